Source: an optimization exercise on an open RTL-to-GDS flow (aim: a short achievable clock period and few clock cycles). Production flows keep margins and buffers that such runs may drop.
Where RTL was checked, it was by simulation tests only, not by an equivalence proof against the original.
The runs stand in the order in which they began. Some may have run side by side, so a run need not build on the results above it, and the first need not be the original design.
The series may have gaps, and a smaller design here may also do less where the tests do not look.
Only the layout flow was run in runs 4, 5, 7, 9 to 11 and 13; the RTL was not checked for function there.
The clock port is modelled as an ideal driver; clocking choices that lean on that would not hold on a real chip.
Power and IR drop assume default switching activity.

===== design/flow/config.mk =====
export PLATFORM = sky130hd
export DESIGN_NAME = dcpu16_core
export DESIGN_NICKNAME = dcpu16_core
export VERILOG_FILES = /design/flow/design.v
export SDC_FILE = /design/flow/constraint.sdc
export NUM_CORES = 4
export LEC_CHECK = 0
export CAP_MARGIN = 20
export CORE_MARGIN = 2
export CORE_UTILIZATION = 40
export PLACE_DENSITY = 0.6
export SLEW_MARGIN = 20

===== design/flow/constraint.sdc =====
create_clock -name core_clock -period 33.0 [get_ports {clk}]
set_input_delay 6.6000 -clock core_clock [delete_from_list [all_inputs] [get_ports {clk}]]
set_output_delay 6.6000 -clock core_clock [all_outputs]
set_load 0.01 [all_outputs]

===== design/flow/design.v =====
module dcpu16_core (
    input  wire         clk,
    input  wire         rst,         
    input  wire         start,       
    output wire         busy,        
    output reg          mem_req,
    output reg          mem_we,
    output reg  [15:0]  mem_addr,
    output reg  [15:0]  mem_wdata,
    input  wire         mem_ready,
    input  wire [15:0]  mem_rdata,
    output wire [127:0] regs,        
    output wire [15:0]  pc,
    output wire [15:0]  sp,
    output wire         o
);
    localparam integer DIVB  = 4;
    localparam integer DIVK  = 16 / DIVB;
    reg s_idle, s_f, s_ax, s_am, s_bx, s_bm, s_k, s_w;
    reg [15:0] gpr [0:7];
    reg [15:0] pc_r;
    reg [15:0] sp_r;
    reg        o_r;
    reg [15:0] addr_r;       
    reg [15:0] av, bv;       
    reg [15:0] a_loc;        
    reg [5:0]  ca_r, cb_r;   
    reg        exe;          
    reg [7:0]  wr_reg;       
    reg        wr_sp, wr_pc, wr_o, wr_mem;
    reg        slow;         
    reg f_set, f_add, f_sub, f_mul, f_div, f_mod, f_shl, f_shr;
    reg f_and, f_bor, f_xor, f_ife, f_ifn, f_ifg, f_ifb, f_wo;
    reg [15:0] res_r;        
    reg        ores_r;       
    reg [15:0] drem;         
    reg [3:0]  kcnt;
    reg        bvz;
    assign busy = ~s_idle;
    function c_ext(input [5:0] c);
        c_ext = (c[5:3] == 3'b010) || (c == 6'd30) || (c == 6'd31);
    endfunction
    function c_mem(input [5:0] c);
        c_mem = (c[5:3] == 3'b001) || (c[5:3] == 3'b010) || (c == 6'd24) ||
                (c == 6'd25) || (c == 6'd26) || (c == 6'd30);
    endfunction
    function [15:0] nval(input [5:0] c);
        if (c[5])
            nval = {11'd0, c[4:0]};
        else if (c[4:3] != 2'b11)
            nval = gpr[c[2:0]];
        else if (c == 6'd27)
            nval = sp_r;
        else if (c == 6'd28)
            nval = pc_r;
        else
            nval = {15'd0, o_r};
    endfunction
    function [15:0] maddr(input [5:0] c);
        if (c[4:3] != 2'b11)
            maddr = gpr[c[2:0]];
        else if (c == 6'd26)
            maddr = sp_r - 16'd1;
        else
            maddr = sp_r;
    endfunction
    function has_res(input [3:0] op);
        has_res = (op != 4'd0) && (op < 4'd12);
    endfunction
    wire [16:0] add_raw = {1'b0, av} + {1'b0, bv};
    wire [16:0] sub_raw = {1'b0, av} - {1'b0, bv};
    wire        big_sh  = (bv[15:4] != 12'd0);
    wire [31:0] shl_raw = {16'd0, av} << bv[3:0];
    wire [15:0] shr_raw = av >> bv[3:0];
    wire [15:0] ex_result =
          ({16{f_set}} & bv)
        | ({16{f_add}} & add_raw[15:0])
        | ({16{f_sub}} & sub_raw[15:0])
        | ({16{f_mul}} & res_r)
        | ({16{f_div & ~bvz}} & av)
        | ({16{f_mod & ~bvz}} & drem)
        | ({16{f_shl & ~big_sh}} & shl_raw[15:0])
        | ({16{f_shr & ~big_sh}} & shr_raw)
        | ({16{f_and}} & (av & bv))
        | ({16{f_bor}} & (av | bv))
        | ({16{f_xor}} & (av ^ bv));
    wire ex_o = (f_add & add_raw[16])
              | (f_sub & sub_raw[16])
              | (f_mul & ores_r)
              | (f_div & bvz)
              | (f_shl & (big_sh ? (av != 16'd0) : (shl_raw[31:16] != 16'd0)));
    wire ex_skip = (f_ife & (av != bv))
                 | (f_ifn & (av == bv))
                 | (f_ifg & ~(av > bv))
                 | (f_ifb & ((av & bv) == 16'd0));
    wire [15:0] pc_inc1 = pc_r + 16'd1;
    wire [15:0] pc_inc2 = pc_r + 16'd2;
    wire [15:0] new_pc = !exe   ? pc_r :
                         wr_pc  ? ex_result + 16'd1 :
                         ex_skip ? pc_inc2 : pc_inc1;
    wire        new_o  = !exe   ? o_r :
                         wr_o   ? (ex_result != 16'd0) :
                         f_wo   ? ex_o : o_r;
    genvar gi;
    generate
        for (gi = 0; gi < 8; gi = gi + 1) begin : g_out
            assign regs[16*gi +: 16] = wr_reg[gi] ? ex_result : gpr[gi];
        end
    endgenerate
    assign pc = new_pc;
    assign sp = wr_sp ? ex_result : sp_r;
    assign o  = new_o;
    reg [15:0] dv_r, dv_q;
    reg [16:0] dv_t;
    integer j;
    always @(*) begin
        dv_r = drem;
        dv_q = av;
        for (j = 0; j < DIVB; j = j + 1) begin
            dv_t = {dv_r, dv_q[15]};
            if (dv_t >= {1'b0, bv}) begin
                dv_t = dv_t - {1'b0, bv};
                dv_q = {dv_q[14:0], 1'b1};
            end else begin
                dv_q = {dv_q[14:0], 1'b0};
            end
            dv_r = dv_t[15:0];
        end
    end
    wire [31:0] mul_raw = av * bv;
    task go_idle;
        begin
            s_idle <= 1'b1;
            exe    <= 1'b1;
        end
    endtask
    task post(input slow_i, input wmem_i, input [15:0] wloc);
        begin
            if (slow_i) begin
                s_k <= 1'b1;
            end else if (wmem_i) begin
                s_w    <= 1'b1;
                addr_r <= wloc;
            end else begin
                go_idle;
            end
        end
    endtask
    task resolve_b(input [5:0] c, input slow_i, input wmem_i, input [15:0] wloc);
        begin
            bv <= nval(c);
            if (c_ext(c)) begin
                s_bx   <= 1'b1;
                addr_r <= pc_r + 16'd1;
                pc_r   <= pc_r + 16'd1;
            end else if (c_mem(c)) begin
                s_bm   <= 1'b1;
                addr_r <= maddr(c);
                if (c == 6'd24) sp_r <= sp_r + 16'd1;
                if (c == 6'd26) sp_r <= sp_r - 16'd1;
            end else begin
                post(slow_i, wmem_i, wloc);
            end
        end
    endtask
    wire [15:0] w  = mem_rdata;
    wire [3:0]  wo = w[3:0];
    wire [5:0]  wa = w[9:4];
    wire [5:0]  wb = w[15:10];
    wire        w_res  = has_res(wo);
    wire        w_slow = (wo == 4'd4) || (wo == 4'd5) || (wo == 4'd6);
    integer i;
    always @(posedge clk) begin
        if (rst) begin
            s_idle <= 1'b1;
            s_f  <= 1'b0; s_ax <= 1'b0; s_am <= 1'b0; s_bx <= 1'b0;
            s_bm <= 1'b0; s_k  <= 1'b0; s_w  <= 1'b0;
            for (i = 0; i < 8; i = i + 1) gpr[i] <= 16'd0;
            pc_r   <= 16'd0;
            sp_r   <= 16'd0;
            o_r    <= 1'b0;
            addr_r <= 16'd0;
            exe    <= 1'b0;
            wr_reg <= 8'd0;
            wr_sp  <= 1'b0;
            wr_pc  <= 1'b0;
            wr_o   <= 1'b0;
            wr_mem <= 1'b0;
            kcnt   <= 4'd0;
            drem   <= 16'd0;
        end else begin
            exe <= 1'b0;
            if (s_idle) begin
                if (exe) begin
                    for (i = 0; i < 8; i = i + 1)
                        if (wr_reg[i]) gpr[i] <= ex_result;
                    if (wr_sp) sp_r <= ex_result;
                    pc_r <= new_pc;
                    o_r  <= new_o;
                    wr_reg <= 8'd0;
                    wr_sp  <= 1'b0;
                    wr_pc  <= 1'b0;
                    wr_o   <= 1'b0;
                end
                addr_r <= new_pc;
                if (start) begin
                    s_idle <= 1'b0;
                    s_f    <= 1'b1;
                end
            end
            if (s_f && mem_ready) begin
                s_f  <= 1'b0;
                ca_r <= wa;
                cb_r <= wb;
                f_set <= (wo == 4'd1);  f_add <= (wo == 4'd2);
                f_sub <= (wo == 4'd3);  f_mul <= (wo == 4'd4);
                f_div <= (wo == 4'd5);  f_mod <= (wo == 4'd6);
                f_shl <= (wo == 4'd7);  f_shr <= (wo == 4'd8);
                f_and <= (wo == 4'd9);  f_bor <= (wo == 4'd10);
                f_xor <= (wo == 4'd11); f_ife <= (wo == 4'd12);
                f_ifn <= (wo == 4'd13); f_ifg <= (wo == 4'd14);
                f_ifb <= (wo == 4'd15);
                f_wo  <= (wo >= 4'd2) && (wo <= 4'd8);
                slow  <= w_slow;
                for (i = 0; i < 8; i = i + 1)
                    wr_reg[i] <= w_res && (wa[5:3] == 3'b000) && (wa[2:0] == i);
                wr_sp  <= w_res && (wa == 6'd27);
                wr_pc  <= w_res && (wa == 6'd28);
                wr_o   <= w_res && (wa == 6'd29);
                wr_mem <= w_res && c_mem(wa);
                av <= nval(wa);
                if (c_ext(wa)) begin
                    s_ax   <= 1'b1;
                    addr_r <= pc_r + 16'd1;
                    pc_r   <= pc_r + 16'd1;
                end else if (c_mem(wa)) begin
                    s_am   <= 1'b1;
                    addr_r <= maddr(wa);
                    if (wa == 6'd24) sp_r <= sp_r + 16'd1;
                    if (wa == 6'd26) sp_r <= sp_r - 16'd1;
                end else begin
                    resolve_b(wb, w_slow, 1'b0, a_loc);
                end
            end
            if (s_ax && mem_ready) begin
                s_ax <= 1'b0;
                if (ca_r[5:3] == 3'b010) begin
                    s_am   <= 1'b1;
                    addr_r <= av + mem_rdata;
                end else if (ca_r == 6'd30) begin
                    s_am   <= 1'b1;
                    addr_r <= mem_rdata;
                end else begin
                    av <= mem_rdata;
                    resolve_b(cb_r, slow, 1'b0, a_loc);
                end
            end
            if (s_am && mem_ready) begin
                s_am  <= 1'b0;
                av    <= mem_rdata;
                a_loc <= addr_r;
                resolve_b(cb_r, slow, wr_mem, addr_r);
            end
            if (s_bx && mem_ready) begin
                s_bx <= 1'b0;
                if (cb_r[5:3] == 3'b010) begin
                    s_bm   <= 1'b1;
                    addr_r <= bv + mem_rdata;
                end else if (cb_r == 6'd30) begin
                    s_bm   <= 1'b1;
                    addr_r <= mem_rdata;
                end else begin
                    bv <= mem_rdata;
                    post(slow, wr_mem, a_loc);
                end
            end
            if (s_bm && mem_ready) begin
                s_bm <= 1'b0;
                bv   <= mem_rdata;
                post(slow, wr_mem, a_loc);
            end
            if (s_k) begin
                kcnt <= kcnt + 4'd1;
                bvz  <= (bv == 16'd0);
                if (f_mul) begin
                    res_r  <= mul_raw[15:0];
                    ores_r <= (mul_raw[31:16] != 16'd0);
                end else begin
                    drem <= dv_r;
                    av   <= dv_q;
                end
                if (f_mul || kcnt == DIVK - 1) begin
                    s_k  <= 1'b0;
                    kcnt <= 4'd0;
                    if (wr_mem) begin
                        s_w    <= 1'b1;
                        addr_r <= a_loc;
                    end else begin
                        go_idle;
                    end
                end
            end else if (s_f) begin
                drem <= 16'd0;
            end
            if (s_w && mem_ready) begin
                s_w <= 1'b0;
                go_idle;
            end
        end
    end
    always @(*) begin
        mem_req   = s_f | s_ax | s_am | s_bx | s_bm | s_w;
        mem_we    = s_w;
        mem_addr  = addr_r;
        mem_wdata = ex_result;
    end
endmodule

===== design/flow/run.sh =====
#!/bin/bash
# synth_recipe.tcl (not shown) runs the flow's synth.tcl, then flattens the netlist and writes it again
# the make line also repeats each setting of config.mk as NAME=value (left out here)
make -C /OpenROAD-flow-scripts/flow DESIGN_CONFIG=/design/flow/config.mk WORK_HOME=/design/flow/orfs CLKGATE_MAP_FILE= SYNTH_SCRIPT=/design/flow/synth_recipe.tcl finish

==> summary.md, run 1 <==
| Metric | Value |
|---|---|
| Outcome | finished clean |
| Post-DP HPWL | 165,100 µm |
| Cells after synthesis | 5,754 |
| Row count | 119 |
| Avg Vias per Cell | 6.594 |
| CTS tree | done |
| Post-synthesis mux area share | 0.05810 |
| Adder-cell share of the synthesized area | 0.1742 |
| Initial antenna violation count | 11 |
| Pre-CTS WS | 20.34 ns |
| Core ar. | 0.1048 mm² |
| Actual slew at the worst max-slew pin | 1.210 ns |
| I/O pin cnt | 216 |
| Largest net degree at the start of global routing | 96 |
| Worst EP arrival | 6.84 ns |
| Clock buffer count from CTS | 40 |
| Setup crit end kind | output pin |
| Post-CTS Setup Inserts | 0 |
| Worst-Skew Late Latency | 0.65 ns |
| Logic pwr share | 0.699 |
| Fill count | 10.77k |
| PnR worst setup slack | 19.56 ns |
| Peak VDD IR | 0.3854 mV |
| Clk buf depth | 3 |
| Setup TNS | 0 ns |
| Nets | 6,221 |
| Post-synthesis compound-gate area fraction | 0.2776 |
| # DRC | 0 |
| Starting Density | 0.4017 |
| Final setup skew | 0.05006 ns |
| Worst Path Buf+Inv | 3 |
| Pwr per Cell Area | 65.74 mW/mm² |
| Fin util | 0.4498 |
| DRT iter0 DRCs | 6,581 |
| Global-route wire length before repair | 318,400 µm |
| PostCTS Resize Cnt | 0 |
| EDFF count, synth | 95 |
| Post-synthesis xor/xnor area fraction | 0.03828 |
| WP data required | 26.40 ns |
| Most flop-heavy register | gpr |
| Seq cells post-synth | 313 |
| Reg2Reg Setup Slack | 20.45 ns |
| Largest family of logic cells by synthesized area | compound AO/OA/AOI/OAI gates |
| Crit path cell chain | buf_4, ha_1, fa_1, o21bai_1, a211o_1, a21oi_1, mux2i_1, nor4_2, buf_4, a2111oi_2, or4b_1, o21a_1, o21ai_1, o21ai_0, a21oi_1, clkdlybuf4s50_1 |
| CP max-delay cell | a2111oi_2 |
| ANT nets after route | 0 |
| Die Y | 328.4 µm |
| Psw | 1.562 mW |
| Max reg flops | 128 |
| Routed len/inst | 31.27 µm |
| Top_reg_cell synth | dfxtp_1 |
| Synth cell types | 97 |
| Period utilization | 0.4073 |
| Die W | 328.4 µm |
| Simple logic cell fraction of the synthesized area | 0.2036 |
| DR vias | 47.22k |
| RSZ-0062 raised after global routing | false |
| Most common cell after layout, fill and taps aside | nand2_1 |
| Fin. Hold Viols | 0 |
| Non-filler cells, final | 7,160 |
| Max cap viols | 0 |
| Proportion of layout cells with a drive suffix above 1 | 0.07543 |
| Most frequent cells in the layout | 724 x nand2_1, 661 x nor2_1, 605 x a21oi_1 |
| Top cell type's share of synthesized area | 0.1037 |
| Largest area contributor in the netlist | dfxtp_1 |
| Worst stage delay on the critical path | 0.83 ns |
| Sequential fraction of the synthesis area | 0.1714 |
| Final Critical Period | 13.44 ns |
| Peak Freq | 74.40 MHz |
| Synthesis Warnings | 2 |
| Full die area | 0.1079 mm² |
| Total wire length | 223,900 µm |
| Hold-fix buffer count after cts | 0 |
| Dpl cells | 7,085 |
| Switching Fraction | 0.5041 |
| Total power | 3.099 mW |
| Vias in the first global route | 44.19k |
| Setup violators final | 0 |
| First-pass DRT Iterations | 7 |
| Final Wtd Congestion | 1.075 |
| Overall routing resource usage | 0.4013 |
| Post-synth ARST share | 0 |
| Clock share of power | 0.155 |
| Clock Sinks | 313 |
| Final Max Tran Viols | 0 |
| Int Pwr | 1.537 mW |
| Synth Cell Area | 0.04210 mm² |
| P_leak | 18.20 nW |
| Seq pwr share | 0.146 |
| Total grt overflow | 0 |
| CP Launch Type | flip-flop |
| H-tree Lvls | 2 |
| Clk slew on worst S/H paths | 0.06 ns |
| Crit path kind | flip-flop to output pin |
| Crit-path leading delay family | compound AO/OA/AOI/OAI gates |
| Synth top area cells | dfxtp_1 10%, fa_1 9.6%, ha_1 7.8% |
| PortBufs | 215 |
| CTS root buf | clkbuf_16 |
| Area Overhead vs Synth | 11.97% |
| Avg Inst Size Synth | 7.317 µm² |
| Worst hold path type | flip-flop to flip-flop |
| Critical path fanouts, max | 61 |
| Slew headroom | 0.1936 |
| Syn_nets | 6,239 |
[kinds of logic after synthesis]
family,after synthesis
AO/OA/AOI/OAI,1817
XOR/XNOR,184
adder cells (fa/ha/maj),465
buffers and inverters,841
flip-flops,313
multiplexers,193
AND/OR/NAND/NOR,1941
[cell type report]
cell class	count	area, µm²	area share
flip-flops and latches	313	7219	0.1531
repair buffers	393	3460	0.07338
multi-input cells	4600	31880	0.6763
clock inverters	20	281.5	0.005971
diodes	2	5.005	0.0001062
well taps	1391	1740	0.03692
inverters	388	1456	0.03089
clock buffers	53	1100	0.02333
[through the flow]
step | hold slack (ns) | area, µm²
5_1_grt | 0.5031 | 47140
2_1_floorplan | 0.4364 | 42100
3_3_place_gp | 0.4580 | 45750
3_5_place_dp | 0.4694 | 45750
6_report | 0.4758 | 47150
4_1_cts | 0.4777 | 47130
[worst register-to-register path, delay by kind of cell, from the launching register on]
kind	cells	cell delay (ns)
compound gates	23	6.25
mux	3	1.01
buf+inv	5	1.13
simple gates	7	1.91
flops	1	0.84
fa+ha+maj	4	1.32
[power by group through the flow]
stage / sequential, mW / combinational [mW] / clock [mW]
2_1_floorplan: 0.451 / 1.48 / 0
3_3_place_gp: 0.459 / 2.12 / 0
3_5_place_dp: 0.460 / 2.15 / 0
4_1_cts: 0.451 / 2.17 / 0.485
5_1_grt: 0.453 / 2.37 / 0.496
6_report: 0.453 / 2.17 / 0.481
[worst paths after layout]
check	startpoint	end	depth (start not counted)
worst max-delay path	bv[0]$_DFFE_PN_	pc[11]	16
worst min-delay path	gpr[2][6]$_SDFFE_PP0P_	gpr[2][6]$_SDFFE_PP0P_	2
worst max register to register	bv[9]$_DFFE_PN_	drem[15]$_SDFFE_PP0P_	42
worst min register to register	gpr[2][6]$_SDFFE_PP0P_	gpr[2][6]$_SDFFE_PP0P_	2
[routing by layer]
layer	up-vias	wire (µm)	global-route usage
met4	12	18190	0.2592
met1	22651	84840	0.5062
met2	3264	97360	0.6238
li1	20485	-	-
met5	-	81	0
met3	803	23430	0.08117
[cell usage after synthesis, drive strengths merged (16+ instances only)]
cell type  instances
nand4             38
mux4              35
xor2              69
a21oi            605
ha               263
nand2b            36
buf              102
a22oi             75
inv              376
a221oi            69
o21a              40
edfxtp            95
o221ai            34
a22o              27
and2              42
a221o             49
a211oi            60
and3              29
clkbuf           351
o211ai            72
o31ai             34
dfxtp            218
o21bai            22
mux2              61
nor3             110
o21ai            377
nor2             664
or2               26
xnor2            115
nand3             88
o22ai             57
or3               31
nor2b             58
mux2i             97
nor4              38
fa               202
a222oi            16
a211o             26
a21o              44
a31oi             44
nand2            726
Testbench counts, summed over its fixed seeds: cycles 464,930.
==> run 2: changes to the inputs <==
--- a/design/flow/config.mk
+++ b/design/flow/config.mk
@@ -5,6 +5,7 @@
 export SDC_FILE = /design/flow/constraint.sdc
 export NUM_CORES = 4
 export LEC_CHECK = 0
+export ABC_CLOCK_PERIOD_IN_PS = 5000
 export CAP_MARGIN = 20
 export CORE_MARGIN = 2
 export CORE_UTILIZATION = 40
==> run 2 against run 1 <==
Net effect:
- synthesized area stayed put
- clock-buffer cell count unchanged
- combinational power hardly changed
- critical path depth unchanged
- clock power about the same
- flip-flop and latch count unchanged
- core utilization unchanged
- hold slack stayed put
- first-iteration DRC count unchanged
- maximum frequency unchanged
- via count unchanged
- global-route usage unchanged
- critical path type unchanged
- largest cell class unchanged
==> summary.md, run 2 <==
| Metric | Value |
|---|---|
| Period utilization | 0.4073 (unchanged) |
| Initial antenna violation count | 11 (unchanged) |
| Clk buf depth | 3 (unchanged) |
| Critical path fanouts, max | 61 (unchanged) |
| Largest net degree at the start of global routing | 96 (unchanged) |
| Actual slew at the worst max-slew pin | 1.210 ns (unchanged) |
| Nets | 6,221 (unchanged) |
| Worst hold path type | flip-flop to flip-flop |
| Post-DP HPWL | 165,100 µm (unchanged) |
| Max reg flops | 128 (unchanged) |
| P_leak | 18.20 nW (unchanged) |
| Hold Path Stages | 2 (unchanged) |
| Crit path kind | flip-flop to output pin |
| Vias in the first global route | 44.19k (unchanged) |
| Die Y | 328.4 µm (unchanged) |
| Final Wtd Congestion | 1.075 (unchanged) |
| Area Overhead vs Synth | 11.97% (unchanged) |
| Syn_nets | 6,239 (unchanged) |
| Fill count | 10.77k (unchanged) |
| Full die area | 0.1079 mm² (unchanged) |
| Pwr per Cell Area | 65.74 mW/mm² (unchanged) |
| Row count | 119 (unchanged) |
| Sequential fraction of the synthesis area | 0.1714 (unchanged) |
| Hold-fix buffer count after cts | 0 (unchanged) |
| DR vias | 47.22k (unchanged) |
| Slew headroom | 0.1936 (unchanged) |
| Setup violators final | 0 (unchanged) |
| Clock buffer count from CTS | 40 (unchanged) |
| Seq cells post-synth | 313 (unchanged) |
| Post-CTS Setup Inserts | 0 (unchanged) |
| Most flop-heavy register | gpr |
| CP Launch Type | flip-flop |
| Placed instance area | 0.04575 mm² (unchanged) |
| Top-count cell post-synth | nand2_1 |
| # DRC | 0 (unchanged) |
| Peak VDD IR | 0.3854 mV (unchanged) |
| Max cap viols | 0 (unchanged) |
| First-pass DRT Iterations | 7 (unchanged) |
| Synth Cell Area | 0.04210 mm² (unchanged) |
| FF-to-FF path depth | 42 (unchanged) |
| PortBufs | 215 (unchanged) |
| Crit path cell chain | buf_4, ha_1, fa_1, o21bai_1, a211o_1, a21oi_1, mux2i_1, nor4_2, buf_4, a2111oi_2, or4b_1, o21a_1, o21ai_1, o21ai_0, a21oi_1, clkdlybuf4s50_1 |
| Worst EP arrival | 6.84 ns (about the same) |
| Avg Inst Size Synth | 7.317 µm² (unchanged) |
| DRT iter0 DRCs | 6,581 (unchanged) |
| Setup TNS | 0 ns (unchanged) |
| Fin. Hold Viols | 0 (unchanged) |
| CP max-delay cell | a2111oi_2 |
| Final setup skew | 0.05006 ns (unchanged) |
| Avg Vias per Cell | 6.594 (unchanged) |
| Synth top area cells | dfxtp_1 10%, fa_1 9.6%, ha_1 7.8% |
| Routed len/inst | 31.27 µm (unchanged) |
| Critical Path Stages | 16 (unchanged) |
| Top_reg_cell synth | dfxtp_1 |
| Die W | 328.4 µm (unchanged) |
| Hold slack | 0.4758 ns (unchanged) |
| Top cells by count, synth | 725 x nand2_1, 664 x nor2_1, 605 x a21oi_1 |
| Global-route wire length before repair | 318,400 µm (unchanged) |
| CTS root buf | clkbuf_16 |
| Synth cell types | 97 (unchanged) |
| Setup crit end kind | output pin |
| Clock Sinks | 313 (unchanged) |
| Most frequent cells in the layout | 724 x nand2_1, 661 x nor2_1, 605 x a21oi_1 |
| Post-synth ARST share | 0 (unchanged) |
| Worst stage delay on the critical path | 0.83 ns (about the same) |
| Reg2Reg Setup Slack | 20.45 ns (about the same) |
| Most common cell after layout, fill and taps aside | nand2_1 |
| Post-route cell area | 0.04715 mm² (unchanged) |
| Top cell type's share of synthesized area | 0.1037 (unchanged) |
| Worst Path Buf+Inv | 3 (unchanged) |
| Core ar. | 0.1048 mm² (unchanged) |
| Total grt overflow | 0 (unchanged) |
| Crit-path leading delay family | compound AO/OA/AOI/OAI gates |
| Cells after synthesis | 5,754 (unchanged) |
| Synthesis Warnings | 2 (unchanged) |
| PostCTS Resize Cnt | 0 (unchanged) |
| Fin util | 0.4498 (unchanged) |
| Peak Freq | 74.40 MHz (unchanged) |
| CTS tree | done |
| ANT nets after route | 0 (unchanged) |
| Worst-Skew Late Latency | 0.65 ns (about the same) |
| Outcome | finished clean |
| EDFF count, synth | 95 (unchanged) |
| Final Max Tran Viols | 0 (unchanged) |
| Clk slew on worst S/H paths | 0.06 ns (about the same) |
| RSZ-0062 raised after global routing | false |
| Total wire length | 223,900 µm (unchanged) |
| Overall routing resource usage | 0.4013 (unchanged) |
| Total power | 3.099 mW (unchanged) |
| Starting Density | 0.4017 (unchanged) |
| Proportion of layout cells with a drive suffix above 1 | 0.07543 (unchanged) |
| WP data required | 26.40 ns (about the same) |
| Final Critical Period | 13.44 ns (unchanged) |
| I/O pin cnt | 216 (unchanged) |
| Largest area contributor in the netlist | dfxtp_1 |
| H-tree Lvls | 2 (unchanged) |
-- run 2: cell counts in the layout (fill, tap and decap cells not counted) --
Identical to the previous run, type by type.
-- run 2: stage by stage --
step	setup slack, ns	instances
floorplan	21.30	5754
global placement	20.43	7085
detailed placement	20.34	7085
CTS	19.67	7158
finish	19.56	7160
global route	19.36	7158
-- run 2: worst register-to-register path: cells and delay by family (launching register included) --
kind                       cells  cell delay (ns)
muxes                          3             1.01
adders and majority gates      4             1.32
buffers and inverters          5             1.13
and+or+nand+nor                7             1.91
DFF                            1             0.84
AOI/OAI and AO/OA             23             6.25
-- run 2: where the power goes --
| group | internal, mW | switching, mW |
|---|---|---|
| Sequential | 0.434 | 0.0193 |
| Combinational | 0.833 | 1.33 |
| Clock | 0.270 | 0.211 |
| Total | 1.54 | 1.56 |
-- run 2: worst paths after layout --
kind,from,to
max,bv[0]$_DFFE_PN_,pc[11]
min,gpr[2][6]$_SDFFE_PP0P_,gpr[2][6]$_SDFFE_PP0P_
max reg2reg,bv[9]$_DFFE_PN_,drem[15]$_SDFFE_PP0P_
min reg2reg,gpr[2][6]$_SDFFE_PP0P_,gpr[2][6]$_SDFFE_PP0P_
-- run 2: cells by family (layout without fill, tap and decap cells) --
group | after synthesis | in the layout | share of synthesized area
simple gates | 1941 | 1941 | 0.2036
compound gates | 1817 | 1817 | 0.2776
buf+inv | 841 | 854 | 0.07679
fa+ha+maj | 465 | 465 | 0.1742
flops | 313 | 313 | 0.1714
mux | 193 | 193 | 0.05810
xor+xnor | 184 | 184 | 0.03828
other cells | 0 | 2 | 0
-- run 2: layout make-up --
class                           count  area, µm²  area share
Inverter                          388       1456     0.03089
Antenna cell                        2      5.005   0.0001062
Timing Repair Buffer              393       3460     0.07338
Tap cell                         1391       1740     0.03692
Clock buffer                       53       1100     0.02333
Clock inverter                     20      281.5    0.005971
Sequential cell                   313       7219      0.1531
Multi-Input combinational cell   4600      31880      0.6763
-- run 2: per-layer routing --
metal  vias up  wire length (µm)  global-route usage  share of wire
met4        12             18190              0.2592          0.081
met5         -                81                   0        0.00036
met3       803             23430             0.08117           0.10
met1     22651             84840              0.5062           0.38
met2      3264             97360              0.6238           0.43
li1      20485                 -                   -              -
==> run 3: changes to the inputs <==
==> design/flow/flow/run.sh (new file) <==
#!/bin/bash
set -euo pipefail
MARGIN=$(cat flow/margin.txt)
bash standard.sh SETUP_SLACK_MARGIN=$MARGIN finish > standard_flow.log 2>&1
==> design/flow/flow/margin.txt (new file) <==
24
==> design/flow/standard.sh (new file) <==
#!/bin/bash
# synth_recipe.tcl (not shown) runs the flow's synth.tcl, then flattens the netlist and writes it again
# the make line also repeats each setting of config.mk as NAME=value (left out here)
make -C /OpenROAD-flow-scripts/flow DESIGN_CONFIG=/design/flow/config.mk WORK_HOME=/design/flow/orfs CLKGATE_MAP_FILE= SYNTH_SCRIPT=/design/flow/synth_recipe.tcl "${@:-finish}"
--- a/design/flow/config.mk
+++ b/design/flow/config.mk
@@ -5,7 +5,6 @@
 export SDC_FILE = /design/flow/constraint.sdc
 export NUM_CORES = 4
 export LEC_CHECK = 0
-export ABC_CLOCK_PERIOD_IN_PS = 5000
 export CAP_MARGIN = 20
 export CORE_MARGIN = 2
 export CORE_UTILIZATION = 40
removed: design/flow/run.sh
==> run 3 against run 2 <==
Net effect:
- register-to-register slack improved by 2.2 ns
- core utilization rose by 10 points
- largest power group unchanged
- setup slack improved by 2.0 ns
- final cell count rose by 7.1%
- maximum frequency rose by 18%
- sequential share of layout area fell by 2.9 points
- global-route usage rose by 6.0 points
- cell area rose by 23%
- flip-flop and latch count did not move
- clock power rose by 5.6%
- still clean on timing, DRC and antenna
- synthesized area did not move
- synthesized cell count did not move
- critical path type unchanged
==> summary.md, run 3 <==
| Metric | Value |
|---|---|
| Setup crit end kind | output pin |
| Reg2Reg Setup Slack | 22.61 ns (+2.16 ns) |
| Top cells by count, synth | 725 x nand2_1, 664 x nor2_1, 605 x a21oi_1 |
| Most common cell after layout, fill and taps aside | nand2_1 |
| Routed len/inst | 34.01 µm (+8.8%) |
| Met2 global-route usage | 0.6893 (+0.06554) |
| Hold-fix buffer count after cts | 0 (unchanged) |
| Total power | 3.558 mW (+15%) |
| Nets | 6,729 (+8.2%) |
| Top-count cell post-synth | nand2_1 |
| Actual slew at the worst max-slew pin | 1.315 ns (+0.1057 ns) |
| M3 GR Usage | 0.1369 (+0.05572) |
| Max reg flops | 128 (unchanged) |
| Row count | 119 (unchanged) |
| Avg Vias per Cell | 6.729 (+2.0%) |
| Final Max Tran Viols | 0 (unchanged) |
| Most frequent cells in the layout | 710 x nand2_1, 634 x nor2_1, 440 x a21oi_1 |
| Most flop-heavy register | gpr |
| Critical path fanouts, max | 4 (-93%) |
| Syn_nets | 6,239 (unchanged) |
| Worst EP arrival | 4.82 ns (-2.02 ns) |
| Vias in the first global route | 48.06k (+8.8%) |
| Worst-Skew Late Latency | 0.69 ns (+0.04 ns) |
| I/O pin cnt | 216 (unchanged) |
| Starting Density | 0.4017 (unchanged) |
| Crit path from | bv[0]$_DFFE_PN_ |
| EDFF count, synth | 95 (unchanged) |
| Max cap viols | 0 (unchanged) |
| Overall routing resource usage | 0.4614 (+0.06014) |
| Worst Min Path Start | gpr[2][6]$_SDFFE_PP0P_ |
| Post-DP HPWL | 174,000 µm (+5.4%) |
| Synth Cell Area | 0.04210 mm² (unchanged) |
| PortBufs | 215 (unchanged) |
| Final Wtd Congestion | 1.031 (-4.1%) |
| Slew headroom | 0.1193 (-0.07430) |
| Core ar. | 0.1048 mm² (unchanged) |
| Die W | 328.4 µm (unchanged) |
| Synthesis Warnings | 2 (unchanged) |
| Final Critical Period | 11.42 ns (-2.020 ns) |
| Synth cell types | 97 (unchanged) |
| Clk slew on worst S/H paths | 0.07 ns (about the same) |
| Crit path kind | flip-flop to output pin |
| Avg Inst Size Synth | 7.317 µm² (unchanged) |
| CTS tree | done |
| Period utilization | 0.3461 (-0.06122) |
| Post-synth ARST share | 0 (unchanged) |
| First-pass DRT Iterations | 7 (unchanged) |
| Area Overhead vs Synth | 37.87% |
| Total grt overflow | 0 (unchanged) |
| CTS root buf | clkbuf_16 |
| Top_reg_cell synth | dfxtp_1 |
| Initial antenna violation count | 9 (-2) |
| Largest net degree at the start of global routing | 151 (+57%) |
| M1 GR Usage | 0.5432 (+0.03703) |
| Outcome | finished clean |
| RSZ-0062 raised after global routing | true |
| ANT nets after route | 0 (unchanged) |
| Clock Sinks | 313 (unchanged) |
| RR Startpoint | bv[1]$_DFFE_PN_ |
| Fin. Hold Viols | 0 (unchanged) |
| Setup TNS | 0 ns (unchanged) |
| Worst hold path type | flip-flop to flip-flop |
| Synth top area cells | dfxtp_1 10%, fa_1 9.6%, ha_1 7.8% |
| DR vias | 51.62k (+9.3%) |
| WP data required | 26.40 ns (about the same) |
| Largest area contributor in the netlist | dfxtp_1 |
| Global-route wire length before repair | 358,500 µm (+13%) |
| # DRC | 0 (unchanged) |
| Clock buffer count from CTS | 42 (+5.0%) |
| Peak Freq | 87.57 MHz (+18%) |
| Top cell type's share of synthesized area | 0.1037 (unchanged) |
| Full die area | 0.1079 mm² (unchanged) |
| CP Launch Type | flip-flop |
| Sequential fraction of the synthesis area | 0.1714 (unchanged) |
| Die Y | 328.4 µm (unchanged) |
| Setup violators final | 0 (unchanged) |
| Cells after synthesis | 5,754 (unchanged) |
| Total wire length | 260,900 µm (+17%) |
| Clk buf depth | 3 (unchanged) |
| Peak VDD IR | 0.1785 mV (-54%) |
| Pwr per Cell Area | 61.28 mW/mm² (-6.8%) |
| DRT iter0 DRCs | 7,786 (+18%) |
| Final setup skew | 0.05108 ns (+0.001022 ns) |
| Proportion of layout cells with a drive suffix above 1 | 0.2676 (+0.1921) |
| P_leak | 22.85 nW (+26%) |
| H-tree Lvls | 2 (unchanged) |
| Most Used Layer, Global Route | met2 |
| Seq cells post-synth | 313 (unchanged) |
## run 3: metrics by stage
step	setup slack [ns]	hold WS (ns)	area, µm²	util	instances
4_1_cts	21.55	0.4838	55280	0.5274	7518
6_report	21.58	0.4869	58050	0.5538	7671
3_3_place_gp	20.73	0.4619	47060	0.4489	7073
3_5_place_dp	20.76	0.4760	47070	0.4491	7074
5_1_grt	21.53	0.5040	58050	0.5538	7669
2_1_floorplan	22.69	0.4364	44040	-	5754
## run 3: area by class of cell
type                            count  area [µm²]
Tap cell                         1391        1740
Antenna cell                        5       12.51
Inverter                          388        1717
Sequential cell                   313        7217
Fill cell                        9880       46770
Timing Repair Buffer              895        9658
Timing Repair inverter              3       26.28
Clock inverter                     19       260.3
Clock buffer                       56        1176
Multi-Input combinational cell   4601       36240
## run 3: worst paths after layout
check,to,cells after the start
worst min-delay path,gpr[2][6]$_SDFFE_PP0P_,2
worst max register to register,drem[2]$_SDFFE_PP0P_,48
worst max-delay path,pc[15],16
worst min register to register,gpr[2][6]$_SDFFE_PP0P_,2
## run 3: logic make-up (layout without fill, tap and decap cells)
kind of cell,after synthesis,in the layout,share of synthesized area
and+or+nand+nor,1941,1942,0.2036
AOI/OAI and AO/OA,1817,1817,0.2776
DFF,313,313,0.1714
adders and majority gates,465,465,0.1742
xor gates and xnor gates,184,184,0.03828
other,0,5,0
buffers and inverters,841,1361,0.07679
muxes,193,193,0.05810
## run 3: power by group
group	internal [mW]	switching, mW
combinational	1.02	1.58
clock	0.279	0.229
sequential	0.433	0.0150
total	1.73	1.83
## run 3: critical path, stage by stage, from the launching register on
cell and delay [ns]:
edfxtp_1 0.45, buf_12 0.17, buf_4 0.14, buf_6 0.11
buf_12 0.13, inv_16 0.06, buf_12 0.10, ha_4 0.15
nand2b_4 0.09, o41ai_4 0.52, o22ai_4 0.28, or3_4 0.43
or4b_4 0.59, buf_12 0.16, o31a_1 0.28, o31ai_4 0.24
buf_2 0.20
## run 3: routing by layer
layer  part of all wire  wire length [µm]
met1               0.35             91920
met2               0.42            109400
met3               0.12             31520
met4               0.11             27870
met5            0.00048               124
## run 3: repair_timing
action | 4_1_cts | 5_1_grt
setup buffers | 340 | 139
hold endpoints to repair | 0 | 0
pin swaps | 187 | 187
endpoints found under the setup margin | 274 | 233
gates cloned | 29 | 8
resized for setup | 1510 | 404
==> run 4: changes to the inputs <==
--- a/design/flow/design.v
+++ b/design/flow/design.v
@@ -29,7 +29,8 @@
     reg [7:0]  wr_reg;       
     reg        wr_sp, wr_pc, wr_o, wr_mem;
     reg        slow;         
-    reg f_set, f_add, f_sub, f_mul, f_div, f_mod, f_shl, f_shr;
+    reg q_set, q_add, q_sub, q_mul, q_shl, q_shr, q_and, q_bor, q_xor;
+    reg f_set, f_add, f_sub, f_div, f_mod, f_shl, f_shr, f_res;
     reg f_and, f_bor, f_xor, f_ife, f_ifn, f_ifg, f_ifb, f_wo;
     reg [15:0] res_r;        
     reg        ores_r;       
@@ -72,34 +73,61 @@
     wire        big_sh  = (bv[15:4] != 12'd0);
     wire [31:0] shl_raw = {16'd0, av} << bv[3:0];
     wire [15:0] shr_raw = av >> bv[3:0];
+    wire [31:0] mul_raw = av * bv;
+    wire        shl_o   = big_sh ? (av != 16'd0) : (shl_raw[31:16] != 16'd0);
+    wire [15:0] reg_result =
+          ({16{f_res}} & res_r)
+        | ({16{f_div & ~bvz}} & av)
+        | ({16{f_mod & ~bvz}} & drem);
+    wire [15:0] logic_result =
+          ({16{f_and}} & (av & bv))
+        | ({16{f_bor}} & (av | bv))
+        | ({16{f_xor}} & (av ^ bv))
+        | reg_result;
     wire [15:0] ex_result =
           ({16{f_set}} & bv)
         | ({16{f_add}} & add_raw[15:0])
         | ({16{f_sub}} & sub_raw[15:0])
-        | ({16{f_mul}} & res_r)
-        | ({16{f_div & ~bvz}} & av)
-        | ({16{f_mod & ~bvz}} & drem)
         | ({16{f_shl & ~big_sh}} & shl_raw[15:0])
         | ({16{f_shr & ~big_sh}} & shr_raw)
-        | ({16{f_and}} & (av & bv))
-        | ({16{f_bor}} & (av | bv))
-        | ({16{f_xor}} & (av ^ bv));
+        | logic_result;
     wire ex_o = (f_add & add_raw[16])
               | (f_sub & sub_raw[16])
-              | (f_mul & ores_r)
-              | (f_div & bvz)
-              | (f_shl & (big_sh ? (av != 16'd0) : (shl_raw[31:16] != 16'd0)));
+              | (f_shl & shl_o)
+              | (f_res & ores_r)
+              | (f_div & bvz);
+    wire [15:0] k_result =
+          ({16{q_set}} & bv)
+        | ({16{q_add}} & add_raw[15:0])
+        | ({16{q_sub}} & sub_raw[15:0])
+        | ({16{q_mul}} & mul_raw[15:0])
+        | ({16{q_shl & ~big_sh}} & shl_raw[15:0])
+        | ({16{q_shr & ~big_sh}} & shr_raw)
+        | ({16{q_and}} & (av & bv))
+        | ({16{q_bor}} & (av | bv))
+        | ({16{q_xor}} & (av ^ bv));
+    wire k_o = (q_add & add_raw[16])
+             | (q_sub & sub_raw[16])
+             | (q_mul & (mul_raw[31:16] != 16'd0))
+             | (q_shl & shl_o);
     wire ex_skip = (f_ife & (av != bv))
                  | (f_ifn & (av == bv))
                  | (f_ifg & ~(av > bv))
                  | (f_ifb & ((av & bv) == 16'd0));
+    wire [15:0] nbv    = ~bv;
+    wire [15:0] sp1_s  = av ^ nbv ^ 16'h0002;
+    wire [15:0] sp1_c  = (av & nbv) | ((av ^ nbv) & 16'h0002);
+    wire [15:0] sub_p1 = sp1_s + {sp1_c[14:0], 1'b0};
+    wire [15:0] set_p1 = bv + 16'd1;
+    wire [15:0] log_p1 = logic_result + 16'd1;
+    wire [15:0] res_p1 = f_set ? set_p1 : f_sub ? sub_p1 : log_p1;
     wire [15:0] pc_inc1 = pc_r + 16'd1;
     wire [15:0] pc_inc2 = pc_r + 16'd2;
-    wire [15:0] new_pc = !exe   ? pc_r :
-                         wr_pc  ? ex_result + 16'd1 :
+    wire [15:0] new_pc = !exe    ? pc_r :
+                         wr_pc   ? res_p1 :
                          ex_skip ? pc_inc2 : pc_inc1;
     wire        new_o  = !exe   ? o_r :
-                         wr_o   ? (ex_result != 16'd0) :
+                         wr_o   ? (reg_result != 16'd0) :
                          f_wo   ? ex_o : o_r;
     genvar gi;
     generate
@@ -127,7 +155,6 @@
             dv_r = dv_t[15:0];
         end
     end
-    wire [31:0] mul_raw = av * bv;
     task go_idle;
         begin
             s_idle <= 1'b1;
@@ -168,7 +195,9 @@
     wire [5:0]  wa = w[9:4];
     wire [5:0]  wb = w[15:10];
     wire        w_res  = has_res(wo);
-    wire        w_slow = (wo == 4'd4) || (wo == 4'd5) || (wo == 4'd6);
+    wire        w_slow = (wo == 4'd4) || (wo == 4'd5) || (wo == 4'd6) ||
+                         (w_res && wa == 6'd29) ||
+                         (wa == 6'd28 && (wo == 4'd2 || wo == 4'd7 || wo == 4'd8));
     integer i;
     always @(posedge clk) begin
         if (rst) begin
@@ -212,12 +241,17 @@
                 s_f  <= 1'b0;
                 ca_r <= wa;
                 cb_r <= wb;
-                f_set <= (wo == 4'd1);  f_add <= (wo == 4'd2);
-                f_sub <= (wo == 4'd3);  f_mul <= (wo == 4'd4);
+                q_set <= (wo == 4'd1);  q_add <= (wo == 4'd2);
+                q_sub <= (wo == 4'd3);  q_mul <= (wo == 4'd4);
+                q_shl <= (wo == 4'd7);  q_shr <= (wo == 4'd8);
+                q_and <= (wo == 4'd9);  q_bor <= (wo == 4'd10);
+                q_xor <= (wo == 4'd11);
+                f_set <= !w_slow && (wo == 4'd1);  f_add <= !w_slow && (wo == 4'd2);
+                f_sub <= !w_slow && (wo == 4'd3);  f_res <= w_slow && (wo != 4'd5) && (wo != 4'd6);
                 f_div <= (wo == 4'd5);  f_mod <= (wo == 4'd6);
-                f_shl <= (wo == 4'd7);  f_shr <= (wo == 4'd8);
-                f_and <= (wo == 4'd9);  f_bor <= (wo == 4'd10);
-                f_xor <= (wo == 4'd11); f_ife <= (wo == 4'd12);
+                f_shl <= !w_slow && (wo == 4'd7);  f_shr <= !w_slow && (wo == 4'd8);
+                f_and <= !w_slow && (wo == 4'd9);  f_bor <= !w_slow && (wo == 4'd10);
+                f_xor <= !w_slow && (wo == 4'd11); f_ife <= (wo == 4'd12);
                 f_ifn <= (wo == 4'd13); f_ifg <= (wo == 4'd14);
                 f_ifb <= (wo == 4'd15);
                 f_wo  <= (wo >= 4'd2) && (wo <= 4'd8);
@@ -282,14 +316,14 @@
             if (s_k) begin
                 kcnt <= kcnt + 4'd1;
                 bvz  <= (bv == 16'd0);
-                if (f_mul) begin
-                    res_r  <= mul_raw[15:0];
-                    ores_r <= (mul_raw[31:16] != 16'd0);
+                if (f_res) begin
+                    res_r  <= k_result;
+                    ores_r <= k_o;
                 end else begin
                     drem <= dv_r;
                     av   <= dv_q;
                 end
-                if (f_mul || kcnt == DIVK - 1) begin
+                if (f_res || kcnt == DIVK - 1) begin
                     s_k  <= 1'b0;
                     kcnt <= 4'd0;
                     if (wr_mem) begin
==> run 4 against run 3 <==
Net effect:
- critical path depth is 3 lower
- clock-buffer cell count grew 1
- core utilization up 0.69 points
- sequential share of layout area down 0.38 points
- register-to-register slack better by 1.1 ns
- wire length is 10% higher
- largest cell class unchanged
- via count up 8.4%
==> summary.md, run 4 <==
| Metric | Value |
|---|---|
| Outcome | finished clean |
| Final Max Tran Viols | 0 (unchanged) |
| Max cap viols | 0 (unchanged) |
| Die W | 339.1 µm (+3.2%) |
| I/O pin cnt | 216 (unchanged) |
| M1 WL | 101,100 µm (+10%) |
| Setup crit end kind | output pin |
| Total power | 3.888 mW (+9.3%) |
| Setup violators final | 0 (unchanged) |
| Hold slack | 0.4925 ns (+0.005561 ns) |
| Sequential fraction of the synthesis area | 0.1667 (-0.004670) |
| Seq cells post-synth | 322 (+2.9%) |
| First-pass DRT Iterations | 8 (+1) |
| Metal2 WL | 118,900 µm (+8.7%) |
| Max reg flops | 128 (unchanged) |
| Die Y | 339.1 µm (+3.2%) |
| Setup TNS | 0 ns (unchanged) |
| Global-route wire length before repair | 395,200 µm (+10%) |
| Most common cell after layout, fill and taps aside | nor2_1 |
| Avg Vias per Cell | 6.814 (+1.3%) |
| Placed instance area | 0.05003 mm² (+6.3%) |
| Top-count cell post-synth | nor2_1 |
| Proportion of layout cells with a drive suffix above 1 | 0.2717 (+0.004129) |
| Actual slew at the worst max-slew pin | 1.310 ns (-0.005431 ns) |
| DRT iter0 DRCs | 8,266 (+6.2%) |
| Worst-Skew Late Latency | 0.66 ns (-0.03 ns) |
| Clk buf depth | 3 (unchanged) |
| P_leak | 24.71 nW (+8.1%) |
| PortBufs | 215 (unchanged) |
| Cells after synthesis | 6,136 (+6.6%) |
| Top cells by count, synth | 772 x nor2_1, 731 x nand2_1, 588 x a21oi_1 |
| Worst Path Buf+Inv | 6 (-2) |
| Crit path cell chain | buf_12, buf_4, buf_4, mux2_2, mux2i_1, mux2i_1, o21ai_1, o221ai_2, nor3b_4, buf_12, buf_16, a21oi_2, buf_2 |
| Dpl cells | 7,541 (+6.6%) |
| Synth cell types | 102 (+5.2%) |
| ANT nets after route | 0 (unchanged) |
| Row count | 122 (+2.5%) |
| EDFF count, synth | 104 (+9.5%) |
| Top cell type's share of synthesized area | 0.09719 (-0.006464) |
| Hold-fix buffer count after cts | 0 (unchanged) |
| Routed len/inst | 35.00 µm (+2.9%) |
| Synth top area cells | dfxtp_1 9.7%, fa_1 9.6%, ha_1 7.7% |
| Critical path fanouts, max | 11 (+7) |
| Fin. Hold Viols | 0 (unchanged) |
| Total wire length | 287,500 µm (+10%) |
| Crit-path leading delay family | compound AO/OA/AOI/OAI gates |
| Worst hold path type | flip-flop to flip-flop |
| CTS tree | done |
| DR vias | 55.97k (+8.4%) |
| Core ar. | 0.1110 mm² (+5.9%) |
| # DRC | 0 (unchanged) |
| Slew headroom | 0.1229 (+0.003636) |
| H-tree Lvls | 2 (unchanged) |
| Full die area | 0.1150 mm² (+6.6%) |
| WP data required | 26.40 ns (about the same) |
| Syn_nets | 6,647 (+6.5%) |
| Post-route cell area | 0.06223 mm² (+7.2%) |
| Largest area contributor in the netlist | dfxtp_1 |
| Post-synth ARST share | 0 (unchanged) |
| Worst stage delay on the critical path | 0.79 ns (+0.20 ns) |
| Pwr per Cell Area | 62.48 mW/mm² (+2.0%) |
| Area Overhead vs Synth | 38.57% |
| Most flop-heavy register | gpr |
| Largest net degree at the start of global routing | 77 (-49%) |
| Post-DP HPWL | 191,500 µm (+10%) |
| Final setup skew | 0.03870 ns (-0.01238 ns) |
| Clock Sinks | 322 (+2.9%) |
| DR top layer | met5 |
| Final Critical Period | 11.03 ns (-0.3907 ns) |
| Clk slew on worst S/H paths | 0.06 ns (about the same) |
| Clock buffer count from CTS | 43 (+2.4%) |
| Avg Inst Size Synth | 7.318 µm² (about the same) |
| Synth Cell Area | 0.04490 mm² (+6.7%) |
| Most frequent cells in the layout | 729 x nor2_1, 708 x nand2_1, 510 x buf_4 |
| Vias in the first global route | 51.64k (+7.4%) |
| Non-filler cells, final | 8,213 (+7.1%) |
| Synthesis Warnings | 2 (unchanged) |
| Overall routing resource usage | 0.4767 (+0.01530) |
| Final Wtd Congestion | 1.088 (+5.5%) |
| Nets | 7,194 (+6.9%) |
| Total grt overflow | 0 (unchanged) |
| Starting Density | 0.4046 (+0.002960) |
| Crit path kind | flip-flop to output pin |
| Period utilization | 0.3342 (-0.01184) |
| CP Launch Type | flip-flop |
| RSZ-0062 raised after global routing | true |
| Initial antenna violation count | 14 (+5) |
| Top_reg_cell synth | dfxtp_1 |
| CP max-delay cell | o21ai_1 |
| Peak VDD IR | 0.2417 mV (+35%) |
| CTS root buf | clkbuf_16 |
| Met3 wire length | 37,660 µm (+20%) |
| Peak Freq | 90.67 MHz (+3.5%) |
| Worst EP arrival | 4.43 ns (-0.39 ns) |
[run 4: cell count changes in the layout (fill, tap and decap cells not counted), sizes merged, moves of 17 or more]
cell / delta
nor2: +109
mux2i: +24
o211ai: +20
buf: +19
nand3: +24
dlymetal6s2s: +17
clkdlybuf4s50: +18
xnor2: +47
a211oi: +20
nand2b: +29
nor3: +18
mux2: -27
inv: +25
[run 4: repair_timing]
action                                   CTS  global route
endpoints found under the hold margin      0             0
pin swaps                                226           203
endpoints found under the setup margin   279           229
resized for setup                       1352           420
gates cloned                              40             2
setup buffers                            387           153
[run 4: metal layers]
| metal | vias up | GRT usage |
|---|---|---|
| met5 | - | 0 |
| met4 | 14 | 0.3720 |
| met3 | 1373 | 0.1592 |
| met2 | 4462 | 0.7039 |
| met1 | 27063 | 0.5680 |
| li1 | 23053 | - |
[run 4: area by class of cell]
| class | count | area (µm²) |
|---|---|---|
| Antenna cell | 8 | 20.02 |
| Sequential cell | 322 | 7501 |
| Timing Repair inverter | 5 | 36.28 |
| Tap cell | 1488 | 1862 |
| Inverter | 414 | 1785 |
| Multi-Input combinational cell | 4925 | 39300 |
| Clock inverter | 22 | 239.0 |
| Fill cell | 10391 | 48750 |
| Clock buffer | 57 | 1241 |
| Timing Repair Buffer | 972 | 10240 |
[run 4: final timing paths]
| path | from | endpoint | slack (ns) | depth (start not counted) |
|---|---|---|---|---|
| max | av[2]$_DFFE_PN_ | sp[14] | 21.97 | 13 |
| min | kcnt[1]$_SDFFE_PP0P_ | kcnt[1]$_SDFFE_PP0P_ | 0.49 | 2 |
| min reg2reg | kcnt[1]$_SDFFE_PP0P_ | kcnt[1]$_SDFFE_PP0P_ | 0.49 | 2 |
| max reg2reg | bv[1]$_DFFE_PN_ | drem[13]$_SDFFE_PP0P_ | 23.75 | 48 |
[run 4: worst register-to-register path, delay by kind of cell, from the launching register on]
kind,cells,cell delay [ns]
buffers and inverters,11,1.51
flip-flops,1,0.40
multiplexers,2,0.50
adder cells (fa/ha/maj),4,1.06
AO/OA/AOI/OAI,24,4.68
AND/OR/NAND/NOR,7,0.96
[run 4: cells by family (layout without fill, tap and decap cells)]
| family | count (synthesis) | in the layout | synth area share |
|---|---|---|---|
| AO/OA/AOI/OAI | 1871 | 1874 | 0.2728 |
| XOR/XNOR | 235 | 235 | 0.04584 |
| adder cells (fa/ha/maj) | 492 | 492 | 0.1731 |
| buffers and inverters | 894 | 1470 | 0.07554 |
| flip-flops | 322 | 322 | 0.1667 |
| multiplexers | 200 | 200 | 0.05807 |
| other | 0 | 8 | 0 |
| AND/OR/NAND/NOR | 2122 | 2124 | 0.2079 |
[run 4: through the flow]
step	worst slack, ns	utilization
floorplan	22.71	-
global placement	20.95	0.4508
detailed placement	20.93	0.4508
CTS	22.10	0.5366
global route	21.92	0.5606
finish	21.97	0.5607
[run 4: power breakdown]
group | internal, mW | total [mW] | switching (mW)
clock network | 0.292 | 0.521 | 0.230
registers | 0.421 | 0.435 | 0.0137
logic | 1.12 | 2.93 | 1.82
==> run 5: changes to the inputs <==
--- a/design/flow/design.v
+++ b/design/flow/design.v
@@ -14,8 +14,7 @@
     output wire [15:0]  sp,
     output wire         o
 );
-    localparam integer DIVB  = 4;
-    localparam integer DIVK  = 16 / DIVB;
+    localparam integer DIVK  = 4;
     reg s_idle, s_f, s_ax, s_am, s_bx, s_bm, s_k, s_w;
     reg [15:0] gpr [0:7];
     reg [15:0] pc_r;
@@ -23,6 +22,7 @@
     reg        o_r;
     reg [15:0] addr_r;       
     reg [15:0] av, bv;       
+    reg [15:0] mav, mbv;     
     reg [15:0] a_loc;        
     reg [5:0]  ca_r, cb_r;   
     reg        exe;          
@@ -35,6 +35,9 @@
     reg [15:0] res_r;        
     reg        ores_r;       
     reg [15:0] drem;         
+    reg [15:0] dq;           
+    reg [15:0] dbv;          
+    reg [17:0] db3;          
     reg [3:0]  kcnt;
     reg        bvz;
     assign busy = ~s_idle;
@@ -73,11 +76,17 @@
     wire        big_sh  = (bv[15:4] != 12'd0);
     wire [31:0] shl_raw = {16'd0, av} << bv[3:0];
     wire [15:0] shr_raw = av >> bv[3:0];
-    wire [31:0] mul_raw = av * bv;
+    wire [16:0] madd_raw = {1'b0, mav} + {1'b0, mbv};
+    wire [16:0] msub_raw = {1'b0, mav} - {1'b0, mbv};
+    wire        mbig_sh  = (mbv[15:4] != 12'd0);
+    wire [31:0] mshl_raw = {16'd0, mav} << mbv[3:0];
+    wire [15:0] mshr_raw = mav >> mbv[3:0];
+    wire [31:0] mul_raw  = mav * mbv;
+    wire        mshl_o   = mbig_sh ? (mav != 16'd0) : (mshl_raw[31:16] != 16'd0);
     wire        shl_o   = big_sh ? (av != 16'd0) : (shl_raw[31:16] != 16'd0);
     wire [15:0] reg_result =
           ({16{f_res}} & res_r)
-        | ({16{f_div & ~bvz}} & av)
+        | ({16{f_div & ~bvz}} & dq)
         | ({16{f_mod & ~bvz}} & drem);
     wire [15:0] logic_result =
           ({16{f_and}} & (av & bv))
@@ -97,19 +106,19 @@
               | (f_res & ores_r)
               | (f_div & bvz);
     wire [15:0] k_result =
-          ({16{q_set}} & bv)
-        | ({16{q_add}} & add_raw[15:0])
-        | ({16{q_sub}} & sub_raw[15:0])
+          ({16{q_set}} & mbv)
+        | ({16{q_add}} & madd_raw[15:0])
+        | ({16{q_sub}} & msub_raw[15:0])
         | ({16{q_mul}} & mul_raw[15:0])
-        | ({16{q_shl & ~big_sh}} & shl_raw[15:0])
-        | ({16{q_shr & ~big_sh}} & shr_raw)
-        | ({16{q_and}} & (av & bv))
-        | ({16{q_bor}} & (av | bv))
-        | ({16{q_xor}} & (av ^ bv));
-    wire k_o = (q_add & add_raw[16])
-             | (q_sub & sub_raw[16])
+        | ({16{q_shl & ~mbig_sh}} & mshl_raw[15:0])
+        | ({16{q_shr & ~mbig_sh}} & mshr_raw)
+        | ({16{q_and}} & (mav & mbv))
+        | ({16{q_bor}} & (mav | mbv))
+        | ({16{q_xor}} & (mav ^ mbv));
+    wire k_o = (q_add & madd_raw[16])
+             | (q_sub & msub_raw[16])
              | (q_mul & (mul_raw[31:16] != 16'd0))
-             | (q_shl & shl_o);
+             | (q_shl & mshl_o);
     wire ex_skip = (f_ife & (av != bv))
                  | (f_ifn & (av == bv))
                  | (f_ifg & ~(av > bv))
@@ -138,21 +147,49 @@
     assign pc = new_pc;
     assign sp = wr_sp ? ex_result : sp_r;
     assign o  = new_o;
-    reg [15:0] dv_r, dv_q;
-    reg [16:0] dv_t;
+    reg [15:0] d0_r, d0_q;
+    reg [16:0] d0_t;
+    reg [15:0] d4_r, d4_q, d1_r, d1_q;
+    reg [17:0] d4_t;
     integer j;
     always @(*) begin
-        dv_r = drem;
-        dv_q = av;
-        for (j = 0; j < DIVB; j = j + 1) begin
-            dv_t = {dv_r, dv_q[15]};
-            if (dv_t >= {1'b0, bv}) begin
-                dv_t = dv_t - {1'b0, bv};
-                dv_q = {dv_q[14:0], 1'b1};
+        d0_r = 16'd0;
+        d0_q = mav;
+        for (j = 0; j < 2; j = j + 1) begin
+            d0_t = {d0_r, d0_q[15]};
+            if (d0_t >= {1'b0, mbv}) begin
+                d0_t = d0_t - {1'b0, mbv};
+                d0_q = {d0_q[14:0], 1'b1};
             end else begin
-                dv_q = {dv_q[14:0], 1'b0};
+                d0_q = {d0_q[14:0], 1'b0};
+            end
+            d0_r = d0_t[15:0];
+        end
+    end
+    always @(*) begin
+        d4_r = drem;
+        d4_q = dq;
+        d1_r = drem;
+        d1_q = dq;
+        for (j = 0; j < 3; j = j + 1) begin
+            d4_t = {d4_r, d4_q[15:14]};
+            if (d4_t >= db3) begin
+                d4_t = d4_t - db3;
+                d4_q = {d4_q[13:0], 2'd3};
+            end else if (d4_t >= {1'b0, dbv, 1'b0}) begin
+                d4_t = d4_t - {1'b0, dbv, 1'b0};
+                d4_q = {d4_q[13:0], 2'd2};
+            end else if (d4_t >= {2'b0, dbv}) begin
+                d4_t = d4_t - {2'b0, dbv};
+                d4_q = {d4_q[13:0], 2'd1};
+            end else begin
+                d4_q = {d4_q[13:0], 2'd0};
+            end
+            d4_r = d4_t[15:0];
+            if (j == 0) begin
+                d1_r = d4_r;
+                d1_q = d4_q;
             end
-            dv_r = dv_t[15:0];
         end
     end
     task go_idle;
@@ -176,6 +213,7 @@
     task resolve_b(input [5:0] c, input slow_i, input wmem_i, input [15:0] wloc);
         begin
             bv <= nval(c);
+            if (slow_i) mbv <= nval(c);
             if (c_ext(c)) begin
                 s_bx   <= 1'b1;
                 addr_r <= pc_r + 16'd1;
@@ -263,6 +301,7 @@
                 wr_o   <= w_res && (wa == 6'd29);
                 wr_mem <= w_res && c_mem(wa);
                 av <= nval(wa);
+                if (w_slow) mav <= nval(wa);
                 if (c_ext(wa)) begin
                     s_ax   <= 1'b1;
                     addr_r <= pc_r + 16'd1;
@@ -286,12 +325,14 @@
                     addr_r <= mem_rdata;
                 end else begin
                     av <= mem_rdata;
+                    if (slow) mav <= mem_rdata;
                     resolve_b(cb_r, slow, 1'b0, a_loc);
                 end
             end
             if (s_am && mem_ready) begin
                 s_am  <= 1'b0;
                 av    <= mem_rdata;
+                if (slow) mav <= mem_rdata;
                 a_loc <= addr_r;
                 resolve_b(cb_r, slow, wr_mem, addr_r);
             end
@@ -305,23 +346,34 @@
                     addr_r <= mem_rdata;
                 end else begin
                     bv <= mem_rdata;
+                    if (slow) mbv <= mem_rdata;
                     post(slow, wr_mem, a_loc);
                 end
             end
             if (s_bm && mem_ready) begin
                 s_bm <= 1'b0;
                 bv   <= mem_rdata;
+                if (slow) mbv <= mem_rdata;
                 post(slow, wr_mem, a_loc);
             end
             if (s_k) begin
                 kcnt <= kcnt + 4'd1;
-                bvz  <= (bv == 16'd0);
+                bvz  <= (mbv == 16'd0);
                 if (f_res) begin
                     res_r  <= k_result;
                     ores_r <= k_o;
+                end
+                if (kcnt == 4'd0) begin
+                    drem <= d0_r;
+                    dq   <= d0_q;
+                    dbv  <= mbv;
+                    db3  <= {2'b0, mbv} + {1'b0, mbv, 1'b0};
+                end else if (kcnt == DIVK - 1) begin
+                    drem <= d1_r;
+                    dq   <= d1_q;
                 end else begin
-                    drem <= dv_r;
-                    av   <= dv_q;
+                    drem <= d4_r;
+                    dq   <= d4_q;
                 end
                 if (f_res || kcnt == DIVK - 1) begin
                     s_k  <= 1'b0;
@@ -333,8 +385,6 @@
                         go_idle;
                     end
                 end
-            end else if (s_f) begin
-                drem <= 16'd0;
             end
             if (s_w && mem_ready) begin
                 s_w <= 1'b0;
--- a/design/flow/config.mk
+++ b/design/flow/config.mk
@@ -7,6 +7,8 @@
 export LEC_CHECK = 0
 export CAP_MARGIN = 20
 export CORE_MARGIN = 2
-export CORE_UTILIZATION = 40
-export PLACE_DENSITY = 0.6
+export CORE_UTILIZATION = 30
+export CTS_BUF_LIST = sky130_fd_sc_hd__clkbuf_16
+export CTS_CLUSTER_SIZE = 30
+export PLACE_DENSITY = 0.45
 export SLEW_MARGIN = 20
==> run 5 against run 4 <==
Net effect:
- critical path depth is 1 higher
- critical endpoint is now pc[14]
- flip-flop and latch count grew 81
- maximum frequency decreased by 3.3%
- first-iteration DRC count fell by 6.0%
- clock-buffer cell count is 4 lower
- still clean
- non-clock buffer count is 47 higher
- highest routed layer unchanged
- clock power grew 17%
==> summary.md, run 5 <==
| Metric | Value |
|---|---|
| Outcome | finished clean |
| Synth top area cells | ha_1 10%, edfxtp_1 9.9%, fa_1 8.0% |
| Most frequent cells in the layout | 867 x nand2_1, 864 x nor2_1, 593 x a21oi_1 |
| Final Critical Period | 11.41 ns (+0.3801 ns) |
| Fill count | 19.23k (+85%) |
| P_leak | 29.67 nW (+20%) |
| Crit path kind | flip-flop to output pin |
| Setup TNS | 0 ns (unchanged) |
| Clk slew on worst S/H paths | 0.06 ns (about the same) |
| RSZ-0062 raised after global routing | true |
| DR top layer | met5 |
| Clk buf depth | 3 (unchanged) |
| DRT iter0 DRCs | 7,773 (-6.0%) |
| Syn_nets | 8,343 (+26%) |
| FF-to-FF path depth | 42 (-13%) |
| Die Y | 436.3 µm (+29%) |
| Pwr per Cell Area | 45.62 mW/mm² (-27%) |
| PortBufs | 215 (unchanged) |
| Cells after synthesis | 7,645 (+25%) |
| Sequential fraction of the synthesis area | 0.1770 (+0.01022) |
| Vias in the first global route | 61.68k (+19%) |
| Largest net degree at the start of global routing | 84 (+9.1%) |
| Most flop-heavy register | gpr |
| Core ar. | 0.1856 mm² (+67%) |
| Die W | 436.3 µm (+29%) |
| Fin. Hold Viols | 0 (unchanged) |
| Hold Path Stages | 2 (unchanged) |
| Proportion of layout cells with a drive suffix above 1 | 0.2324 (-0.03932) |
| WP data required | 26.40 ns (about the same) |
| Top cell type's share of synthesized area | 0.1011 (+0.003923) |
| Starting Density | 0.3020 (-0.1027) |
| Row count | 158 (+30%) |
| Setup crit end kind | output pin |
| M1 WL | 131,100 µm (+30%) |
| Total wire length | 338,800 µm (+18%) |
| Max reg flops | 128 (unchanged) |
| Peak VDD IR | 0.09466 mV (-61%) |
| Peak Freq | 87.65 MHz (-3.3%) |
| Top cells by count, synth | 900 x nor2_1, 894 x nand2_1, 810 x a21oi_1 |
| Total power | 3.394 mW (-13%) |
| Synth Cell Area | 0.05606 mm² (+25%) |
| Final Wtd Congestion | 1.013 (-6.9%) |
| Final Max Tran Viols | 0 (unchanged) |
| Avg Inst Size Synth | 7.332 µm² (+0.19%) |
| Total grt overflow | 0 (unchanged) |
| Top-count cell post-synth | nor2_1 |
| Metal2 WL | 149,700 µm (+26%) |
| Largest area contributor in the netlist | ha_1 |
| Worst-Skew Late Latency | 0.73 ns (+0.07 ns) |
| CTS root buf | clkbuf_16 |
| Seq cells post-synth | 403 (+25%) |
| CTS tree | done |
| Initial antenna violation count | 17 (+3) |
| I/O pin cnt | 216 (unchanged) |
| Worst stage delay on the critical path | 0.59 ns (-0.20 ns) |
| Avg Vias per Cell | 6.102 (-10%) |
| DR vias | 65.52k (+17%) |
| Setup violators final | 0 (unchanged) |
| Synthesis Warnings | 2 (unchanged) |
| EDFF count, synth | 185 (+78%) |
| PnR worst setup slack | 21.59 ns (-0.3801 ns) |
| Post-synth ARST share | 0 (unchanged) |
| Global-route wire length before repair | 467,400 µm (+18%) |
| Met3 wire length | 28,730 µm (-24%) |
| ANT nets after route | 0 (unchanged) |
| Worst EP arrival | 4.81 ns (+0.38 ns) |
| CP max-delay cell | fa_2 |
| CP Launch Type | flip-flop |
| Period utilization | 0.3457 (+0.01152) |
| Worst hold path type | flip-flop to flip-flop |
| Top_reg_cell synth | dfxtp_1 |
| Full die area | 0.1903 mm² (+66%) |
| Area Overhead vs Synth | 32.72% |
| H-tree Lvls | 2 (unchanged) |
| Post-route cell area | 0.07440 mm² (+20%) |
| Final setup skew | 0.06854 ns (+0.02984 ns) |
| Critical path fanouts, max | 3 (-8) |
| Pre-CTS WS | 20.90 ns (-0.03200 ns) |
| Placed instance area | 0.06204 mm² (+24%) |
| Max cap viols | 0 (unchanged) |
| Routed len/inst | 31.55 µm (-9.9%) |
| Hold slack | 0.4670 ns (-0.02548 ns) |
| Most common cell after layout, fill and taps aside | nand2_1 |
| # DRC | 0 (unchanged) |
| Slew headroom | 0.08582 (-0.03708) |
| Overall routing resource usage | 0.3364 (-0.1403) |
| Clock buffer count from CTS | 53 (+23%) |
| First-pass DRT Iterations | 9 (+1) |
| Post-DP HPWL | 235,400 µm (+23%) |
| Synth cell types | 96 (-5.9%) |
| Actual slew at the worst max-slew pin | 1.371 ns (+0.06138 ns) |
| Clock Sinks | 403 (+25%) |
| Nets | 8,898 (+24%) |
| Largest regs | gpr (128), db3 (18) |
| Crit path cell chain | buf_4, ha_4, fa_2, a21oi_4, o211ai_1, a311o_1, a2111oi_4, or4b_4, o21ai_2, nand2_2, a31oi_4, nor2_4, a211oi_4, buf_2 |
## run 5: cell count changes in the layout (fill, tap and decap cells not counted), sizes merged, moves of 35 or more
| cell | delta |
|---|---|
| a31oi | +44 |
| edfxtp | +81 |
| a21o | +35 |
| inv | +118 |
| a21oi | +221 |
| buf | +75 |
| nor2 | +127 |
| ha | +178 |
| nand2 | +162 |
| o21ai | +156 |
| a221o | -48 |
| xnor2 | +51 |
| xor2 | +43 |
## run 5: kinds of logic (layout without fill, tap and decap cells)
kind of cell / count (synthesis) / after routing / share of synthesized area
DFF: 403 / 403 / 0.1770
xor gates and xnor gates: 329 / 329 / 0.05140
adders and majority gates: 678 / 678 / 0.1815
AOI/OAI and AO/OA: 2467 / 2467 / 0.2810
buffers and inverters: 1063 / 1661 / 0.07140
and+or+nand+nor: 2498 / 2500 / 0.1947
muxes: 207 / 207 / 0.04303
other: 0 / 13 / 0
## run 5: path summary, 6_finish.rpt
check,start,endpoint,slack [ns]
min reg2reg,a_loc[5]$_DFFE_PP_,addr_r[5]$_SDFF_PP0_,0.47
max,av[2]$_DFFE_PN_,pc[14],21.59
min,a_loc[5]$_DFFE_PP_,addr_r[5]$_SDFF_PP0_,0.47
max reg2reg,dq[14]$_DFFE_PP_,drem[7]$_SDFFE_PP0P_,24.16
## run 5: power breakdown
group          internal (mW)  switching [mW]  leakage, nW
Combinational          0.872            1.36         25.3
Clock                  0.333           0.275        0.885
Sequential             0.538          0.0192         3.47
## run 5: critical path: cells and delay by family (launching register included)
family / cells / cell delay [ns]
AND/OR/NAND/NOR: 3 / 0.64
adder cells (fa/ha/maj): 2 / 0.77
buffers and inverters: 2 / 0.45
flip-flops: 1 / 0.48
AO/OA/AOI/OAI: 7 / 1.80
## run 5: layer usage
| metal | track usage | vias up |
|---|---|---|
| met5 | 0 | - |
| li1 | - | 28548 |
| met2 | 0.5333 | 3661 |
| met3 | 0.06236 | 1118 |
| met1 | 0.4156 | 32179 |
| met4 | 0.2235 | 16 |
## run 5: final cells by class
class | instances | area [µm²] | share of cell area
repair inverters | 2 | 17.52 | 0.0002354
repair buffers | 1019 | 10250 | 0.1378
clock inverters | 47 | 414.1 | 0.005567
well taps | 2480 | 3103 | 0.04171
diodes | 13 | 32.53 | 0.0004373
multi-input cells | 6181 | 47110 | 0.6333
clock buffers | 53 | 1326 | 0.01783
flip-flops and latches | 403 | 9945 | 0.1337
inverters | 540 | 2195 | 0.02950
## run 5: through the flow
stage / cells / utilization
after floorplan: 7645 / -
after global placement: 10024 / 0.3342
after detailed placement: 10025 / 0.3342
after CTS: 10517 / 0.3793
after global routing: 10730 / 0.4007
final: 10738 / 0.4008
## run 5: timing repair
item,CTS,global route
resized for setup,1236,721
hold buffers,0,0
cloned,29,9
endpoints found under the setup margin,316,247
setup buffers,363,198
pin swaps,166,240
==> run 6: changes to the inputs <==
--- a/design/flow/design.v
+++ b/design/flow/design.v
@@ -23,6 +23,14 @@
     reg [15:0] addr_r;       
     reg [15:0] av, bv;       
     reg [15:0] mav, mbv;     
+    reg [15:0] na, nb;       
+    reg [15:0] r_and, r_or, r_xor;   
+    reg [15:0] r_andn;               
+    reg [15:0] r1_p, r1_g;           
+    reg [18:0] r_shl2;               
+    reg [15:0] r_shr2;               
+    reg        r_big;                
+    reg        r_anz;                
     reg [15:0] a_loc;        
     reg [5:0]  ca_r, cb_r;   
     reg        exe;          
@@ -71,11 +79,33 @@
     function has_res(input [3:0] op);
         has_res = (op != 4'd0) && (op < 4'd12);
     endfunction
-    wire [16:0] add_raw = {1'b0, av} + {1'b0, bv};
-    wire [16:0] sub_raw = {1'b0, av} - {1'b0, bv};
-    wire        big_sh  = (bv[15:4] != 12'd0);
-    wire [31:0] shl_raw = {16'd0, av} << bv[3:0];
-    wire [15:0] shr_raw = av >> bv[3:0];
+    function [16:0] ks_carry(input [15:0] g, input [15:0] p, input cin);
+        reg [15:0] gg, pp, g2, p2;
+        integer k, d;
+        begin
+            gg = g;
+            pp = p;
+            gg[0] = g[0] | (p[0] & cin);
+            for (d = 1; d < 16; d = d * 2) begin
+                g2 = gg;
+                p2 = pp;
+                for (k = d; k < 16; k = k + 1) begin
+                    g2[k] = gg[k] | (pp[k] & gg[k-d]);
+                    p2[k] = pp[k] & pp[k-d];
+                end
+                gg = g2;
+                pp = p2;
+            end
+            ks_carry = {gg, cin};
+        end
+    endfunction
+    wire [16:0] add_c   = ks_carry(r_and, r_xor, 1'b0);
+    wire [16:0] sub_c   = ks_carry(r_andn, ~r_xor, 1'b1);
+    wire [16:0] add_raw = {add_c[16], r_xor ^ add_c[15:0]};
+    wire [16:0] sub_raw = {~sub_c[16], ~r_xor ^ sub_c[15:0]};
+    wire        big_sh  = r_big;
+    wire [31:0] shl_raw = {13'd0, r_shl2} << {bv[3:2], 2'b00};
+    wire [15:0] shr_raw = r_shr2 >> {bv[3:2], 2'b00};
     wire [16:0] madd_raw = {1'b0, mav} + {1'b0, mbv};
     wire [16:0] msub_raw = {1'b0, mav} - {1'b0, mbv};
     wire        mbig_sh  = (mbv[15:4] != 12'd0);
@@ -83,15 +113,15 @@
     wire [15:0] mshr_raw = mav >> mbv[3:0];
     wire [31:0] mul_raw  = mav * mbv;
     wire        mshl_o   = mbig_sh ? (mav != 16'd0) : (mshl_raw[31:16] != 16'd0);
-    wire        shl_o   = big_sh ? (av != 16'd0) : (shl_raw[31:16] != 16'd0);
+    wire        shl_o   = big_sh ? r_anz : (shl_raw[31:16] != 16'd0);
     wire [15:0] reg_result =
           ({16{f_res}} & res_r)
         | ({16{f_div & ~bvz}} & dq)
         | ({16{f_mod & ~bvz}} & drem);
     wire [15:0] logic_result =
-          ({16{f_and}} & (av & bv))
-        | ({16{f_bor}} & (av | bv))
-        | ({16{f_xor}} & (av ^ bv))
+          ({16{f_and}} & r_and)
+        | ({16{f_bor}} & r_or)
+        | ({16{f_xor}} & r_xor)
         | reg_result;
     wire [15:0] ex_result =
           ({16{f_set}} & bv)
@@ -119,14 +149,13 @@
              | (q_sub & msub_raw[16])
              | (q_mul & (mul_raw[31:16] != 16'd0))
              | (q_shl & mshl_o);
-    wire ex_skip = (f_ife & (av != bv))
-                 | (f_ifn & (av == bv))
-                 | (f_ifg & ~(av > bv))
-                 | (f_ifb & ((av & bv) == 16'd0));
-    wire [15:0] nbv    = ~bv;
-    wire [15:0] sp1_s  = av ^ nbv ^ 16'h0002;
-    wire [15:0] sp1_c  = (av & nbv) | ((av ^ nbv) & 16'h0002);
-    wire [15:0] sub_p1 = sp1_s + {sp1_c[14:0], 1'b0};
+    wire a_ne_b  = (r_xor != 16'd0);
+    wire ex_skip = (f_ife & a_ne_b)
+                 | (f_ifn & ~a_ne_b)
+                 | (f_ifg & ~(sub_c[16] & a_ne_b))
+                 | (f_ifb & (r_and == 16'd0));
+    wire [16:0] sp1_cc = ks_carry(r1_g, r1_p, 1'b0);
+    wire [15:0] sub_p1 = r1_p ^ sp1_cc[15:0];
     wire [15:0] set_p1 = bv + 16'd1;
     wire [15:0] log_p1 = logic_result + 16'd1;
     wire [15:0] res_p1 = f_set ? set_p1 : f_sub ? sub_p1 : log_p1;
@@ -212,7 +241,7 @@
     endtask
     task resolve_b(input [5:0] c, input slow_i, input wmem_i, input [15:0] wloc);
         begin
-            bv <= nval(c);
+            nb = nval(c);
             if (slow_i) mbv <= nval(c);
             if (c_ext(c)) begin
                 s_bx   <= 1'b1;
@@ -238,6 +267,8 @@
                          (wa == 6'd28 && (wo == 4'd2 || wo == 4'd7 || wo == 4'd8));
     integer i;
     always @(posedge clk) begin
+        na = av;
+        nb = bv;
         if (rst) begin
             s_idle <= 1'b1;
             s_f  <= 1'b0; s_ax <= 1'b0; s_am <= 1'b0; s_bx <= 1'b0;
@@ -300,7 +331,7 @@
                 wr_pc  <= w_res && (wa == 6'd28);
                 wr_o   <= w_res && (wa == 6'd29);
                 wr_mem <= w_res && c_mem(wa);
-                av <= nval(wa);
+                na = nval(wa);
                 if (w_slow) mav <= nval(wa);
                 if (c_ext(wa)) begin
                     s_ax   <= 1'b1;
@@ -324,14 +355,14 @@
                     s_am   <= 1'b1;
                     addr_r <= mem_rdata;
                 end else begin
-                    av <= mem_rdata;
+                    na = mem_rdata;
                     if (slow) mav <= mem_rdata;
                     resolve_b(cb_r, slow, 1'b0, a_loc);
                 end
             end
             if (s_am && mem_ready) begin
                 s_am  <= 1'b0;
-                av    <= mem_rdata;
+                na    = mem_rdata;
                 if (slow) mav <= mem_rdata;
                 a_loc <= addr_r;
                 resolve_b(cb_r, slow, wr_mem, addr_r);
@@ -345,14 +376,14 @@
                     s_bm   <= 1'b1;
                     addr_r <= mem_rdata;
                 end else begin
-                    bv <= mem_rdata;
+                    nb = mem_rdata;
                     if (slow) mbv <= mem_rdata;
                     post(slow, wr_mem, a_loc);
                 end
             end
             if (s_bm && mem_ready) begin
                 s_bm <= 1'b0;
-                bv   <= mem_rdata;
+                nb   = mem_rdata;
                 if (slow) mbv <= mem_rdata;
                 post(slow, wr_mem, a_loc);
             end
@@ -391,6 +422,20 @@
                 go_idle;
             end
         end
+        av     <= na;
+        bv     <= nb;
+        r_and  <= na & nb;
+        r_or   <= na | nb;
+        r_xor  <= na ^ nb;
+        r_andn <= na & ~nb;
+        r1_p   <= (na ^ ~nb ^ 16'h0002) ^
+                  {((na[14:0] & ~nb[14:0]) | ((na[14:0] ^ ~nb[14:0]) & 15'h0002)), 1'b0};
+        r1_g   <= (na ^ ~nb ^ 16'h0002) &
+                  {((na[14:0] & ~nb[14:0]) | ((na[14:0] ^ ~nb[14:0]) & 15'h0002)), 1'b0};
+        r_shl2 <= {3'd0, na} << nb[1:0];
+        r_shr2 <= na >> nb[1:0];
+        r_big  <= (nb[15:4] != 12'd0);
+        r_anz  <= (na != 16'd0);
     end
     always @(*) begin
         mem_req   = s_f | s_ax | s_am | s_bx | s_bm | s_w;
==> design/flow/config.mk (replaced) <==
export PLATFORM = sky130hd
export DESIGN_NAME = dcpu16_core
export DESIGN_NICKNAME = dcpu16_core
export VERILOG_FILES = /design/flow/design.v
export SDC_FILE = /design/flow/constraint.sdc
export NUM_CORES = 4
export LEC_CHECK = 0
export CAP_MARGIN = 20
export CORE_MARGIN = 2
export CORE_UTILIZATION = 40
export PLACE_DENSITY = 0.6
export SLEW_MARGIN = 20
==> run 6 against run 5 <==
Net effect:
- non-clock buffer count up 139
- synthesized area up 4.5%
- final cell count down 1.8%
- setup slack better by 0.61 ns
- core utilization up 14 points
- global-route usage up 7.0 points
- clock power up 32%
- die area down 21%
- clock skew down 0.023 ns
- flip-flop and latch count up 131
- register-to-register slack better by 0.06 ns
- largest cell class unchanged
==> summary.md, run 6 <==
| Metric | Value |
|---|---|
| Avg Vias per Cell | 6.499 (+6.5%) |
| Top_reg_cell synth | dfxtp_1 |
| Vias in the first global route | 63.68k (+3.2%) |
| Die W | 386.7 µm (-11%) |
| Row count | 140 (-11%) |
| Post-DP HPWL | 218,900 µm (-7.0%) |
| Total power | 5.003 mW (+47%) |
| DR vias | 68.52k (+4.6%) |
| Top cell type's share of synthesized area | 0.1302 (+0.02911) |
| Setup TNS | 0 ns (unchanged) |
| Worst-Skew Late Latency | 0.69 ns (-0.04 ns) |
| Peak Freq | 92.57 MHz (+5.6%) |
| Final Wtd Congestion | 1.047 (+3.3%) |
| Clock buffer count from CTS | 68 (+28%) |
| RSZ-0062 raised after global routing | true |
| Actual slew at the worst max-slew pin | 1.148 ns (-0.2234 ns) |
| Non-filler cells, final | 10.54k (-1.8%) |
| Final Max Tran Viols | 0 (unchanged) |
| Synth cell types | 111 (+16%) |
| Largest net degree at the start of global routing | 93 (+11%) |
| Overall routing resource usage | 0.4066 (+0.07022) |
| Die Y | 386.7 µm (-11%) |
| Core ar. | 0.1456 mm² (-22%) |
| Cells after synthesis | 7,872 (+3.0%) |
| Setup crit end kind | output pin |
| Crit path kind | flip-flop to output pin |
| Sequential fraction of the synthesis area | 0.2087 (+0.03170) |
| Hold slack | 0.4797 ns (+0.01271 ns) |
| Hold-fix buffer count after cts | 0 (unchanged) |
| Avg Inst Size Synth | 7.441 µm² (+1.5%) |
| PortBufs | 215 (unchanged) |
| Fin. Hold Viols | 0 (unchanged) |
| EDFF count, synth | 153 (-17%) |
| P_leak | 32.11 nW (+8.2%) |
| DRT iter0 DRCs | 9,245 (+19%) |
| Total grt overflow | 0 (unchanged) |
| Peak VDD IR | 0.1097 mV (+16%) |
| Nets | 9,251 (+4.0%) |
| Final Critical Period | 10.80 ns (-0.6070 ns) |
| Area Overhead vs Synth | 33.95% |
| Dpl cells | 9,674 (-3.5%) |
| Largest regs | gpr (128), r_shl2 (19), db3 (18) |
| First-pass DRT Iterations | 9 (unchanged) |
| Fin util | 0.5390 (+0.1382) |
| Synthesis Warnings | 2 (unchanged) |
| Proportion of layout cells with a drive suffix above 1 | 0.2472 (+0.01480) |
| Largest area contributor in the netlist | dfxtp_1 |
| Synth top area cells | dfxtp_1 13%, ha_1 9.8%, edfxtp_1 7.8% |
| Fill count | 13.58k (-29%) |
| Full die area | 0.1495 mm² (-21%) |
| Top cells by count, synth | 902 x nor2_1, 889 x nand2_1, 815 x a21oi_1 |
| Clk slew on worst S/H paths | 0.06 ns (about the same) |
| Pwr per Cell Area | 63.76 mW/mm² (+40%) |
| ANT nets after route | 0 (unchanged) |
| Multi-input gate area | 0.04727 mm² (+0.33%) |
| Setup violators final | 0 (unchanged) |
| H-tree Lvls | 3 (+1) |
| Starting Density | 0.4024 (+0.1004) |
| Int Pwr | 2.621 mW (+50%) |
| Total wire length | 323,700 µm (-4.5%) |
| Outcome | finished clean |
| Initial antenna violation count | 7 (-10) |
| Global-route wire length before repair | 450,000 µm (-3.7%) |
| CP Launch Type | flip-flop |
| Period utilization | 0.3273 (-0.01839) |
| WP data required | 26.40 ns (about the same) |
| Switching Fraction | 0.4760 (-0.01040) |
| Psw | 2.381 mW (+44%) |
| Seq cells post-synth | 534 (+33%) |
| Max reg flops | 128 (unchanged) |
| Most flop-heavy register | gpr |
| Clock Sinks | 534 (+33%) |
| Most common cell after layout, fill and taps aside | nand2_1 |
| Clock share of power | 0.160 (-0.019) |
| Post-synth ARST share | 0 (unchanged) |
| I/O pin cnt | 216 (unchanged) |
| Slew headroom | 0.2324 (+0.1465) |
| CTS tree | done |
| Worst EP arrival | 4.20 ns (-0.61 ns) |
| Clk buf depth | 3 (unchanged) |
| Syn_nets | 8,558 (+2.6%) |
| Worst hold path type | flip-flop to flip-flop |
| Reg area | 0.01226 mm² (+23%) |
| Final setup skew | 0.04566 ns (-0.02288 ns) |
| Logic pwr share | 0.657 (about the same) |
| Routed len/inst | 30.70 µm (-2.7%) |
| Seq pwr share | 0.182 (+0.018) |
| Critical path fanouts, max | 6 (+3) |
| Most frequent cells in the layout | 853 x nand2_1, 844 x nor2_1, 667 x buf_4 |
| # DRC | 0 (unchanged) |
| Max cap viols | 0 (unchanged) |
| Top-count cell post-synth | nor2_1 |
| Synth Cell Area | 0.05857 mm² (+4.5%) |
| CTS root buf | clkbuf_16 |
## run 6: final timing paths
kind | start | end | slack, ns | depth (start not counted)
min reg2reg | gpr[4][1]$_SDFFE_PP0P_ | gpr[4][1]$_SDFFE_PP0P_ | 0.48 | 2
max | f_bor$_DFFE_PP_ | pc[15] | 22.20 | 14
max reg2reg | dq[14]$_DFFE_PP_ | drem[7]$_SDFFE_PP0P_ | 24.22 | 45
min | gpr[4][1]$_SDFFE_PP0P_ | gpr[4][1]$_SDFFE_PP0P_ | 0.48 | 2
## run 6: through the flow
step,instance area (µm²),setup slack (ns)
2_1_floorplan,59900,23.57
3_3_place_gp,63680,21.46
3_5_place_dp,63680,21.31
4_1_cts,73180,22.31
5_1_grt,78450,22.24
6_report,78460,22.20
## run 6: power by group through the flow
stage | logic, mW | registers (mW) | clock network [mW]
after floorplan | 1.74 | 0.827 | 0
after global placement | 2.48 | 0.905 | 0
after detailed placement | 2.50 | 0.903 | 0
after CTS | 2.98 | 0.897 | 0.803
after global routing | 3.52 | 0.911 | 0.826
final | 3.29 | 0.911 | 0.802
## run 6: final cells by class
cell class | instances | share of cell area
clock buffers | 92 | 0.02507
diodes | 6 | 0.0001914
inverters | 579 | 0.02973
repair inverters | 1 | 0.00006379
clock inverters | 34 | 0.004896
flip-flops and latches | 534 | 0.1563
multi-input cells | 6223 | 0.6025
repair buffers | 1158 | 0.1507
well taps | 1917 | 0.03057
## run 6: cell families (layout without fill, tap and decap cells)
family | Yosys count | count (layout) | share of synthesized area
simple gates | 2509 | 2512 | 0.1884
compound gates | 2512 | 2512 | 0.2720
buf+inv | 1118 | 1864 | 0.07216
other cells | 0 | 6 | 0
fa+ha+maj | 666 | 666 | 0.1691
flops | 534 | 534 | 0.2087
xor+xnor | 318 | 318 | 0.04755
mux | 215 | 215 | 0.04221
## run 6: per-layer routing
metal  up-vias  routed length [µm]  GRT usage
li1      29478                   -          -
met1     32925              118600     0.4950
met2      4669              136400     0.6134
met3      1449               34740    0.09202
met4         0               33950     0.3339
met5         -                   0          0
## run 6: worst max-delay path: stages, from the launching register on
cell and delay (ns):
edfxtp_1 0.43, buf_12 0.18, a222oi_1 0.85, nand4_1 0.22, buf_6 0.19, o211ai_1 0.13
buf_4 0.18, nor4_4 0.06, nand3_1 0.13, nand3b_1 0.17, xnor2_2 0.17, o21ai_0 0.11
a31oi_1 0.30, o221a_4 0.27, clkbuf_2 0.14
## run 6: timing repair
action,CTS,global route
setup buffers,430,260
gates resized for setup,1281,677
endpoints found under the setup margin,450,382
cloned,30,17
pin swaps,271,312
Testbench counts for the RTL of run 6, summed over its fixed seeds: cycles 466,988.
==> run 7: changes to the inputs <==
--- a/design/flow/design.v
+++ b/design/flow/design.v
@@ -14,7 +14,7 @@
     output wire [15:0]  sp,
     output wire         o
 );
-    localparam integer DIVK  = 4;
+    localparam integer DIVK  = 3;
     reg s_idle, s_f, s_ax, s_am, s_bx, s_bm, s_k, s_w;
     reg [15:0] gpr [0:7];
     reg [15:0] pc_r;
@@ -24,8 +24,10 @@
     reg [15:0] av, bv;       
     reg [15:0] mav, mbv;     
     reg [15:0] na, nb;       
-    reg [15:0] r_and, r_or, r_xor;   
-    reg [15:0] r_andn;               
+    reg [15:0] r_and, r_xor;         
+    reg [15:0] r_lg;                 
+    reg [15:0] r_ag, r_ap;           
+    reg        r_sub;                
     reg [15:0] r1_p, r1_g;           
     reg [18:0] r_shl2;               
     reg [15:0] r_shr2;               
@@ -99,10 +101,9 @@
             ks_carry = {gg, cin};
         end
     endfunction
-    wire [16:0] add_c   = ks_carry(r_and, r_xor, 1'b0);
-    wire [16:0] sub_c   = ks_carry(r_andn, ~r_xor, 1'b1);
-    wire [16:0] add_raw = {add_c[16], r_xor ^ add_c[15:0]};
-    wire [16:0] sub_raw = {~sub_c[16], ~r_xor ^ sub_c[15:0]};
+    wire [16:0] ar_c    = ks_carry(r_ag, r_ap, r_sub);
+    wire [15:0] ar_sum  = r_ap ^ ar_c[15:0];
+    wire        ar_co   = ar_c[16];
     wire        big_sh  = r_big;
     wire [31:0] shl_raw = {13'd0, r_shl2} << {bv[3:2], 2'b00};
     wire [15:0] shr_raw = r_shr2 >> {bv[3:2], 2'b00};
@@ -118,20 +119,14 @@
           ({16{f_res}} & res_r)
         | ({16{f_div & ~bvz}} & dq)
         | ({16{f_mod & ~bvz}} & drem);
-    wire [15:0] logic_result =
-          ({16{f_and}} & r_and)
-        | ({16{f_bor}} & r_or)
-        | ({16{f_xor}} & r_xor)
-        | reg_result;
+    wire [15:0] logic_result = r_lg | reg_result;
     wire [15:0] ex_result =
-          ({16{f_set}} & bv)
-        | ({16{f_add}} & add_raw[15:0])
-        | ({16{f_sub}} & sub_raw[15:0])
+          ({16{f_add | f_sub}} & ar_sum)
         | ({16{f_shl & ~big_sh}} & shl_raw[15:0])
         | ({16{f_shr & ~big_sh}} & shr_raw)
         | logic_result;
-    wire ex_o = (f_add & add_raw[16])
-              | (f_sub & sub_raw[16])
+    wire ex_o = (f_add & ar_co)
+              | (f_sub & ~ar_co)
               | (f_shl & shl_o)
               | (f_res & ores_r)
               | (f_div & bvz);
@@ -152,13 +147,12 @@
     wire a_ne_b  = (r_xor != 16'd0);
     wire ex_skip = (f_ife & a_ne_b)
                  | (f_ifn & ~a_ne_b)
-                 | (f_ifg & ~(sub_c[16] & a_ne_b))
+                 | (f_ifg & ~(ar_co & a_ne_b))
                  | (f_ifb & (r_and == 16'd0));
     wire [16:0] sp1_cc = ks_carry(r1_g, r1_p, 1'b0);
     wire [15:0] sub_p1 = r1_p ^ sp1_cc[15:0];
-    wire [15:0] set_p1 = bv + 16'd1;
     wire [15:0] log_p1 = logic_result + 16'd1;
-    wire [15:0] res_p1 = f_set ? set_p1 : f_sub ? sub_p1 : log_p1;
+    wire [15:0] res_p1 = f_sub ? sub_p1 : log_p1;
     wire [15:0] pc_inc1 = pc_r + 16'd1;
     wire [15:0] pc_inc2 = pc_r + 16'd2;
     wire [15:0] new_pc = !exe    ? pc_r :
@@ -176,51 +170,32 @@
     assign pc = new_pc;
     assign sp = wr_sp ? ex_result : sp_r;
     assign o  = new_o;
-    reg [15:0] d0_r, d0_q;
-    reg [16:0] d0_t;
-    reg [15:0] d4_r, d4_q, d1_r, d1_q;
-    reg [17:0] d4_t;
-    integer j;
-    always @(*) begin
-        d0_r = 16'd0;
-        d0_q = mav;
-        for (j = 0; j < 2; j = j + 1) begin
-            d0_t = {d0_r, d0_q[15]};
-            if (d0_t >= {1'b0, mbv}) begin
-                d0_t = d0_t - {1'b0, mbv};
-                d0_q = {d0_q[14:0], 1'b1};
-            end else begin
-                d0_q = {d0_q[14:0], 1'b0};
-            end
-            d0_r = d0_t[15:0];
-        end
-    end
-    always @(*) begin
-        d4_r = drem;
-        d4_q = dq;
-        d1_r = drem;
-        d1_q = dq;
-        for (j = 0; j < 3; j = j + 1) begin
-            d4_t = {d4_r, d4_q[15:14]};
-            if (d4_t >= db3) begin
-                d4_t = d4_t - db3;
-                d4_q = {d4_q[13:0], 2'd3};
-            end else if (d4_t >= {1'b0, dbv, 1'b0}) begin
-                d4_t = d4_t - {1'b0, dbv, 1'b0};
-                d4_q = {d4_q[13:0], 2'd2};
-            end else if (d4_t >= {2'b0, dbv}) begin
-                d4_t = d4_t - {2'b0, dbv};
-                d4_q = {d4_q[13:0], 2'd1};
+    function [31:0] r4_step(input [15:0] r, input [15:0] q, input [15:0] b, input [17:0] b3);
+        reg [17:0] t;
+        reg [1:0]  d;
+        begin
+            t = {r, q[15:14]};
+            if (t >= b3) begin
+                t = t - b3;
+                d = 2'd3;
+            end else if (t >= {1'b0, b, 1'b0}) begin
+                t = t - {1'b0, b, 1'b0};
+                d = 2'd2;
+            end else if (t >= {2'b0, b}) begin
+                t = t - {2'b0, b};
+                d = 2'd1;
             end else begin
-                d4_q = {d4_q[13:0], 2'd0};
-            end
-            d4_r = d4_t[15:0];
-            if (j == 0) begin
-                d1_r = d4_r;
-                d1_q = d4_q;
+                d = 2'd0;
             end
+            r4_step = {t[15:0], q[13:0], d};
         end
-    end
+    endfunction
+    wire [17:0] mb3 = {2'b0, mbv} + {1'b0, mbv, 1'b0};
+    wire [31:0] d0a = r4_step(16'd0, mav, mbv, mb3);
+    wire [31:0] d0  = r4_step(d0a[31:16], d0a[15:0], mbv, mb3);
+    wire [31:0] d4a = r4_step(drem, dq, dbv, db3);
+    wire [31:0] d4b = r4_step(d4a[31:16], d4a[15:0], dbv, db3);
+    wire [31:0] d4  = r4_step(d4b[31:16], d4b[15:0], dbv, db3);
     task go_idle;
         begin
             s_idle <= 1'b1;
@@ -265,6 +240,12 @@
     wire        w_slow = (wo == 4'd4) || (wo == 4'd5) || (wo == 4'd6) ||
                          (w_res && wa == 6'd29) ||
                          (wa == 6'd28 && (wo == 4'd2 || wo == 4'd7 || wo == 4'd8));
+    wire ld_f   = s_f & mem_ready;
+    wire n_set  = ld_f ? (!w_slow && wo == 4'd1)  : f_set;
+    wire n_and  = ld_f ? (!w_slow && wo == 4'd9)  : f_and;
+    wire n_bor  = ld_f ? (!w_slow && wo == 4'd10) : f_bor;
+    wire n_xor  = ld_f ? (!w_slow && wo == 4'd11) : f_xor;
+    wire n_subm = ld_f ? (wo == 4'd3 || wo == 4'd14) : (f_sub | f_ifg);
     integer i;
     always @(posedge clk) begin
         na = av;
@@ -395,16 +376,13 @@
                     ores_r <= k_o;
                 end
                 if (kcnt == 4'd0) begin
-                    drem <= d0_r;
-                    dq   <= d0_q;
+                    drem <= d0[31:16];
+                    dq   <= d0[15:0];
                     dbv  <= mbv;
-                    db3  <= {2'b0, mbv} + {1'b0, mbv, 1'b0};
-                end else if (kcnt == DIVK - 1) begin
-                    drem <= d1_r;
-                    dq   <= d1_q;
+                    db3  <= mb3;
                 end else begin
-                    drem <= d4_r;
-                    dq   <= d4_q;
+                    drem <= d4[31:16];
+                    dq   <= d4[15:0];
                 end
                 if (f_res || kcnt == DIVK - 1) begin
                     s_k  <= 1'b0;
@@ -425,9 +403,12 @@
         av     <= na;
         bv     <= nb;
         r_and  <= na & nb;
-        r_or   <= na | nb;
         r_xor  <= na ^ nb;
-        r_andn <= na & ~nb;
+        r_lg   <= ({16{n_set}} & nb) | ({16{n_and}} & (na & nb)) |
+                  ({16{n_bor}} & (na | nb)) | ({16{n_xor}} & (na ^ nb));
+        r_sub  <= n_subm;
+        r_ag   <= n_subm ? (na & ~nb) : (na & nb);
+        r_ap   <= n_subm ? ~(na ^ nb) : (na ^ nb);
         r1_p   <= (na ^ ~nb ^ 16'h0002) ^
                   {((na[14:0] & ~nb[14:0]) | ((na[14:0] ^ ~nb[14:0]) & 15'h0002)), 1'b0};
         r1_g   <= (na ^ ~nb ^ 16'h0002) &
==> run 7 against run 6 <==
Net effect:
- sequential power grew 3.5%
- final cell count increased by 2.5%
- first-iteration DRC count increased by 1.8%
- largest cell class unchanged
- highest routed layer is now met5
==> summary.md, run 7 <==
| Metric | Value |
|---|---|
| Outcome | finished clean |
| Setup crit end kind | output pin |
| Final Max Tran Viols | 0 (unchanged) |
| Fin. Hold Viols | 0 (unchanged) |
| Crit-path leading delay family | simple AND/OR/NAND/NOR gates |
| Period utilization | 0.3308 (+0.003500) |
| RSZ-0062 raised after global routing | true |
| Hold-fix buffer count after cts | 0 (unchanged) |
| Largest area contributor in the netlist | dfxtp_1 |
| # DRC | 0 (unchanged) |
| Most flop-heavy register | gpr |
| Total power | 4.940 mW (-1.3%) |
| Full die area | 0.1575 mm² (+5.3%) |
| Psw | 2.356 mW (-1.1%) |
| Clock share of power | 0.172 (+0.012) |
| Global-route wire length before repair | 495,200 µm (+10%) |
| Most frequent cells in the layout | 854 x nor2_1, 813 x nand2_1, 598 x a21oi_1 |
| Top-count cell post-synth | nor2_1 |
| Critical path fanouts, max | 11 (+5) |
| Most common cell after layout, fill and taps aside | nor2_1 |
| Max cap viols | 0 (unchanged) |
| DR vias | 71.44k (+4.3%) |
| Sequential fraction of the synthesis area | 0.2035 (-0.005129) |
| Largest regs | gpr (128), r_shl2 (19), db3 (18) |
| ANT nets after route | 0 (unchanged) |
| Seq pwr share | 0.191 (+0.009) |
| Final setup skew | 0.09048 ns (+0.04482 ns) |
| Logic pwr share | 0.637 (-0.020) |
| Final Critical Period | 10.92 ns (+0.1155 ns) |
| Overall routing resource usage | 0.4338 (+0.02715) |
| PortBufs | 215 (unchanged) |
| Reg area | 0.01258 mm² (+2.6%) |
| Hold slack | 0.5026 ns (+0.02287 ns) |
| Row count | 144 (+2.9%) |
| Largest net degree at the start of global routing | 158 (+70%) |
| Crit path from | pc_r[3]$_SDFF_PP0_ |
| Die Y | 396.8 µm (+2.6%) |
| WP data required | 26.40 ns (about the same) |
| Starting Density | 0.4016 (-0.0007836) |
| Max reg flops | 128 (unchanged) |
| Clock buffer count from CTS | 69 (+1.5%) |
| Synth cell types | 114 (+2.7%) |
| Nets | 9,425 (+1.9%) |
| Synth Cell Area | 0.06172 mm² (+5.4%) |
| Synthesis Warnings | 2 (unchanged) |
| Int Pwr | 2.584 mW (-1.4%) |
| Avg Inst Size Synth | 7.600 µm² (+2.1%) |
| Core ar. | 0.1537 mm² (+5.6%) |
| Fill count | 14.41k (+6.1%) |
| Crit path cell chain | and4_1, nand2_1, nor2_1, nand3_1, xor2_1, mux2i_1, o211a_1, nand2b_4, buf_6 |
| Actual slew at the worst max-slew pin | 1.390 ns (+0.2426 ns) |
| CTS root buf | clkbuf_16 |
| Crit path kind | flip-flop to output pin |
| Cells after synthesis | 8,121 (+3.2%) |
| CP Launch Type | flip-flop |
| DRT iter0 DRCs | 9,411 (+1.8%) |
| Worst Path Buf+Inv | 1 (-3) |
| Area Overhead vs Synth | 31.05% |
| Initial antenna violation count | 12 (+5) |
| Worst hold path type | flip-flop to flip-flop |
| Synth top area cells | dfxtp_1 13%, ha_1 10%, edfxtp_1 7.4% |
| Die W | 396.8 µm (+2.6%) |
| Setup violators final | 0 (unchanged) |
| Total wire length | 359,000 µm (+11%) |
| Pwr per Cell Area | 61.08 mW/mm² (-4.2%) |
| Peak VDD IR | 0.1539 mV (+40%) |
| Avg Vias per Cell | 6.612 (+1.7%) |
| Final Wtd Congestion | 1.069 (+2.1%) |
| Vias in the first global route | 66.39k (+4.2%) |
| Setup TNS | 0 ns (unchanged) |
| Post-DP HPWL | 245,100 µm (+12%) |
| H-tree Lvls | 3 (unchanged) |
| Switching Fraction | 0.4770 (+0.0009722) |
| EDFF count, synth | 153 (unchanged) |
| Multi-input gate area | 0.05059 mm² (+7.0%) |
| Worst EP arrival | 4.32 ns (+0.12 ns) |
| Clk slew on worst S/H paths | 0.06 ns (about the same) |
| Clock Sinks | 551 (+3.2%) |
| Seq cells post-synth | 551 (+3.2%) |
| I/O pin cnt | 216 (unchanged) |
| CP max-delay cell | dfxtp_1 |
| Routed len/inst | 33.23 µm (+8.2%) |
| P_leak | 32.71 nW (+1.9%) |
| Slew headroom | 0.07301 (-0.1594) |
| CTS tree | done |
| Syn_nets | 8,851 (+3.4%) |
| Clk buf depth | 3 (unchanged) |
| RR Startpoint | dq[14]$_DFFE_PP_ |
| Proportion of layout cells with a drive suffix above 1 | 0.2354 (-0.01181) |
| Top cells by count, synth | 912 x nor2_1, 841 x nand2_1, 807 x a21oi_1 |
| Top cell type's share of synthesized area | 0.1291 (-0.001128) |
| Peak Freq | 91.60 MHz (-1.1%) |
| Worst stage delay on the critical path | 1.07 ns (+0.22 ns) |
| Top_reg_cell synth | dfxtp_1 |
| Worst-Skew Late Latency | 0.73 ns (+0.04 ns) |
| Total grt overflow | 0 (unchanged) |
| First-pass DRT Iterations | 7 (-2) |
| Post-synth ARST share | 0 (unchanged) |
| Worst Min Path Start | gpr[6][11]$_SDFFE_PP0P_ |
## run 7: logic make-up (layout without fill, tap and decap cells)
| family | count (synthesis) | in the layout | synth area share |
|---|---|---|---|
| buffers and inverters | 1066 | 1690 | 0.06548 |
| other | 0 | 8 | 0 |
| AO/OA/AOI/OAI | 2597 | 2599 | 0.2741 |
| flip-flops | 551 | 551 | 0.2035 |
| XOR/XNOR | 360 | 360 | 0.05121 |
| AND/OR/NAND/NOR | 2589 | 2590 | 0.1897 |
| adder cells (fa/ha/maj) | 710 | 710 | 0.1698 |
| multiplexers | 248 | 252 | 0.04614 |
## run 7: final cells by class
cell class,count,share of cell area
Antenna cell,8,0.0002475
Clock buffer,101,0.02616
Clock inverter,27,0.004749
Inverter,539,0.02651
Multi-Input combinational cell,6511,0.6254
Sequential cell,551,0.1555
Tap cell,2044,0.03162
Timing Repair Buffer,1022,0.1296
Timing Repair inverter,1,0.0001392
## run 7: worst min-delay path: stages (launching register included)
cell and delay (ns):
dfxtp_1 0.34, nand2_1 0.06, a21oi_1 0.05
## run 7: final timing paths
kind / to / slack (ns) / cells past startpoint
setup / recovery: pc[10] / 22.08 / 9
hold / removal: gpr[6][11]$_SDFFE_PP0P_ / 0.50 / 2
setup reg to reg: drem[6]$_SDFFE_PP0P_ / 24.20 / 38
hold reg to reg: gpr[6][11]$_SDFFE_PP0P_ / 0.50 / 2
## run 7: layer usage
layer	GRT usage	vias up	wire [µm]
met4	0.3587	14	37500
met5	0	-	142
met3	0.1146	1506	39360
li1	-	30519	-
met1	0.5160	34386	129500
met2	0.6548	5010	152500
## run 7: per-stage QoR
step | utilization | std cells | setup WS (ns) | instance area (µm²)
final | 0.5263 | 10804 | 22.08 | 80890
after global routing | 0.5262 | 10797 | 22.04 | 80870
after CTS | 0.4988 | 10575 | 22.18 | 76650
after detailed placement | 0.4348 | 10046 | 21.17 | 66830
after global placement | 0.4348 | 10046 | 21.20 | 66820
after floorplan | - | 8121 | 23.60 | 62880
## run 7: timing repair
| item | in CTS | in global routing |
|---|---|---|
| endpoints found under the hold margin | 0 | 0 |
| endpoints found under the setup margin | 465 | 343 |
| setup buffers | 369 | 210 |
| gates cloned | 32 | 8 |
| gates resized for setup | 1618 | 561 |
| pin swaps | 212 | 243 |
## run 7: power by group through the flow
stage / clock (mW) / combinational, mW / sequential (mW)
after floorplan: 0 / 1.80 / 0.865
after global placement: 0 / 2.51 / 0.935
after detailed placement: 0 / 2.53 / 0.931
after CTS: 0.844 / 2.89 / 0.926
after global routing: 0.871 / 3.40 / 0.942
final: 0.849 / 3.15 / 0.943
==> run 8: changes to the inputs <==
--- a/design/flow/design.v
+++ b/design/flow/design.v
@@ -24,10 +24,8 @@
     reg [15:0] av, bv;       
     reg [15:0] mav, mbv;     
     reg [15:0] na, nb;       
-    reg [15:0] r_and, r_xor;         
-    reg [15:0] r_lg;                 
-    reg [15:0] r_ag, r_ap;           
-    reg        r_sub;                
+    reg [15:0] r_and, r_or, r_xor;   
+    reg [15:0] r_andn;               
     reg [15:0] r1_p, r1_g;           
     reg [18:0] r_shl2;               
     reg [15:0] r_shr2;               
@@ -101,9 +99,10 @@
             ks_carry = {gg, cin};
         end
     endfunction
-    wire [16:0] ar_c    = ks_carry(r_ag, r_ap, r_sub);
-    wire [15:0] ar_sum  = r_ap ^ ar_c[15:0];
-    wire        ar_co   = ar_c[16];
+    wire [16:0] add_c   = ks_carry(r_and, r_xor, 1'b0);
+    wire [16:0] sub_c   = ks_carry(r_andn, ~r_xor, 1'b1);
+    wire [16:0] add_raw = {add_c[16], r_xor ^ add_c[15:0]};
+    wire [16:0] sub_raw = {~sub_c[16], ~r_xor ^ sub_c[15:0]};
     wire        big_sh  = r_big;
     wire [31:0] shl_raw = {13'd0, r_shl2} << {bv[3:2], 2'b00};
     wire [15:0] shr_raw = r_shr2 >> {bv[3:2], 2'b00};
@@ -119,14 +118,20 @@
           ({16{f_res}} & res_r)
         | ({16{f_div & ~bvz}} & dq)
         | ({16{f_mod & ~bvz}} & drem);
-    wire [15:0] logic_result = r_lg | reg_result;
+    wire [15:0] logic_result =
+          ({16{f_and}} & r_and)
+        | ({16{f_bor}} & r_or)
+        | ({16{f_xor}} & r_xor)
+        | reg_result;
     wire [15:0] ex_result =
-          ({16{f_add | f_sub}} & ar_sum)
+          ({16{f_set}} & bv)
+        | ({16{f_add}} & add_raw[15:0])
+        | ({16{f_sub}} & sub_raw[15:0])
         | ({16{f_shl & ~big_sh}} & shl_raw[15:0])
         | ({16{f_shr & ~big_sh}} & shr_raw)
         | logic_result;
-    wire ex_o = (f_add & ar_co)
-              | (f_sub & ~ar_co)
+    wire ex_o = (f_add & add_raw[16])
+              | (f_sub & sub_raw[16])
               | (f_shl & shl_o)
               | (f_res & ores_r)
               | (f_div & bvz);
@@ -147,12 +152,13 @@
     wire a_ne_b  = (r_xor != 16'd0);
     wire ex_skip = (f_ife & a_ne_b)
                  | (f_ifn & ~a_ne_b)
-                 | (f_ifg & ~(ar_co & a_ne_b))
+                 | (f_ifg & ~(sub_c[16] & a_ne_b))
                  | (f_ifb & (r_and == 16'd0));
     wire [16:0] sp1_cc = ks_carry(r1_g, r1_p, 1'b0);
     wire [15:0] sub_p1 = r1_p ^ sp1_cc[15:0];
+    wire [15:0] set_p1 = bv + 16'd1;
     wire [15:0] log_p1 = logic_result + 16'd1;
-    wire [15:0] res_p1 = f_sub ? sub_p1 : log_p1;
+    wire [15:0] res_p1 = f_set ? set_p1 : f_sub ? sub_p1 : log_p1;
     wire [15:0] pc_inc1 = pc_r + 16'd1;
     wire [15:0] pc_inc2 = pc_r + 16'd2;
     wire [15:0] new_pc = !exe    ? pc_r :
@@ -240,12 +246,6 @@
     wire        w_slow = (wo == 4'd4) || (wo == 4'd5) || (wo == 4'd6) ||
                          (w_res && wa == 6'd29) ||
                          (wa == 6'd28 && (wo == 4'd2 || wo == 4'd7 || wo == 4'd8));
-    wire ld_f   = s_f & mem_ready;
-    wire n_set  = ld_f ? (!w_slow && wo == 4'd1)  : f_set;
-    wire n_and  = ld_f ? (!w_slow && wo == 4'd9)  : f_and;
-    wire n_bor  = ld_f ? (!w_slow && wo == 4'd10) : f_bor;
-    wire n_xor  = ld_f ? (!w_slow && wo == 4'd11) : f_xor;
-    wire n_subm = ld_f ? (wo == 4'd3 || wo == 4'd14) : (f_sub | f_ifg);
     integer i;
     always @(posedge clk) begin
         na = av;
@@ -403,12 +403,9 @@
         av     <= na;
         bv     <= nb;
         r_and  <= na & nb;
+        r_or   <= na | nb;
         r_xor  <= na ^ nb;
-        r_lg   <= ({16{n_set}} & nb) | ({16{n_and}} & (na & nb)) |
-                  ({16{n_bor}} & (na | nb)) | ({16{n_xor}} & (na ^ nb));
-        r_sub  <= n_subm;
-        r_ag   <= n_subm ? (na & ~nb) : (na & nb);
-        r_ap   <= n_subm ? ~(na ^ nb) : (na ^ nb);
+        r_andn <= na & ~nb;
         r1_p   <= (na ^ ~nb ^ 16'h0002) ^
                   {((na[14:0] & ~nb[14:0]) | ((na[14:0] ^ ~nb[14:0]) & 15'h0002)), 1'b0};
         r1_g   <= (na ^ ~nb ^ 16'h0002) &
==> run 8 against run 7 <==
Net effect:
- highest routed layer unchanged
- core utilization is 1.1 points higher
- sequential share of layout area is 0.66 points lower
- power is 7.1% higher
- cell area is 2.0% higher
- setup slack better by 0.54 ns
- largest power group unchanged
- critical path type unchanged
- flip-flop and latch count is 17 lower
- non-clock buffer count is 144 higher
==> summary.md, run 8 <==
| Metric | Value |
|---|---|
| Outcome | finished clean |
| Most frequent cells in the layout | 911 x nor2_1, 828 x nand2_1, 624 x buf_4 |
| Synth Cell Area | 0.06166 mm² (about the same) |
| Routed len/inst | 32.14 µm (-3.3%) |
| Clock buffer count from CTS | 68 (-1.4%) |
| Row count | 144 (unchanged) |
| CTS root buf | clkbuf_16 |
| Avg Vias per Cell | 6.580 (-0.48%) |
| Worst Path Buf+Inv | 3 (+2) |
| Crit path kind | flip-flop to output pin |
| Avg Inst Size Synth | 7.459 µm² (-1.9%) |
| Peak VDD IR | 0.2075 mV (+35%) |
| Syn_nets | 8,997 (+1.6%) |
| Most flop-heavy register | gpr |
| Area Overhead vs Synth | 33.84% |
| Largest regs | gpr (128), r_shl2 (19), db3 (18) |
| RSZ-0062 raised after global routing | true |
| First-pass DRT Iterations | 9 (+2) |
| EDFF count, synth | 153 (unchanged) |
| Slew headroom | 0.1626 (+0.08955) |
| Final setup skew | 0.06192 ns (-0.02856 ns) |
| WP data required | 26.40 ns (about the same) |
| Setup TNS | 0 ns (unchanged) |
| I/O pin cnt | 216 (unchanged) |
| Total wire length | 355,800 µm (-0.90%) |
| Synth top area cells | dfxtp_1 12%, ha_1 10%, edfxtp_1 7.5% |
| PnR worst setup slack | 22.63 ns (+0.5443 ns) |
| Top_reg_cell synth | dfxtp_1 |
| Worst EP arrival | 3.77 ns (-0.55 ns) |
| Cells after synthesis | 8,266 (+1.8%) |
| Most frequent CP cell | buf_6 |
| Clock Sinks | 534 (-3.1%) |
| Sequential fraction of the synthesis area | 0.1982 (-0.005317) |
| R2r endpoint | ores_r$_DFFE_PP_ |
| Worst stage delay on the critical path | 0.39 ns (-0.68 ns) |
| Synthesis Warnings | 2 (unchanged) |
| Final Max Tran Viols | 0 (unchanged) |
| Top-count cell post-synth | nor2_1 |
| Worst-Skew Late Latency | 0.71 ns (-0.02 ns) |
| Hold-fix buffer count after cts | 0 (unchanged) |
| Worst hold path type | flip-flop to flip-flop |
| Overall routing resource usage | 0.4290 (-0.004829) |
| Actual slew at the worst max-slew pin | 1.256 ns (-0.1343 ns) |
| # DRC | 0 (unchanged) |
| Nets | 9,695 (+2.9%) |
| Top cells by count, synth | 966 x nor2_1, 857 x nand2_1, 806 x a21oi_1 |
| Max reg flops | 128 (unchanged) |
| Post-synthesis xor/xnor area fraction | 0.05213 (+0.0009235) |
| Post-synthesis compound-gate area fraction | 0.2752 (+0.001125) |
| Proportion of layout cells with a drive suffix above 1 | 0.2497 (+0.01435) |
| Pre-CTS WS | 21.37 ns (+0.1995 ns) |
| CP Launch Type | flip-flop |
| Die Y | 396.6 µm (about the same) |
| Post-DP HPWL | 240,800 µm (-1.7%) |
| Setup violators final | 0 (unchanged) |
| Clk slew on worst S/H paths | 0.06 ns (about the same) |
| Starting Density | 0.4017 (about the same) |
| Crit-path leading delay family | simple AND/OR/NAND/NOR gates |
| Simple logic cell fraction of the synthesized area | 0.1927 (+0.002969) |
| Reg2Reg Setup Slack | 24.23 ns (+0.03 ns) |
| Peak Freq | 96.40 MHz (+5.2%) |
| Full die area | 0.1573 mm² (about the same) |
| Adder-cell share of the synthesized area | 0.1702 (+0.0003718) |
| Synth cell types | 107 (-6.1%) |
| Post-synthesis mux area share | 0.04150 (-0.004642) |
| Largest area contributor in the netlist | dfxtp_1 |
| Setup crit end kind | output pin |
| Post-synth ARST share | 0 (unchanged) |
| DR vias | 72.84k (+2.0%) |
| Worst Min Path Start | gpr[1][8]$_SDFFE_PP0P_ |
| Most common cell after layout, fill and taps aside | nor2_1 |
| Core ar. | 0.1535 mm² (-0.12%) |
| PortBufs | 215 (unchanged) |
| Largest net degree at the start of global routing | 69 (-56%) |
| H-tree Lvls | 3 (unchanged) |
| Worst Hold End | gpr[1][8]$_SDFFE_PP0P_ |
| Period utilization | 0.3143 (-0.01649) |
| Crit path cell chain | buf_6, nand3b_1, nand4_1, nand3_1, nor4b_4, buf_6, nand2_8, xor2_1, o21ai_1, a211oi_2, a21oi_2, a21oi_4, a21oi_4, buf_6 |
| Top cell type's share of synthesized area | 0.1237 (-0.005391) |
| FF-to-FF path depth | 27 (-29%) |
| Clk buf depth | 3 (unchanged) |
| P_leak | 33.27 nW (+1.7%) |
| Fin. Hold Viols | 0 (unchanged) |
| Seq cells post-synth | 534 (-3.1%) |
| Max cap viols | 0 (unchanged) |
| ANT nets after route | 0 (unchanged) |
| Die W | 396.6 µm (about the same) |
| Final Critical Period | 10.37 ns (-0.5443 ns) |
| Vias in the first global route | 68.65k (+3.4%) |
| DRT iter0 DRCs | 10.13k (+7.7%) |
| Pwr per Cell Area | 64.12 mW/mm² (+5.0%) |
| CTS tree | done |
| Total grt overflow | 0 (unchanged) |
| Initial antenna violation count | 18 (+6) |
| Final Wtd Congestion | 1.077 (+0.79%) |
| RR Startpoint | mbv[1]$_DFFE_PN_ |
| Global-route wire length before repair | 494,100 µm (-0.21%) |
| Crit path from | bvz$_DFFE_PP_ |
| Hold Path Stages | 2 (unchanged) |
| Largest family of logic cells by synthesized area | compound AO/OA/AOI/OAI gates |
| Critical path fanouts, max | 11 (unchanged) |
| CP max-delay cell | edfxtp_1 |
[run 8: cell types whose count changed after synthesis, sizes merged, moves of 29 or more]
| cell | delta |
|---|---|
| o22ai | -29 |
| nor3 | +34 |
| nor2 | +52 |
| a211oi | +32 |
| inv | +57 |
| o21ai | +50 |
[run 8: what timing repair did]
action | in CTS | in global routing
setup endpoints to repair | 444 | 371
gates resized for setup | 1705 | 639
setup buffers | 467 | 204
gates cloned | 43 | 8
pin swaps | 225 | 272
[run 8: worst max path at each step]
| stage | end | slack (ns) | depth (start not counted) |
|---|---|---|---|
| 2_1_floorplan | r1_p[1]$_DFF_P_ | 23.58 | 15 |
| 3_3_place_gp | r_shl2[3]$_DFF_P_ | 20.93 | 16 |
| 6_report | pc[15] | 22.63 | 14 |
| 4_1_cts | pc[6] | 22.60 | 16 |
| 5_1_grt | pc[15] | 22.51 | 14 |
| 3_5_place_dp | r_shl2[12]$_DFF_P_ | 21.37 | 16 |
[run 8: layout make-up]
type                    instances  area (µm²)
diodes                          8       20.02
clock buffers                  96        1993
clock inverters                28       326.6
fillers                     14459       70980
inverters                     592        2456
multi-input cells            6600       50750
flip-flops and latches        534       12290
well taps                    2044        2557
repair buffers               1166       12120
repair inverters                2       15.01
[run 8: report_power, final]
group / internal, mW / total [mW] / switching (mW)
Combinational: 1.47 / 3.57 / 2.09
Sequential: 0.770 / 0.914 / 0.145
Clock: 0.465 / 0.811 / 0.346
Total: 2.71 / 5.29 / 2.58
[run 8: logic make-up (layout without fill, tap and decap cells)]
logic type | Yosys count | count (layout)
AO/OA/AOI/OAI | 2632 | 2633
XOR/XNOR | 367 | 367
adder cells (fa/ha/maj) | 711 | 711
buffers and inverters | 1139 | 1884
flip-flops | 534 | 534
multiplexers | 221 | 223
other | 0 | 8
AND/OR/NAND/NOR | 2662 | 2666
[run 8: routing by layer]
metal  global-route usage  wire length, µm  vias up
li1                     -                -    31124
met1               0.5004           126700    34808
met2               0.6513           150200     5219
met3               0.1163            39390     1668
met4               0.3665            39260       20
met5             0.005850              268        -
[run 8: metrics by stage]
step	std cells	area [µm²]	power [mW]	hold slack, ns	utilization
after global routing	11065	82510	5.569	0.5026	0.5375
after detailed placement	10213	66910	3.670	0.4677	0.4359
final	11070	82520	5.291	0.4856	0.5376
after CTS	10847	77880	4.947	0.4755	0.5074
after floorplan	8266	62750	2.776	0.4440	-
after global placement	10212	66890	3.647	0.4551	0.4357
[run 8: worst reg2reg max path, stage by stage, from the launching register on]
cell and delay [ns]:
edfxtp_1 0.44, buf_6 0.25, inv_4 0.28, buf_6 0.35
nor2_1 0.15, fa_1 0.54, fa_1 0.43, ha_1 0.23
fa_1 0.54, inv_1 0.05, fa_1 0.48, fa_1 0.54
inv_1 0.04, ha_1 0.34, o21a_1 0.12, o21ai_0 0.22
a21boi_0 0.18, a2111oi_1 0.51, buf_4 0.21, o31ai_1 0.12
a311oi_1 0.44, nor2_1 0.12, xnor2_1 0.15, o2111ai_1 0.16
a2111oi_1 0.49, nand4_1 0.26, o21ai_0 0.34, o311ai_0 0.38
Testbench counts for the RTL of run 8, summed over its fixed seeds: cycles 462,108.
==> run 9: changes to the inputs <==
--- a/design/flow/design.v
+++ b/design/flow/design.v
@@ -24,9 +24,10 @@
     reg [15:0] av, bv;       
     reg [15:0] mav, mbv;     
     reg [15:0] na, nb;       
-    reg [15:0] r_and, r_or, r_xor;   
-    reg [15:0] r_andn;               
-    reg [15:0] r1_p, r1_g;           
+    reg [15:0] r_and, r_xor;         
+    reg [15:0] r_lg;                 
+    reg [15:0] r_ag, r_ap;           
+    reg        r_sub;                
     reg [18:0] r_shl2;               
     reg [15:0] r_shr2;               
     reg        r_big;                
@@ -99,10 +100,9 @@
             ks_carry = {gg, cin};
         end
     endfunction
-    wire [16:0] add_c   = ks_carry(r_and, r_xor, 1'b0);
-    wire [16:0] sub_c   = ks_carry(r_andn, ~r_xor, 1'b1);
-    wire [16:0] add_raw = {add_c[16], r_xor ^ add_c[15:0]};
-    wire [16:0] sub_raw = {~sub_c[16], ~r_xor ^ sub_c[15:0]};
+    wire [16:0] ar_c    = ks_carry(r_ag, r_ap, r_sub);
+    wire [15:0] ar_sum  = r_ap ^ ar_c[15:0];
+    wire        ar_co   = ar_c[16];
     wire        big_sh  = r_big;
     wire [31:0] shl_raw = {13'd0, r_shl2} << {bv[3:2], 2'b00};
     wire [15:0] shr_raw = r_shr2 >> {bv[3:2], 2'b00};
@@ -118,20 +118,14 @@
           ({16{f_res}} & res_r)
         | ({16{f_div & ~bvz}} & dq)
         | ({16{f_mod & ~bvz}} & drem);
-    wire [15:0] logic_result =
-          ({16{f_and}} & r_and)
-        | ({16{f_bor}} & r_or)
-        | ({16{f_xor}} & r_xor)
-        | reg_result;
+    wire [15:0] logic_result = r_lg | reg_result;
     wire [15:0] ex_result =
-          ({16{f_set}} & bv)
-        | ({16{f_add}} & add_raw[15:0])
-        | ({16{f_sub}} & sub_raw[15:0])
+          ({16{f_add | f_sub}} & ar_sum)
         | ({16{f_shl & ~big_sh}} & shl_raw[15:0])
         | ({16{f_shr & ~big_sh}} & shr_raw)
         | logic_result;
-    wire ex_o = (f_add & add_raw[16])
-              | (f_sub & sub_raw[16])
+    wire ex_o = (f_add & ar_co)
+              | (f_sub & ~ar_co)
               | (f_shl & shl_o)
               | (f_res & ores_r)
               | (f_div & bvz);
@@ -152,13 +146,10 @@
     wire a_ne_b  = (r_xor != 16'd0);
     wire ex_skip = (f_ife & a_ne_b)
                  | (f_ifn & ~a_ne_b)
-                 | (f_ifg & ~(sub_c[16] & a_ne_b))
+                 | (f_ifg & ~(ar_co & a_ne_b))
                  | (f_ifb & (r_and == 16'd0));
-    wire [16:0] sp1_cc = ks_carry(r1_g, r1_p, 1'b0);
-    wire [15:0] sub_p1 = r1_p ^ sp1_cc[15:0];
-    wire [15:0] set_p1 = bv + 16'd1;
     wire [15:0] log_p1 = logic_result + 16'd1;
-    wire [15:0] res_p1 = f_set ? set_p1 : f_sub ? sub_p1 : log_p1;
+    wire [15:0] res_p1 = log_p1;
     wire [15:0] pc_inc1 = pc_r + 16'd1;
     wire [15:0] pc_inc2 = pc_r + 16'd2;
     wire [15:0] new_pc = !exe    ? pc_r :
@@ -245,7 +236,13 @@
     wire        w_res  = has_res(wo);
     wire        w_slow = (wo == 4'd4) || (wo == 4'd5) || (wo == 4'd6) ||
                          (w_res && wa == 6'd29) ||
-                         (wa == 6'd28 && (wo == 4'd2 || wo == 4'd7 || wo == 4'd8));
+                         (wa == 6'd28 && (wo == 4'd2 || wo == 4'd3 || wo == 4'd7 || wo == 4'd8));
+    wire ld_f   = s_f & mem_ready;
+    wire n_set  = ld_f ? (wo == 4'd1)  : f_set;
+    wire n_and  = ld_f ? (wo == 4'd9)  : f_and;
+    wire n_bor  = ld_f ? (wo == 4'd10) : f_bor;
+    wire n_xor  = ld_f ? (wo == 4'd11) : f_xor;
+    wire n_subm = ld_f ? (wo == 4'd3 || wo == 4'd14) : (f_sub | f_ifg);
     integer i;
     always @(posedge clk) begin
         na = av;
@@ -403,13 +400,12 @@
         av     <= na;
         bv     <= nb;
         r_and  <= na & nb;
-        r_or   <= na | nb;
         r_xor  <= na ^ nb;
-        r_andn <= na & ~nb;
-        r1_p   <= (na ^ ~nb ^ 16'h0002) ^
-                  {((na[14:0] & ~nb[14:0]) | ((na[14:0] ^ ~nb[14:0]) & 15'h0002)), 1'b0};
-        r1_g   <= (na ^ ~nb ^ 16'h0002) &
-                  {((na[14:0] & ~nb[14:0]) | ((na[14:0] ^ ~nb[14:0]) & 15'h0002)), 1'b0};
+        r_lg   <= ({16{n_set}} & nb) | ({16{n_and}} & (na & nb)) |
+                  ({16{n_bor}} & (na | nb)) | ({16{n_xor}} & (na ^ nb));
+        r_sub  <= n_subm;
+        r_ag   <= n_subm ? (na & ~nb) : (na & nb);
+        r_ap   <= n_subm ? ~(na ^ nb) : (na ^ nb);
         r_shl2 <= {3'd0, na} << nb[1:0];
         r_shr2 <= na >> nb[1:0];
         r_big  <= (nb[15:4] != 12'd0);
==> design/flow/flow/margin.txt (replaced) <==
23
==> run 9 against run 8 <==
Net effect:
- hold slack better by 0.031 ns
- global-route usage fell by 4.3 points
- cell area down 15%
- register-to-register slack got worse by 0.81 ns
- sequential share of layout area is 2.2 points higher
- highest routed layer unchanged
- largest power group unchanged
- sequential power fell by 7.8%
- via count down 9.5%
- combinational power shrank 18%
- critical endpoint is now regs[42]
- synthesized area fell by 3.2%
==> summary.md, run 9 <==
| Metric | Value |
|---|---|
| Largest regs | gpr (128), r_shl2 (19), db3 (18) |
| Adder-cell share of the synthesized area | 0.1723 (+0.002099) |
| EDFF count, synth | 153 (unchanged) |
| Global-route wire length before repair | 433,800 µm (-12%) |
| WP data required | 26.40 ns (about the same) |
| Reg area | 0.01198 mm² (-2.5%) |
| Initial antenna violation count | 11 (-7) |
| Largest net degree at the start of global routing | 85 (+23%) |
| Synthesis Warnings | 2 (unchanged) |
| Avg Inst Size Synth | 7.522 µm² (+0.84%) |
| Die Y | 390.2 µm (-1.6%) |
| Vias in the first global route | 61.16k (-11%) |
| Max reg flops | 128 (unchanged) |
| PnR worst setup slack | 22.43 ns (-0.1946 ns) |
| Final Max Tran Viols | 0 (unchanged) |
| Fin. Hold Viols | 0 (unchanged) |
| Outcome | finished clean |
| Row count | 141 (-2.1%) |
| DRT iter0 DRCs | 9,241 (-8.8%) |
| Hold slack | 0.5170 ns (+0.03143 ns) |
| Final setup skew | 0.04889 ns (-0.01303 ns) |
| Pwr per Cell Area | 63.62 mW/mm² (-0.77%) |
| First-pass DRT Iterations | 8 (-1) |
| Fill count | 14.56k (+0.71%) |
| Simple logic cell fraction of the synthesized area | 0.1890 (-0.003654) |
| Total wire length | 309,600 µm (-13%) |
| Core ar. | 0.1480 mm² (-3.6%) |
| Clock buffer count from CTS | 61 (-10%) |
| Post-route cell area | 0.07026 mm² (-15%) |
| Placed instance area | 0.06369 mm² (-4.8%) |
| Clock Sinks | 521 (-2.4%) |
| Multi-input gate area | 0.04579 mm² (-9.8%) |
| Clock share of power | 0.161 (+0.008) |
| Synth Cell Area | 0.05967 mm² (-3.2%) |
| Hold-fix buffer count after cts | 0 (unchanged) |
| Syn_nets | 8,647 (-3.9%) |
| Clk slew on worst S/H paths | 0.06 ns (about the same) |
| CTS tree | done |
| Seq cells post-synth | 521 (-2.4%) |
| DR vias | 65.94k (-9.5%) |
| Top cells by count, synth | 924 x nor2_1, 907 x nand2_1, 854 x a21oi_1 |
| RSZ-0062 raised after global routing | true |
| Post-synthesis mux area share | 0.04569 (+0.004190) |
| Top-count cell post-synth | nor2_1 |
| Pre-CTS WS | 21.22 ns (-0.1491 ns) |
| Post-synthesis xor/xnor area fraction | 0.05064 (-0.001494) |
| ANT nets after route | 0 (unchanged) |
| Post-synthesis compound-gate area fraction | 0.2735 (-0.001702) |
| Largest family of logic cells by synthesized area | compound AO/OA/AOI/OAI gates |
| Setup TNS | 0 ns (unchanged) |
| Starting Density | 0.4032 (+0.001487) |
| Total power | 4.470 mW (-16%) |
| PortBufs | 215 (unchanged) |
| Full die area | 0.1523 mm² (-3.2%) |
| CP Launch Type | flip-flop |
| Setup violators final | 0 (unchanged) |
| Int Pwr | 2.288 mW (-15%) |
| Seq pwr share | 0.189 (+0.016) |
| Nets | 8,800 (-9.2%) |
| Avg Vias per Cell | 6.548 (-0.48%) |
| Routed len/inst | 30.74 µm (-4.3%) |
| Psw | 2.182 mW (-16%) |
| Most frequent cells in the layout | 901 x nor2_1, 892 x nand2_1, 707 x a21oi_1 |
| Setup crit end kind | output pin |
| # DRC | 0 (unchanged) |
| Period utilization | 0.3202 (+0.005897) |
| Peak Freq | 94.63 MHz (-1.8%) |
| Crit path kind | flip-flop to output pin |
| Post-DP HPWL | 222,600 µm (-7.6%) |
| Logic pwr share | 0.650 (-0.024) |
| Slew headroom | 0.1891 (+0.02655) |
| Max cap viols | 0 (unchanged) |
| CTS root buf | clkbuf_16 |
| Top_reg_cell synth | dfxtp_1 |
| Critical path fanouts, max | 6 (-5) |
| Synth top area cells | dfxtp_1 12%, ha_1 10%, edfxtp_1 7.7% |
| Sequential fraction of the synthesis area | 0.2004 (+0.002234) |
| P_leak | 28.48 nW (-14%) |
| Final Wtd Congestion | 1.062 (-1.4%) |
| I/O pin cnt | 216 (unchanged) |
| Proportion of layout cells with a drive suffix above 1 | 0.1396 (-0.1101) |
| Most flop-heavy register | gpr |
| Worst EP arrival | 3.97 ns (+0.20 ns) |
| Synth cell types | 127 (+19%) |
| Actual slew at the worst max-slew pin | 1.215 ns (-0.04116 ns) |
| Clk buf depth | 3 (unchanged) |
| Cells after synthesis | 7,933 (-4.0%) |
| Worst-Skew Late Latency | 0.71 ns (about the same) |
| Post-synth ARST share | 0 (unchanged) |
| Switching Fraction | 0.4882 (about the same) |
| Total grt overflow | 0 (unchanged) |
| Most common cell after layout, fill and taps aside | nor2_1 |
| Worst hold path type | flip-flop to flip-flop |
| Peak VDD IR | 0.1219 mV (-41%) |
| Largest area contributor in the netlist | dfxtp_1 |
| Final Critical Period | 10.57 ns (+0.1946 ns) |
| H-tree Lvls | 2 (-1) |
| Top cell type's share of synthesized area | 0.1235 (-0.0002450) |
| Area Overhead vs Synth | 17.74% |
| Overall routing resource usage | 0.3864 (-0.04251) |
| Die W | 390.2 µm (-1.6%) |
==> run 9: cell count changes after synthesis, sizes merged, moves of 38 or more <==
cell | before | now
nand2 | 857 | 907
a21oi | 807 | 860
o21ai | 563 | 487
clkbuf | 461 | 421
nor3 | 185 | 142
inv | 582 | 514
nor2 | 966 | 928
==> run 9: metal layers <==
metal | routed length, µm | global-route usage | part of all wire | vias to the layer above
li1 | - | - | - | 28741
met1 | 113800 | 0.4722 | 0.37 | 31518
met2 | 132000 | 0.5903 | 0.43 | 4467
met3 | 34390 | 0.09321 | 0.11 | 1195
met4 | 29110 | 0.2865 | 0.094 | 18
met5 | 294 | 0 | 0.00095 | -
==> run 9: kinds of logic (layout without fill, tap and decap cells) <==
logic type	after synthesis	in the layout
buf+inv	1055	1256
fa+ha+maj	694	694
xor+xnor	345	345
mux	241	241
flops	521	521
other cells	0	4
simple gates	2559	2559
compound gates	2518	2520
==> run 9: per-stage QoR <==
step,cells,util
detailed placement,9729,0.4303
global placement,9729,0.4302
floorplan,7933,-
CTS,9969,0.4614
finish,10070,0.4747
global route,10066,0.4746
==> run 9: cell type report <==
class | count | share of cell area
Antenna cell | 4 | 0.0001425
Timing Repair inverter | 1 | 0.00007123
Sequential cell | 521 | 0.1705
Inverter | 528 | 0.02874
Multi-Input combinational cell | 6359 | 0.6518
Clock inverter | 24 | 0.003882
Tap cell | 1930 | 0.03437
Clock buffer | 89 | 0.02570
Timing Repair Buffer | 614 | 0.08477
==> run 9: repair_timing <==
action | 4_1_cts | 5_1_grt
endpoints found under the setup margin | 336 | 269
setup buffers | 121 | 85
pin swaps | 82 | 90
gates resized for setup | 771 | 431
gates cloned | 6 | 8
==> run 9: path summary, 6_finish.rpt <==
kind | start | endpoint | slack (ns) | cells after the start
max | r_sub$_DFF_P_ | regs[42] | 22.43 | 17
min | gpr[3][12]$_SDFFE_PP0P_ | gpr[3][12]$_SDFFE_PP0P_ | 0.52 | 2
max reg2reg | db3[0]$_DFFE_PP_ | drem[8]$_SDFFE_PP0P_ | 23.42 | 34
min reg2reg | gpr[3][12]$_SDFFE_PP0P_ | gpr[3][12]$_SDFFE_PP0P_ | 0.52 | 2
==> run 9: worst max-delay path: stages, from the launching register on <==
cell and delay (ns):
dfxtp_2 0.33, ha_4 0.16, or2_4 0.24, ha_4 0.16, o21a_4 0.20, o21ai_4 0.19, a21oi_4 0.10, or3_4 0.35
a21oi_4 0.20, o21bai_1 0.08, a21oi_1 0.19, xnor2_1 0.20, a21oi_4 0.10, buf_12 0.18, buf_16 0.18, buf_6 0.14
a21oi_4 0.12, buf_2 0.15
==> run 9: power groups by stage <==
stage | Sequential, mW | Clock [mW] | Combinational [mW]
after floorplan | 0.786 | 0 | 1.72
after global placement | 0.840 | 0 | 2.45
after detailed placement | 0.837 | 0 | 2.46
after CTS | 0.829 | 0.721 | 2.72
after global routing | 0.843 | 0.743 | 3.15
final | 0.843 | 0.720 | 2.91
==> run 10: changes to the inputs <==
--- a/design/flow/design.v
+++ b/design/flow/design.v
@@ -18,6 +18,8 @@
     reg s_idle, s_f, s_ax, s_am, s_bx, s_bm, s_k, s_w;
     reg [15:0] gpr [0:7];
     reg [15:0] pc_r;
+    reg [15:0] pc1_r, pc2_r;     
+    reg [15:0] npc;              
     reg [15:0] sp_r;
     reg        o_r;
     reg [15:0] addr_r;       
@@ -31,7 +33,6 @@
     reg [18:0] r_shl2;               
     reg [15:0] r_shr2;               
     reg        r_big;                
-    reg        r_anz;                
     reg [15:0] a_loc;        
     reg [5:0]  ca_r, cb_r;   
     reg        exe;          
@@ -113,7 +114,7 @@
     wire [15:0] mshr_raw = mav >> mbv[3:0];
     wire [31:0] mul_raw  = mav * mbv;
     wire        mshl_o   = mbig_sh ? (mav != 16'd0) : (mshl_raw[31:16] != 16'd0);
-    wire        shl_o   = big_sh ? r_anz : (shl_raw[31:16] != 16'd0);
+    wire        shl_o   = big_sh ? (r_shl2 != 19'd0) : (shl_raw[31:16] != 16'd0);
     wire [15:0] reg_result =
           ({16{f_res}} & res_r)
         | ({16{f_div & ~bvz}} & dq)
@@ -150,8 +151,8 @@
                  | (f_ifb & (r_and == 16'd0));
     wire [15:0] log_p1 = logic_result + 16'd1;
     wire [15:0] res_p1 = log_p1;
-    wire [15:0] pc_inc1 = pc_r + 16'd1;
-    wire [15:0] pc_inc2 = pc_r + 16'd2;
+    wire [15:0] pc_inc1 = pc1_r;
+    wire [15:0] pc_inc2 = pc2_r;
     wire [15:0] new_pc = !exe    ? pc_r :
                          wr_pc   ? res_p1 :
                          ex_skip ? pc_inc2 : pc_inc1;
@@ -217,8 +218,8 @@
             if (slow_i) mbv <= nval(c);
             if (c_ext(c)) begin
                 s_bx   <= 1'b1;
-                addr_r <= pc_r + 16'd1;
-                pc_r   <= pc_r + 16'd1;
+                addr_r <= pc1_r;
+                npc     = pc1_r;
             end else if (c_mem(c)) begin
                 s_bm   <= 1'b1;
                 addr_r <= maddr(c);
@@ -245,14 +246,15 @@
     wire n_subm = ld_f ? (wo == 4'd3 || wo == 4'd14) : (f_sub | f_ifg);
     integer i;
     always @(posedge clk) begin
-        na = av;
-        nb = bv;
+        na  = av;
+        nb  = bv;
+        npc = pc_r;
         if (rst) begin
             s_idle <= 1'b1;
             s_f  <= 1'b0; s_ax <= 1'b0; s_am <= 1'b0; s_bx <= 1'b0;
             s_bm <= 1'b0; s_k  <= 1'b0; s_w  <= 1'b0;
             for (i = 0; i < 8; i = i + 1) gpr[i] <= 16'd0;
-            pc_r   <= 16'd0;
+            npc     = 16'd0;
             sp_r   <= 16'd0;
             o_r    <= 1'b0;
             addr_r <= 16'd0;
@@ -271,7 +273,7 @@
                     for (i = 0; i < 8; i = i + 1)
                         if (wr_reg[i]) gpr[i] <= ex_result;
                     if (wr_sp) sp_r <= ex_result;
-                    pc_r <= new_pc;
+                    npc   = new_pc;
                     o_r  <= new_o;
                     wr_reg <= 8'd0;
                     wr_sp  <= 1'b0;
@@ -313,8 +315,8 @@
                 if (w_slow) mav <= nval(wa);
                 if (c_ext(wa)) begin
                     s_ax   <= 1'b1;
-                    addr_r <= pc_r + 16'd1;
-                    pc_r   <= pc_r + 16'd1;
+                    addr_r <= pc1_r;
+                    npc     = pc1_r;
                 end else if (c_mem(wa)) begin
                     s_am   <= 1'b1;
                     addr_r <= maddr(wa);
@@ -399,6 +401,9 @@
         end
         av     <= na;
         bv     <= nb;
+        pc_r   <= npc;
+        pc1_r  <= npc + 16'd1;
+        pc2_r  <= npc + 16'd2;
         r_and  <= na & nb;
         r_xor  <= na ^ nb;
         r_lg   <= ({16{n_set}} & nb) | ({16{n_and}} & (na & nb)) |
@@ -409,7 +414,6 @@
         r_shl2 <= {3'd0, na} << nb[1:0];
         r_shr2 <= na >> nb[1:0];
         r_big  <= (nb[15:4] != 12'd0);
-        r_anz  <= (na != 16'd0);
     end
     always @(*) begin
         mem_req   = s_f | s_ax | s_am | s_bx | s_bm | s_w;
==> run 10 against run 9 <==
Net effect:
- still clean on timing, DRC and antenna
- sequential share of layout area is 0.16 points higher
- wire length is 5.8% higher
- first-iteration DRC count is 1.3% lower
- register-to-register slack better by 0.02 ns
- combinational power is 13% lower
- clock skew is 0.015 ns higher
- flip-flop and latch count is 30 higher
- cell area is 3.9% higher
- core utilization is 1.2 points higher
- maximum frequency is 2.2% lower
- critical path type unchanged
- critical endpoint is now pc[12]
- highest routed layer unchanged
==> summary.md, run 10 <==
| Metric | Value |
|---|---|
| Outcome | finished clean |
| Row count | 142 (+0.71%) |
| Placed instance area | 0.06516 mm² (+2.3%) |
| DR vias | 67.88k (+2.9%) |
| Largest net degree at the start of global routing | 92 (+8.2%) |
| CP Launch Type | flip-flop |
| Max cap viols | 0 (unchanged) |
| Reg area | 0.01257 mm² (+4.9%) |
| WP data required | 26.40 ns (about the same) |
| Synth cell types | 111 (-13%) |
| Core ar. | 0.1500 mm² (+1.3%) |
| Syn_nets | 8,709 (+0.72%) |
| Setup violators final | 0 (unchanged) |
| Top-count cell post-synth | nor2_1 |
| Overall routing resource usage | 0.4075 (+0.02104) |
| Final Wtd Congestion | 1.067 (+0.54%) |
| Synthesis Warnings | 2 (unchanged) |
| ANT nets after route | 0 (unchanged) |
| Die W | 392.8 µm (+0.66%) |
| P_leak | 30.06 nW (+5.5%) |
| Cells after synthesis | 7,995 (+0.78%) |
| Multi-input gate area | 0.04651 mm² (+1.6%) |
| Vias in the first global route | 62.81k (+2.7%) |
| Hold-fix buffer count after cts | 0 (unchanged) |
| Slew headroom | 0.1759 (-0.01321) |
| Proportion of layout cells with a drive suffix above 1 | 0.1548 (+0.01513) |
| Peak Freq | 92.56 MHz (-2.2%) |
| PortBufs | 215 (unchanged) |
| Clk slew on worst S/H paths | 0.06 ns (about the same) |
| Most flop-heavy register | gpr |
| Clk buf depth | 3 (unchanged) |
| Pwr per Cell Area | 57.64 mW/mm² (-9.4%) |
| Fill count | 14.69k (+0.90%) |
| Max reg flops | 128 (unchanged) |
| EDFF count, synth | 153 (unchanged) |
| Final Max Tran Viols | 0 (unchanged) |
| Final setup skew | 0.06400 ns (+0.01511 ns) |
| Synth Cell Area | 0.06047 mm² (+1.3%) |
| Hold Path Stages | 2 (unchanged) |
| Area Overhead vs Synth | 20.74% |
| Final Critical Period | 10.80 ns (+0.2360 ns) |
| DRT iter0 DRCs | 9,118 (-1.3%) |
| I/O pin cnt | 216 (unchanged) |
| Initial antenna violation count | 9 (-2) |
| Clock buffer count from CTS | 68 (+11%) |
| Total wire length | 327,400 µm (+5.8%) |
| Setup crit end kind | output pin |
| Dpl cells | 9,943 (+2.2%) |
| Clock Sinks | 551 (+5.8%) |
| Synth top area cells | dfxtp_1 13%, ha_1 10%, edfxtp_1 7.6% |
| Peak VDD IR | 0.1279 mV (+5.0%) |
| Global-route wire length before repair | 457,300 µm (+5.4%) |
| Sequential fraction of the synthesis area | 0.2077 (+0.007281) |
| Die Y | 392.8 µm (+0.66%) |
| Period utilization | 0.3274 (+0.007152) |
| Top_reg_cell synth | dfxtp_1 |
| Post-route cell area | 0.07302 mm² (+3.9%) |
| CTS root buf | clkbuf_16 |
| Crit path kind | flip-flop to output pin |
| Most frequent cells in the layout | 901 x nor2_1, 857 x nand2_1, 713 x a21oi_1 |
| Starting Density | 0.4033 (about the same) |
| RSZ-0062 raised after global routing | true |
| Post-synth ARST share | 0 (unchanged) |
| Nets | 8,990 (+2.2%) |
| Setup TNS | 0 ns (unchanged) |
| Top cells by count, synth | 926 x nor2_1, 864 x nand2_1, 841 x a21oi_1 |
| Top cell type's share of synthesized area | 0.1318 (+0.008299) |
| Total power | 4.208 mW (-5.9%) |
| Worst-Skew Late Latency | 0.71 ns (about the same) |
| Critical path fanouts, max | 6 (unchanged) |
| First-pass DRT Iterations | 8 (unchanged) |
| Post-DP HPWL | 236,600 µm (+6.3%) |
| Largest area contributor in the netlist | dfxtp_1 |
| H-tree Lvls | 3 (+1) |
| Avg Inst Size Synth | 7.564 µm² (+0.55%) |
| Seq cells post-synth | 551 (+5.8%) |
| Fin. Hold Viols | 0 (unchanged) |
| Non-filler cells, final | 10.35k (+2.8%) |
| Most common cell after layout, fill and taps aside | nor2_1 |
| Avg Vias per Cell | 6.558 (+0.15%) |
| Worst EP arrival | 4.20 ns (+0.23 ns) |
| # DRC | 0 (unchanged) |
| Routed len/inst | 31.63 µm (+2.9%) |
| FF-to-FF path depth | 38 (+12%) |
| Worst hold path type | flip-flop to flip-flop |
| CTS tree | done |
| Total grt overflow | 0 (unchanged) |
| Largest regs | gpr (128), r_shl2 (19), db3 (18) |
| Full die area | 0.1543 mm² (+1.3%) |
| Actual slew at the worst max-slew pin | 1.236 ns (+0.02115 ns) |
| Hold slack | 0.4779 ns (-0.03911 ns) |
-- run 10: cell count changes after synthesis, sizes merged, moves of 21 or more --
cell | before | now
inv | 514 | 537
a311oi | 15 | 36
o21ai | 487 | 552
nand2 | 907 | 866
dfxtp | 368 | 398
mux2 | 49 | 73
-- run 10: timing repair --
item | in CTS | in global routing
setup buffers | 152 | 110
cloned | 10 | 6
pin swaps | 104 | 143
setup endpoints to repair | 359 | 245
hold endpoints to repair | 0 | 0
resized for setup | 962 | 422
-- run 10: final timing paths --
| kind | startpoint | to | slack (ns) |
|---|---|---|---|
| setup / recovery | bvz$_DFFE_PP_ | pc[12] | 22.20 |
| hold / removal | gpr[4][10]$_SDFFE_PP0P_ | gpr[4][10]$_SDFFE_PP0P_ | 0.48 |
| setup reg to reg | dq[14]$_DFFE_PP_ | drem[12]$_SDFFE_PP0P_ | 23.44 |
| hold reg to reg | gpr[4][10]$_SDFFE_PP0P_ | gpr[4][10]$_SDFFE_PP0P_ | 0.48 |
-- run 10: per-stage QoR --
| step | util | setup WS [ns] |
|---|---|---|
| 6_report | 0.4869 | 22.20 |
| 5_1_grt | 0.4868 | 22.22 |
| 4_1_cts | 0.4699 | 22.39 |
| 3_5_place_dp | 0.4345 | 21.32 |
| 3_3_place_gp | 0.4343 | 21.38 |
| 2_1_floorplan | - | 23.04 |
-- run 10: layout make-up --
| class | instances | share of cell area |
|---|---|---|
| multi-input combinational | 6383 | 0.6370 |
| sequential | 551 | 0.1721 |
| timing repair buffer | 726 | 0.09543 |
| tap | 2016 | 0.03455 |
| inverter | 546 | 0.02848 |
| clock buffer | 88 | 0.02687 |
| clock inverter | 35 | 0.005295 |
| antenna | 6 | 0.0002056 |
-- run 10: power breakdown --
| part | switching (mW) | total (mW) | leakage, nW | internal (mW) |
|---|---|---|---|---|
| Clock | 0.354 | 0.804 | 1.15 | 0.451 |
| Sequential | 0.104 | 0.871 | 4.63 | 0.768 |
| Combinational | 1.54 | 2.53 | 24.3 | 0.995 |
| Total | 1.99 | 4.21 | 30.1 | 2.21 |
-- run 10: kinds of logic (layout without fill, tap and decap cells) --
kind of cell,after synthesis,in the layout,share of synthesized area
fa+ha+maj,694,694,0.1700
compound gates,2507,2508,0.2642
xor+xnor,349,349,0.05055
other cells,0,6,0
mux,285,285,0.05433
buf+inv,1063,1395,0.06681
flops,551,551,0.2077
simple gates,2546,2547,0.1864
-- run 10: routing by layer --
| layer | vias to the layer above | GRT usage | wire length (µm) |
|---|---|---|---|
| met1 | 32711 | 0.5120 | 123700 |
| li1 | 29218 | - | - |
| met2 | 4736 | 0.6087 | 138000 |
| met3 | 1208 | 0.09136 | 35710 |
| met5 | - | 0 | 37 |
| met4 | 6 | 0.3044 | 30030 |
-- run 10: worst max-delay path, cell delays in order (launching register included) --
cell      delay [ns]
edfxtp_1        0.53
buf_4           0.20
buf_4           0.13
nor2b_4         0.13
buf_6           0.14
a2111o_1        0.26
buf_4           0.22
nand4_1         0.20
buf_4           0.21
or3_4           0.36
nor4_4          0.19
xnor2_2         0.28
mux2i_1         0.19
mux2_4          0.33
buf_6           0.13
==> run 11: changes to the inputs <==
--- a/design/flow/design.v
+++ b/design/flow/design.v
@@ -25,6 +25,7 @@
     reg [15:0] addr_r;       
     reg [15:0] av, bv;       
     reg [15:0] mav, mbv;     
+    reg        q_md;         
     reg [15:0] na, nb;       
     reg [15:0] r_and, r_xor;         
     reg [15:0] r_lg;                 
@@ -107,13 +108,7 @@
     wire        big_sh  = r_big;
     wire [31:0] shl_raw = {13'd0, r_shl2} << {bv[3:2], 2'b00};
     wire [15:0] shr_raw = r_shr2 >> {bv[3:2], 2'b00};
-    wire [16:0] madd_raw = {1'b0, mav} + {1'b0, mbv};
-    wire [16:0] msub_raw = {1'b0, mav} - {1'b0, mbv};
-    wire        mbig_sh  = (mbv[15:4] != 12'd0);
-    wire [31:0] mshl_raw = {16'd0, mav} << mbv[3:0];
-    wire [15:0] mshr_raw = mav >> mbv[3:0];
     wire [31:0] mul_raw  = mav * mbv;
-    wire        mshl_o   = mbig_sh ? (mav != 16'd0) : (mshl_raw[31:16] != 16'd0);
     wire        shl_o   = big_sh ? (r_shl2 != 19'd0) : (shl_raw[31:16] != 16'd0);
     wire [15:0] reg_result =
           ({16{f_res}} & res_r)
@@ -130,20 +125,13 @@
               | (f_shl & shl_o)
               | (f_res & ores_r)
               | (f_div & bvz);
-    wire [15:0] k_result =
-          ({16{q_set}} & mbv)
-        | ({16{q_add}} & madd_raw[15:0])
-        | ({16{q_sub}} & msub_raw[15:0])
-        | ({16{q_mul}} & mul_raw[15:0])
-        | ({16{q_shl & ~mbig_sh}} & mshl_raw[15:0])
-        | ({16{q_shr & ~mbig_sh}} & mshr_raw)
-        | ({16{q_and}} & (mav & mbv))
-        | ({16{q_bor}} & (mav | mbv))
-        | ({16{q_xor}} & (mav ^ mbv));
-    wire k_o = (q_add & madd_raw[16])
-             | (q_sub & msub_raw[16])
-             | (q_mul & (mul_raw[31:16] != 16'd0))
-             | (q_shl & mshl_o);
+    wire [15:0] k_result = q_mul ? mul_raw[15:0] :
+          (r_lg
+        | ({16{q_add | q_sub}} & ar_sum)
+        | ({16{q_shl & ~big_sh}} & shl_raw[15:0])
+        | ({16{q_shr & ~big_sh}} & shr_raw));
+    wire k_o = q_mul ? (mul_raw[31:16] != 16'd0) :
+               ((q_add & ar_co) | (q_sub & ~ar_co) | (q_shl & shl_o));
     wire a_ne_b  = (r_xor != 16'd0);
     wire ex_skip = (f_ife & a_ne_b)
                  | (f_ifn & ~a_ne_b)
@@ -200,6 +188,16 @@
             exe    <= 1'b1;
         end
     endtask
+    wire [15:0] w  = mem_rdata;
+    wire [3:0]  wo = w[3:0];
+    wire [5:0]  wa = w[9:4];
+    wire [5:0]  wb = w[15:10];
+    wire        w_res  = has_res(wo);
+    wire        w_md   = (wo == 4'd4) || (wo == 4'd5) || (wo == 4'd6);
+    wire        md_now = s_f ? w_md : q_md;
+    wire        w_slow = (wo == 4'd4) || (wo == 4'd5) || (wo == 4'd6) ||
+                         (w_res && wa == 6'd29) ||
+                         (wa == 6'd28 && (wo == 4'd2 || wo == 4'd3 || wo == 4'd7 || wo == 4'd8));
     task post(input slow_i, input wmem_i, input [15:0] wloc);
         begin
             if (slow_i) begin
@@ -215,7 +213,7 @@
     task resolve_b(input [5:0] c, input slow_i, input wmem_i, input [15:0] wloc);
         begin
             nb = nval(c);
-            if (slow_i) mbv <= nval(c);
+            if (md_now) mbv <= nval(c);
             if (c_ext(c)) begin
                 s_bx   <= 1'b1;
                 addr_r <= pc1_r;
@@ -230,20 +228,12 @@
             end
         end
     endtask
-    wire [15:0] w  = mem_rdata;
-    wire [3:0]  wo = w[3:0];
-    wire [5:0]  wa = w[9:4];
-    wire [5:0]  wb = w[15:10];
-    wire        w_res  = has_res(wo);
-    wire        w_slow = (wo == 4'd4) || (wo == 4'd5) || (wo == 4'd6) ||
-                         (w_res && wa == 6'd29) ||
-                         (wa == 6'd28 && (wo == 4'd2 || wo == 4'd3 || wo == 4'd7 || wo == 4'd8));
     wire ld_f   = s_f & mem_ready;
-    wire n_set  = ld_f ? (wo == 4'd1)  : f_set;
-    wire n_and  = ld_f ? (wo == 4'd9)  : f_and;
-    wire n_bor  = ld_f ? (wo == 4'd10) : f_bor;
-    wire n_xor  = ld_f ? (wo == 4'd11) : f_xor;
-    wire n_subm = ld_f ? (wo == 4'd3 || wo == 4'd14) : (f_sub | f_ifg);
+    wire n_set  = ld_f ? (wo == 4'd1)  : (q_set & ~s_k);
+    wire n_and  = ld_f ? (wo == 4'd9)  : (q_and & ~s_k);
+    wire n_bor  = ld_f ? (wo == 4'd10) : (q_bor & ~s_k);
+    wire n_xor  = ld_f ? (wo == 4'd11) : (q_xor & ~s_k);
+    wire n_subm = ld_f ? (wo == 4'd3 || wo == 4'd14) : (q_sub | f_ifg);
     integer i;
     always @(posedge clk) begin
         na  = av;
@@ -312,7 +302,8 @@
                 wr_o   <= w_res && (wa == 6'd29);
                 wr_mem <= w_res && c_mem(wa);
                 na = nval(wa);
-                if (w_slow) mav <= nval(wa);
+                if (w_md) mav <= nval(wa);
+                q_md <= w_md;
                 if (c_ext(wa)) begin
                     s_ax   <= 1'b1;
                     addr_r <= pc1_r;
@@ -336,14 +327,14 @@
                     addr_r <= mem_rdata;
                 end else begin
                     na = mem_rdata;
-                    if (slow) mav <= mem_rdata;
+                    if (q_md) mav <= mem_rdata;
                     resolve_b(cb_r, slow, 1'b0, a_loc);
                 end
             end
             if (s_am && mem_ready) begin
                 s_am  <= 1'b0;
                 na    = mem_rdata;
-                if (slow) mav <= mem_rdata;
+                if (q_md) mav <= mem_rdata;
                 a_loc <= addr_r;
                 resolve_b(cb_r, slow, wr_mem, addr_r);
             end
@@ -357,14 +348,14 @@
                     addr_r <= mem_rdata;
                 end else begin
                     nb = mem_rdata;
-                    if (slow) mbv <= mem_rdata;
+                    if (q_md) mbv <= mem_rdata;
                     post(slow, wr_mem, a_loc);
                 end
             end
             if (s_bm && mem_ready) begin
                 s_bm <= 1'b0;
                 nb   = mem_rdata;
-                if (slow) mbv <= mem_rdata;
+                if (q_md) mbv <= mem_rdata;
                 post(slow, wr_mem, a_loc);
             end
             if (s_k) begin
==> run 11 against run 10 <==
Net effect:
- die area fell by 3.2%
- first-iteration DRC count fell by 9.3%
- clock skew fell by 0.0028 ns
- wire length fell by 7.2%
- clock-buffer cell count fell by 7
- flip-flop and latch count fell by 3
- hold slack improved by 0.026 ns
- sequential share of layout area rose by 0.55 points
- via count fell by 5.2%
- final cell count fell by 5.2%
- maximum frequency rose by 1.2%
==> summary.md, run 11 <==
| Metric | Value |
|---|---|
| Clock Sinks | 548 (-0.54%) |
| Period utilization | 0.3235 (-0.003924) |
| Worst-Skew Late Latency | 0.74 ns (+0.03 ns) |
| Setup TNS | 0 ns (unchanged) |
| Fill count | 14.16k (-3.6%) |
| Setup crit end kind | output pin |
| Most common cell after layout, fill and taps aside | nand2_1 |
| Synthesis Warnings | 2 (unchanged) |
| Fin. Hold Viols | 0 (unchanged) |
| Synth Cell Area | 0.05853 mm² (-3.2%) |
| Total wire length | 303,800 µm (-7.2%) |
| Avg Vias per Cell | 6.561 (about the same) |
| Crit-path leading delay family | compound AO/OA/AOI/OAI gates |
| Critical Path Stages | 17 (+3) |
| Total power | 4.505 mW (+7.1%) |
| Core ar. | 0.1454 mm² (-3.0%) |
| Final setup skew | 0.06117 ns (-0.002828 ns) |
| RSZ-0062 raised after global routing | true |
| # DRC | 0 (unchanged) |
| Actual slew at the worst max-slew pin | 1.191 ns (-0.04493 ns) |
| Crit path kind | flip-flop to output pin |
| Multi-input gate area | 0.04481 mm² (-3.7%) |
| Largest area contributor in the netlist | dfxtp_1 |
| I/O pin cnt | 216 (unchanged) |
| Top-count cell post-synth | nand2_1 |
| CTS root buf | clkbuf_16 |
| Peak Freq | 93.68 MHz (+1.2%) |
| Outcome | finished clean |
| Peak VDD IR | 0.08618 mV (-33%) |
| Non-filler cells, final | 9,808 (-5.2%) |
| Syn_nets | 8,232 (-5.5%) |
| Worst stage delay on the critical path | 0.33 ns (-0.20 ns) |
| Final Wtd Congestion | 1.059 (-0.80%) |
| Final Critical Period | 10.67 ns (-0.1295 ns) |
| Routed len/inst | 30.98 µm (-2.1%) |
| Top_reg_cell synth | dfxtp_1 |
| Vias in the first global route | 59.80k (-4.8%) |
| Slew headroom | 0.1853 (+0.009416) |
| Proportion of layout cells with a drive suffix above 1 | 0.1562 (+0.001438) |
| Worst Path Buf+Inv | 3 (-3) |
| Crit path cell chain | ha_4, or2_4, ha_4, o21a_1, o21ai_2, a21oi_2, o31ai_2, nand2_2, buf_6, a221oi_4, mux2i_1, nand3_1, o21ai_2, o21ai_2, buf_6, mux2_4, buf_6 |
| Setup violators final | 0 (unchanged) |
| ANT nets after route | 0 (unchanged) |
| Hold-fix buffer count after cts | 0 (unchanged) |
| Pwr per Cell Area | 64.10 mW/mm² (+11%) |
| FF-to-FF path depth | 22 (-42%) |
| Total grt overflow | 0 (unchanged) |
| Die Y | 386.5 µm (-1.6%) |
| CP max-delay cell | dfxtp_2 |
| Global-route wire length before repair | 426,500 µm (-6.7%) |
| Seq cells post-synth | 548 (-0.54%) |
| Worst EP arrival | 4.07 ns (-0.13 ns) |
| Starting Density | 0.4026 (-0.0006871) |
| Avg Inst Size Synth | 7.732 µm² (+2.2%) |
| Max reg flops | 128 (unchanged) |
| Cells after synthesis | 7,570 (-5.3%) |
| Post-synth ARST share | 0 (unchanged) |
| Top cells by count, synth | 803 x nand2_1, 756 x a21oi_1, 698 x nor2_1 |
| CTS tree | done |
| CP Launch Type | flip-flop |
| Nets | 8,491 (-5.6%) |
| PortBufs | 215 (unchanged) |
| Largest regs | gpr (128), r_shl2 (19), db3 (18) |
| Largest net degree at the start of global routing | 86 (-6.5%) |
| Final Max Tran Viols | 0 (unchanged) |
| Sequential fraction of the synthesis area | 0.2131 (+0.005348) |
| Synth top area cells | dfxtp_1 14%, ha_1 9.2%, edfxtp_1 7.7% |
| Reg area | 0.01249 mm² (-0.64%) |
| Most frequent cells in the layout | 787 x nand2_1, 679 x nor2_1, 629 x a21oi_1 |
| H-tree Lvls | 2 (-1) |
| Post-DP HPWL | 221,100 µm (-6.6%) |
| Die W | 386.5 µm (-1.6%) |
| DR vias | 64.35k (-5.2%) |
| Most flop-heavy register | gpr |
| Clk slew on worst S/H paths | 0.06 ns (about the same) |
| Hold Path Stages | 2 (unchanged) |
| Overall routing resource usage | 0.3842 (-0.02331) |
| Synth cell types | 109 (-1.8%) |
| First-pass DRT Iterations | 9 (+1) |
| Clk buf depth | 3 (unchanged) |
| Worst hold path type | flip-flop to flip-flop |
| Clock buffer count from CTS | 61 (-10%) |
| P_leak | 28.66 nW (-4.6%) |
| Top cell type's share of synthesized area | 0.1361 (+0.004368) |
| Area Overhead vs Synth | 20.09% |
| Row count | 140 (-1.4%) |
| EDFF count, synth | 150 (-2.0%) |
| WP data required | 26.40 ns (about the same) |
| Initial antenna violation count | 21 (+12) |
| Critical path fanouts, max | 3 (-3) |
| Max cap viols | 0 (unchanged) |
| DRT iter0 DRCs | 8,269 (-9.3%) |
| Full die area | 0.1494 mm² (-3.2%) |
| Dpl cells | 9,400 (-5.5%) |
==> run 11: cell count changes after synthesis, moves of 24 or more <==
| cell | before | now |
|---|---|---|
| ha_1 | 481 | 431 |
| a21oi_1 | 841 | 756 |
| a211oi_1 | 95 | 69 |
| a22o_1 | 21 | 46 |
| clkbuf_1 | 418 | 394 |
| o21ai_0 | 520 | 455 |
| and2_1 | 48 | 183 |
| inv_1 | 527 | 500 |
| xnor2_1 | 225 | 195 |
| nor2_1 | 926 | 698 |
| nand2_1 | 864 | 803 |
==> run 11: where the power goes <==
| part | switching (mW) | internal, mW | total, mW |
|---|---|---|---|
| Combinational | 1.69 | 1.13 | 2.82 |
| Clock | 0.334 | 0.441 | 0.774 |
| Sequential | 0.134 | 0.774 | 0.908 |
| Total | 2.16 | 2.35 | 4.51 |
==> run 11: final cells by class <==
cell class                      count  share of cell area
Antenna cell                       10           0.0003560
Clock buffer                       81             0.02602
Clock inverter                     34            0.006017
Inverter                          521             0.02857
Multi-Input combinational cell   6032              0.6376
Sequential cell                   548              0.1777
Tap cell                         1917             0.03412
Timing Repair Buffer              664             0.08957
Timing Repair inverter              1           0.0001068
==> run 11: repair_timing <==
action	in CTS	in global routing
cloned	10	8
setup endpoints to repair	321	252
setup buffers	146	116
pin swaps	64	113
gates resized for setup	715	502
==> run 11: path summary, 6_finish.rpt <==
| path | from | end | slack, ns |
|---|---|---|---|
| worst min-delay path | a_loc[3]$_DFFE_PP_ | addr_r[3]$_SDFF_PP0_ | 0.50 |
| worst max register to register | mbv[6]$_DFFE_PN_ | drem[5]$_SDFFE_PP0P_ | 23.27 |
| worst max-delay path | r_ap[0]$_DFF_P_ | o | 22.33 |
| worst min register to register | a_loc[3]$_DFFE_PP_ | addr_r[3]$_SDFF_PP0_ | 0.50 |
==> run 11: cell families after synthesis <==
| group | after synthesis | share of synthesized area |
|---|---|---|
| and+or+nand+nor | 2426 | 0.1923 |
| DFF | 548 | 0.2131 |
| adders and majority gates | 642 | 0.1643 |
| AOI/OAI and AO/OA | 2359 | 0.2629 |
| buffers and inverters | 994 | 0.06471 |
| xor gates and xnor gates | 330 | 0.04938 |
| muxes | 271 | 0.05329 |
==> run 11: worst reg2reg max path, cell delays in order, from the launching register on <==
cell and delay [ns]:
edfxtp_1 0.97, clkinvlp_4 0.80, ha_1 0.54, or3_1 0.38
o32a_1 0.19, a2111oi_2 0.68, o2111ai_2 0.25, a2111oi_4 0.78
a21oi_1 0.30, mux2i_1 0.57, ha_1 0.42, nor2b_1 0.17
o21ai_0 0.27, a21oi_1 0.16, o31ai_1 0.38, a21oi_1 0.17
a221o_1 0.38, a31oi_1 0.43, o21ai_2 0.38, mux2_1 0.43
a2111oi_0 0.66, a311o_1 0.22, a21oi_1 0.05
==> run 11: through the flow <==
| step | hold slack [ns] | instance area (µm²) | setup slack, ns | utilization |
|---|---|---|---|---|
| final | 0.5038 | 70290 | 22.33 | 0.4835 |
| after global routing | 0.5236 | 70270 | 22.15 | 0.4833 |
| after CTS | 0.5069 | 67720 | 22.39 | 0.4658 |
| after detailed placement | 0.4790 | 62690 | 21.51 | 0.4312 |
| after global placement | 0.4651 | 62680 | 21.57 | 0.4311 |
| after floorplan | 0.4418 | 58530 | 23.03 | - |
==> run 11: routing by layer <==
layer / vias to the layer above / wire, µm / global-route usage
li1: 27804 / - / -
met1: 31016 / 113900 / 0.4792
met2: 4366 / 129300 / 0.5859
met3: 1150 / 33930 / 0.08897
met4: 18 / 26650 / 0.2672
met5: - / 117 / 0
==> run 12: changes to the inputs <==
==> design/flow/design.v: back to that of run 8 <==
==> design/flow/flow/run.sh (replaced) <==
#!/bin/bash
set -euo pipefail
MARGIN=$(cat flow/margin.txt)
bash standard.sh SETUP_SLACK_MARGIN=$MARGIN POST_CTS_TCL=$PWD/flow/extra_cts.tcl finish > standard_flow.log 2>&1
==> design/flow/flow/extra_cts.tcl (new file) <==
# More setup repair passes after CTS's own, then legalize again.
estimate_parasitics -placement
repair_timing_helper -setup
detailed_placement
estimate_parasitics -placement
repair_timing_helper -setup
detailed_placement
check_placement -verbose
==> design/flow/flow/margin.txt (replaced) <==
24
==> run 12 against run 11 <==
Net effect:
- still clean
- final cell count rose by 14%
- maximum frequency rose by 0.97%
- hold slack got worse by 0.021 ns
- flip-flop and latch count fell by 14
- clock-buffer cell count rose by 15
- register-to-register slack improved by 0.95 ns
- via count rose by 15%
- combinational power rose by 32%
- critical path depth fell by 5
- cell area rose by 22%
- setup slack improved by 0.10 ns
- critical path type unchanged
==> summary.md, run 12 <==
| Metric | Value |
|---|---|
| Starting Density | 0.4017 (-0.0009211) |
| Synthesis Warnings | 2 (unchanged) |
| Most common cell after layout, fill and taps aside | nor2_1 |
| FF-to-FF path depth | 25 (+14%) |
| Final Wtd Congestion | 1.077 (+1.7%) |
| Outcome | finished clean |
| Top cells by count, synth | 966 x nor2_1, 857 x nand2_1, 806 x a21oi_1 |
| EDFF count, synth | 153 (+2.0%) |
| RR Startpoint | mbv[6]$_DFFE_PN_ |
| Post-DP HPWL | 240,800 µm (+8.9%) |
| Clock Sinks | 534 (-2.6%) |
| Max reg flops | 128 (unchanged) |
| Top-count cell post-synth | nor2_1 |
| Most flop-heavy register | gpr |
| Routed len/inst | 32.28 µm (+4.2%) |
| DRT iter0 DRCs | 10.66k (+29%) |
| WP data required | 26.40 ns (about the same) |
| Die W | 396.6 µm (+2.6%) |
| Reg2Reg Setup Slack | 24.22 ns (+0.95 ns) |
| Final Max Tran Viols | 0 (unchanged) |
| Dpl cells | 10.21k (+8.6%) |
| Total wire length | 362,500 µm (+19%) |
| PortBufs | 215 (unchanged) |
| Setup violators final | 0 (unchanged) |
| Worst hold path type | flip-flop to flip-flop |
| Slew headroom | 0.1228 (-0.06255) |
| Vias in the first global route | 70.24k (+17%) |
| Syn_nets | 8,997 (+9.3%) |
| Top cell type's share of synthesized area | 0.1237 (-0.01242) |
| # DRC | 0 (unchanged) |
| Die Y | 396.6 µm (+2.6%) |
| Largest net degree at the start of global routing | 69 (-20%) |
| Avg Inst Size Synth | 7.459 µm² (-3.5%) |
| Seq cells post-synth | 534 (-2.6%) |
| CTS tree | done |
| Sequential fraction of the synthesis area | 0.1982 (-0.01486) |
| Non-filler cells, final | 11.23k (+14%) |
| Setup crit end kind | output pin |
| Max cap viols | 0 (unchanged) |
| Actual slew at the worst max-slew pin | 1.313 ns (+0.1218 ns) |
| Final Critical Period | 10.57 ns (-0.1021 ns) |
| Setup TNS | 0 ns (unchanged) |
| Critical path fanouts, max | 4 (+1) |
| Worst EP arrival | 3.97 ns (-0.10 ns) |
| Final setup skew | 0.06806 ns (+0.006880 ns) |
| Fill count | 14.03k (-0.93%) |
| Largest area contributor in the netlist | dfxtp_1 |
| RSZ-0062 raised after global routing | true |
| Worst Hold End | gpr[1][8]$_SDFFE_PP0P_ |
| Largest regs | gpr (128), r_shl2 (19), db3 (18) |
| Global-route wire length before repair | 503,500 µm (+18%) |
| Crit path kind | flip-flop to output pin |
| Initial antenna violation count | 15 (-29%) |
| First-pass DRT Iterations | 9 (unchanged) |
| Synth Cell Area | 0.06166 mm² (+5.3%) |
| DR vias | 74.18k (+15%) |
| ANT nets after route | 0 (unchanged) |
| Avg Vias per Cell | 6.605 (+0.67%) |
| Nets | 9,855 (+16%) |
| Proportion of layout cells with a drive suffix above 1 | 0.2788 (+0.1226) |
| R2r endpoint | ores_r$_DFFE_PP_ |
| Peak VDD IR | 0.2111 mV (+140%) |
| Full die area | 0.1573 mm² (+5.3%) |
| Peak Freq | 94.59 MHz (+0.97%) |
| Row count | 144 (+2.9%) |
| Clk slew on worst S/H paths | 0.06 ns (about the same) |
| Synth top area cells | dfxtp_1 12%, ha_1 10%, edfxtp_1 7.5% |
| Area Overhead vs Synth | 38.80% |
| CP Launch Type | flip-flop |
| Worst-Skew Late Latency | 0.75 ns (about the same) |
| Fin. Hold Viols | 0 (unchanged) |
| Hold Path Stages | 2 (unchanged) |
| I/O pin cnt | 216 (unchanged) |
| Overall routing resource usage | 0.4376 (+0.05337) |
| Period utilization | 0.3204 (-0.003094) |
| Post-synth ARST share | 0 (unchanged) |
| Cells after synthesis | 8,266 (+9.2%) |
| P_leak | 34.40 nW (+20%) |
| Core ar. | 0.1535 mm² (+5.6%) |
| Pwr per Cell Area | 63.89 mW/mm² (-0.32%) |
| Worst Min Path Start | gpr[1][8]$_SDFFE_PP0P_ |
| Synth cell types | 107 (-1.8%) |
| Top_reg_cell synth | dfxtp_1 |
| Most frequent cells in the layout | 898 x nor2_1, 819 x nand2_1, 698 x buf_4 |
| Total grt overflow | 0 (unchanged) |
-- run 12: cell types whose count changed in the layout (fill, tap and decap cells not counted), sizes merged, moves of 66 or more --
cell    delta
and2     -136
a211oi    +66
buf      +731
o21ai     +89
ha        +67
nor2     +267
-- run 12: final cells by class --
type | count | area [µm²] | share of cell area
clock inverter | 28 | 326.6 | 0.003816
antenna | 8 | 20.02 | 0.0002339
clock buffer | 96 | 1993 | 0.02329
timing repair inverter | 1 | 7.507 | 0.00008772
inverter | 592 | 2471 | 0.02887
tap | 2044 | 2557 | 0.02988
sequential | 534 | 12300 | 0.1437
multi-input combinational | 6598 | 51850 | 0.6058
timing repair buffer | 1329 | 14060 | 0.1642
-- run 12: how the worst max path moves through the flow --
stage | start | endpoint | slack, ns | cells after the start
global route | f_mod$_DFFE_PP_ | pc[15] | 22.43 | 16
finish | r1_g[1]$_DFF_P_ | pc[14] | 22.43 | 12
floorplan | mem_rdata[10] | r1_p[1]$_DFF_P_ | 23.58 | 15
detailed placement | mem_rdata[14] | r_shl2[12]$_DFF_P_ | 21.37 | 16
global placement | mem_rdata[14] | r_shl2[3]$_DFF_P_ | 20.93 | 16
-- run 12: power breakdown --
| part | leakage, nW | switching (mW) | internal [mW] | total (mW) |
|---|---|---|---|---|
| Sequential | 4.52 | 0.151 | 0.771 | 0.922 |
| Clock | 1.12 | 0.351 | 0.465 | 0.816 |
| Combinational | 28.8 | 2.16 | 1.57 | 3.73 |
-- run 12: kinds of logic after synthesis --
family                   synth area share
multiplexers                      0.04150
buffers and inverters             0.07005
flip-flops                         0.1982
XOR/XNOR                          0.05213
adder cells (fa/ha/maj)            0.1702
AND/OR/NAND/NOR                    0.1927
AO/OA/AOI/OAI                      0.2752
-- run 12: per-stage QoR --
step | utilization | setup WS, ns | cell area (µm²) | total power [mW] | hold WS, ns
6_report | 0.5575 | 22.43 | 85580 | 5.468 | 0.4831
5_1_grt | 0.5574 | 22.43 | 85560 | 5.746 | 0.5086
3_5_place_dp | 0.4359 | 21.37 | 66910 | 3.670 | 0.4677
3_3_place_gp | 0.4357 | 20.93 | 66890 | 3.647 | 0.4551
2_1_floorplan | - | 23.58 | 62750 | 2.776 | 0.4440
-- run 12: routing by layer --
layer  wire length [µm]  up-vias  GRT usage
met2             151500     5504     0.6587
li1                   -    31465          -
met5                165        -   0.005234
met1             127900    35326     0.5045
met4              41030       10     0.3850
met3              41880     1873     0.1289
-- run 12: worst max-delay path: stages (launching register included) --
cell,delay [ns]
dfxtp_1,0.31
a21o_1,0.18
a21oi_1,0.24
o21bai_1,0.10
a21oi_1,0.21
o21ai_1,0.21
a21oi_2,0.28
a21oi_1,0.11
xor2_1,0.72
a21oi_2,0.16
mux2i_2,0.27
o221a_2,0.33
buf_6,0.13
Testbench counts for the RTL of run 12, summed over its fixed seeds: cycles 462,108.
==> run 13: changes to the inputs <==
--- a/design/flow/design.v
+++ b/design/flow/design.v
@@ -18,19 +18,22 @@
     reg s_idle, s_f, s_ax, s_am, s_bx, s_bm, s_k, s_w;
     reg [15:0] gpr [0:7];
     reg [15:0] pc_r;
+    reg [15:0] pc1_r, pc2_r;     
+    reg [15:0] npc;              
     reg [15:0] sp_r;
     reg        o_r;
     reg [15:0] addr_r;       
     reg [15:0] av, bv;       
     reg [15:0] mav, mbv;     
+    reg        q_md;         
     reg [15:0] na, nb;       
-    reg [15:0] r_and, r_or, r_xor;   
-    reg [15:0] r_andn;               
-    reg [15:0] r1_p, r1_g;           
+    reg [15:0] r_and, r_xor;         
+    reg [15:0] r_lg;                 
+    reg [15:0] r_ag, r_ap;           
+    reg        r_sub;                
     reg [18:0] r_shl2;               
     reg [15:0] r_shr2;               
     reg        r_big;                
-    reg        r_anz;                
     reg [15:0] a_loc;        
     reg [5:0]  ca_r, cb_r;   
     reg        exe;          
@@ -99,68 +102,41 @@
             ks_carry = {gg, cin};
         end
     endfunction
-    wire [16:0] add_c   = ks_carry(r_and, r_xor, 1'b0);
-    wire [16:0] sub_c   = ks_carry(r_andn, ~r_xor, 1'b1);
-    wire [16:0] add_raw = {add_c[16], r_xor ^ add_c[15:0]};
-    wire [16:0] sub_raw = {~sub_c[16], ~r_xor ^ sub_c[15:0]};
+    wire [16:0] ar_c    = ks_carry(r_ag, r_ap, r_sub);
+    wire [15:0] ar_sum  = r_ap ^ ar_c[15:0];
+    wire        ar_co   = ar_c[16];
     wire        big_sh  = r_big;
     wire [31:0] shl_raw = {13'd0, r_shl2} << {bv[3:2], 2'b00};
     wire [15:0] shr_raw = r_shr2 >> {bv[3:2], 2'b00};
-    wire [16:0] madd_raw = {1'b0, mav} + {1'b0, mbv};
-    wire [16:0] msub_raw = {1'b0, mav} - {1'b0, mbv};
-    wire        mbig_sh  = (mbv[15:4] != 12'd0);
-    wire [31:0] mshl_raw = {16'd0, mav} << mbv[3:0];
-    wire [15:0] mshr_raw = mav >> mbv[3:0];
     wire [31:0] mul_raw  = mav * mbv;
-    wire        mshl_o   = mbig_sh ? (mav != 16'd0) : (mshl_raw[31:16] != 16'd0);
-    wire        shl_o   = big_sh ? r_anz : (shl_raw[31:16] != 16'd0);
-    wire [15:0] reg_result =
-          ({16{f_res}} & res_r)
-        | ({16{f_div & ~bvz}} & dq)
-        | ({16{f_mod & ~bvz}} & drem);
-    wire [15:0] logic_result =
-          ({16{f_and}} & r_and)
-        | ({16{f_bor}} & r_or)
-        | ({16{f_xor}} & r_xor)
-        | reg_result;
+    wire        shl_o   = big_sh ? (r_shl2 != 19'd0) : (shl_raw[31:16] != 16'd0);
+    wire [15:0] reg_result = {16{slow}} & res_r;
+    wire [15:0] logic_result = r_lg | reg_result;
     wire [15:0] ex_result =
-          ({16{f_set}} & bv)
-        | ({16{f_add}} & add_raw[15:0])
-        | ({16{f_sub}} & sub_raw[15:0])
+          ({16{f_add | f_sub}} & ar_sum)
         | ({16{f_shl & ~big_sh}} & shl_raw[15:0])
         | ({16{f_shr & ~big_sh}} & shr_raw)
         | logic_result;
-    wire ex_o = (f_add & add_raw[16])
-              | (f_sub & sub_raw[16])
+    wire ex_o = (f_add & ar_co)
+              | (f_sub & ~ar_co)
               | (f_shl & shl_o)
-              | (f_res & ores_r)
-              | (f_div & bvz);
-    wire [15:0] k_result =
-          ({16{q_set}} & mbv)
-        | ({16{q_add}} & madd_raw[15:0])
-        | ({16{q_sub}} & msub_raw[15:0])
-        | ({16{q_mul}} & mul_raw[15:0])
-        | ({16{q_shl & ~mbig_sh}} & mshl_raw[15:0])
-        | ({16{q_shr & ~mbig_sh}} & mshr_raw)
-        | ({16{q_and}} & (mav & mbv))
-        | ({16{q_bor}} & (mav | mbv))
-        | ({16{q_xor}} & (mav ^ mbv));
-    wire k_o = (q_add & madd_raw[16])
-             | (q_sub & msub_raw[16])
-             | (q_mul & (mul_raw[31:16] != 16'd0))
-             | (q_shl & mshl_o);
+              | (slow & ores_r);
+    wire [15:0] k_result = q_mul ? mul_raw[15:0] :
+          (r_lg
+        | ({16{q_add | q_sub}} & ar_sum)
+        | ({16{q_shl & ~big_sh}} & shl_raw[15:0])
+        | ({16{q_shr & ~big_sh}} & shr_raw));
+    wire k_o = q_mul ? (mul_raw[31:16] != 16'd0) :
+               ((q_add & ar_co) | (q_sub & ~ar_co) | (q_shl & shl_o));
     wire a_ne_b  = (r_xor != 16'd0);
     wire ex_skip = (f_ife & a_ne_b)
                  | (f_ifn & ~a_ne_b)
-                 | (f_ifg & ~(sub_c[16] & a_ne_b))
+                 | (f_ifg & ~(ar_co & a_ne_b))
                  | (f_ifb & (r_and == 16'd0));
-    wire [16:0] sp1_cc = ks_carry(r1_g, r1_p, 1'b0);
-    wire [15:0] sub_p1 = r1_p ^ sp1_cc[15:0];
-    wire [15:0] set_p1 = bv + 16'd1;
     wire [15:0] log_p1 = logic_result + 16'd1;
-    wire [15:0] res_p1 = f_set ? set_p1 : f_sub ? sub_p1 : log_p1;
-    wire [15:0] pc_inc1 = pc_r + 16'd1;
-    wire [15:0] pc_inc2 = pc_r + 16'd2;
+    wire [15:0] res_p1 = log_p1;
+    wire [15:0] pc_inc1 = pc1_r;
+    wire [15:0] pc_inc2 = pc2_r;
     wire [15:0] new_pc = !exe    ? pc_r :
                          wr_pc   ? res_p1 :
                          ex_skip ? pc_inc2 : pc_inc1;
@@ -208,6 +184,16 @@
             exe    <= 1'b1;
         end
     endtask
+    wire [15:0] w  = mem_rdata;
+    wire [3:0]  wo = w[3:0];
+    wire [5:0]  wa = w[9:4];
+    wire [5:0]  wb = w[15:10];
+    wire        w_res  = has_res(wo);
+    wire        w_md   = (wo == 4'd4) || (wo == 4'd5) || (wo == 4'd6);
+    wire        md_now = s_f ? w_md : q_md;
+    wire        w_slow = (wo == 4'd4) || (wo == 4'd5) || (wo == 4'd6) ||
+                         (w_res && wa == 6'd29) ||
+                         (wa == 6'd28 && (wo == 4'd2 || wo == 4'd3 || wo == 4'd7 || wo == 4'd8));
     task post(input slow_i, input wmem_i, input [15:0] wloc);
         begin
             if (slow_i) begin
@@ -223,11 +209,11 @@
     task resolve_b(input [5:0] c, input slow_i, input wmem_i, input [15:0] wloc);
         begin
             nb = nval(c);
-            if (slow_i) mbv <= nval(c);
+            if (md_now) mbv <= nval(c);
             if (c_ext(c)) begin
                 s_bx   <= 1'b1;
-                addr_r <= pc_r + 16'd1;
-                pc_r   <= pc_r + 16'd1;
+                addr_r <= pc1_r;
+                npc     = pc1_r;
             end else if (c_mem(c)) begin
                 s_bm   <= 1'b1;
                 addr_r <= maddr(c);
@@ -238,24 +224,23 @@
             end
         end
     endtask
-    wire [15:0] w  = mem_rdata;
-    wire [3:0]  wo = w[3:0];
-    wire [5:0]  wa = w[9:4];
-    wire [5:0]  wb = w[15:10];
-    wire        w_res  = has_res(wo);
-    wire        w_slow = (wo == 4'd4) || (wo == 4'd5) || (wo == 4'd6) ||
-                         (w_res && wa == 6'd29) ||
-                         (wa == 6'd28 && (wo == 4'd2 || wo == 4'd7 || wo == 4'd8));
+    wire ld_f   = s_f & mem_ready;
+    wire n_set  = ld_f ? (wo == 4'd1)  : (q_set & ~s_k);
+    wire n_and  = ld_f ? (wo == 4'd9)  : (q_and & ~s_k);
+    wire n_bor  = ld_f ? (wo == 4'd10) : (q_bor & ~s_k);
+    wire n_xor  = ld_f ? (wo == 4'd11) : (q_xor & ~s_k);
+    wire n_subm = ld_f ? (wo == 4'd3 || wo == 4'd14) : (q_sub | f_ifg);
     integer i;
     always @(posedge clk) begin
-        na = av;
-        nb = bv;
+        na  = av;
+        nb  = bv;
+        npc = pc_r;
         if (rst) begin
             s_idle <= 1'b1;
             s_f  <= 1'b0; s_ax <= 1'b0; s_am <= 1'b0; s_bx <= 1'b0;
             s_bm <= 1'b0; s_k  <= 1'b0; s_w  <= 1'b0;
             for (i = 0; i < 8; i = i + 1) gpr[i] <= 16'd0;
-            pc_r   <= 16'd0;
+            npc     = 16'd0;
             sp_r   <= 16'd0;
             o_r    <= 1'b0;
             addr_r <= 16'd0;
@@ -274,7 +259,7 @@
                     for (i = 0; i < 8; i = i + 1)
                         if (wr_reg[i]) gpr[i] <= ex_result;
                     if (wr_sp) sp_r <= ex_result;
-                    pc_r <= new_pc;
+                    npc   = new_pc;
                     o_r  <= new_o;
                     wr_reg <= 8'd0;
                     wr_sp  <= 1'b0;
@@ -313,11 +298,12 @@
                 wr_o   <= w_res && (wa == 6'd29);
                 wr_mem <= w_res && c_mem(wa);
                 na = nval(wa);
-                if (w_slow) mav <= nval(wa);
+                if (w_md) mav <= nval(wa);
+                q_md <= w_md;
                 if (c_ext(wa)) begin
                     s_ax   <= 1'b1;
-                    addr_r <= pc_r + 16'd1;
-                    pc_r   <= pc_r + 16'd1;
+                    addr_r <= pc1_r;
+                    npc     = pc1_r;
                 end else if (c_mem(wa)) begin
                     s_am   <= 1'b1;
                     addr_r <= maddr(wa);
@@ -337,14 +323,14 @@
                     addr_r <= mem_rdata;
                 end else begin
                     na = mem_rdata;
-                    if (slow) mav <= mem_rdata;
+                    if (q_md) mav <= mem_rdata;
                     resolve_b(cb_r, slow, 1'b0, a_loc);
                 end
             end
             if (s_am && mem_ready) begin
                 s_am  <= 1'b0;
                 na    = mem_rdata;
-                if (slow) mav <= mem_rdata;
+                if (q_md) mav <= mem_rdata;
                 a_loc <= addr_r;
                 resolve_b(cb_r, slow, wr_mem, addr_r);
             end
@@ -358,22 +344,24 @@
                     addr_r <= mem_rdata;
                 end else begin
                     nb = mem_rdata;
-                    if (slow) mbv <= mem_rdata;
+                    if (q_md) mbv <= mem_rdata;
                     post(slow, wr_mem, a_loc);
                 end
             end
             if (s_bm && mem_ready) begin
                 s_bm <= 1'b0;
                 nb   = mem_rdata;
-                if (slow) mbv <= mem_rdata;
+                if (q_md) mbv <= mem_rdata;
                 post(slow, wr_mem, a_loc);
             end
             if (s_k) begin
                 kcnt <= kcnt + 4'd1;
                 bvz  <= (mbv == 16'd0);
-                if (f_res) begin
+                if (kcnt == 4'd0) begin
                     res_r  <= k_result;
-                    ores_r <= k_o;
+                    ores_r <= f_div ? (mbv == 16'd0) : k_o;
+                end else if (kcnt == DIVK - 1) begin
+                    res_r  <= (f_div ? d4[15:0] : d4[31:16]) & {16{~bvz}};
                 end
                 if (kcnt == 4'd0) begin
                     drem <= d0[31:16];
@@ -402,18 +390,19 @@
         end
         av     <= na;
         bv     <= nb;
+        pc_r   <= npc;
+        pc1_r  <= npc + 16'd1;
+        pc2_r  <= npc + 16'd2;
         r_and  <= na & nb;
-        r_or   <= na | nb;
         r_xor  <= na ^ nb;
-        r_andn <= na & ~nb;
-        r1_p   <= (na ^ ~nb ^ 16'h0002) ^
-                  {((na[14:0] & ~nb[14:0]) | ((na[14:0] ^ ~nb[14:0]) & 15'h0002)), 1'b0};
-        r1_g   <= (na ^ ~nb ^ 16'h0002) &
-                  {((na[14:0] & ~nb[14:0]) | ((na[14:0] ^ ~nb[14:0]) & 15'h0002)), 1'b0};
+        r_lg   <= ({16{n_set}} & nb) | ({16{n_and}} & (na & nb)) |
+                  ({16{n_bor}} & (na | nb)) | ({16{n_xor}} & (na ^ nb));
+        r_sub  <= n_subm;
+        r_ag   <= n_subm ? (na & ~nb) : (na & nb);
+        r_ap   <= n_subm ? ~(na ^ nb) : (na ^ nb);
         r_shl2 <= {3'd0, na} << nb[1:0];
         r_shr2 <= na >> nb[1:0];
         r_big  <= (nb[15:4] != 12'd0);
-        r_anz  <= (na != 16'd0);
     end
     always @(*) begin
         mem_req   = s_f | s_ax | s_am | s_bx | s_bm | s_w;
==> design/flow/flow/run.sh (replaced) <==
#!/bin/bash
set -euo pipefail
MARGIN=$(cat flow/margin.txt)
bash standard.sh SETUP_SLACK_MARGIN=$MARGIN finish > standard_flow.log 2>&1
removed: design/flow/flow/extra_cts.tcl
==> run 13 against run 12 <==
Net effect:
- sequential power shrank 3.8%
- combinational power decreased by 16%
- hold slack lost 0.011 ns
- clock power up 3.3%
- via count shrank 9.1%
- cell area fell by 7.9%
- synthesized cell count shrank 8.1%
- die area decreased by 5.6%
- flip-flop and latch count is 13 higher
- register-to-register slack worse by 0.11 ns
- core utilization down 1.0 points
- maximum frequency shrank 0.26%
==> summary.md, run 13 <==
| Metric | Value |
|---|---|
| Largest area contributor in the netlist | dfxtp_1 |
| Nets | 8,942 (-9.3%) |
| R2r endpoint | res_r[3]$_DFFE_PP_ |
| Synth Cell Area | 0.05819 mm² (-5.6%) |
| Peak VDD IR | 0.1475 mV (-30%) |
| RSZ-0062 raised after global routing | true |
| Top_reg_cell synth | dfxtp_1 |
| Core ar. | 0.1440 mm² (-6.2%) |
| Die Y | 385.4 µm (-2.8%) |
| Final Wtd Congestion | 1.037 (-3.8%) |
| CP Launch Type | flip-flop |
| DRT iter0 DRCs | 8,710 (-18%) |
| Synth cell types | 115 (+7.5%) |
| Seq cells post-synth | 547 (+2.4%) |
| Final Max Tran Viols | 0 (unchanged) |
| Post-DP HPWL | 219,800 µm (-8.7%) |
| Starting Density | 0.4041 (+0.002425) |
| Most frequent cells in the layout | 802 x nand2_1, 693 x nor2_1, 548 x a21oi_1 |
| Synth top area cells | dfxtp_1 14%, ha_1 9.3%, edfxtp_1 7.7% |
| Top-count cell post-synth | nand2_1 |
| Post-route cell area | 0.07884 mm² (-7.9%) |
| Worst Hold End | gpr[1][9]$_SDFFE_PP0P_ |
| Dpl cells | 9,411 (-7.9%) |
| Fin util | 0.5475 (-0.01002) |
| CP max-delay cell | dfxtp_2 |
| Worst Min Path Start | gpr[1][9]$_SDFFE_PP0P_ |
| Setup crit end kind | output pin |
| Hold Path Stages | 2 (unchanged) |
| Reg2Reg Setup Slack | 24.11 ns (-0.11 ns) |
| Final Critical Period | 10.60 ns (+0.02770 ns) |
| Hold slack | 0.4721 ns (-0.01099 ns) |
| Total grt overflow | 0 (unchanged) |
| Avg Vias per Cell | 6.581 (-0.36%) |
| Worst EP arrival | 4.00 ns (+0.03 ns) |
| Post-synth ARST share | 0 (unchanged) |
| Syn_nets | 8,259 (-8.2%) |
| Worst-Skew Late Latency | 0.72 ns (-0.03 ns) |
| H-tree Lvls | 3 |
| Most flop-heavy register | gpr |
| Overall routing resource usage | 0.4149 (-0.02261) |
| Routed len/inst | 31.95 µm (-1.0%) |
| Total wire length | 327,300 µm (-9.7%) |
| Sequential fraction of the synthesis area | 0.2138 (+0.01560) |
| Placed instance area | 0.06362 mm² (-4.9%) |
| Vias in the first global route | 63.32k (-9.8%) |
| Setup violators final | 0 (unchanged) |
| Top cell type's share of synthesized area | 0.1369 (+0.01322) |
| Avg Inst Size Synth | 7.660 µm² (+2.7%) |
| Clk buf depth | 3 |
| Non-filler cells, final | 10.25k (-8.8%) |
| I/O pin cnt | 216 (unchanged) |
| Crit path cell chain | ha_4, or2_4, ha_4, o21a_1, o21ai_2, a21boi_2, o211ai_1, nand2_2, buf_6, buf_6, xor2_4, a221oi_4, buf_12, buf_12, buf_12, a21oi_4, buf_2 |
| RR Startpoint | drem[8]$_SDFFE_PP0P_ |
| Die W | 385.4 µm (-2.8%) |
| Critical path fanouts, max | 4 (unchanged) |
| Peak Freq | 94.34 MHz (-0.26%) |
| Area Overhead vs Synth | 35.49% |
| Period utilization | 0.3212 (+0.0008394) |
| Max cap viols | 0 (unchanged) |
| Outcome | finished clean |
| Fin. Hold Viols | 0 (unchanged) |
| First-pass DRT Iterations | 7 (-2) |
| Row count | 139 (-3.5%) |
| Initial antenna violation count | 16 (+1) |
| Total power | 4.856 mW (-11%) |
| Setup TNS | 0 ns (unchanged) |
| Synthesis Warnings | 2 (unchanged) |
| # DRC | 0 (unchanged) |
| Hold-fix buffer count after cts | 0 |
| ANT nets after route | 0 (unchanged) |
| Top cells by count, synth | 836 x nand2_1, 773 x a21oi_1, 749 x nor2_1 |
| CTS tree | done |
| Worst hold path type | flip-flop to flip-flop |
| P_leak | 31.67 nW (-7.9%) |
| Full die area | 0.1485 mm² (-5.6%) |
| Actual slew at the worst max-slew pin | 1.333 ns (+0.01988 ns) |
| Fill count | 13.09k (-6.7%) |
| Global-route wire length before repair | 448,800 µm (-11%) |
| Most frequent CP cell | buf_12 |
| FF-to-FF path depth | 32 (+28%) |
| Clk slew on worst S/H paths | 0.06 ns (about the same) |
| Crit path kind | flip-flop to output pin |
| Max reg flops | 128 (unchanged) |
| PortBufs | 215 (unchanged) |
| EDFF count, synth | 149 (-2.6%) |
| WP data required | 26.40 ns (about the same) |
| DR vias | 67.43k (-9.1%) |
| Clock buffer count from CTS | 67 |
| Proportion of layout cells with a drive suffix above 1 | 0.2639 (-0.01496) |
| CTS root buf | clkbuf_16 |
| Pwr per Cell Area | 61.59 mW/mm² (-3.6%) |
| Clock Sinks | 547 (+2.4%) |
| Slew headroom | 0.1114 (-0.01139) |
| PnR worst setup slack | 22.40 ns (-0.02770 ns) |
| Cells after synthesis | 7,597 (-8.1%) |
| Largest regs | gpr (128), r_shl2 (19), db3 (18) |
| Pre-CTS WS | 21.53 ns (+0.1572 ns) |
| Most common cell after layout, fill and taps aside | nand2_1 |
| Final setup skew | 0.05482 ns (-0.01323 ns) |
| Worst stage delay on the critical path | 0.33 ns (-0.39 ns) |
| Largest net degree at the start of global routing | 81 (+17%) |
run 13: cell count changes after synthesis, sizes merged, moves of 33 or more:
cell    previous run  this run
clkbuf           461       378
ha               498       431
nor2             966       752
and2              51       174
inv              582       511
o21ai            563       523
nor3             185       138
a21oi            807       774
run 13: area by class of cell:
cell class / count / area (µm²) / share of cell area
multi-input cells: 6068 / 48150 / 0.6107
flip-flops and latches: 547 / 12460 / 0.1580
repair buffers: 1070 / 11260 / 0.1428
well taps: 1903 / 2381 / 0.03020
inverters: 524 / 2111 / 0.02677
clock buffers: 82 / 1834 / 0.02327
clock inverters: 41 / 609.3 / 0.007729
diodes: 9 / 22.52 / 0.0002857
repair inverters: 2 / 16.27 / 0.0002063
run 13: routing by layer:
layer  GRT usage  up-vias  wire length (µm)
met5           0        -               284
met4      0.3645       16             35090
met3      0.1164     1558             37250
met2      0.6293     4770            139500
met1      0.4790    32455            115200
li1            -    28633                 -
run 13: where the power goes:
| group | internal (mW) | switching [mW] | total [mW] | leakage [nW] |
|---|---|---|---|---|
| Combinational | 1.31 | 1.81 | 3.13 | 25.8 |
| Sequential | 0.771 | 0.116 | 0.887 | 4.65 |
| Clock | 0.483 | 0.360 | 0.843 | 1.18 |
run 13: how the worst max path moves through the flow:
| stage | slack, ns | end | start |
|---|---|---|---|
| final | 22.40 | regs[42] | r_ap[0]$_DFF_P_ |
| after detailed placement | 21.53 | res_r[9]$_DFFE_PP_ | db3[0]$_DFFE_PP_ |
| after global routing | 22.34 | o | r_ap[0]$_DFF_P_ |
| after global placement | 21.50 | res_r[4]$_DFFE_PP_ | db3[0]$_DFFE_PP_ |
| after floorplan | 23.60 | pc2_r[15]$_DFF_P_ | mem_rdata[4] |
| after CTS | 22.50 | o | r_sub$_DFF_P_ |
run 13: logic make-up (layout without fill, tap and decap cells):
family | Yosys count | after routing | synth area share
mux | 252 | 252 | 0.05055
fa+ha+maj | 642 | 642 | 0.1653
simple gates | 2415 | 2423 | 0.1885
buf+inv | 992 | 1719 | 0.06560
xor+xnor | 344 | 344 | 0.05203
compound gates | 2405 | 2407 | 0.2643
flops | 547 | 547 | 0.2138
other cells | 0 | 9 | 0
run 13: timing repair:
action / in CTS / in global routing
pin swaps: 222 / 300
gates resized for setup: 1469 / 732
cloned: 36 / 11
hold endpoints to repair: 0 / 0
setup buffers: 418 / 236
endpoints found under the setup margin: 474 / 337
run 13: critical path, delay by kind of cell, from the launching register on:
kind                     cells  cell delay (ns)
AO/OA/AOI/OAI                6             1.17
XOR/XNOR                     1             0.15
adder cells (fa/ha/maj)      2             0.31
buffers and inverters        6             0.90
flip-flops                   1             0.33
AND/OR/NAND/NOR              2             0.42
==> run 14: changes to the inputs <==
--- a/design/flow/design.v
+++ b/design/flow/design.v
@@ -25,15 +25,14 @@
     reg [15:0] addr_r;       
     reg [15:0] av, bv;       
     reg [15:0] mav, mbv;     
-    reg        q_md;         
     reg [15:0] na, nb;       
-    reg [15:0] r_and, r_xor;         
-    reg [15:0] r_lg;                 
-    reg [15:0] r_ag, r_ap;           
-    reg        r_sub;                
+    reg [15:0] r_and, r_or, r_xor;   
+    reg [15:0] r_andn;               
+    reg [15:0] r1_p, r1_g;           
     reg [18:0] r_shl2;               
     reg [15:0] r_shr2;               
     reg        r_big;                
+    reg        r_anz;                
     reg [15:0] a_loc;        
     reg [5:0]  ca_r, cb_r;   
     reg        exe;          
@@ -102,39 +101,62 @@
             ks_carry = {gg, cin};
         end
     endfunction
-    wire [16:0] ar_c    = ks_carry(r_ag, r_ap, r_sub);
-    wire [15:0] ar_sum  = r_ap ^ ar_c[15:0];
-    wire        ar_co   = ar_c[16];
+    wire [16:0] add_c   = ks_carry(r_and, r_xor, 1'b0);
+    wire [16:0] sub_c   = ks_carry(r_andn, ~r_xor, 1'b1);
+    wire [16:0] add_raw = {add_c[16], r_xor ^ add_c[15:0]};
+    wire [16:0] sub_raw = {~sub_c[16], ~r_xor ^ sub_c[15:0]};
     wire        big_sh  = r_big;
     wire [31:0] shl_raw = {13'd0, r_shl2} << {bv[3:2], 2'b00};
     wire [15:0] shr_raw = r_shr2 >> {bv[3:2], 2'b00};
+    wire [16:0] madd_raw = {1'b0, mav} + {1'b0, mbv};
+    wire [16:0] msub_raw = {1'b0, mav} - {1'b0, mbv};
+    wire        mbig_sh  = (mbv[15:4] != 12'd0);
+    wire [31:0] mshl_raw = {16'd0, mav} << mbv[3:0];
+    wire [15:0] mshr_raw = mav >> mbv[3:0];
     wire [31:0] mul_raw  = mav * mbv;
-    wire        shl_o   = big_sh ? (r_shl2 != 19'd0) : (shl_raw[31:16] != 16'd0);
+    wire        mshl_o   = mbig_sh ? (mav != 16'd0) : (mshl_raw[31:16] != 16'd0);
+    wire        shl_o   = big_sh ? r_anz : (shl_raw[31:16] != 16'd0);
     wire [15:0] reg_result = {16{slow}} & res_r;
-    wire [15:0] logic_result = r_lg | reg_result;
+    wire [15:0] logic_result =
+          ({16{f_and}} & r_and)
+        | ({16{f_bor}} & r_or)
+        | ({16{f_xor}} & r_xor)
+        | reg_result;
     wire [15:0] ex_result =
-          ({16{f_add | f_sub}} & ar_sum)
+          ({16{f_set}} & bv)
+        | ({16{f_add}} & add_raw[15:0])
+        | ({16{f_sub}} & sub_raw[15:0])
         | ({16{f_shl & ~big_sh}} & shl_raw[15:0])
         | ({16{f_shr & ~big_sh}} & shr_raw)
         | logic_result;
-    wire ex_o = (f_add & ar_co)
-              | (f_sub & ~ar_co)
+    wire ex_o = (f_add & add_raw[16])
+              | (f_sub & sub_raw[16])
               | (f_shl & shl_o)
               | (slow & ores_r);
-    wire [15:0] k_result = q_mul ? mul_raw[15:0] :
-          (r_lg
-        | ({16{q_add | q_sub}} & ar_sum)
-        | ({16{q_shl & ~big_sh}} & shl_raw[15:0])
-        | ({16{q_shr & ~big_sh}} & shr_raw));
-    wire k_o = q_mul ? (mul_raw[31:16] != 16'd0) :
-               ((q_add & ar_co) | (q_sub & ~ar_co) | (q_shl & shl_o));
+    wire [15:0] k_result =
+          ({16{q_set}} & mbv)
+        | ({16{q_add}} & madd_raw[15:0])
+        | ({16{q_sub}} & msub_raw[15:0])
+        | ({16{q_mul}} & mul_raw[15:0])
+        | ({16{q_shl & ~mbig_sh}} & mshl_raw[15:0])
+        | ({16{q_shr & ~mbig_sh}} & mshr_raw)
+        | ({16{q_and}} & (mav & mbv))
+        | ({16{q_bor}} & (mav | mbv))
+        | ({16{q_xor}} & (mav ^ mbv));
+    wire k_o = (q_add & madd_raw[16])
+             | (q_sub & msub_raw[16])
+             | (q_mul & (mul_raw[31:16] != 16'd0))
+             | (q_shl & mshl_o);
     wire a_ne_b  = (r_xor != 16'd0);
     wire ex_skip = (f_ife & a_ne_b)
                  | (f_ifn & ~a_ne_b)
-                 | (f_ifg & ~(ar_co & a_ne_b))
+                 | (f_ifg & ~(sub_c[16] & a_ne_b))
                  | (f_ifb & (r_and == 16'd0));
+    wire [16:0] sp1_cc = ks_carry(r1_g, r1_p, 1'b0);
+    wire [15:0] sub_p1 = r1_p ^ sp1_cc[15:0];
+    wire [15:0] set_p1 = bv + 16'd1;
     wire [15:0] log_p1 = logic_result + 16'd1;
-    wire [15:0] res_p1 = log_p1;
+    wire [15:0] res_p1 = f_set ? set_p1 : f_sub ? sub_p1 : log_p1;
     wire [15:0] pc_inc1 = pc1_r;
     wire [15:0] pc_inc2 = pc2_r;
     wire [15:0] new_pc = !exe    ? pc_r :
@@ -184,16 +206,6 @@
             exe    <= 1'b1;
         end
     endtask
-    wire [15:0] w  = mem_rdata;
-    wire [3:0]  wo = w[3:0];
-    wire [5:0]  wa = w[9:4];
-    wire [5:0]  wb = w[15:10];
-    wire        w_res  = has_res(wo);
-    wire        w_md   = (wo == 4'd4) || (wo == 4'd5) || (wo == 4'd6);
-    wire        md_now = s_f ? w_md : q_md;
-    wire        w_slow = (wo == 4'd4) || (wo == 4'd5) || (wo == 4'd6) ||
-                         (w_res && wa == 6'd29) ||
-                         (wa == 6'd28 && (wo == 4'd2 || wo == 4'd3 || wo == 4'd7 || wo == 4'd8));
     task post(input slow_i, input wmem_i, input [15:0] wloc);
         begin
             if (slow_i) begin
@@ -209,7 +221,7 @@
     task resolve_b(input [5:0] c, input slow_i, input wmem_i, input [15:0] wloc);
         begin
             nb = nval(c);
-            if (md_now) mbv <= nval(c);
+            if (slow_i) mbv <= nval(c);
             if (c_ext(c)) begin
                 s_bx   <= 1'b1;
                 addr_r <= pc1_r;
@@ -224,12 +236,14 @@
             end
         end
     endtask
-    wire ld_f   = s_f & mem_ready;
-    wire n_set  = ld_f ? (wo == 4'd1)  : (q_set & ~s_k);
-    wire n_and  = ld_f ? (wo == 4'd9)  : (q_and & ~s_k);
-    wire n_bor  = ld_f ? (wo == 4'd10) : (q_bor & ~s_k);
-    wire n_xor  = ld_f ? (wo == 4'd11) : (q_xor & ~s_k);
-    wire n_subm = ld_f ? (wo == 4'd3 || wo == 4'd14) : (q_sub | f_ifg);
+    wire [15:0] w  = mem_rdata;
+    wire [3:0]  wo = w[3:0];
+    wire [5:0]  wa = w[9:4];
+    wire [5:0]  wb = w[15:10];
+    wire        w_res  = has_res(wo);
+    wire        w_slow = (wo == 4'd4) || (wo == 4'd5) || (wo == 4'd6) ||
+                         (w_res && wa == 6'd29) ||
+                         (wa == 6'd28 && (wo == 4'd2 || wo == 4'd7 || wo == 4'd8));
     integer i;
     always @(posedge clk) begin
         na  = av;
@@ -298,8 +312,7 @@
                 wr_o   <= w_res && (wa == 6'd29);
                 wr_mem <= w_res && c_mem(wa);
                 na = nval(wa);
-                if (w_md) mav <= nval(wa);
-                q_md <= w_md;
+                if (w_slow) mav <= nval(wa);
                 if (c_ext(wa)) begin
                     s_ax   <= 1'b1;
                     addr_r <= pc1_r;
@@ -323,14 +336,14 @@
                     addr_r <= mem_rdata;
                 end else begin
                     na = mem_rdata;
-                    if (q_md) mav <= mem_rdata;
+                    if (slow) mav <= mem_rdata;
                     resolve_b(cb_r, slow, 1'b0, a_loc);
                 end
             end
             if (s_am && mem_ready) begin
                 s_am  <= 1'b0;
                 na    = mem_rdata;
-                if (q_md) mav <= mem_rdata;
+                if (slow) mav <= mem_rdata;
                 a_loc <= addr_r;
                 resolve_b(cb_r, slow, wr_mem, addr_r);
             end
@@ -344,14 +357,14 @@
                     addr_r <= mem_rdata;
                 end else begin
                     nb = mem_rdata;
-                    if (q_md) mbv <= mem_rdata;
+                    if (slow) mbv <= mem_rdata;
                     post(slow, wr_mem, a_loc);
                 end
             end
             if (s_bm && mem_ready) begin
                 s_bm <= 1'b0;
                 nb   = mem_rdata;
-                if (q_md) mbv <= mem_rdata;
+                if (slow) mbv <= mem_rdata;
                 post(slow, wr_mem, a_loc);
             end
             if (s_k) begin
@@ -394,15 +407,17 @@
         pc1_r  <= npc + 16'd1;
         pc2_r  <= npc + 16'd2;
         r_and  <= na & nb;
+        r_or   <= na | nb;
         r_xor  <= na ^ nb;
-        r_lg   <= ({16{n_set}} & nb) | ({16{n_and}} & (na & nb)) |
-                  ({16{n_bor}} & (na | nb)) | ({16{n_xor}} & (na ^ nb));
-        r_sub  <= n_subm;
-        r_ag   <= n_subm ? (na & ~nb) : (na & nb);
-        r_ap   <= n_subm ? ~(na ^ nb) : (na ^ nb);
+        r_andn <= na & ~nb;
+        r1_p   <= (na ^ ~nb ^ 16'h0002) ^
+                  {((na[14:0] & ~nb[14:0]) | ((na[14:0] ^ ~nb[14:0]) & 15'h0002)), 1'b0};
+        r1_g   <= (na ^ ~nb ^ 16'h0002) &
+                  {((na[14:0] & ~nb[14:0]) | ((na[14:0] ^ ~nb[14:0]) & 15'h0002)), 1'b0};
         r_shl2 <= {3'd0, na} << nb[1:0];
         r_shr2 <= na >> nb[1:0];
         r_big  <= (nb[15:4] != 12'd0);
+        r_anz  <= (na != 16'd0);
     end
     always @(*) begin
         mem_req   = s_f | s_ax | s_am | s_bx | s_bm | s_w;
==> run 14 against run 13 <==
Net effect:
- sequential power increased by 6.8%
- clock skew decreased by 0.0068 ns
- power increased by 2.1%
- register-to-register slack improved by 0.04 ns
- synthesized area increased by 7.3%
- final cell count increased by 7.3%
- cell area increased by 3.9%
- non-clock buffer count decreased by 16
- critical path depth decreased by 10
- largest cell class unchanged
- highest routed layer unchanged
==> summary.md, run 14 <==
| Metric | Value |
|---|---|
| Avg Inst Size Synth | 7.533 µm² (-1.7%) |
| Cells after synthesis | 8,287 (+9.1%) |
| I/O pin cnt | 216 (unchanged) |
| Final setup skew | 0.04802 ns (-0.006804 ns) |
| Top-count cell post-synth | nor2_1 |
| Total wire length | 363,300 µm (+11%) |
| Top cells by count, synth | 978 x nor2_1, 857 x nand2_1, 826 x a21oi_1 |
| Largest area contributor in the netlist | dfxtp_1 |
| Period utilization | 0.3181 (-0.003088) |
| Post-DP HPWL | 251,800 µm (+15%) |
| Max reg flops | 128 (unchanged) |
| Reg area | 0.01287 mm² (+3.3%) |
| Outcome | finished clean |
| Peak VDD IR | 0.1793 mV (+22%) |
| Largest net degree at the start of global routing | 147 (+81%) |
| Setup violators final | 0 (unchanged) |
| PortBufs | 215 (unchanged) |
| Full die area | 0.1592 mm² (+7.2%) |
| Multi-input gate area | 0.05064 mm² (+5.2%) |
| Pwr per Cell Area | 60.51 mW/mm² (-1.8%) |
| Peak Freq | 95.26 MHz (+0.97%) |
| Synthesis Warnings | 2 (unchanged) |
| Sequential fraction of the synthesis area | 0.2052 (-0.008573) |
| Most frequent cells in the layout | 926 x nor2_1, 819 x nand2_1, 620 x a21oi_1 |
| Routed len/inst | 33.05 µm (+3.5%) |
| Seq cells post-synth | 564 (+3.1%) |
| Top_reg_cell synth | dfxtp_1 |
| Total grt overflow | 0 (unchanged) |
| Final Critical Period | 10.50 ns (-0.1019 ns) |
| Initial antenna violation count | 13 (-3) |
| Area Overhead vs Synth | 31.22% |
| Int Pwr | 2.577 mW (+0.42%) |
| Clock Sinks | 564 (+3.1%) |
| Synth Cell Area | 0.06243 mm² (+7.3%) |
| Setup crit end kind | output pin |
| Most flop-heavy register | gpr |
| Die Y | 399.1 µm (+3.5%) |
| DR vias | 72.62k (+7.7%) |
| Syn_nets | 9,018 (+9.2%) |
| ANT nets after route | 0 (unchanged) |
| Critical path fanouts, max | 4 (unchanged) |
| Top cell type's share of synthesized area | 0.1321 (-0.004800) |
| Worst EP arrival | 3.90 ns (-0.10 ns) |
| Proportion of layout cells with a drive suffix above 1 | 0.2342 (-0.02963) |
| WP data required | 26.40 ns (about the same) |
| Final Max Tran Viols | 0 (unchanged) |
| Nets | 9,616 (+7.5%) |
| Logic pwr share | 0.639 (-0.005) |
| # DRC | 0 (unchanged) |
| CTS tree | done |
| Die W | 399.1 µm (+3.5%) |
| Post-synth ARST share | 0 (unchanged) |
| Hold slack | 0.4910 ns (+0.01884 ns) |
| Total power | 4.956 mW (+2.1%) |
| Actual slew at the worst max-slew pin | 1.331 ns (-0.002392 ns) |
| Clock share of power | 0.170 (-0.004) |
| CTS root buf | clkbuf_16 |
| Most common cell after layout, fill and taps aside | nor2_1 |
| Final Wtd Congestion | 1.063 (+2.5%) |
| Row count | 144 (+3.6%) |
| Vias in the first global route | 66.96k (+5.8%) |
| Clock buffer count from CTS | 70 (+4.5%) |
| Starting Density | 0.4038 (about the same) |
| First-pass DRT Iterations | 7 (unchanged) |
| Fin. Hold Viols | 0 (unchanged) |
| Synth top area cells | dfxtp_1 13%, ha_1 10%, edfxtp_1 7.3% |
| Global-route wire length before repair | 496,300 µm (+11%) |
| Max cap viols | 0 (unchanged) |
| Crit path kind | flip-flop to output pin |
| Switching Fraction | 0.4801 (+0.008529) |
| Clk buf depth | 3 (unchanged) |
| Setup TNS | 0 ns (unchanged) |
| Clk slew on worst S/H paths | 0.06 ns (about the same) |
| Worst-Skew Late Latency | 0.71 ns (about the same) |
| Worst hold path type | flip-flop to flip-flop |
| CP Launch Type | flip-flop |
| Seq pwr share | 0.191 (+0.008) |
| P_leak | 33.38 nW (+5.4%) |
| RSZ-0062 raised after global routing | true |
| Slew headroom | 0.1036 (-0.007780) |
| EDFF count, synth | 152 (+2.0%) |
| DRT iter0 DRCs | 9,866 (+13%) |
| Fill count | 14.61k (+12%) |
| Largest regs | gpr (128), r_shl2 (19), db3 (18) |
| Core ar. | 0.1546 mm² (+7.4%) |
| Overall routing resource usage | 0.4303 (+0.01534) |
| Synth cell types | 113 (-1.7%) |
| H-tree Lvls | 3 (unchanged) |
| Psw | 2.379 mW (+3.9%) |
| Avg Vias per Cell | 6.607 (+0.39%) |
==> run 14: worst paths after layout <==
check	from	endpoint	slack, ns	cells past startpoint
max	r_and[0]$_DFF_P_	pc[4]	22.50	7
min	gpr[2][1]$_SDFFE_PP0P_	gpr[2][1]$_SDFFE_PP0P_	0.49	2
max reg2reg	dbv[11]$_DFFE_PP_	drem[9]$_SDFFE_PP0P_	24.15	32
min reg2reg	gpr[2][1]$_SDFFE_PP0P_	gpr[2][1]$_SDFFE_PP0P_	0.49	2
==> run 14: cells by family after synthesis <==
kind of cell	after synthesis	share of synthesized area
AO/OA/AOI/OAI	2612	0.2691
XOR/XNOR	375	0.05261
adder cells (fa/ha/maj)	711	0.1681
buffers and inverters	1141	0.06941
flip-flops	564	0.2052
multiplexers	253	0.04860
AND/OR/NAND/NOR	2631	0.1869
==> run 14: critical path, cell delays in order (launching register included) <==
cell             delay (ns)
dfxtp_4                0.39
nor4b_1                0.95
a41oi_2                0.48
o21ai_2                0.24
a211oi_2               0.13
nor2_2                 0.23
mux2_2                 0.25
clkdlybuf4s50_1        0.55
==> run 14: layout make-up <==
class                      count  area share
tap                         2044     0.03122
clock inverter                32    0.005224
timing repair inverter         2   0.0001527
timing repair buffer        1054      0.1340
multi-input combinational   6586      0.6182
clock buffer                  95     0.02467
sequential                   564      0.1571
inverter                     607     0.02925
antenna                        7   0.0002138
==> run 14: metrics by stage <==
| stage | area (µm²) | setup WS (ns) | utilization | cells |
|---|---|---|---|---|
| after floorplan | 63290 | 23.01 | - | 8287 |
| after global placement | 67410 | 21.48 | 0.4360 | 10215 |
| after detailed placement | 67440 | 21.35 | 0.4362 | 10217 |
| after CTS | 77060 | 22.55 | 0.4985 | 10739 |
| after global routing | 81900 | 22.57 | 0.5298 | 10984 |
| final | 81920 | 22.50 | 0.5299 | 10991 |
==> run 14: power groups by stage <==
stage               sequential, mW  combinational [mW]  clock (mW)
global route                 0.944                3.42       0.866
finish                       0.947                3.17       0.842
floorplan                    0.861                1.77           0
detailed placement           0.929                2.54           0
global placement             0.931                2.52           0
CTS                          0.929                2.90       0.840
==> run 14: per-layer routing <==
metal / wire length, µm / up-vias / part of all wire / global-route usage
met5: 130 / - / 0.00036 / 0
met4: 34110 / 14 / 0.094 / 0.3218
met2: 154200 / 5037 / 0.42 / 0.6491
li1: - / 30921 / - / -
met3: 39270 / 1421 / 0.11 / 0.09774
met1: 135600 / 35226 / 0.37 / 0.5354
==> run 14: timing repair <==
item / 4_1_cts / 5_1_grt
gates cloned: 35 / 15
setup endpoints to repair: 530 / 355
gates resized for setup: 1412 / 680
hold buffers: 0 / 0
endpoints found under the hold margin: 0 / 0
setup buffers: 360 / 230
pin swaps: 252 / 309
Testbench counts for the RTL of run 14, summed over its fixed seeds: cycles 462,108.
==> run 15: changes to the inputs <==
==> design/flow/flow/margin.txt (replaced) <==
23
==> run 15 against run 14 <==
Net effect:
- core utilization down 5.0 points
- clock skew up 0.0096 ns
- setup slack better by 0.11 ns
- combinational power down 8.8%
- die area unchanged
- flip-flop and latch count unchanged
- cell area down 9.4%
- non-clock buffer count down 378
- synthesized area unchanged
- final cell count down 3.5%
- hold slack worse by 0.019 ns
- global-route usage down 2.4 points
- critical endpoint is now pc[11]
==> summary.md, run 15 <==
| Metric | Value |
|---|---|
| # DRC | 0 (unchanged) |
| Final Max Tran Viols | 0 (unchanged) |
| Fin. Hold Viols | 0 (unchanged) |
| Seq cells post-synth | 564 (unchanged) |
| Top cells by count, synth | 978 x nor2_1, 857 x nand2_1, 826 x a21oi_1 |
| Peak VDD IR | 0.1786 mV (-0.41%) |
| Avg Inst Size Synth | 7.533 µm² (unchanged) |
| Peak Freq | 96.29 MHz (+1.1%) |
| Fill count | 15.37k (+5.2%) |
| Max reg flops | 128 (unchanged) |
| Synth top area cells | dfxtp_1 13%, ha_1 10%, edfxtp_1 7.3% |
| Most frequent cells in the layout | 956 x nor2_1, 838 x nand2_1, 725 x a21oi_1 |
| Die W | 399.1 µm (unchanged) |
| Die Y | 399.1 µm (unchanged) |
| Total wire length | 338,600 µm (-6.8%) |
| Nets | 9,233 (-4.0%) |
| P_leak | 31.05 nW (-7.0%) |
| Setup crit end kind | output pin |
| Largest family of logic cells by synthesized area | compound AO/OA/AOI/OAI gates |
| PortBufs | 215 (unchanged) |
| Slew headroom | 0.1617 (+0.05808) |
| Logic pwr share | 0.623 (-0.016) |
| Overall routing resource usage | 0.4059 (-0.02440) |
| Routed len/inst | 31.94 µm (-3.4%) |
| Cells after synthesis | 8,287 (unchanged) |
| Worst hold path type | flip-flop to flip-flop |
| CTS tree | done |
| Row count | 144 (unchanged) |
| R2r endpoint | res_r[2]$_DFFE_PP_ |
| Seq pwr share | 0.202 (+0.011) |
| Area Overhead vs Synth | 18.90% |
| Most common cell after layout, fill and taps aside | nor2_1 |
| Top-count cell post-synth | nor2_1 |
| Clk buf depth | 3 (unchanged) |
| Int Pwr | 2.384 mW (-7.5%) |
| Avg Vias per Cell | 6.550 (-0.87%) |
| Post-synthesis compound-gate area fraction | 0.2691 (unchanged) |
| Vias in the first global route | 65.41k (-2.3%) |
| Global-route wire length before repair | 472,600 µm (-4.8%) |
| Setup crit end | pc[11] |
| Post-synthesis xor/xnor area fraction | 0.05261 (unchanged) |
| Post-DP HPWL | 248,600 µm (-1.3%) |
| Setup TNS | 0 ns (unchanged) |
| Critical path fanouts, max | 2 (-2) |
| Psw | 2.252 mW (-5.3%) |
| Syn_nets | 9,018 (unchanged) |
| Initial antenna violation count | 7 (-6) |
| Full die area | 0.1592 mm² (unchanged) |
| DRT iter0 DRCs | 9,193 (-6.8%) |
| H-tree Lvls | 3 (unchanged) |
| Crit path from | res_r[1]$_DFFE_PP_ |
| First-pass DRT Iterations | 6 (-1) |
| Final Critical Period | 10.39 ns (-0.1124 ns) |
| Crit path kind | flip-flop to output pin |
| Actual slew at the worst max-slew pin | 1.244 ns (-0.08621 ns) |
| Pre-CTS WS | 21.13 ns (-0.2231 ns) |
| Clk slew on worst S/H paths | 0.07 ns (about the same) |
| Setup violators final | 0 (unchanged) |
| RSZ-0062 raised after global routing | true |
| Outcome | finished clean |
| Most flop-heavy register | gpr |
| RR Startpoint | dq[14]$_DFFE_PP_ |
| Reg2Reg Setup Slack | 23.30 ns (-0.85 ns) |
| Largest regs | gpr (128), r_shl2 (19), db3 (18) |
| Total power | 4.636 mW (-6.5%) |
| DR vias | 69.44k (-4.4%) |
| Final setup skew | 0.05758 ns (+0.009563 ns) |
| Clock buffer count from CTS | 68 (-2.9%) |
| Fin util | 0.4801 (-0.04979) |
| Top_reg_cell synth | dfxtp_1 |
| Top cell type's share of synthesized area | 0.1321 (unchanged) |
| Max cap viols | 0 (unchanged) |
| Worst EP arrival | 3.79 ns (-0.11 ns) |
| Period utilization | 0.3147 (-0.003406) |
| Adder-cell share of the synthesized area | 0.1681 (unchanged) |
| ANT nets after route | 0 (unchanged) |
| Synth cell types | 113 (unchanged) |
| Synth Cell Area | 0.06243 mm² (unchanged) |
| Post-synth ARST share | 0 (unchanged) |
| Starting Density | 0.4038 (unchanged) |
| Simple logic cell fraction of the synthesized area | 0.1869 (unchanged) |
| Switching Fraction | 0.4858 (+0.005785) |
| CP Launch Type | flip-flop |
| Pwr per Cell Area | 62.46 mW/mm² (+3.2%) |
| Sequential fraction of the synthesis area | 0.2052 (unchanged) |
| Clock Sinks | 564 (unchanged) |
| Proportion of layout cells with a drive suffix above 1 | 0.1419 (-0.09234) |
| I/O pin cnt | 216 (unchanged) |
| Core ar. | 0.1546 mm² (unchanged) |
| Clock share of power | 0.175 (+0.005) |
| Post-synthesis mux area share | 0.04860 (unchanged) |
| Final Wtd Congestion | 1.054 (-0.88%) |
| PnR worst setup slack | 22.61 ns (+0.1124 ns) |
| Largest area contributor in the netlist | dfxtp_1 |
| EDFF count, synth | 152 (unchanged) |
| FF-to-FF path depth | 37 (+16%) |
| CTS root buf | clkbuf_16 |
| Largest net degree at the start of global routing | 90 (-39%) |
| Worst-Skew Late Latency | 0.72 ns (about the same) |
| Synthesis Warnings | 2 (unchanged) |
| Total grt overflow | 0 (unchanged) |
| WP data required | 26.40 ns (about the same) |
[run 15: power by group through the flow]
stage | Combinational [mW] | Clock (mW) | Sequential [mW]
6_report | 2.89 | 0.812 | 0.936
5_1_grt | 3.13 | 0.835 | 0.938
4_1_cts | 2.72 | 0.810 | 0.924
3_5_place_dp | 2.52 | 0 | 0.925
3_3_place_gp | 2.50 | 0 | 0.927
2_1_floorplan | 1.74 | 0 | 0.858
[run 15: final cells by class]
type,instances,area (µm²),area share
Clock inverter,29,344.1,0.004636
Sequential cell,564,12870,0.1734
Antenna cell,2,5.005,0.00006743
Tap cell,2044,2557,0.03446
Multi-Input combinational cell,6585,47550,0.6406
Timing Repair Buffer,676,6624,0.08924
Inverter,607,2322,0.03129
Clock buffer,95,1956,0.02635
[run 15: kinds of logic after synthesis]
logic type               count (synthesis)
AO/OA/AOI/OAI                         2612
XOR/XNOR                               375
adder cells (fa/ha/maj)                711
buffers and inverters                 1141
flip-flops                             564
multiplexers                           253
AND/OR/NAND/NOR                       2631
[run 15: worst min path at each step]
stage                             endpoint  cells past startpoint              startpoint  slack, ns
CTS                 wr_reg[3]$_SDFFE_PP0P_                      1  wr_reg[3]$_SDFFE_PP0P_       0.47
global route        wr_reg[3]$_SDFFE_PP0P_                      1  wr_reg[3]$_SDFFE_PP0P_       0.48
detailed placement  wr_reg[3]$_SDFFE_PP0P_                      1  wr_reg[3]$_SDFFE_PP0P_       0.46
global placement    wr_reg[2]$_SDFFE_PP0P_                      1  wr_reg[2]$_SDFFE_PP0P_       0.45
finish              wr_reg[2]$_SDFFE_PP0P_                      1  wr_reg[2]$_SDFFE_PP0P_       0.47
floorplan             addr_r[0]$_SDFF_PP0_                      2      a_loc[0]$_DFFE_PP_       0.45
[run 15: per-stage QoR]
step | area [µm²] | cells | hold slack [ns]
floorplan | 62510 | 8287 | 0.4450
global placement | 67080 | 10233 | 0.4500
detailed placement | 67100 | 10233 | 0.4557
global route | 74220 | 10600 | 0.4834
CTS | 72230 | 10504 | 0.4712
finish | 74220 | 10602 | 0.4719
[run 15: metal layers]
metal / global-route usage / share of wire / up-vias / wire length [µm]
li1: - / - / 30150 / -
met1: 0.5092 / 0.38 / 33735 / 129800
met4: 0.2815 / 0.087 / 6 / 29400
met5: 0.004540 / 0.00011 / - / 38
met3: 0.08295 / 0.10 / 1137 / 33990
met2: 0.6241 / 0.43 / 4413 / 145400
[run 15: worst max-delay path: stages (launching register included)]
cell and delay, ns:
edfxtp_1 0.53, a22oi_2 0.17, a22oi_2 0.37, nand4_1 0.20, buf_4 0.20, or4_4 0.47, xor2_1 0.15, nor2_1 0.07
a211oi_2 0.28, o22ai_2 0.17, mux2_4 0.35, buf_6 0.13
[run 15: repair_timing]
| item | in CTS | in global routing |
|---|---|---|
| hold buffers | 0 | 0 |
| resized for setup | 755 | 314 |
| pin swaps | 87 | 110 |
| setup endpoints to repair | 372 | 258 |
| cloned | 12 | 9 |
| setup buffers | 135 | 87 |
==> run 16: changes to the inputs <==
==> design/flow/flow/margin.txt (replaced) <==
22
==> run 16 against run 15 <==
Net effect:
- maximum frequency is 6.0% lower
- first-iteration DRC count is 6.8% lower
- via count is 2.2% lower
- cell area is 5.7% lower
- die area stayed put
- sequential power is 1% lower
==> summary.md, run 16 <==
| Metric | Value |
|---|---|
| P_leak | 28.28 nW (-8.9%) |
| Largest regs | gpr (128), r_shl2 (19), db3 (18) |
| Top_reg_cell synth | dfxtp_1 |
| Synth Cell Area | 0.06243 mm² (unchanged) |
| Crit-path leading delay family | compound AO/OA/AOI/OAI gates |
| FF-to-FF path depth | 36 (-2.7%) |
| Die W | 399.1 µm (unchanged) |
| PortBufs | 215 (unchanged) |
| Final Wtd Congestion | 1.079 (+2.4%) |
| Post-synthesis compound-gate area fraction | 0.2691 (unchanged) |
| Total power | 4.333 mW (-6.5%) |
| Final Max Tran Viols | 0 (unchanged) |
| Routed len/inst | 31.14 µm (-2.5%) |
| Post-synthesis mux area share | 0.04860 (unchanged) |
| Final Critical Period | 11.05 ns (+0.6647 ns) |
| Setup TNS | 0 ns (unchanged) |
| Row count | 144 (unchanged) |
| Post-synth ARST share | 0 (unchanged) |
| Clock Sinks | 564 (unchanged) |
| Vias in the first global route | 63.78k (-2.5%) |
| Top cells by count, synth | 978 x nor2_1, 857 x nand2_1, 826 x a21oi_1 |
| CTS root buf | clkbuf_16 |
| RSZ-0062 raised after global routing | true |
| Clk buf depth | 3 (unchanged) |
| Synth top area cells | dfxtp_1 13%, ha_1 10%, edfxtp_1 7.3% |
| Top cell type's share of synthesized area | 0.1321 (unchanged) |
| Actual slew at the worst max-slew pin | 1.230 ns (-0.01463 ns) |
| Most frequent cells in the layout | 972 x nor2_1, 853 x nand2_1, 815 x a21oi_1 |
| Max reg flops | 128 (unchanged) |
| CP Launch Type | flip-flop |
| Worst-Skew Late Latency | 0.71 ns (about the same) |
| Initial antenna violation count | 9 (+2) |
| Fin. Hold Viols | 0 (unchanged) |
| Starting Density | 0.4038 (unchanged) |
| R2r endpoint | res_r[11]$_DFFE_PP_ |
| Overall routing resource usage | 0.3922 (-0.01366) |
| Pwr per Cell Area | 61.91 mW/mm² (-0.88%) |
| Area Overhead vs Synth | 12.11% |
| PnR worst setup slack | 21.95 ns (-0.6647 ns) |
| Critical path fanouts, max | 7 (+5) |
| DRT iter0 DRCs | 8,571 (-6.8%) |
| Core ar. | 0.1546 mm² (unchanged) |
| Setup crit end kind | output pin |
| Largest family of logic cells by synthesized area | compound AO/OA/AOI/OAI gates |
| Worst EP arrival | 4.45 ns (+0.66 ns) |
| Worst Min Path Start | wr_reg[3]$_SDFFE_PP0P_ |
| Post-DP HPWL | 245,600 µm (-1.2%) |
| DR vias | 67.90k (-2.2%) |
| Adder-cell share of the synthesized area | 0.1681 (unchanged) |
| EDFF count, synth | 152 (unchanged) |
| Syn_nets | 9,018 (unchanged) |
| WP data required | 26.40 ns (about the same) |
| Avg Inst Size Synth | 7.533 µm² (unchanged) |
| Clock buffer count from CTS | 68 (unchanged) |
| Cells after synthesis | 8,287 (unchanged) |
| Largest net degree at the start of global routing | 97 (+7.8%) |
| Most common cell after layout, fill and taps aside | nor2_1 |
| Avg Vias per Cell | 6.535 (-0.22%) |
| Synthesis Warnings | 2 (unchanged) |
| Synth cell types | 113 (unchanged) |
| Nets | 9,017 (-2.3%) |
| ANT nets after route | 0 (unchanged) |
| Crit path cell chain | nor4_2, and4_1, a31oi_2, a31oi_1, a41o_2, a21oi_4, buf_4, buf_12, mux2i_1, o22ai_1, mux2_2, clkdlybuf4s50_1 |
| Peak Freq | 90.49 MHz (-6.0%) |
| Full die area | 0.1592 mm² (unchanged) |
| Sequential fraction of the synthesis area | 0.2052 (unchanged) |
| H-tree Lvls | 3 (unchanged) |
| Most flop-heavy register | gpr |
| CTS tree | done |
| I/O pin cnt | 216 (unchanged) |
| Proportion of layout cells with a drive suffix above 1 | 0.07567 (-0.06622) |
| Seq cells post-synth | 564 (unchanged) |
| Peak VDD IR | 0.1880 mV (+5.3%) |
| Global-route wire length before repair | 457,500 µm (-3.2%) |
| Worst hold path type | flip-flop to flip-flop |
| Top-count cell post-synth | nor2_1 |
| Total grt overflow | 0 (unchanged) |
| Final setup skew | 0.04841 ns (-0.009172 ns) |
| # DRC | 0 (unchanged) |
| First-pass DRT Iterations | 9 (+3) |
| Pre-CTS WS | 20.81 ns (-0.3193 ns) |
| Crit path kind | flip-flop to output pin |
| Largest area contributor in the netlist | dfxtp_1 |
| Setup violators final | 0 (unchanged) |
| Die Y | 399.1 µm (unchanged) |
| Simple logic cell fraction of the synthesized area | 0.1869 (unchanged) |
| Outcome | finished clean |
| Post-synthesis xor/xnor area fraction | 0.05261 (unchanged) |
| Hold Path Stages | 1 (unchanged) |
| Max cap viols | 0 (unchanged) |
| Hold-fix buffer count after cts | 0 (unchanged) |
| Worst Hold End | wr_reg[3]$_SDFFE_PP0P_ |
| RR Startpoint | db3[0]$_DFFE_PP_ |
| Clk slew on worst S/H paths | 0.07 ns (about the same) |
| CP max-delay cell | clkdlybuf4s50_1 |
| Slew headroom | 0.1753 (+0.01357) |
| Total wire length | 323,500 µm (-4.5%) |
| Period utilization | 0.3349 (+0.02014) |
| Worst stage delay on the critical path | 0.60 ns (+0.07 ns) |
| Worst Path Buf+Inv | 3 (+1) |
| Reg2Reg Setup Slack | 22.59 ns (-0.71 ns) |
run 16: changes by cell type in the layout (fill, tap and decap cells not counted), moves of 32 or more:
cell             before  now
buf_6                82    6
clkdlybuf4s50_1      59  205
buf_2                53    7
dlymetal6s2s_1       49    1
a21oi_2              66    8
a21oi_4              36    4
buf_4               341  236
buf_12               48    4
a21oi_1             725  815
run 16: through the flow:
step,util,hold WS (ns),instances,instance area (µm²)
5_1_grt,0.4526,0.4958,10383,69970
2_1_floorplan,-,0.4450,8287,62430
6_report,0.4527,0.4807,10389,69980
3_5_place_dp,0.4337,0.4617,10234,67050
4_1_cts,0.4516,0.4774,10382,69810
3_3_place_gp,0.4336,0.4547,10233,67030
run 16: per-layer routing:
layer	part of all wire	global-route usage	wire, µm
met3	0.099	0.08112	31940
met2	0.43	0.5967	138400
met5	0.00020	0	66
met1	0.39	0.4998	126700
met4	0.081	0.2647	26300
run 16: final cells by class:
type / count / area, µm²
antenna: 6 / 15.01
clock buffer: 90 / 1928
fill: 15648 / 84600
clock inverter: 33 / 456.7
multi-input combinational: 6582 / 45850
timing repair buffer: 463 / 4071
sequential: 564 / 12820
inverter: 607 / 2286
tap: 2044 / 2557
run 16: what timing repair did:
item / 4_1_cts / 5_1_grt
gates resized for setup: 38 / 43
setup endpoints to repair: 77 / 125
pin swaps: 5 / 0
setup buffers: 25 / 0
run 16: worst register-to-register path: cells and delay by family (launching register included):
family	cells	cell delay (ns)
AO/OA/AOI/OAI	23	5.19
adder cells (fa/ha/maj)	4	1.38
buffers and inverters	3	0.50
flip-flops	1	0.54
multiplexers	2	0.87
AND/OR/NAND/NOR	4	1.66
run 16: worst max-delay path by stage:
stage,slack [ns],from,cells past startpoint,endpoint
3_5_place_dp,20.81,mem_rdata[7],18,pc1_r[15]$_DFF_P_
2_1_floorplan,22.46,mem_rdata[4],17,pc1_r[15]$_DFF_P_
5_1_grt,21.91,slow$_DFFE_PP_,12,pc[14]
6_report,21.95,r_xor[3]$_DFF_P_,12,pc[11]
3_3_place_gp,20.81,mem_rdata[14],15,addr_r[6]$_SDFF_PP0_
4_1_cts,21.91,r_xor[9]$_DFF_P_,10,pc[4]
run 16: kinds of logic (layout without fill, tap and decap cells):
| group | Yosys count | in the layout |
|---|---|---|
| adder cells (fa/ha/maj) | 711 | 711 |
| XOR/XNOR | 375 | 375 |
| flip-flops | 564 | 564 |
| AND/OR/NAND/NOR | 2631 | 2631 |
| other | 0 | 6 |
| AO/OA/AOI/OAI | 2612 | 2612 |
| buffers and inverters | 1141 | 1193 |
| multiplexers | 253 | 253 |
run 16: where the power goes:
group / leakage, nW / total (mW) / switching [mW] / internal [mW]
Combinational: 22.3 / 2.58 / 1.63 / 0.957
Clock: 1.16 / 0.825 / 0.351 / 0.473
Sequential: 4.79 / 0.926 / 0.128 / 0.798

-- static timing again, ports no longer ideal --
How much do the figures lean on ideal ports? The routed layouts below were timed once more, with nothing changed but the port constraints.
Step 1 sets driving cells, clkbuf_16 on the clock port and buf_2 on the other inputs (assumed; they add their load-dependent delay and slew).
Step 2 also shifts input and output timing later by t, the mid clock arrival at the registers, as if the neighbouring blocks saw the same clock.
a / b / c = ideal ports / drivers / drivers and shift; a / b = the first two.
run	shift t [ns]	setup slack, ns	worst hold slack (ns)
run 1	0.702	19.560 / 19.485 / 20.187	0.476 / 0.476 / 0.476
run 2	0.702	19.560 / 19.485 / 20.187	0.476 / 0.476 / 0.476
run 3	0.744	21.580 / 21.501 / 22.244	0.487 / 0.487 / 0.487
run 4	0.720	21.971 / 21.895 / 22.616	0.492 / 0.492 / 0.492
run 5	0.776	21.591 / 21.507 / 22.283	0.467 / 0.467 / 0.467
run 6	0.751	22.198 / 22.112 / 22.863	0.480 / 0.480 / 0.480
run 7	0.783	22.082 / 21.988 / 22.604	0.503 / 0.503 / 0.503
run 8	0.772	22.627 / 22.532 / 22.200	0.486 / 0.486 / 0.486
run 9	0.763	22.432 / 22.351 / 22.099	0.517 / 0.517 / 0.517
run 10	0.763	22.196 / 22.114 / 22.255	0.478 / 0.478 / 0.478
run 11	0.786	22.326 / 22.247 / 22.266	0.504 / 0.504 / 0.504
run 12	0.812	22.428 / 22.330 / 22.677	0.483 / 0.483 / 0.483
run 13	0.776	22.400 / 22.316 / 22.757	0.472 / 0.472 / 0.472
run 14	0.768	22.502 / 22.419 / 22.718	0.491 / 0.491 / 0.491
run 15	0.774	22.614 / 22.532 / 22.238	0.472 / 0.472 / 0.472
run 16	0.771	21.950 / 21.864 / 21.255	0.481 / 0.481 / 0.481
After both steps every run listed still meets setup and hold. The setup slack of run 16, which loses most, moves by -0.086 ns with the drivers and by -0.695 ns with both steps.
